This design comes from an exercise in tuning for a short achievable clock period and few clock cycles on the open sky130 flow, not from production work.
RTL that was checked went through simulation tests only; none was proved equivalent to the original.
Runs are listed by start time; runs that overlapped did not see each other's results, and the first one shown may already differ from the original design.
Some runs may be left out. An edit can pass the tests and still lose a function that they never use.
No functional check of the RTL was part of runs 3 to 5 and 12.

==> design/flow/design.v <==
module pcodec (
  input  wire        clk,
  input  wire        rst,
  input  wire        start,
  input  wire [7:0]  op,
  input  wire [19:0] a_len,
  input  wire [19:0] out_cap,
  output wire        busy,
  output reg         done,
  output reg         fatal,
  output reg  [3:0]  err,
  output reg  [19:0] err_off,
  output reg  [19:0] out_len,
  output wire        in_re,
  output wire [19:0] in_addr,
  input  wire [7:0]  in_rdata,
  output reg         out_we,
  output reg  [19:0] out_addr,
  output reg  [7:0]  out_wdata
);
  localparam [7:0] OP_COMPRESS   = 8'h01;
  localparam [7:0] OP_DECOMPRESS = 8'h02;
  localparam [3:0] E_UNK_TYPE     = 4'd3;
  localparam [3:0] E_UNK_OPCODE   = 4'd4;
  localparam [3:0] E_TRUNC_STREAM = 4'd5;
  localparam [3:0] E_TRUNC_INSTR  = 4'd6;
  localparam [3:0] E_CAPACITY     = 4'd7;
  localparam [3:0] E_BAD_CMD      = 4'd8;
  localparam [15:0] MAX_LEN   = 16'hFFFF;
  localparam [19:0] MAX_COUNT = 20'd65535;
  localparam [5:0] S_IDLE    = 6'd0;
  localparam [5:0] S_RD      = 6'd1;    
  localparam [5:0] S_FIN     = 6'd2;
  localparam [5:0] C_INIT    = 6'd3;
  localparam [5:0] C_LOOP    = 6'd4;
  localparam [5:0] C_DET1    = 6'd5;
  localparam [5:0] C_DET2    = 6'd6;
  localparam [5:0] C_DETL    = 6'd7;
  localparam [5:0] C_DETG    = 6'd8;
  localparam [5:0] C_DECIDE  = 6'd9;
  localparam [5:0] C_CODE    = 6'd10;
  localparam [5:0] C_BRKG    = 6'd11;
  localparam [5:0] C_LIT     = 6'd12;
  localparam [5:0] C_LITG    = 6'd13;
  localparam [5:0] C_TAILG   = 6'd14;
  localparam [5:0] C_END     = 6'd15;
  localparam [5:0] C_APP     = 6'd16;
  localparam [5:0] C_CL0     = 6'd17;
  localparam [5:0] C_CL1     = 6'd18;
  localparam [5:0] C_CL2     = 6'd19;
  localparam [5:0] D_INIT    = 6'd20;
  localparam [5:0] D_HDR     = 6'd21;
  localparam [5:0] D_H0      = 6'd22;
  localparam [5:0] D_H1      = 6'd23;
  localparam [5:0] D_H2      = 6'd24;
  localparam [5:0] D_DATA    = 6'd25;
  localparam [5:0] D_DATAG   = 6'd26;
  localparam [5:0] D_CODE    = 6'd27;
  localparam [5:0] D_TAG     = 6'd28;
  localparam [5:0] D_S       = 6'd29;
  localparam [5:0] D_CL      = 6'd30;
  localparam [5:0] D_CH      = 6'd31;
  localparam [5:0] D_D       = 6'd32;
  localparam [5:0] D_EMIT    = 6'd33;
  reg [5:0]  state;
  reg [5:0]  rret;       
  reg [5:0]  aret;       
  reg [5:0]  cret;       
  reg [19:0] raddr;
  reg [19:0] n;
  reg [19:0] cap;
  reg [20:0] opos;       
  reg [19:0] a;          
  reg [19:0] j;          
  reg [19:0] k;          
  reg [7:0]  ba;         
  reg [7:0]  prev;       
  reg [7:0]  delta;
  reg [2:0]  cidx;       
  reg        dopen;      
  reg [20:0] hdr_pos;    
  reg [15:0] dlen;       
  reg [7:0]  app_byte;   
  reg [19:0] pc;
  reg        stype;
  reg [15:0] slen;
  reg [16:0] q;          
  reg [7:0]  di_val;
  reg [15:0] di_c;
  reg [7:0]  di_d;
  reg [15:0] di_k;
  assign busy    = (state != S_IDLE);
  assign in_re   = (state == S_RD);
  assign in_addr = raddr;
  wire [19:0] run_len  = j - a;
  wire [20:0] app_addr = dopen ? opos : opos + 21'd3;
  wire [20:0] code_addr = opos + {18'd0, cidx};
  wire [19:0] pay_addr = pc + 20'd3 + {3'd0, q};
  wire [16:0] slen_left = {1'b0, slen} - q;
  wire [21:0] sec_end  = {2'b0, pc} + 22'd3 + {6'd0, {in_rdata, slen[7:0]}};
  reg [7:0] code_byte;
  always @(*) begin
    case (cidx)
      3'd0: code_byte = 8'h01;            
      3'd1: code_byte = 8'h05;            
      3'd2: code_byte = 8'h00;
      3'd3: code_byte = 8'h00;            
      3'd4: code_byte = ba;               
      3'd5: code_byte = run_len[7:0];     
      3'd6: code_byte = run_len[15:8];
      default: code_byte = delta;
    endcase
  end
  always @(posedge clk) begin
    if (rst) begin
      state   <= S_IDLE;
      done    <= 1'b0;
      fatal   <= 1'b0;
      err     <= 4'd0;
      err_off <= 20'd0;
      out_len <= 20'd0;
      out_we  <= 1'b0;
    end else begin
      out_we <= 1'b0;
      case (state)
        S_IDLE: begin
          if (start) begin
            n       <= a_len;
            cap     <= out_cap;
            done    <= 1'b0;
            fatal   <= 1'b0;
            err     <= 4'd0;
            err_off <= 20'd0;
            out_len <= 20'd0;
            if (op == OP_COMPRESS)
              state <= C_INIT;
            else if (op == OP_DECOMPRESS)
              state <= D_INIT;
            else begin
              done  <= 1'b1;
              fatal <= 1'b1;
              err   <= E_BAD_CMD;
            end
          end
        end
        S_RD: state <= rret;
        S_FIN: begin
          done    <= 1'b1;
          out_len <= opos[19:0];
          state   <= S_IDLE;
        end
        C_INIT: begin
          opos  <= 21'd0;
          dopen <= 1'b0;
          a     <= 20'd0;
          if (n == 20'd0) begin
            dopen   <= 1'b1;
            hdr_pos <= 21'd0;
            dlen    <= 16'd0;
            opos    <= 21'd3;
            cret    <= S_FIN;
            state   <= C_CL0;
          end else
            state <= C_LOOP;
        end
        C_LOOP: begin
          if (a >= n)
            state <= C_END;
          else if (a == n - 20'd1) begin
            raddr <= a;
            rret  <= C_TAILG;
            state <= S_RD;
          end else begin
            raddr <= a;
            rret  <= C_DET1;
            state <= S_RD;
          end
        end
        C_DET1: begin
          ba    <= in_rdata;
          raddr <= a + 20'd1;
          rret  <= C_DET2;
          state <= S_RD;
        end
        C_DET2: begin
          delta <= in_rdata - ba;
          prev  <= in_rdata;
          j     <= a + 20'd2;
          state <= C_DETL;
        end
        C_DETL: begin
          if (j < n && run_len < MAX_COUNT) begin
            raddr <= j;
            rret  <= C_DETG;
            state <= S_RD;
          end else
            state <= C_DECIDE;
        end
        C_DETG: begin
          if (in_rdata - prev == delta) begin
            prev  <= in_rdata;
            j     <= j + 20'd1;
            state <= C_DETL;
          end else
            state <= C_DECIDE;
        end
        C_DECIDE: begin
          if (run_len > 20'd11) begin
            cidx <= 3'd0;
            if (dopen) begin
              cret  <= C_CODE;
              state <= C_CL0;
            end else
              state <= C_CODE;
          end else begin
            k     <= a;
            state <= C_LIT;
          end
        end
        C_CODE: begin
          if (code_addr >= {1'b0, cap}) begin
            done  <= 1'b1;
            fatal <= 1'b1;
            err   <= E_CAPACITY;
            state <= S_IDLE;
          end else begin
            out_we    <= 1'b1;
            out_addr  <= code_addr[19:0];
            out_wdata <= code_byte;
            cidx      <= cidx + 3'd1;
            if (cidx == 3'd7) begin
              opos <= opos + 21'd8;
              if (j < n) begin
                raddr <= j;
                rret  <= C_BRKG;
                state <= S_RD;
              end else begin
                a     <= n;
                state <= C_LOOP;
              end
            end
          end
        end
        C_BRKG: begin
          app_byte <= in_rdata;
          a        <= j + 20'd1;
          aret     <= C_LOOP;
          state    <= C_APP;
        end
        C_LIT: begin
          if (k < j) begin
            raddr <= k;
            rret  <= C_LITG;
            state <= S_RD;
          end else begin
            a     <= j;
            state <= C_LOOP;
          end
        end
        C_LITG: begin
          app_byte <= in_rdata;
          k        <= k + 20'd1;
          aret     <= C_LIT;
          state    <= C_APP;
        end
        C_TAILG: begin
          app_byte <= in_rdata;
          a        <= n;
          aret     <= C_LOOP;
          state    <= C_APP;
        end
        C_END: begin
          if (dopen) begin
            cret  <= S_FIN;
            state <= C_CL0;
          end else
            state <= S_FIN;
        end
        C_APP: begin
          if (dopen && dlen == MAX_LEN) begin
            cret  <= C_APP;
            state <= C_CL0;
          end else if (app_addr >= {1'b0, cap}) begin
            done  <= 1'b1;
            fatal <= 1'b1;
            err   <= E_CAPACITY;
            state <= S_IDLE;
          end else begin
            if (!dopen) begin
              dopen   <= 1'b1;
              hdr_pos <= opos;
              dlen    <= 16'd1;
            end else
              dlen <= dlen + 16'd1;
            out_we    <= 1'b1;
            out_addr  <= app_addr[19:0];
            out_wdata <= app_byte;
            opos      <= app_addr + 21'd1;
            state     <= aret;
          end
        end
        C_CL0: begin
          if (hdr_pos >= {1'b0, cap}) begin
            done  <= 1'b1;
            fatal <= 1'b1;
            err   <= E_CAPACITY;
            state <= S_IDLE;
          end else begin
            out_we    <= 1'b1;
            out_addr  <= hdr_pos[19:0];
            out_wdata <= 8'h00;
            state     <= C_CL1;
          end
        end
        C_CL1: begin
          if (hdr_pos + 21'd1 >= {1'b0, cap}) begin
            done  <= 1'b1;
            fatal <= 1'b1;
            err   <= E_CAPACITY;
            state <= S_IDLE;
          end else begin
            out_we    <= 1'b1;
            out_addr  <= hdr_pos[19:0] + 20'd1;
            out_wdata <= dlen[7:0];
            state     <= C_CL2;
          end
        end
        C_CL2: begin
          if (hdr_pos + 21'd2 >= {1'b0, cap}) begin
            done  <= 1'b1;
            fatal <= 1'b1;
            err   <= E_CAPACITY;
            state <= S_IDLE;
          end else begin
            out_we    <= 1'b1;
            out_addr  <= hdr_pos[19:0] + 20'd2;
            out_wdata <= dlen[15:8];
            dopen     <= 1'b0;
            state     <= cret;
          end
        end
        D_INIT: begin
          pc    <= 20'd0;
          opos  <= 21'd0;
          state <= D_HDR;
        end
        D_HDR: begin
          if (pc == n)
            state <= S_FIN;
          else if ({1'b0, pc} + 21'd3 > {1'b0, n}) begin
            done    <= 1'b1;
            fatal   <= 1'b1;
            err     <= E_TRUNC_STREAM;
            err_off <= pc;
            state   <= S_IDLE;
          end else begin
            raddr <= pc;
            rret  <= D_H0;
            state <= S_RD;
          end
        end
        D_H0: begin
          if (in_rdata > 8'd1) begin
            done    <= 1'b1;
            fatal   <= 1'b1;
            err     <= E_UNK_TYPE;
            err_off <= pc;
            state   <= S_IDLE;
          end else begin
            stype <= in_rdata[0];
            raddr <= pc + 20'd1;
            rret  <= D_H1;
            state <= S_RD;
          end
        end
        D_H1: begin
          slen[7:0] <= in_rdata;
          raddr     <= pc + 20'd2;
          rret      <= D_H2;
          state     <= S_RD;
        end
        D_H2: begin
          slen[15:8] <= in_rdata;
          if (sec_end > {2'b0, n}) begin
            done    <= 1'b1;
            fatal   <= 1'b1;
            err     <= E_TRUNC_STREAM;
            err_off <= pc;
            state   <= S_IDLE;
          end else begin
            q     <= 17'd0;
            state <= stype ? D_CODE : D_DATA;
          end
        end
        D_DATA: begin
          if (q < {1'b0, slen}) begin
            raddr <= pay_addr;
            rret  <= D_DATAG;
            state <= S_RD;
          end else begin
            pc    <= pc + 20'd3 + {4'd0, slen};
            state <= D_HDR;
          end
        end
        D_DATAG: begin
          if (opos >= {1'b0, cap}) begin
            done  <= 1'b1;
            fatal <= 1'b1;
            err   <= E_CAPACITY;
            state <= S_IDLE;
          end else begin
            out_we    <= 1'b1;
            out_addr  <= opos[19:0];
            out_wdata <= in_rdata;
            opos      <= opos + 21'd1;
            q         <= q + 17'd1;
            state     <= D_DATA;
          end
        end
        D_CODE: begin
          if (q < {1'b0, slen}) begin
            raddr <= pay_addr;
            rret  <= D_TAG;
            state <= S_RD;
          end else begin
            pc    <= pc + 20'd3 + {4'd0, slen};
            state <= D_HDR;
          end
        end
        D_TAG: begin
          if (in_rdata != 8'd0) begin
            done    <= 1'b1;
            fatal   <= 1'b1;
            err     <= E_UNK_OPCODE;
            err_off <= pay_addr;
            state   <= S_IDLE;
          end else if (slen_left < 17'd5) begin
            done    <= 1'b1;
            fatal   <= 1'b1;
            err     <= E_TRUNC_INSTR;
            err_off <= pay_addr;
            state   <= S_IDLE;
          end else begin
            raddr <= pay_addr + 20'd1;
            rret  <= D_S;
            state <= S_RD;
          end
        end
        D_S: begin
          di_val <= in_rdata;
          raddr  <= pay_addr + 20'd2;
          rret   <= D_CL;
          state  <= S_RD;
        end
        D_CL: begin
          di_c[7:0] <= in_rdata;
          raddr     <= pay_addr + 20'd3;
          rret      <= D_CH;
          state     <= S_RD;
        end
        D_CH: begin
          di_c[15:8] <= in_rdata;
          raddr      <= pay_addr + 20'd4;
          rret       <= D_D;
          state      <= S_RD;
        end
        D_D: begin
          di_d  <= in_rdata;
          di_k  <= 16'd0;
          q     <= q + 17'd5;
          state <= D_EMIT;
        end
        D_EMIT: begin
          if (di_k == di_c)
            state <= D_CODE;
          else if (opos >= {1'b0, cap}) begin
            done  <= 1'b1;
            fatal <= 1'b1;
            err   <= E_CAPACITY;
            state <= S_IDLE;
          end else begin
            out_we    <= 1'b1;
            out_addr  <= opos[19:0];
            out_wdata <= di_val;
            di_val    <= di_val + di_d;
            opos      <= opos + 21'd1;
            di_k      <= di_k + 16'd1;
          end
        end
        default: state <= S_IDLE;
      endcase
    end
  end
endmodule
==> design/flow/run.sh <==
#!/bin/bash
# synth_recipe.tcl (not shown) runs the flow's synth.tcl, then flattens the netlist and writes it again
# the make line also repeats each setting of config.mk as NAME=value (left out here)
make -C /OpenROAD-flow-scripts/flow DESIGN_CONFIG=/design/flow/config.mk WORK_HOME=/design/flow/orfs CLKGATE_MAP_FILE= SYNTH_SCRIPT=/design/flow/synth_recipe.tcl finish
==> design/flow/config.mk <==
export PLATFORM = sky130hd
export DESIGN_NAME = pcodec
export DESIGN_NICKNAME = pcodec
export VERILOG_FILES = /design/flow/design.v
export SDC_FILE = /design/flow/constraint.sdc
export NUM_CORES = 4
export LEC_CHECK = 0
export CAP_MARGIN = 20
export CORE_MARGIN = 2
export CORE_UTILIZATION = 40
export SLEW_MARGIN = 20
==> design/flow/constraint.sdc <==
create_clock -name core_clock -period 10.0 [get_ports {clk}]
set_input_delay 2.0000 -clock core_clock [delete_from_list [all_inputs] [get_ports {clk}]]
set_output_delay 2.0000 -clock core_clock [all_outputs]
set_load 0.01 [all_outputs]
==> flow_summary.toml, run 1 <==
[run_status]
status = "complete, no violations"

[synthesis]
netlist_area_sq_um = 35900
synth.distinct_cells = 101
ys_seq_area_share_pct = 32.6
syn_area_per_cell_sq_um = 8.79
synth_edf_count = 354
syn_inst = 4079
synth_top_area_cell = "edfxtp_1"
synthArstFlopShare_pct = 0
synth_flop_cell = "edfxtp_1"
synth_seq_cells = 407
synthTopCellsByArea = "edfxtp_1 (30%), ha_1 (13%), xnor2_1 (6.5%)"
syn-num-nets = 4514
yosys_warnings = 1
synth_top_area_share_pct = 29.7

[route]
first_pass_iters = 9
vias = 33500
drt-total-wl_um = 140000
wl_per_cell_um = 26.2
drcViolationCount = 0
drtAntennaViolNets = 0
viasPerCell = 6.24
drtIter0Drc = 4455

[cts]
clockBufferDepth = 3
cts-hold-fix-buffers = 0
htree_num_levels = 2
cts_setup_buffers = 0
clkLatencyLatePin_ns = 0.68
cts_tree = "built"
cts_sinks = 407
clk_pin_slew_ns = 0.06
ctsResizeCount = 0
cts_root_buffer = "clkbuf_16"
numCtsBuffers = 51

[grt]
grt_util_all_layers_pct = 29.7
antenna_found_initial = 3
grt_pass1_vias = 30600
grt_pass1_wl_um = 204000
grt_max_degree = 68
gr-total-overflow = 0

[timing]
worst_pin_slew_ns = 1.20
grt_setup_unrepaired = "false"
finalMaxSlewViolations = 0
fin_worst_skew_ns = 0.0496
setup_ws_ns = 3.22
finalSetupViolCount = 0
fin_crit_sh_pct = 67.8
hold_viol = 0
fin_setup_tns_ns = 0
fmax_mhz = 148
slew_headroom_pct = 19.1
layout_min_cycle_time_ns = 6.78

[worst_setup_path]
cp-end-kind = "register"
cp_data_arrival_time_ns = 7.04
cp_max_fo = 17
cp-start-kind = "input pin"
critPathKind = "in2reg"
worstPathRequired_ns = 10.26

[placed_design]
dp_hpwl_um = 106000
place_ws_ns = 2.59
port-buffer-count = 155
gp_congestion = 1.03

[layout]
multiInputGateArea_sq_um = 22700
final_nets = 4591
drive_above_1_share_pct = 5.43
num-fill-cells = 8741
synthToLayoutAreaGrowth_pct = 12.9
regArea_sq_um = 11700

[min_path]
worstHoldPathType = "reg2reg"

[die]
fp.dieH_um = 303
rows = 109
start_util_pct = 40.4
boundaryPins = 156
dieArea_sq_um = 92000
die_w_um = 303
coreArea_sq_um = 88600

[run]
maxCapViolCount = 0
[final timing paths]
path / startpoint / endpoint / slack [ns] / depth (start not counted)
max reg2reg: pc[1]$_SDFFCE_PN0P_ / q[8]$_SDFFCE_PN0P_ / 3.35 / 27
min: out_len[13]$_SDFFE_PP0P_ / out_len[13]$_SDFFE_PP0P_ / 0.50 / 2
max: in_rdata[0] / q[8]$_SDFFCE_PN0P_ / 3.22 / 20
min reg2reg: out_len[13]$_SDFFE_PP0P_ / out_len[13]$_SDFFE_PP0P_ / 0.50 / 2
[synthesized netlist by cell type (53+ instances only)]
master    instances
a21o_1          107
a21oi_1         230
a22oi_1          80
and3_1           85
clkbuf_1        175
dfxtp_1          53
edfxtp_1        354
ha_1            366
inv_1           203
nand2_1         346
nand3_1         153
nand4_1          65
nor2_1          365
nor3_1           93
o21ai_0         230
xnor2_1         265
xor2_1          168
[placed cells by master, fill, tap and decap left out, drive strengths merged, types with 29 or more instances in the layout]
master and n:
a31oi 33, nor2 366, a211oi 39, nor2b 39, clkbuf 75, edfxtp 354
a21oi 232, inv 209, and3 85, a21o 107, nand3 153, nor4 41
o21ai 232, ha 366, a221oi 29, dfxtp 53, nand2 346, xnor2 265
a22oi 80, o22ai 29, nor3 93, nand2b 46, clkdlybuf4s50 154, buf 78
o211ai 32, or3 35, nand4 65, a222oi 35, xor2 168
[registers in the layout, summed over array words and instances, names as in the netlist, 16 cells and up]
register	count
a	20
cap	20
di_c	16
di_k	16
dlen	16
err_off	20
hdr_pos	21
j	20
k	20
n	20
opos	21
out_addr	20
out_len	20
pc	20
q	17
raddr	20
slen	16
[cell families (layout without fill, tap and decap cells)]
kind of cell	count (synthesis)	count (layout)	synth area share, %
AND/OR/NAND/NOR	1370	1370	18.6
AO/OA/AOI/OAI	1059	1059	19.9
XOR/XNOR	433	433	10.6
buffers and inverters	415	535	4.39
flip-flops	407	407	32.6
adder cells (fa/ha/maj)	376	376	13.3
multiplexers	19	19	0.579
other	0	1	0
[worst max-delay path: stages]
cell and delay (ns):
clkdlybuf4s50_1 0.45, buf_4 0.22, ha_1 0.27, ha_1 0.35, o21ai_0 0.13, a21oi_1 0.13, o31ai_1 0.52, o21bai_1 0.11
a21oi_1 0.19, xnor2_1 0.14, ha_1 0.26, a21o_1 0.18, a21o_1 0.17, a21o_1 0.17, a21oi_1 0.14, nor2b_1 0.06
o21ai_0 0.17, nand4b_1 0.23, a21boi_0 0.27, a21oi_2 0.84
[metrics by stage]
stage | hold slack, ns | util (%) | std cells | area, sq um
finish | 0.497 | 45.7 | 5365 | 40500
global route | 0.518 | 45.7 | 5364 | 40500
CTS | 0.504 | 45.6 | 5364 | 40500
detailed placement | 0.489 | 43.7 | 5268 | 38700
global placement | 0.486 | 43.7 | 5268 | 38700
floorplan | 0.468 | - | 4079 | 35900
[layer usage]
layer	vias to the layer above	GRT usage (%)	part of all wire (%)
met1	16100	41.9	42
met3	319	5.39	11
met5	-	0	0.025
li1	15300	-	-
met4	6	12.8	4.5
met2	1787	44.6	43
[cell type report]
class,instances,area share (%)
multi-input cells,3257,56.1
flip-flops and latches,407,28.9
repair buffers,232,5.25
clock buffers,75,3.64
well taps,1165,3.60
inverters,207,1.92
clock inverters,21,0.612
diodes,1,0.00618
Testbench counts, summed over its fixed seeds: cycles 384,581.
Power of run 1 is not shown: the default activity estimate is doubtful for this run.
==> run 2, diff against run 1 <==
==> design/flow/design.v (replaced) <==
module pcodec (
  input  wire        clk,
  input  wire        rst,
  input  wire        start,
  input  wire [7:0]  op,
  input  wire [19:0] a_len,
  input  wire [19:0] out_cap,
  output wire        busy,
  output reg         done,
  output reg         fatal,
  output reg  [3:0]  err,
  output reg  [19:0] err_off,
  output reg  [19:0] out_len,
  output wire        in_re,
  output wire [19:0] in_addr,
  input  wire [7:0]  in_rdata,
  output reg         out_we,
  output reg  [19:0] out_addr,
  output reg  [7:0]  out_wdata
);
  localparam [7:0] OP_COMPRESS   = 8'h01;
  localparam [7:0] OP_DECOMPRESS = 8'h02;
  localparam [3:0] E_UNK_TYPE     = 4'd3;
  localparam [3:0] E_UNK_OPCODE   = 4'd4;
  localparam [3:0] E_TRUNC_STREAM = 4'd5;
  localparam [3:0] E_TRUNC_INSTR  = 4'd6;
  localparam [3:0] E_CAPACITY     = 4'd7;
  localparam [3:0] E_BAD_CMD      = 4'd8;
  reg        busy_r;
  reg        m_comp;       
  reg        m_dec;        
  reg [19:0] cap;
  reg        fin_pend;     
  reg        fin_fatal;
  reg [3:0]  fin_err;
  reg [19:0] fin_off;
  assign busy = busy_r;
  wire op_c   = (op == OP_COMPRESS);
  wire op_d   = (op == OP_DECOMPRESS);
  wire go     = start & ~busy_r;
  reg        in_re_r;
  reg [19:0] rd_addr;
  reg [19:0] rd_left;      
  reg        rdv;          
  reg        r_v;          
  reg [7:0]  r_byte;
  reg [4:0]  occ;          
  assign in_re   = in_re_r;
  assign in_addr = rd_addr;
  reg [127:0] wb;          
  reg [127:0] wd;          
  reg [15:0]  we_;         
  reg [15:0]  vld;         
  reg [7:0]   lastb;
  reg [7:0]   lastd;
  wire [7:0] b0 = wb[7:0];
  wire [7:0] b1 = wb[15:8];
  wire [7:0] b2 = wb[23:16];
  wire [7:0] b3 = wb[31:24];
  wire [7:0] b4 = wb[39:32];
  wire [7:0] d1 = wd[15:8];
  wire all_in = (rd_left == 20'd0) & ~in_re_r & ~rdv & ~r_v;
  reg [2:0] sh;             
  reg        w1_we;
  reg [20:0] w1_addr;
  reg [7:0]  w1_data;
  localparam [1:0] P_ANCH = 2'd0, P_CAND = 2'd1, P_RUN = 2'd2, P_BRK = 2'd3;
  reg [1:0]  pst;
  reg        c_end;        
  reg [20:0] opos;         
  reg        dopen;        
  reg [20:0] hdr_pos;      
  reg [15:0] dlen;
  reg        dfull;        
  reg        hval;         
  reg        hw_on;        
  reg [1:0]  hw_k;
  reg [20:0] cpos;         
  reg [15:0] rcnt;         
  reg [7:0]  rstart;
  reg [7:0]  rdelta;
  localparam [2:0] D_HDR = 3'd0, D_DATA = 3'd1, D_CODE = 3'd2, D_END = 3'd3, D_ERR = 3'd4;
  reg [2:0]  dst;
  reg [20:0] dleft;        
  reg [20:0] dleft3;       
  reg [19:0] dpos;         
  reg [15:0] srem;         
  reg [3:0]  perr;
  reg [19:0] perr_off;
  reg [1:0]  qn;
  reg [7:0]  q0_val, q1_val;
  reg [7:0]  q0_del, q1_del;
  reg [15:0] q0_cnt, q1_cnt;
  reg        cur_v;
  reg [7:0]  cur_val;
  reg [7:0]  cur_del;
  reg [15:0] cur_cnt;
  reg        cur_last;
  reg [19:0] o;
  reg [19:0] capleft;
  reg        capz;
  wire c_ready = m_comp & ~c_end & ~hw_on & vld[0] & (vld[11] | all_in);
  wire c_code  = vld[11] & (&we_[11:2]);
  wire r_cont1 = vld[1] & we_[1] & (rcnt != 16'd65534);
  wire r_cont2 = vld[2] & we_[2] & (rcnt != 16'd65534) & (rcnt != 16'd65533);
  wire c_lit   = (pst != P_RUN) & ~((pst == P_ANCH) & c_code);
  wire c_split = c_lit & dopen & dfull;
  wire c_take  = c_ready & ~c_split;
  wire [15:0] rcnt1 = rcnt + 16'd1;
  wire [7:0]  rcnt2 = rcnt[7:0] + 8'd2;
  wire [20:0] opos1 = opos + 21'd1;
  wire [20:0] opos3 = opos + 21'd3;
  wire [20:0] opos4 = opos + 21'd4;
  wire [20:0] opos8 = opos + 21'd8;
  wire        k_small = (rcnt[15:4] == 12'd0);
  wire [3:0]  k = rcnt[3:0];
  wire srem0   = (srem == 16'd0);
  wire srem1   = (srem == 16'd1);
  wire srem5   = (srem == 16'd5);
  wire sremlt5 = (srem < 16'd5);
  wire q_room  = (qn != 2'd2) | ~cur_v | cur_last;
  wire [15:0] hl = {b2, b1};
  wire h_trunc = (dleft3[20:16] == 5'd0) && (hl > dleft3[15:0]);
  wire d_run   = m_dec & (dst == D_HDR | dst == D_DATA | dst == D_CODE);
  wire hdr_go  = d_run & (dst == D_HDR) & (dleft != 21'd0) & (dleft >= 21'd3) & vld[2];
  wire dat_go  = d_run & (dst == D_DATA) & ~srem0 & vld[0] & q_room;
  wire cod_go  = d_run & (dst == D_CODE) & ~srem0 & ~sremlt5 & vld[4] & q_room & (b0 == 8'd0);
  wire [15:0] icnt = {b3, b2};
  wire push_it = dat_go | (cod_go & (icnt != 16'd0));
  wire [7:0]  p_val = dat_go ? b0 : b1;
  wire [7:0]  p_del = dat_go ? 8'd0 : b4;
  wire [15:0] p_cnt = dat_go ? 16'd1 : icnt;
  wire e_capfail = cur_v & capz;
  wire e_emit    = cur_v & ~capz;
  wire e_pop     = (~cur_v | cur_last) & (qn != 2'd0);
  always @(*) begin
    sh = 3'd0;
    if (c_take) sh = 3'd1;
    if (hdr_go) sh = 3'd3;
    if (dat_go) sh = 3'd1;
    if (cod_go) sh = 3'd5;
  end
  wire [127:0] wb_s = (sh == 3'd1) ? {8'd0, wb[127:8]} :
                      (sh == 3'd3) ? {24'd0, wb[127:24]} :
                      (sh == 3'd5) ? {40'd0, wb[127:40]} : wb;
  wire [127:0] wd_s = (sh == 3'd1) ? {8'd0, wd[127:8]} :
                      (sh == 3'd3) ? {24'd0, wd[127:24]} :
                      (sh == 3'd5) ? {40'd0, wd[127:40]} : wd;
  wire [15:0]  we_s = (sh == 3'd1) ? {1'd0, we_[15:1]} :
                      (sh == 3'd3) ? {3'd0, we_[15:3]} :
                      (sh == 3'd5) ? {5'd0, we_[15:5]} : we_;
  wire [15:0]  vl_s = (sh == 3'd1) ? {1'd0, vld[15:1]} :
                      (sh == 3'd3) ? {3'd0, vld[15:3]} :
                      (sh == 3'd5) ? {5'd0, vld[15:5]} : vld;
  wire [7:0] r_d = r_byte - lastb;
  wire       r_e = (r_d == lastd);
  integer i;
  always @(posedge clk) begin
    if (rst) begin
      busy_r   <= 1'b0;
      m_comp   <= 1'b0;
      m_dec    <= 1'b0;
      done     <= 1'b0;
      fatal    <= 1'b0;
      err      <= 4'd0;
      err_off  <= 20'd0;
      out_len  <= 20'd0;
      out_we   <= 1'b0;
      fin_pend <= 1'b0;
      in_re_r  <= 1'b0;
      rdv      <= 1'b0;
      r_v      <= 1'b0;
      w1_we    <= 1'b0;
      vld      <= 16'd0;
      occ      <= 5'd0;
      rd_left  <= 20'd0;
      hw_on    <= 1'b0;
    end else begin
      out_we    <= w1_we & (w1_addr < {1'b0, cap});
      out_addr  <= w1_addr[19:0];
      out_wdata <= w1_data;
      w1_we     <= 1'b0;
      rdv    <= in_re_r & ~go;
      r_v    <= rdv & ~go;
      r_byte <= in_rdata;
      if (in_re_r) begin
        rd_addr <= rd_addr + 20'd1;
        rd_left <= rd_left - 20'd1;
      end
      in_re_r <= (m_comp | m_dec) & ~fin_pend & (perr == 4'd0) &
                 (rd_left != 20'd0) & ~(in_re_r & (rd_left == 20'd1)) &
                 (({1'b0, occ} + {5'd0, in_re_r}) <= ({3'd0, sh} + 6'd15));
      occ <= occ + {4'd0, in_re_r} - {2'd0, sh};
      if (go) begin
        rd_addr <= 20'd0;
        rd_left <= a_len;
        in_re_r <= 1'b0;
        occ     <= 5'd0;
      end
      wb  <= wb_s;
      wd  <= wd_s;
      we_ <= we_s;
      vld <= vl_s;
      if (r_v) begin
        for (i = 0; i < 16; i = i + 1)
          if (!vl_s[i]) begin
            wb[i*8 +: 8] <= r_byte;
            wd[i*8 +: 8] <= r_d;
            we_[i]       <= r_e;
          end
        vld   <= {vl_s[14:0], 1'b1};
        lastb <= r_byte;
        lastd <= r_d;
      end
      if (go) vld <= 16'd0;
      if (fin_pend) begin
        fin_pend <= 1'b0;
        busy_r   <= 1'b0;
        m_comp   <= 1'b0;
        m_dec    <= 1'b0;
        done     <= 1'b1;
        fatal    <= fin_fatal;
        err      <= fin_err;
        err_off  <= fin_off;
        if (m_comp) begin
          if (opos > {1'b0, cap}) begin
            fatal   <= 1'b1;
            err     <= E_CAPACITY;
            err_off <= 20'd0;
            out_len <= 20'd0;
          end else
            out_len <= opos[19:0];
        end else
          out_len <= fin_fatal ? 20'd0 : o;
      end
      if (c_take) begin
        case (pst)
          P_ANCH: begin
            if (c_code) begin
              pst    <= P_RUN;
              rcnt   <= 16'd1;
              rstart <= b0;
              rdelta <= d1;
              cpos   <= opos;
              opos   <= opos8;
              hval   <= dopen;
              dopen  <= 1'b0;
              if (dopen) begin
                w1_we   <= 1'b1;
                w1_addr <= hdr_pos;
                w1_data <= 8'h00;
              end
            end else
              pst <= P_CAND;
          end
          P_CAND: pst <= (vld[1] & we_[1]) ? P_CAND : P_ANCH;
          P_BRK:  pst <= P_ANCH;
          default: begin   
            rcnt <= rcnt1;
            if (!r_cont1) pst <= vld[1] ? P_BRK : P_ANCH;
            if (k_small && k == 4'd1 && hval) begin
              w1_we <= 1'b1; w1_addr <= hdr_pos + 21'd1; w1_data <= dlen[7:0];
            end
            if (k_small && k == 4'd2 && hval) begin
              w1_we <= 1'b1; w1_addr <= hdr_pos + 21'd2; w1_data <= dlen[15:8];
            end
            if (k_small && k == 4'd3) begin
              w1_we <= 1'b1; w1_addr <= cpos; w1_data <= 8'h01;
            end
            if (k_small && k == 4'd4) begin
              w1_we <= 1'b1; w1_addr <= cpos + 21'd1; w1_data <= 8'h05;
            end
            if (k_small && k == 4'd5) begin
              w1_we <= 1'b1; w1_addr <= cpos + 21'd2; w1_data <= 8'h00;
            end
            if (k_small && k == 4'd6) begin
              w1_we <= 1'b1; w1_addr <= cpos + 21'd3; w1_data <= 8'h00;
            end
            if (k_small && k == 4'd7) begin
              w1_we <= 1'b1; w1_addr <= cpos + 21'd4; w1_data <= rstart;
            end
            if (k_small && k == 4'd8) begin
              w1_we <= 1'b1; w1_addr <= cpos + 21'd7; w1_data <= rdelta;
            end
            if (r_cont1 && !r_cont2) begin
              w1_we <= 1'b1; w1_addr <= cpos + 21'd5; w1_data <= rcnt2;
            end
            if (!r_cont1) begin
              w1_we <= 1'b1; w1_addr <= cpos + 21'd6; w1_data <= rcnt1[15:8];
            end
          end
        endcase
        if (c_lit) begin
          w1_we   <= 1'b1;
          w1_data <= b0;
          if (!dopen) begin
            w1_addr <= opos3;
            hdr_pos <= opos;
            dopen   <= 1'b1;
            dlen    <= 16'd1;
            dfull   <= 1'b0;
            opos    <= opos4;
          end else begin
            w1_addr <= opos;
            dlen    <= dlen + 16'd1;
            dfull   <= (dlen == 16'd65534);
            opos    <= opos1;
          end
        end
      end
      if (m_comp && !c_end && !hw_on && dopen &&
          ((c_ready && c_split) || (!vld[0] && all_in))) begin
        hw_on <= 1'b1;
        hw_k  <= 2'd0;
      end
      if (m_comp && hw_on) begin
        w1_we   <= 1'b1;
        w1_addr <= hdr_pos + {19'd0, hw_k};
        w1_data <= (hw_k == 2'd0) ? 8'h00 : (hw_k == 2'd1) ? dlen[7:0] : dlen[15:8];
        hw_k    <= hw_k + 2'd1;
        if (hw_k == 2'd2) begin
          hw_on <= 1'b0;
          dopen <= 1'b0;
        end
      end
      if (m_comp && !c_end && !hw_on && !dopen && !vld[0] && all_in) begin
        c_end     <= 1'b1;
        fin_pend  <= 1'b1;
        fin_fatal <= 1'b0;
        fin_err   <= 4'd0;
        fin_off   <= 20'd0;
      end
      if (d_run) begin
        case (dst)
          D_HDR: begin
            if (dleft == 21'd0)
              dst <= D_END;
            else if (dleft < 21'd3) begin
              dst <= D_ERR; perr <= E_TRUNC_STREAM; perr_off <= dpos;
            end else if (vld[2]) begin
              if (b0 > 8'd1) begin
                dst <= D_ERR; perr <= E_UNK_TYPE; perr_off <= dpos;
              end else if (h_trunc) begin
                dst <= D_ERR; perr <= E_TRUNC_STREAM; perr_off <= dpos;
              end else begin
                dst  <= b0[0] ? D_CODE : D_DATA;
                srem <= hl;
              end
            end
          end
          D_DATA: begin
            if (srem0)
              dst <= D_HDR;
            else if (dat_go) begin
              srem <= srem - 16'd1;
              if (srem1) dst <= D_HDR;
            end
          end
          default: begin  
            if (srem0)
              dst <= D_HDR;
            else if (vld[0] && b0 != 8'd0) begin
              dst <= D_ERR; perr <= E_UNK_OPCODE; perr_off <= dpos;
            end else if (vld[0] && sremlt5) begin
              dst <= D_ERR; perr <= E_TRUNC_INSTR; perr_off <= dpos;
            end else if (cod_go) begin
              srem <= srem - 16'd5;
              if (srem5) dst <= D_HDR;
            end
          end
        endcase
      end
      if (m_dec) begin
        dleft  <= dleft  - {18'd0, sh};
        dleft3 <= dleft3 - {18'd0, sh};
        dpos   <= dpos   + {17'd0, sh};
      end
      if (e_pop) begin
        q0_val <= q1_val; q0_del <= q1_del; q0_cnt <= q1_cnt;
      end
      if (push_it) begin
        if ((qn == 2'd0) || (qn == 2'd1 && e_pop)) begin
          q0_val <= p_val; q0_del <= p_del; q0_cnt <= p_cnt;
        end else begin
          q1_val <= p_val; q1_del <= p_del; q1_cnt <= p_cnt;
        end
      end
      qn <= qn + {1'b0, push_it} - {1'b0, e_pop};
      if (m_dec && !fin_pend) begin
        if (e_emit) begin
          w1_we   <= 1'b1;
          w1_addr <= {1'b0, o};
          w1_data <= cur_val;
          o       <= o + 20'd1;
          capleft <= capleft - 20'd1;
          capz    <= (capleft == 20'd1);
          cur_val <= cur_val + cur_del;
          cur_cnt <= cur_cnt - 16'd1;
          cur_last <= (cur_cnt == 16'd2);
        end
        if (cur_v && cur_last || !cur_v) begin
          cur_v <= e_pop;
          if (e_pop) begin
            cur_val  <= q0_val;
            cur_del  <= q0_del;
            cur_cnt  <= q0_cnt;
            cur_last <= (q0_cnt == 16'd1);
          end
        end
        if (e_capfail) begin
          fin_pend  <= 1'b1;
          fin_fatal <= 1'b1;
          fin_err   <= E_CAPACITY;
          fin_off   <= 20'd0;
          dst       <= D_ERR;
          perr      <= E_CAPACITY;
        end else if (!cur_v && qn == 2'd0 && (dst == D_END || dst == D_ERR)) begin
          fin_pend  <= 1'b1;
          fin_fatal <= (dst == D_ERR);
          fin_err   <= (dst == D_ERR) ? perr : 4'd0;
          fin_off   <= (dst == D_ERR) ? perr_off : 20'd0;
          dst       <= D_ERR;
          perr      <= E_CAPACITY;   
        end
      end
      if (go) begin
        done     <= 1'b0;
        fatal    <= 1'b0;
        err      <= 4'd0;
        err_off  <= 20'd0;
        out_len  <= 20'd0;
        cap      <= out_cap;
        c_end    <= 1'b0;
        pst      <= P_ANCH;
        opos     <= 21'd0;
        dopen    <= 1'b0;
        dlen     <= 16'd0;
        dfull    <= 1'b0;
        hw_on    <= 1'b0;
        hdr_pos  <= 21'd0;
        dst      <= D_HDR;
        dleft    <= {1'b0, a_len};
        dleft3   <= {1'b0, a_len} - 21'd3;
        dpos     <= 20'd0;
        perr     <= 4'd0;
        perr_off <= 20'd0;
        qn       <= 2'd0;
        cur_v    <= 1'b0;
        o        <= 20'd0;
        capleft  <= out_cap;
        capz     <= (out_cap == 20'd0);
        if (op_c) begin
          busy_r  <= 1'b1;
          m_comp  <= 1'b1;
          in_re_r <= (a_len != 20'd0);
          if (a_len == 20'd0) begin
            dopen <= 1'b1;
            opos  <= 21'd3;
          end
        end else if (op_d) begin
          busy_r  <= 1'b1;
          m_dec   <= 1'b1;
          in_re_r <= (a_len != 20'd0);
        end else begin
          done  <= 1'b1;
          fatal <= 1'b1;
          err   <= E_BAD_CMD;
        end
      end
    end
  end
endmodule
==> run 2 against run 1 <==
  * Maximum frequency is 15% lower
  * Core utilization is 0.51 points lower
  * First-iteration DRC count is 25% higher
  * Flip-flop and latch count is 464 higher
  * Synthesized cell count is 47% higher
  * Worst hold slack worse by 0.039 ns
  * Still clean on timing, DRC and antenna
  * Register-to-register slack worse by 1.3 ns
  * Count of clock-buffer cells in the layout is 50 higher
  * Critical endpoint is now wd[21]$_DFFE_PN_
  * Final area is 53% higher
  * Via count is 44% higher
  * Largest cell class unchanged
==> flow_summary.toml, run 2 <==
[worst_setup_path]
cp.depth = 14
cp_data_arrival_time_ns = 8.46
path_buf_inv = 2
r2r_slack_ns = 2.02
cp-start-kind = "register"
critPathLaunch = "dst[2]$_SDFFCE_PP0N_"
cpLargestDelayFamily = "simple AND/OR/NAND/NOR gates"
r2r_cells = 14
critPathKind = "reg2reg"
crit_slowest_cell = "clkinv_1"
r2r_end = "wd[21]$_DFFE_PN_"
crit_chain = "nor2b_1 -> a21boi_1 -> nand3_1 -> or2_2 -> nand4_1 -> ha_4 -> clkinv_1 -> a211oi_2 -> and2_4 -> buf_4 -> mux2i_1 -> a21oi_1 -> a221oi_1 -> a21oi_1"
cp-end-kind = "register"
cp_max_fo = 58
crit_top_cell = "a21oi_1"
reg2reg_from = "dst[2]$_SDFFCE_PP0N_"
worstPathRequired_ns = 10.48
max_stage_delay_ns = 0.94

[timing]
finalSetupViolCount = 0
worst_pin_slew_ns = 1.19
grt_setup_unrepaired = "false"
fin_setup_tns_ns = 0
layout_min_cycle_time_ns = 7.98
hold_viol = 0
fin_crit_sh_pct = 79.8
slew_headroom_pct = 19.8
fin_worst_skew_ns = 0.0520
fmax_mhz = 125
setup_ws_ns = 2.02
finalMaxSlewViolations = 0

[placed_design]
place_ws_ns = 2.09
dp_hpwl_um = 130000
gp_congestion = 1.01
placed_area_sq_um = 58500
place_inst = 7591
port-buffer-count = 155

[synthesis]
syn_inst = 6009
synth_seq_cells = 871
synth_top_area_share_pct = 41.9
synth_top_area_cell = "edfxtp_1"
synthTopCellsByCount = "edfxtp_1 (774), a21oi_1 (702), nand2_1 (550), nor2_1 (549), o21ai_0 (476)"
yosys_warnings = 1
ys_seq_area_share_pct = 45.4
syn_area_per_cell_sq_um = 9.23
netlist_area_sq_um = 55500
synth_edf_count = 774
synth_most_common_cell = "edfxtp_1"
synth.distinct_cells = 100
synthTopCellsByArea = "edfxtp_1 (42%), a21oi_1 (6.3%), o21ai_0 (4.3%)"
synth_flop_cell = "edfxtp_1"
synthArstFlopShare_pct = 0
syn-num-nets = 6219

[cts]
clk_pin_slew_ns = 0.06
cts-hold-fix-buffers = 0
numCtsBuffers = 102
ctsResizeCount = 0
cts_tree = "built"
htree_num_levels = 3
cts_sinks = 871
cts_root_buffer = "clkbuf_16"
clkLatencyLatePin_ns = 0.74
cts_setup_buffers = 0
clockBufferDepth = 3

[run_status]
status = "complete, no violations"

[layout]
largestRegisters = "wb x128, wd x120"
final_cell_mix = "edfxtp_1 (774), a21oi_1 (697), nand2_1 (546), nor2_1 (539), o21ai_0 (476)"
drive_above_1_share_pct = 6.70
top_register = "wb"
stdcell_area_sq_um = 62100
synthToLayoutAreaGrowth_pct = 11.9
final_common_cell = "edfxtp_1"
fin_cells = 7781
largest_reg_flops = 128
final_nets = 6113

[min_path]
whs_path_depth = 0
hold_path_end = "cur_del[0]$_DFFE_PP_"
worstHoldStart = "q0_del[0]$_DFFE_PN_"
worstHoldPathType = "reg2reg"

[route]
first_pass_iters = 9
drcViolationCount = 0
viasPerCell = 6.19
drtIter0Drc = 5566
wl_per_cell_um = 24.7
drtAntennaViolNets = 0
drt-total-wl_um = 192000
vias = 48200

[run]
maxCapViolCount = 0

[die]
dieArea_sq_um = 142000
die_w_um = 376
fp.dieH_um = 376
boundaryPins = 156
rows = 136
coreArea_sq_um = 137000
start_util_pct = 40.3

[grt]
grt_max_degree = 172
grt_util_all_layers_pct = 26.3
gr-total-overflow = 0
grt_pass1_wl_um = 289000
antenna_found_initial = 9
grt_pass1_vias = 45200
==> run 2: area by class of cell <==
cell class | count | area (sq um)
Fill cell | 13100 | 75400
Multi-Input combinational cell | 4511 | 28100
Sequential cell | 871 | 25200
Clock buffer | 125 | 2730
Timing Repair Buffer | 266 | 2430
Tap cell | 1794 | 2240
Clock inverter | 62 | 776
Inverter | 151 | 573
Antenna cell | 1 | 2.50
==> run 2: per-layer routing <==
metal,share of wire [%],track usage [%]
met1,42,36.1
met2,45,41.0
met3,8.3,4.76
met4,4.5,10.8
met5,0.0099,0
==> run 2: kinds of logic after synthesis <==
kind of cell | count (synthesis) | share of synthesized area (%)
multiplexers | 251 | 4.61
AND/OR/NAND/NOR | 1912 | 16.3
flip-flops | 871 | 45.4
adder cells (fa/ha/maj) | 151 | 3.50
buffers and inverters | 627 | 4.45
AO/OA/AOI/OAI | 1844 | 20.1
XOR/XNOR | 353 | 5.60
==> run 2: how the worst max path moves through the flow <==
stage / to / slack (ns)
finish: wd[21]$_DFFE_PN_ / 2.02
global route: wd[21]$_DFFE_PN_ / 1.59
CTS: wd[21]$_DFFE_PN_ / 2.11
detailed placement: wd[21]$_DFFE_PN_ / 2.09
global placement: wd[22]$_DFFE_PN_ / 2.37
floorplan: capleft[0]$_DFFE_PP_ / 0.69
==> run 2: stage by stage <==
step	utilization, %	hold slack, ns
2_1_floorplan	-	0.425
3_3_place_gp	42.5	0.442
3_5_place_dp	42.6	0.439
4_1_cts	45.1	0.456
5_1_grt	45.1	0.471
6_report	45.2	0.457
Testbench counts for the RTL of run 2, summed over its fixed seeds: cycles 132,093.
Power of run 2 is not shown: the default activity estimate is doubtful for this run.
==> run 3, diff against run 2 <==
==> design/flow/design.v (replaced) <==
module pcodec (
  input  wire        clk,
  input  wire        rst,
  input  wire        start,
  input  wire [7:0]  op,
  input  wire [19:0] a_len,
  input  wire [19:0] out_cap,
  output wire        busy,
  output reg         done,
  output reg         fatal,
  output reg  [3:0]  err,
  output reg  [19:0] err_off,
  output reg  [19:0] out_len,
  output wire        in_re,
  output wire [19:0] in_addr,
  input  wire [7:0]  in_rdata,
  output reg         out_we,
  output reg  [19:0] out_addr,
  output reg  [7:0]  out_wdata
);
  localparam [7:0] OP_COMPRESS   = 8'h01;
  localparam [7:0] OP_DECOMPRESS = 8'h02;
  localparam [3:0] E_UNK_TYPE     = 4'd3;
  localparam [3:0] E_UNK_OPCODE   = 4'd4;
  localparam [3:0] E_TRUNC_STREAM = 4'd5;
  localparam [3:0] E_TRUNC_INSTR  = 4'd6;
  localparam [3:0] E_CAPACITY     = 4'd7;
  localparam [3:0] E_BAD_CMD      = 4'd8;
  reg        busy_r;
  reg        m_comp;       
  reg        m_dec;        
  reg [19:0] cap;
  reg        fin_pend;     
  reg        fin_fatal;
  reg [3:0]  fin_err;
  reg [19:0] fin_off;
  reg        rd_stop;      
  assign busy = busy_r;
  wire go = start & ~busy_r;
  reg        in_re_r;
  reg [19:0] rd_addr;
  reg [19:0] rd_left;      
  reg        rd_more;      
  reg        rdv;          
  reg        r_v;          
  reg [7:0]  r_byte;
  reg [4:0]  occ;          
  assign in_re   = in_re_r;
  assign in_addr = rd_addr;
  reg [127:0] fb;          
  reg [15:0]  fe;          
  reg [15:0]  fr;          
  reg [15:0]  vld;         
  reg [7:0]   lastb;
  reg [7:0]   lastd;
  reg [3:0]   streak;      
  wire [7:0] b0 = fb[7:0];
  wire [7:0] b1 = fb[15:8];
  wire all_in = (rd_left == 20'd0) & ~rdv & ~r_v;
  wire pop;                 
  reg        w1_we;
  reg [20:0] w1_addr;
  reg [7:0]  w1_data;
  localparam [1:0] P_ANCH = 2'd0, P_CAND = 2'd1, P_RUN = 2'd2, P_BRK = 2'd3;
  reg [1:0]  pst;
  reg        c_end;        
  reg [20:0] opos;         
  reg        dopen;        
  reg [20:0] hdr_pos;      
  reg [15:0] dlen;
  reg        dfull;        
  reg        hval;         
  reg        hw_on;        
  reg [1:0]  hw_k;
  reg [20:0] cpos;         
  reg [15:0] rcnt;         
  reg        rlim1;        
  reg        rlim2;        
  reg [7:0]  rstart;
  reg [7:0]  rdelta;
  reg [8:0]  kk;           
  localparam [3:0] D_H0 = 4'd0, D_H1 = 4'd1, D_H2 = 4'd2, D_DATA = 4'd3,
                   D_T = 4'd4, D_S = 4'd5, D_CL = 4'd6, D_CH = 4'd7, D_D = 4'd8,
                   D_END = 4'd9, D_ERR = 4'd10;
  reg [3:0]  dst;
  reg [20:0] dleft;        
  reg        dl0;          
  reg        dllt3;        
  reg [19:0] dpos;         
  reg [19:0] hpos;         
  reg        stype;
  reg [7:0]  llo;
  reg [15:0] srem;         
  reg        srem1;        
  reg        srem5;        
  reg        sremlt5;      
  reg [7:0]  i_val;
  reg [7:0]  i_clo;
  reg [7:0]  i_chi;
  reg [3:0]  perr;
  reg [19:0] perr_off;
  reg [7:0]  qv [0:7];
  reg [7:0]  qd [0:7];
  reg [15:0] qc [0:7];
  reg [2:0]  qh, qt;
  reg [3:0]  qn;
  reg        cur_v;
  reg [7:0]  cur_val;
  reg [7:0]  cur_del;
  reg [15:0] cur_cnt;
  reg        cur_last;
  reg [19:0] o;
  reg [19:0] capleft;
  reg        capz;
  wire c_ready = m_comp & ~c_end & ~hw_on & vld[0] & (vld[11] | all_in);
  wire c_code  = vld[11] & fr[11];
  wire r_cont1 = vld[1] & fe[1] & ~rlim1;
  wire r_cont2 = vld[2] & fe[2] & ~rlim1 & ~rlim2;
  wire c_lit   = (pst != P_RUN) & ~((pst == P_ANCH) & c_code);
  wire c_split = c_lit & dopen & dfull;
  wire c_take  = c_ready & ~c_split;
  wire [15:0] rcnt1 = rcnt + 16'd1;
  wire [7:0]  rcnt2 = rcnt[7:0] + 8'd2;
  wire q_room  = ~qn[3];
  wire d_need  = (dst == D_DATA) | (dst == D_D);    
  wire d_pop   = m_dec & vld[0] & (dst <= D_D) & ~(dst == D_H0 & dllt3) &
                 (~d_need | q_room);
  wire [15:0] hl = {b0, llo};
  wire [20:0] dleft1 = dleft - 21'd1;
  wire h_trunc = (dleft1[20:16] == 5'd0) && (hl > dleft1[15:0]);
  wire [15:0] icnt = {i_chi, i_clo};
  wire push_lit = d_pop & (dst == D_DATA);
  wire push_run = d_pop & (dst == D_D) & (icnt != 16'd0);
  wire push_it  = push_lit | push_run;
  assign pop = c_take | d_pop;
  wire e_capfail = cur_v & capz;
  wire e_emit    = cur_v & ~capz;
  wire e_pop     = (~cur_v | cur_last) & (qn != 4'd0);
  wire [7:0] r_d = r_byte - lastb;
  wire       r_e = (r_d == lastd);
  wire       r_f = r_e & (streak >= 4'd9);
  integer i;
  always @(posedge clk) begin
    if (rst) begin
      busy_r   <= 1'b0;
      m_comp   <= 1'b0;
      m_dec    <= 1'b0;
      done     <= 1'b0;
      fatal    <= 1'b0;
      err      <= 4'd0;
      err_off  <= 20'd0;
      out_len  <= 20'd0;
      out_we   <= 1'b0;
      fin_pend <= 1'b0;
      in_re_r  <= 1'b0;
      rdv      <= 1'b0;
      r_v      <= 1'b0;
      w1_we    <= 1'b0;
      vld      <= 16'd0;
      occ      <= 5'd0;
      rd_left  <= 20'd0;
      rd_more  <= 1'b0;
      rd_stop  <= 1'b1;
      hw_on    <= 1'b0;
    end else begin
      out_we    <= w1_we & (w1_addr < {1'b0, cap});
      out_addr  <= w1_addr[19:0];
      out_wdata <= w1_data;
      w1_we     <= 1'b0;
      rdv    <= in_re_r & ~go;
      r_v    <= rdv & ~go;
      r_byte <= in_rdata;
      if (in_re_r) begin
        rd_addr <= rd_addr + 20'd1;
        rd_left <= rd_left - 20'd1;
        rd_more <= (rd_left > 20'd2);
      end
      in_re_r <= ~rd_stop & (in_re_r ? rd_more : (rd_left != 20'd0)) &
                 (({1'b0, occ} + {5'd0, in_re_r}) <= 6'd15);
      occ <= occ + {4'd0, in_re_r} - {4'd0, pop};
      for (i = 0; i < 16; i = i + 1) begin
        if (pop) begin
          if (i < 15 && vld[i+1]) begin
            fb[i*8 +: 8] <= fb[(i+1)*8 +: 8];
            fe[i] <= fe[i+1];
            fr[i] <= fr[i+1];
          end else begin
            fb[i*8 +: 8] <= r_byte;
            fe[i] <= r_e;
            fr[i] <= r_f;
          end
        end else if (!vld[i]) begin
          fb[i*8 +: 8] <= r_byte;
          fe[i] <= r_e;
          fr[i] <= r_f;
        end
      end
      case ({pop, r_v})
        2'b10: vld <= {1'b0, vld[15:1]};
        2'b01: vld <= {vld[14:0], 1'b1};
        default: ;
      endcase
      if (r_v) begin
        lastb  <= r_byte;
        lastd  <= r_d;
        streak <= !r_e ? 4'd0 : (streak >= 4'd10) ? 4'd10 : streak + 4'd1;
      end
      if (fin_pend) begin
        fin_pend <= 1'b0;
        busy_r   <= 1'b0;
        m_comp   <= 1'b0;
        m_dec    <= 1'b0;
        done     <= 1'b1;
        fatal    <= fin_fatal;
        err      <= fin_err;
        err_off  <= fin_off;
        if (m_comp) begin
          if (opos > {1'b0, cap}) begin
            fatal   <= 1'b1;
            err     <= E_CAPACITY;
            err_off <= 20'd0;
            out_len <= 20'd0;
          end else
            out_len <= opos[19:0];
        end else
          out_len <= fin_fatal ? 20'd0 : o;
      end
      if (c_take) begin
        case (pst)
          P_ANCH: begin
            if (c_code) begin
              pst    <= P_RUN;
              rcnt   <= 16'd1;
              rlim1  <= 1'b0;
              rlim2  <= 1'b0;
              kk     <= 9'b000000010;
              rstart <= b0;
              rdelta <= b1 - b0;
              cpos   <= opos;
              opos   <= opos + 21'd8;
              hval   <= dopen;
              dopen  <= 1'b0;
              if (dopen) begin
                w1_we   <= 1'b1;
                w1_addr <= hdr_pos;
                w1_data <= 8'h00;
              end
            end else
              pst <= P_CAND;
          end
          P_CAND: pst <= (vld[1] & fe[1]) ? P_CAND : P_ANCH;
          P_BRK:  pst <= P_ANCH;
          default: begin   
            rcnt  <= rcnt1;
            rlim1 <= (rcnt == 16'd65533);
            rlim2 <= (rcnt == 16'd65532);
            kk    <= {kk[7:0], 1'b0};
            if (!r_cont1) pst <= vld[1] ? P_BRK : P_ANCH;
            if (kk[1] && hval) begin
              w1_we <= 1'b1; w1_addr <= hdr_pos + 21'd1; w1_data <= dlen[7:0];
            end
            if (kk[2] && hval) begin
              w1_we <= 1'b1; w1_addr <= hdr_pos + 21'd2; w1_data <= dlen[15:8];
            end
            if (kk[3]) begin
              w1_we <= 1'b1; w1_addr <= cpos; w1_data <= 8'h01;
            end
            if (kk[4]) begin
              w1_we <= 1'b1; w1_addr <= cpos + 21'd1; w1_data <= 8'h05;
            end
            if (kk[5]) begin
              w1_we <= 1'b1; w1_addr <= cpos + 21'd2; w1_data <= 8'h00;
            end
            if (kk[6]) begin
              w1_we <= 1'b1; w1_addr <= cpos + 21'd3; w1_data <= 8'h00;
            end
            if (kk[7]) begin
              w1_we <= 1'b1; w1_addr <= cpos + 21'd4; w1_data <= rstart;
            end
            if (kk[8]) begin
              w1_we <= 1'b1; w1_addr <= cpos + 21'd7; w1_data <= rdelta;
            end
            if (r_cont1 && !r_cont2) begin
              w1_we <= 1'b1; w1_addr <= cpos + 21'd5; w1_data <= rcnt2;
            end
            if (!r_cont1) begin
              w1_we <= 1'b1; w1_addr <= cpos + 21'd6; w1_data <= rcnt1[15:8];
            end
          end
        endcase
        if (c_lit) begin
          w1_we   <= 1'b1;
          w1_data <= b0;
          if (!dopen) begin
            w1_addr <= opos + 21'd3;
            hdr_pos <= opos;
            dopen   <= 1'b1;
            dlen    <= 16'd1;
            dfull   <= 1'b0;
            opos    <= opos + 21'd4;
          end else begin
            w1_addr <= opos;
            dlen    <= dlen + 16'd1;
            dfull   <= (dlen == 16'd65534);
            opos    <= opos + 21'd1;
          end
        end
      end
      if (m_comp && !c_end && !hw_on && dopen &&
          ((c_ready && c_split) || (!vld[0] && all_in))) begin
        hw_on <= 1'b1;
        hw_k  <= 2'd0;
      end
      if (m_comp && hw_on) begin
        w1_we   <= 1'b1;
        w1_addr <= hdr_pos + {19'd0, hw_k};
        w1_data <= (hw_k == 2'd0) ? 8'h00 : (hw_k == 2'd1) ? dlen[7:0] : dlen[15:8];
        hw_k    <= hw_k + 2'd1;
        if (hw_k == 2'd2) begin
          hw_on <= 1'b0;
          dopen <= 1'b0;
        end
      end
      if (m_comp && !c_end && !hw_on && !dopen && !vld[0] && all_in) begin
        c_end     <= 1'b1;
        fin_pend  <= 1'b1;
        fin_fatal <= 1'b0;
        fin_err   <= 4'd0;
        fin_off   <= 20'd0;
        rd_stop   <= 1'b1;
      end
      if (m_dec && dst == D_H0 && (dllt3 || dl0)) begin
        if (dl0)
          dst <= D_END;
        else begin
          dst <= D_ERR; perr <= E_TRUNC_STREAM; perr_off <= dpos;
          rd_stop <= 1'b1;
        end
      end
      if (d_pop) begin
        dpos  <= dpos + 20'd1;
        dleft <= dleft1;
        dl0   <= (dleft == 21'd1);
        dllt3 <= (dleft < 21'd4);
        case (dst)
          D_H0: begin
            hpos  <= dpos;
            stype <= b0[0];
            if (b0 > 8'd1) begin
              dst <= D_ERR; perr <= E_UNK_TYPE; perr_off <= dpos;
              rd_stop <= 1'b1;
            end else
              dst <= D_H1;
          end
          D_H1: begin
            llo <= b0;
            dst <= D_H2;
          end
          D_H2: begin
            srem    <= hl;
            srem1   <= (hl == 16'd1);
            srem5   <= (hl == 16'd5);
            sremlt5 <= (hl < 16'd5);
            if (h_trunc) begin
              dst <= D_ERR; perr <= E_TRUNC_STREAM; perr_off <= hpos;
              rd_stop <= 1'b1;
            end else if (hl == 16'd0)
              dst <= D_H0;
            else
              dst <= stype ? D_T : D_DATA;
          end
          D_DATA: begin
            srem    <= srem - 16'd1;
            srem1   <= (srem == 16'd2);
            srem5   <= (srem == 16'd6);
            sremlt5 <= (srem < 16'd6);
            if (srem1) dst <= D_H0;
          end
          D_T: begin
            if (b0 != 8'd0) begin
              dst <= D_ERR; perr <= E_UNK_OPCODE; perr_off <= dpos;
              rd_stop <= 1'b1;
            end else if (sremlt5) begin
              dst <= D_ERR; perr <= E_TRUNC_INSTR; perr_off <= dpos;
              rd_stop <= 1'b1;
            end else
              dst <= D_S;
          end
          D_S:  begin i_val <= b0; dst <= D_CL; end
          D_CL: begin i_clo <= b0; dst <= D_CH; end
          D_CH: begin i_chi <= b0; dst <= D_D;  end
          default: begin  
            srem    <= srem - 16'd5;
            srem1   <= (srem == 16'd6);
            srem5   <= (srem == 16'd10);
            sremlt5 <= (srem < 16'd10);
            dst     <= srem5 ? D_H0 : D_T;
          end
        endcase
      end
      if (push_it) begin
        qv[qt] <= push_lit ? b0 : i_val;
        qd[qt] <= push_lit ? 8'd0 : b0;
        qc[qt] <= push_lit ? 16'd1 : icnt;
        qt     <= qt + 3'd1;
      end
      if (e_pop) qh <= qh + 3'd1;
      qn <= qn + {3'd0, push_it} - {3'd0, e_pop};
      if (m_dec && !fin_pend) begin
        if (e_emit) begin
          w1_we    <= 1'b1;
          w1_addr  <= {1'b0, o};
          w1_data  <= cur_val;
          o        <= o + 20'd1;
          capleft  <= capleft - 20'd1;
          capz     <= (capleft == 20'd1);
          cur_val  <= cur_val + cur_del;
          cur_cnt  <= cur_cnt - 16'd1;
          cur_last <= (cur_cnt == 16'd2);
        end
        if (!cur_v || cur_last) begin
          cur_v <= e_pop;
          if (e_pop) begin
            cur_val  <= qv[qh];
            cur_del  <= qd[qh];
            cur_cnt  <= qc[qh];
            cur_last <= (qc[qh] == 16'd1);
          end
        end
        if (e_capfail) begin
          fin_pend  <= 1'b1;
          fin_fatal <= 1'b1;
          fin_err   <= E_CAPACITY;
          fin_off   <= 20'd0;
          rd_stop   <= 1'b1;
        end else if (!cur_v && qn == 4'd0 && (dst == D_END || dst == D_ERR)) begin
          fin_pend  <= 1'b1;
          fin_fatal <= (dst == D_ERR);
          fin_err   <= (dst == D_ERR) ? perr : 4'd0;
          fin_off   <= (dst == D_ERR) ? perr_off : 20'd0;
          rd_stop   <= 1'b1;
        end
      end
      if (go) begin
        done     <= 1'b0;
        fatal    <= 1'b0;
        err      <= 4'd0;
        err_off  <= 20'd0;
        out_len  <= 20'd0;
        cap      <= out_cap;
        rd_addr  <= 20'd0;
        rd_left  <= a_len;
        rd_more  <= (a_len > 20'd1);
        in_re_r  <= 1'b0;
        rd_stop  <= 1'b1;
        occ      <= 5'd0;
        vld      <= 16'd0;
        streak   <= 4'd0;
        c_end    <= 1'b0;
        pst      <= P_ANCH;
        opos     <= 21'd0;
        dopen    <= 1'b0;
        dlen     <= 16'd0;
        dfull    <= 1'b0;
        hw_on    <= 1'b0;
        hdr_pos  <= 21'd0;
        dst      <= D_H0;
        dleft    <= {1'b0, a_len};
        dl0      <= (a_len == 20'd0);
        dllt3    <= (a_len < 20'd3);
        dpos     <= 20'd0;
        perr     <= 4'd0;
        perr_off <= 20'd0;
        qh       <= 3'd0;
        qt       <= 3'd0;
        qn       <= 4'd0;
        cur_v    <= 1'b0;
        o        <= 20'd0;
        capleft  <= out_cap;
        capz     <= (out_cap == 20'd0);
        if (op == OP_COMPRESS) begin
          busy_r  <= 1'b1;
          m_comp  <= 1'b1;
          rd_stop <= 1'b0;
          in_re_r <= (a_len != 20'd0);
          if (a_len == 20'd0) begin
            dopen <= 1'b1;
            opos  <= 21'd3;
          end
        end else if (op == OP_DECOMPRESS) begin
          busy_r  <= 1'b1;
          m_dec   <= 1'b1;
          rd_stop <= 1'b0;
          in_re_r <= (a_len != 20'd0);
        end else begin
          done  <= 1'b1;
          fatal <= 1'b1;
          err   <= E_BAD_CMD;
        end
      end
    end
  end
endmodule
--- a/design/flow/config.mk
+++ b/design/flow/config.mk
@@ -5,7 +5,9 @@
 export SDC_FILE = /design/flow/constraint.sdc
 export NUM_CORES = 4
 export LEC_CHECK = 0
+export ABC_CLOCK_PERIOD_IN_PS = 3000
 export CAP_MARGIN = 20
 export CORE_MARGIN = 2
 export CORE_UTILIZATION = 40
+export SETUP_SLACK_MARGIN = 5
 export SLEW_MARGIN = 20
==> run 3 against run 2 <==
  * Critical endpoint is now w1_addr[9]$_DFFE_PN_
  * Cell count decreased by 13%
  * First-iteration DRC count decreased by 20%
  * Register-to-register slack improved by 3.6 ns
  * Wire length decreased by 17%
  * Worst hold slack improved by 0.019 ns
  * Synthesized cell count decreased by 19%
  * Critical path type unchanged
  * Final area decreased by 2.5%
  * Count of clock-buffer cells in the layout increased by 4
  * Critical path depth decreased by 5
  * Area after synthesis decreased by 3.0%
  * Still clean
==> flow_summary.toml, run 3 <==
[run_status]
status = "complete, no violations"

[synthesis]
synthTopCellsByArea = "edfxtp_1 (51%), nor2_1 (4.4%), dfxtp_1 (3.8%)"
ys_seq_area_share_pct = 54.6
syn_inst = 4867
synth_most_common_cell = "edfxtp_1"
synthArstFlopShare_pct = 0
synth.distinct_cells = 98
syn-num-nets = 5075
syn_area_per_cell_sq_um = 11.1
synth_seq_cells = 1013
synth_top_area_share_pct = 50.8
synth_edf_count = 911
synth_top_area_cell = "edfxtp_1"
synthTopCellsByCount = "edfxtp_1 (911), nor2_1 (624), nand2_1 (326), a21oi_1 (262), o21ai_0 (245)"
netlist_area_sq_um = 53800
yosys_warnings = 5
synth_flop_cell = "edfxtp_1"

[worst_setup_path]
cp-end-kind = "register"
cp_max_fo = 13
critPathKind = "reg2reg"
cp-start-kind = "register"
cp_data_arrival_time_ns = 4.73
worstPathRequired_ns = 10.39

[layout]
fin_cells = 6757
largestRegisters = "fb x128, qc x128"
drive_above_1_share_pct = 8.94
final_common_cell = "edfxtp_1"
final_nets = 5109
diodes = 0
synthToLayoutAreaGrowth_pct = 12.4
stdcell_area_sq_um = 60500
num-fill-cells = 12300
final_cell_mix = "edfxtp_1 (911), nor2_1 (615), nand2_1 (326), a21oi_1 (260), o21ai_0 (242)"

[cts]
clk_pin_slew_ns = 0.06
cts_root_buffer = "clkbuf_16"
clkLatencyLatePin_ns = 0.72
cts_setup_buffers = 0
ctsResizeCount = 0
cts-hold-fix-buffers = 0
htree_num_levels = 3
numCtsBuffers = 104
cts_sinks = 1013
cts_tree = "built"
clockBufferDepth = 3

[run]
maxCapViolCount = 0

[timing]
fmax_mhz = 231
hold_viol = 0
hold_slack_ns = 0.477
fin_crit_sh_pct = 43.3
layout_min_cycle_time_ns = 4.33
finalSetupViolCount = 0
slew_headroom_pct = 25.6
fin_worst_skew_ns = 0.0291
fin_setup_tns_ns = 0
worst_pin_slew_ns = 1.11
grt_setup_unrepaired = "false"
finalMaxSlewViolations = 0

[placed_design]
port-buffer-count = 155
placed_area_sq_um = 57100
dp_hpwl_um = 110000
gp_congestion = 0.966
place_inst = 6562

[die]
fp.dieH_um = 371
boundaryPins = 156
die_w_um = 371
dieArea_sq_um = 138000
coreArea_sq_um = 133000
start_util_pct = 40.3
rows = 134

[route]
wl_per_cell_um = 23.7
vias = 40200
drtAntennaViolNets = 0
first_pass_iters = 5
drt-total-wl_um = 160000
drtIter0Drc = 4472
viasPerCell = 5.95
drcViolationCount = 0

[grt]
grt_util_all_layers_pct = 22.8
antenna_found_initial = 3
grt_pass1_wl_um = 242000
grt_pass1_vias = 38000
gr-total-overflow = 0
grt_max_degree = 148

[min_path]
worstHoldPathType = "reg2reg"
[run 3: cell count changes after synthesis, sizes merged, moves of 113 or more]
cell,delta
o21ai,-240
mux2i,-141
nand2,-188
clkbuf,-133
o22ai,+113
a21oi,-441
edfxtp,+137
[run 3: cells by family after synthesis]
kind of cell               after synthesis  share of synthesized area (%)
and+or+nand+nor                       1620                           14.6
AOI/OAI and AO/OA                     1155                           13.9
DFF                                   1013                           54.6
buffers and inverters                  446                           3.43
xor gates and xnor gates               317                           5.21
muxes                                  167                           4.66
adders and majority gates              149                           3.55
[run 3: layer usage]
metal	track usage, %	vias up	wire, um
met3	3.91	261	13200
li1	-	18400	-
met5	0	-	12
met4	6.87	2	4280
met1	33.0	19800	71300
met2	35.0	1709	71100
[run 3: per-stage QoR]
step           utilization [%]  setup WS (ns)
3_3_place_gp              42.8           5.04
3_5_place_dp              42.8           5.02
5_1_grt                   45.3           5.42
6_report                  45.3           5.67
2_1_floorplan                -           3.17
4_1_cts                   45.3           5.72
[run 3: area by class of cell]
| class | instances | area (sq um) | share of cell area [%] |
|---|---|---|---|
| Timing Repair Buffer | 243 | 2230 | 3.69 |
| Inverter | 131 | 510 | 0.844 |
| Clock buffer | 129 | 2790 | 4.60 |
| Clock inverter | 65 | 569 | 0.941 |
| Multi-Input combinational cell | 3408 | 22800 | 37.7 |
| Tap cell | 1768 | 2210 | 3.66 |
| Sequential cell | 1013 | 29400 | 48.6 |
[run 3: final timing paths]
path	slack (ns)	start	cells past startpoint	to
setup / recovery	5.67	cpos[1]$_DFFE_PP_	9	w1_addr[9]$_DFFE_PN_
hold / removal	0.48	err_off[9]$_SDFFE_PP0P_	1	err_off[9]$_SDFFE_PP0P_
setup reg to reg	5.67	cpos[1]$_DFFE_PP_	9	w1_addr[9]$_DFFE_PN_
hold reg to reg	0.48	err_off[9]$_SDFFE_PP0P_	1	err_off[9]$_SDFFE_PP0P_
[run 3: critical path, cell delays in order, from the launching register on]
cell       delay, ns
edfxtp_1        0.86
inv_1           0.43
ha_1            0.33
a21oi_1         0.73
or3_1           0.28
o311a_1         0.16
o31ai_1         0.08
o211ai_1        0.28
a21oi_1         0.15
a2111oi_0       0.69
Power of run 3 is not shown: the default activity estimate is doubtful for this run.
==> run 4, diff against run 3 <==
==> design/flow/config.mk (replaced) <==
export PLATFORM = sky130hd
export DESIGN_NAME = pcodec
export DESIGN_NICKNAME = pcodec
export VERILOG_FILES = /design/flow/design.v
export SDC_FILE = /design/flow/constraint.sdc
export NUM_CORES = 4
export LEC_CHECK = 0
export CAP_MARGIN = 20
export CORE_MARGIN = 2
export CORE_UTILIZATION = 40
export SLEW_MARGIN = 20
==> run 4 against run 3 <==
  * Register-to-register slack worse by 0.37 ns
  * Sequential share of layout area up 0.13 points
  * Wire length up 0.57%
  * Cell count about the same
  * Area after synthesis unchanged
  * Critical endpoint is now hdr_pos[8]$_SDFFCE_PP0P_
  * Still clean on timing, DRC and antenna
  * Clock skew down 0.0063 ns
  * Worst setup slack worse by 0.37 ns
  * Synthesized cell count unchanged
  * Non-clock buffer count down 2
  * Critical path depth up 1
  * Flip-flop and latch count unchanged
==> flow_summary.toml, run 4 <==
[route]
first_pass_iters = 10
wl_per_cell_um = 23.8
drtAntennaViolNets = 0
vias = 40200
drtIter0Drc = 4537
viasPerCell = 5.96
drt-total-wl_um = 161000
drcViolationCount = 0

[grt]
grt_util_all_layers_pct = 23.0
gr-total-overflow = 0
antenna_found_initial = 2
grt_pass1_wl_um = 243000
grt_max_degree = 92
grt_pass1_vias = 38100

[worst_setup_path]
critPathKind = "reg2reg"
max_stage_delay_ns = 0.85
cp_max_fo = 28
cpLargestDelayFamily = "simple AND/OR/NAND/NOR gates"
path_buf_inv = 3
cp_data_arrival_time_ns = 5.03
worstPathRequired_ns = 10.32
cp-end-kind = "register"
crit_chain = "buf_4 -> nor4bb_1 -> and2_1 -> a32o_2 -> and2_1 -> buf_4 -> a21oi_1 -> nor2_1 -> buf_4 -> and2_1"
crit_slowest_cell = "and2_1"
cp-start-kind = "register"

[timing]
layout_min_cycle_time_ns = 4.71
slew_headroom_pct = 23.3
finalSetupViolCount = 0
fmax_mhz = 213
fin_worst_skew_ns = 0.0228
hold_viol = 0
fin_crit_sh_pct = 47.1
finalMaxSlewViolations = 0
fin_setup_tns_ns = 0
grt_setup_unrepaired = "false"
worst_pin_slew_ns = 1.15

[layout]
final_cell_mix = "edfxtp_1 (911), nor2_1 (616), nand2_1 (325), a21oi_1 (260), o21ai_0 (242)"
synthToLayoutAreaGrowth_pct = 12.1
num-fill-cells = 12300
final_nets = 5109
final_core_util_pct = 45.2
final_common_cell = "edfxtp_1"
largestRegisters = "fb x128, qc x128"
drive_above_1_share_pct = 8.74

[cts]
clkLatencyLatePin_ns = 0.71
ctsResizeCount = 0
clockBufferDepth = 3
cts_setup_buffers = 0
cts_sinks = 1013
cts-hold-fix-buffers = 0
htree_num_levels = 3
clk_pin_slew_ns = 0.06
numCtsBuffers = 106
cts_tree = "built"
cts_root_buffer = "clkbuf_16"

[synthesis]
netlist_area_sq_um = 53800
synth_flop_cell = "edfxtp_1"
syn-num-nets = 5075
ys_seq_area_share_pct = 54.6
syn_area_per_cell_sq_um = 11.1
synth_top_area_share_pct = 50.8
synth.distinct_cells = 98
synthTopCellsByArea = "edfxtp_1 (51%), nor2_1 (4.4%), dfxtp_1 (3.8%)"
synth_most_common_cell = "edfxtp_1"
synthTopCellsByCount = "edfxtp_1 (911), nor2_1 (624), nand2_1 (326), a21oi_1 (262), o21ai_0 (245)"
synthArstFlopShare_pct = 0
synth_seq_cells = 1013
yosys_warnings = 5
syn_inst = 4867
synth_top_area_cell = "edfxtp_1"
synth_edf_count = 911

[placed_design]
dp_hpwl_um = 110000
port-buffer-count = 155
gp_congestion = 0.965

[die]
boundaryPins = 156
rows = 134
dieArea_sq_um = 138000
die_w_um = 371
fp.dieH_um = 371
coreArea_sq_um = 133000
start_util_pct = 40.3

[run_status]
status = "complete, no violations"

[min_path]
worstHoldPathType = "reg2reg"

[run]
maxCapViolCount = 0
==> run 4: cell counts after synthesis <==
Identical to the previous run, type by type.
==> run 4: routing by layer <==
layer  vias up  GRT usage (%)  wire length [um]
met5         -              0                 0
met1     19900           33.6             71600
met4         0           7.03              4380
met2      1713           34.7             71200
li1      18400              -                 -
met3       281           4.13             13800
==> run 4: worst register-to-register path, cell delays in order (launching register included) <==
cell and delay [ns]:
dfxtp_1 0.30, buf_4 0.32, nor4bb_1 0.76, and2_1 0.23
a32o_2 0.42, and2_1 0.19, buf_4 0.42, a21oi_1 0.34
nor2_1 0.16, buf_4 0.30, and2_1 0.86
==> run 4: cells by family (layout without fill, tap and decap cells) <==
group | after synthesis | after routing | synth area share (%)
simple gates | 1620 | 1620 | 14.6
compound gates | 1155 | 1155 | 13.9
flops | 1013 | 1013 | 54.6
buf+inv | 446 | 566 | 3.43
xor+xnor | 317 | 317 | 5.21
mux | 167 | 167 | 4.66
fa+ha+maj | 149 | 149 | 3.55
other cells | 0 | 1 | 0
==> run 4: stage by stage <==
stage | instances | instance area [sq um] | hold slack [ns] | worst slack, ns
after detailed placement | 6561 | 57100 | 0.463 | 4.64
after global placement | 6560 | 57000 | 0.458 | 4.70
final | 6756 | 60400 | 0.474 | 5.29
after CTS | 6755 | 60300 | 0.479 | 5.38
after global routing | 6755 | 60400 | 0.497 | 5.14
after floorplan | 4867 | 53800 | 0.421 | 0.642
==> run 4: final cells by class <==
cell class	count	area, sq um	area share (%)
clock buffer	141	2880	4.77
clock inverter	53	388	0.643
sequential	1013	29400	48.7
multi-input combinational	3408	22800	37.7
timing repair buffer	241	2190	3.63
inverter	131	514	0.852
antenna	1	2.50	0.00415
tap	1768	2210	3.67
==> run 4: final timing paths <==
| check | start | to | slack (ns) | cells past startpoint |
|---|---|---|---|---|
| setup / recovery | m_comp$_SDFF_PP0_ | hdr_pos[8]$_SDFFCE_PP0P_ | 5.29 | 10 |
| setup reg to reg | m_comp$_SDFF_PP0_ | hdr_pos[8]$_SDFFCE_PP0P_ | 5.29 | 10 |
| hold reg to reg | err_off[15]$_SDFFE_PP0P_ | err_off[15]$_SDFFE_PP0P_ | 0.47 | 1 |
| hold / removal | err_off[15]$_SDFFE_PP0P_ | err_off[15]$_SDFFE_PP0P_ | 0.47 | 1 |
Power of run 4 is not shown: the default activity estimate is doubtful for this run.
==> run 5, diff against run 4 <==
==> design/flow/flow/run.sh (new file) <==
#!/bin/bash
set -euo pipefail
bash standard.sh SETUP_SLACK_MARGIN=7 finish > standard.log 2>&1
==> design/flow/standard.sh (new file) <==
#!/bin/bash
# synth_recipe.tcl (not shown) runs the flow's synth.tcl, then flattens the netlist and writes it again
# the make line also repeats each setting of config.mk as NAME=value (left out here)
make -C /OpenROAD-flow-scripts/flow DESIGN_CONFIG=/design/flow/config.mk WORK_HOME=/design/flow/orfs CLKGATE_MAP_FILE= SYNTH_SCRIPT=/design/flow/synth_recipe.tcl "${@:-finish}"
--- a/design/flow/config.mk
+++ b/design/flow/config.mk
@@ -5,7 +5,9 @@
 export SDC_FILE = /design/flow/constraint.sdc
 export NUM_CORES = 4
 export LEC_CHECK = 0
+export ABC_CLOCK_PERIOD_IN_PS = 3000
 export CAP_MARGIN = 20
 export CORE_MARGIN = 2
 export CORE_UTILIZATION = 40
+export SETUP_SLACK_MARGIN = 5
 export SLEW_MARGIN = 20
removed: design/flow/run.sh
==> run 5 against run 4 <==
  * Clock skew up 0.016 ns
  * Synthesized cell count unchanged
  * Non-clock buffer count up 335
  * Largest cell class unchanged
==> flow_summary.toml, run 5 <==
[worst_setup_path]
path_buf_inv = 3
critPathLaunch = "dleft[12]$_DFFE_PP_"
r2r_end = "perr_off[15]$_SDFFCE_PP0N_"
cp_max_fo = 5
r2r_slack_ns = 6.55
r2r_cells = 16
max_stage_delay_ns = 0.51
critPathKind = "reg2reg"
crit_slowest_cell = "edfxtp_1"
reg2reg_from = "dleft[12]$_DFFE_PP_"
crit_chain = "nor4_4 -> nand2_1 -> nor2_1 -> xnor2_1 -> ha_1 -> nand4_1 -> nor2_1 -> a31oi_1 -> nand3_1 -> a31oi_4 -> buf_6 -> a21oi_4 -> o21ai_4 -> buf_6 -> buf_16 -> o221ai_2"
cp-start-kind = "register"
worstPathRequired_ns = 10.45
cpLargestDelayFamily = "simple AND/OR/NAND/NOR gates"
cp-end-kind = "register"
cp_data_arrival_time_ns = 3.90
cp.depth = 16

[synthesis]
synthTopCellsByCount = "edfxtp_1 (911), nor2_1 (624), nand2_1 (326), a21oi_1 (262), o21ai_0 (245)"
synth_top_area_share_pct = 50.8
syn-num-nets = 5075
syn_area_per_cell_sq_um = 11.1
ys_seq_area_share_pct = 54.6
yosys_warnings = 5
netlist_area_sq_um = 53800
synth_flop_cell = "edfxtp_1"
synth.distinct_cells = 98
synthTopCellsByArea = "edfxtp_1 (51%), nor2_1 (4.4%), dfxtp_1 (3.8%)"
synth_top_area_cell = "edfxtp_1"
syn_inst = 4867
synth_most_common_cell = "edfxtp_1"
synth_edf_count = 911
synthArstFlopShare_pct = 0
synth_seq_cells = 1013

[cts]
clk_pin_slew_ns = 0.06
numCtsBuffers = 105
cts-hold-fix-buffers = 0
clkLatencyLatePin_ns = 0.73
cts_root_buffer = "clkbuf_16"
clockBufferDepth = 3
cts_sinks = 1013
htree_num_levels = 3
cts_tree = "built"

[layout]
final_nets = 5463
final_core_util_pct = 49.8
num-fill-cells = 11900
drive_above_1_share_pct = 23.5
final_cell_mix = "edfxtp_1 (911), nor2_1 (583), buf_4 (330), nand2_1 (303), a21oi_1 (240)"
synthToLayoutAreaGrowth_pct = 23.5
largestRegisters = "fb x128, qc x128"
fin_cells = 7115
final_common_cell = "edfxtp_1"

[timing]
finalMaxSlewViolations = 0
fin_worst_skew_ns = 0.0385
grt_setup_unrepaired = "true"
worst_pin_slew_ns = 1.14
slew_headroom_pct = 22.8
fin_crit_sh_pct = 34.5
hold_viol = 0
layout_min_cycle_time_ns = 3.45
fin_setup_tns_ns = 0
finalSetupViolCount = 0
fmax_mhz = 290

[placed_design]
place_inst = 6552
dp_hpwl_um = 109000
port-buffer-count = 155
gp_congestion = 0.965

[run_status]
status = "complete, no violations"

[die]
coreArea_sq_um = 133000
die_w_um = 371
fp.dieH_um = 371
dieArea_sq_um = 138000
rows = 134
boundaryPins = 156
start_util_pct = 40.3

[route]
first_pass_iters = 8
drtIter0Drc = 5160
viasPerCell = 6.01
vias = 42800
drcViolationCount = 0
drt-total-wl_um = 176000
wl_per_cell_um = 24.7
drtAntennaViolNets = 0

[min_path]
whs_path_depth = 1
worstHoldPathType = "reg2reg"
hold_path_end = "err_off[9]$_SDFFE_PP0P_"
worstHoldStart = "err_off[9]$_SDFFE_PP0P_"

[grt]
grt_util_all_layers_pct = 24.3
grt_pass1_vias = 40100
grt_max_degree = 74
antenna_found_initial = 2
gr-total-overflow = 0
grt_pass1_wl_um = 256000

[run]
maxCapViolCount = 0
-- run 5: cell counts after synthesis --
No cell type changed its count.
-- run 5: repair_timing --
item | 4_1_cts | 5_1_grt
setup buffers | 226 | 103
resized for setup | 831 | 254
hold endpoints to repair | 0 | 0
cloned | 25 | 10
pin swaps | 86 | 93
setup endpoints to repair | 1613 | 796
-- run 5: layer usage --
layer / share of wire (%) / vias to the layer above / wire length (um) / global-route usage [%]
li1: - / 19200 / - / -
met4: 2.9 / 2 / 5090 / 7.40
met3: 9.4 / 327 / 16600 / 4.51
met5: 0.0068 / - / 12 / 0
met2: 45 / 2157 / 79800 / 37.5
met1: 42 / 21100 / 74500 / 34.8
-- run 5: metrics by stage --
stage | hold slack [ns] | setup slack [ns] | cell area, sq um
finish | 0.477 | 6.55 | 66500
global route | 0.492 | 6.39 | 66500
floorplan | 0.421 | 3.17 | 54500
detailed placement | 0.463 | 4.60 | 57400
global placement | 0.460 | 4.62 | 57400
CTS | 0.476 | 6.54 | 64400
-- run 5: cell type report --
cell class | instances | area [sq um] | area share (%)
multi-input cells | 3421 | 25000 | 37.6
diodes | 3 | 7.51 | 0.0113
repair inverters | 7 | 66.3 | 0.0997
well taps | 1768 | 2210 | 3.33
clock inverters | 68 | 771 | 1.16
inverters | 131 | 563 | 0.847
clock buffers | 128 | 2830 | 4.25
flip-flops and latches | 1013 | 29500 | 44.4
repair buffers | 576 | 5500 | 8.28
-- run 5: worst max path at each step --
stage | endpoint | slack, ns
3_5_place_dp | err_off[9]$_SDFFE_PP0P_ | 4.60
4_1_cts | fe[5]$_DFFE_PN_ | 6.54
3_3_place_gp | err_off[3]$_SDFFE_PP0P_ | 4.62
6_report | perr_off[15]$_SDFFCE_PP0N_ | 6.55
5_1_grt | perr_off[2]$_SDFFCE_PP0N_ | 6.39
2_1_floorplan | hpos[0]$_DFFE_PP_ | 3.17
-- run 5: logic make-up after synthesis --
| group | share of synthesized area (%) |
|---|---|
| AND/OR/NAND/NOR | 14.6 |
| AO/OA/AOI/OAI | 13.9 |
| flip-flops | 54.6 |
| buffers and inverters | 3.43 |
| XOR/XNOR | 5.21 |
| multiplexers | 4.66 |
| adder cells (fa/ha/maj) | 3.55 |
Power of run 5 is not shown: the default activity estimate is doubtful for this run.
==> run 6, diff against run 5 <==
--- a/design/flow/design.v
+++ b/design/flow/design.v
@@ -41,6 +41,7 @@
   reg [19:0] rd_addr;
   reg [19:0] rd_left;      
   reg        rd_more;      
+  reg        rd_zero;      
   reg        rdv;          
   reg        r_v;          
   reg [7:0]  r_byte;
@@ -56,8 +57,9 @@
   reg [3:0]   streak;      
   wire [7:0] b0 = fb[7:0];
   wire [7:0] b1 = fb[15:8];
-  wire all_in = (rd_left == 20'd0) & ~rdv & ~r_v;
+  wire all_in = rd_zero & ~rdv & ~r_v;
   wire pop;                 
+  wire pop2;                
   reg        w1_we;
   reg [20:0] w1_addr;
   reg [7:0]  w1_data;
@@ -74,16 +76,18 @@
   reg [1:0]  hw_k;
   reg [20:0] cpos;         
   reg [15:0] rcnt;         
-  reg        rlim1;        
-  reg        rlim2;        
   reg [7:0]  rstart;
   reg [7:0]  rdelta;
   reg [8:0]  kk;           
+  reg [20:0] opos3;        
+  reg [20:0] hp1, hp2;
+  reg [20:0] cp1, cp2, cp3, cp4, cp5, cp6, cp7;
   localparam [3:0] D_H0 = 4'd0, D_H1 = 4'd1, D_H2 = 4'd2, D_DATA = 4'd3,
                    D_T = 4'd4, D_S = 4'd5, D_CL = 4'd6, D_CH = 4'd7, D_D = 4'd8,
                    D_END = 4'd9, D_ERR = 4'd10;
   reg [3:0]  dst;
   reg [20:0] dleft;        
+  reg [20:0] dleft1;       
   reg        dl0;          
   reg        dllt3;        
   reg [19:0] dpos;         
@@ -112,13 +116,22 @@
   reg [19:0] o;
   reg [19:0] capleft;
   reg        capz;
-  wire c_ready = m_comp & ~c_end & ~hw_on & vld[0] & (vld[11] | all_in);
+  wire c_short = |(vld[11:2] & ~fe[11:2]);
+  wire c_seen  = (pst == P_ANCH) ? (vld[11] | c_short) :
+                 (pst == P_CAND) ? vld[1] :
+                 (pst == P_RUN)  ? vld[2] : 1'b1;
+  wire c_ready = m_comp & ~c_end & ~hw_on & vld[0] & (c_seen | all_in);
   wire c_code  = vld[11] & fr[11];
+  wire rlim1   = (rcnt == 16'd65534);
+  wire rlim2   = (rcnt == 16'd65533);
+  wire rnear   = (rcnt[15:4] == 12'hFFF);
   wire r_cont1 = vld[1] & fe[1] & ~rlim1;
   wire r_cont2 = vld[2] & fe[2] & ~rlim1 & ~rlim2;
+  wire r_two   = vld[3] & fe[3] & fe[2] & fe[1] & ~rnear & ~(|kk);
   wire c_lit   = (pst != P_RUN) & ~((pst == P_ANCH) & c_code);
   wire c_split = c_lit & dopen & dfull;
   wire c_take  = c_ready & ~c_split;
+  wire c_take2 = c_take & (pst == P_RUN) & r_two;
   wire [15:0] rcnt1 = rcnt + 16'd1;
   wire [7:0]  rcnt2 = rcnt[7:0] + 8'd2;
   wire q_room  = ~qn[3];
@@ -126,16 +139,19 @@
   wire d_pop   = m_dec & vld[0] & (dst <= D_D) & ~(dst == D_H0 & dllt3) &
                  (~d_need | q_room);
   wire [15:0] hl = {b0, llo};
-  wire [20:0] dleft1 = dleft - 21'd1;
   wire h_trunc = (dleft1[20:16] == 5'd0) && (hl > dleft1[15:0]);
   wire [15:0] icnt = {i_chi, i_clo};
   wire push_lit = d_pop & (dst == D_DATA);
   wire push_run = d_pop & (dst == D_D) & (icnt != 16'd0);
   wire push_it  = push_lit | push_run;
-  assign pop = c_take | d_pop;
+  assign pop  = c_take | d_pop;
+  assign pop2 = c_take2;
   wire e_capfail = cur_v & capz;
   wire e_emit    = cur_v & ~capz;
-  wire e_pop     = (~cur_v | cur_last) & (qn != 4'd0);
+  wire e_need    = ~cur_v | cur_last;
+  wire e_pop     = e_need & (qn != 4'd0);
+  wire e_byp     = e_need & (qn == 4'd0) & push_it;    
+  wire d_fin     = m_dec & ~cur_v & (qn == 4'd0) & ((dst == D_END) | (dst == D_ERR));
   wire [7:0] r_d = r_byte - lastb;
   wire       r_e = (r_d == lastd);
   wire       r_f = r_e & (streak >= 4'd9);
@@ -160,6 +176,7 @@
       occ      <= 5'd0;
       rd_left  <= 20'd0;
       rd_more  <= 1'b0;
+      rd_zero  <= 1'b1;
       rd_stop  <= 1'b1;
       hw_on    <= 1'b0;
     end else begin
@@ -174,12 +191,23 @@
         rd_addr <= rd_addr + 20'd1;
         rd_left <= rd_left - 20'd1;
         rd_more <= (rd_left > 20'd2);
+        rd_zero <= ~rd_more;
       end
-      in_re_r <= ~rd_stop & (in_re_r ? rd_more : (rd_left != 20'd0)) &
+      in_re_r <= ~rd_stop & ~e_capfail & (in_re_r ? rd_more : ~rd_zero) &
                  (({1'b0, occ} + {5'd0, in_re_r}) <= 6'd15);
-      occ <= occ + {4'd0, in_re_r} - {4'd0, pop};
+      occ <= occ + {4'd0, in_re_r} - {4'd0, pop} - {4'd0, pop2};
       for (i = 0; i < 16; i = i + 1) begin
-        if (pop) begin
+        if (pop2) begin
+          if (i < 14 && vld[i+2]) begin
+            fb[i*8 +: 8] <= fb[(i+2)*8 +: 8];
+            fe[i] <= fe[i+2];
+            fr[i] <= fr[i+2];
+          end else begin
+            fb[i*8 +: 8] <= r_byte;
+            fe[i] <= r_e;
+            fr[i] <= r_f;
+          end
+        end else if (pop) begin
           if (i < 15 && vld[i+1]) begin
             fb[i*8 +: 8] <= fb[(i+1)*8 +: 8];
             fe[i] <= fe[i+1];
@@ -195,9 +223,11 @@
           fr[i] <= r_f;
         end
       end
-      case ({pop, r_v})
-        2'b10: vld <= {1'b0, vld[15:1]};
-        2'b01: vld <= {vld[14:0], 1'b1};
+      case ({pop2, pop, r_v})
+        3'b110: vld <= {2'b0, vld[15:2]};
+        3'b111: vld <= {1'b0, vld[15:1]};
+        3'b010: vld <= {1'b0, vld[15:1]};
+        3'b001: vld <= {vld[14:0], 1'b1};
         default: ;
       endcase
       if (r_v) begin
@@ -205,6 +235,15 @@
         lastd  <= r_d;
         streak <= !r_e ? 4'd0 : (streak >= 4'd10) ? 4'd10 : streak + 4'd1;
       end
+      hp1 <= hdr_pos + 21'd1;
+      hp2 <= hdr_pos + 21'd2;
+      cp1 <= cpos + 21'd1;
+      cp2 <= cpos + 21'd2;
+      cp3 <= cpos + 21'd3;
+      cp4 <= cpos + 21'd4;
+      cp5 <= cpos + 21'd5;
+      cp6 <= cpos + 21'd6;
+      cp7 <= cpos + 21'd7;
       if (fin_pend) begin
         fin_pend <= 1'b0;
         busy_r   <= 1'b0;
@@ -231,13 +270,12 @@
             if (c_code) begin
               pst    <= P_RUN;
               rcnt   <= 16'd1;
-              rlim1  <= 1'b0;
-              rlim2  <= 1'b0;
               kk     <= 9'b000000010;
               rstart <= b0;
               rdelta <= b1 - b0;
               cpos   <= opos;
               opos   <= opos + 21'd8;
+              opos3  <= opos3 + 21'd8;
               hval   <= dopen;
               dopen  <= 1'b0;
               if (dopen) begin
@@ -251,40 +289,38 @@
           P_CAND: pst <= (vld[1] & fe[1]) ? P_CAND : P_ANCH;
           P_BRK:  pst <= P_ANCH;
           default: begin   
-            rcnt  <= rcnt1;
-            rlim1 <= (rcnt == 16'd65533);
-            rlim2 <= (rcnt == 16'd65532);
+            rcnt  <= c_take2 ? rcnt + 16'd2 : rcnt1;
             kk    <= {kk[7:0], 1'b0};
             if (!r_cont1) pst <= vld[1] ? P_BRK : P_ANCH;
             if (kk[1] && hval) begin
-              w1_we <= 1'b1; w1_addr <= hdr_pos + 21'd1; w1_data <= dlen[7:0];
+              w1_we <= 1'b1; w1_addr <= hp1; w1_data <= dlen[7:0];
             end
             if (kk[2] && hval) begin
-              w1_we <= 1'b1; w1_addr <= hdr_pos + 21'd2; w1_data <= dlen[15:8];
+              w1_we <= 1'b1; w1_addr <= hp2; w1_data <= dlen[15:8];
             end
             if (kk[3]) begin
               w1_we <= 1'b1; w1_addr <= cpos; w1_data <= 8'h01;
             end
             if (kk[4]) begin
-              w1_we <= 1'b1; w1_addr <= cpos + 21'd1; w1_data <= 8'h05;
+              w1_we <= 1'b1; w1_addr <= cp1; w1_data <= 8'h05;
             end
             if (kk[5]) begin
-              w1_we <= 1'b1; w1_addr <= cpos + 21'd2; w1_data <= 8'h00;
+              w1_we <= 1'b1; w1_addr <= cp2; w1_data <= 8'h00;
             end
             if (kk[6]) begin
-              w1_we <= 1'b1; w1_addr <= cpos + 21'd3; w1_data <= 8'h00;
+              w1_we <= 1'b1; w1_addr <= cp3; w1_data <= 8'h00;
             end
             if (kk[7]) begin
-              w1_we <= 1'b1; w1_addr <= cpos + 21'd4; w1_data <= rstart;
+              w1_we <= 1'b1; w1_addr <= cp4; w1_data <= rstart;
             end
             if (kk[8]) begin
-              w1_we <= 1'b1; w1_addr <= cpos + 21'd7; w1_data <= rdelta;
+              w1_we <= 1'b1; w1_addr <= cp7; w1_data <= rdelta;
             end
             if (r_cont1 && !r_cont2) begin
-              w1_we <= 1'b1; w1_addr <= cpos + 21'd5; w1_data <= rcnt2;
+              w1_we <= 1'b1; w1_addr <= cp5; w1_data <= rcnt2;
             end
             if (!r_cont1) begin
-              w1_we <= 1'b1; w1_addr <= cpos + 21'd6; w1_data <= rcnt1[15:8];
+              w1_we <= 1'b1; w1_addr <= cp6; w1_data <= rcnt1[15:8];
             end
           end
         endcase
@@ -292,28 +328,31 @@
           w1_we   <= 1'b1;
           w1_data <= b0;
           if (!dopen) begin
-            w1_addr <= opos + 21'd3;
+            w1_addr <= opos3;
             hdr_pos <= opos;
             dopen   <= 1'b1;
             dlen    <= 16'd1;
             dfull   <= 1'b0;
             opos    <= opos + 21'd4;
+            opos3   <= opos3 + 21'd4;
           end else begin
             w1_addr <= opos;
             dlen    <= dlen + 16'd1;
             dfull   <= (dlen == 16'd65534);
             opos    <= opos + 21'd1;
+            opos3   <= opos3 + 21'd1;
           end
         end
       end
-      if (m_comp && !c_end && !hw_on && dopen &&
-          ((c_ready && c_split) || (!vld[0] && all_in))) begin
+      if (m_comp && !c_end && !hw_on &&
+          ((dopen && c_ready && c_split) || (dopen && !vld[0] && all_in) ||
+           (c_take && c_lit && !vld[1] && all_in))) begin
         hw_on <= 1'b1;
         hw_k  <= 2'd0;
       end
       if (m_comp && hw_on) begin
         w1_we   <= 1'b1;
-        w1_addr <= hdr_pos + {19'd0, hw_k};
+        w1_addr <= (hw_k == 2'd0) ? hdr_pos : (hw_k == 2'd1) ? hp1 : hp2;
         w1_data <= (hw_k == 2'd0) ? 8'h00 : (hw_k == 2'd1) ? dlen[7:0] : dlen[15:8];
         hw_k    <= hw_k + 2'd1;
         if (hw_k == 2'd2) begin
@@ -339,7 +378,8 @@
       end
       if (d_pop) begin
         dpos  <= dpos + 20'd1;
-        dleft <= dleft1;
+        dleft  <= dleft1;
+        dleft1 <= dleft1 - 21'd1;
         dl0   <= (dleft == 21'd1);
         dllt3 <= (dleft < 21'd4);
         case (dst)
@@ -398,19 +438,19 @@
           end
         endcase
       end
-      if (push_it) begin
+      if (push_it && !e_byp) begin
         qv[qt] <= push_lit ? b0 : i_val;
         qd[qt] <= push_lit ? 8'd0 : b0;
         qc[qt] <= push_lit ? 16'd1 : icnt;
         qt     <= qt + 3'd1;
       end
       if (e_pop) qh <= qh + 3'd1;
-      qn <= qn + {3'd0, push_it} - {3'd0, e_pop};
-      if (m_dec && !fin_pend) begin
+      qn <= qn + {3'd0, push_it & ~e_byp} - {3'd0, e_pop};
+      if (m_dec) begin
+        out_we    <= e_emit;
+        out_addr  <= o;
+        out_wdata <= cur_val;
         if (e_emit) begin
-          w1_we    <= 1'b1;
-          w1_addr  <= {1'b0, o};
-          w1_data  <= cur_val;
           o        <= o + 20'd1;
           capleft  <= capleft - 20'd1;
           capz     <= (capleft == 20'd1);
@@ -418,27 +458,38 @@
           cur_cnt  <= cur_cnt - 16'd1;
           cur_last <= (cur_cnt == 16'd2);
         end
-        if (!cur_v || cur_last) begin
-          cur_v <= e_pop;
+        if (e_need) begin
+          cur_v <= e_pop | e_byp;
           if (e_pop) begin
             cur_val  <= qv[qh];
             cur_del  <= qd[qh];
             cur_cnt  <= qc[qh];
             cur_last <= (qc[qh] == 16'd1);
+          end else begin
+            cur_val  <= push_lit ? b0 : i_val;
+            cur_del  <= push_lit ? 8'd0 : b0;
+            cur_cnt  <= push_lit ? 16'd1 : icnt;
+            cur_last <= push_lit | (icnt == 16'd1);
           end
         end
-        if (e_capfail) begin
-          fin_pend  <= 1'b1;
-          fin_fatal <= 1'b1;
-          fin_err   <= E_CAPACITY;
-          fin_off   <= 20'd0;
-          rd_stop   <= 1'b1;
-        end else if (!cur_v && qn == 4'd0 && (dst == D_END || dst == D_ERR)) begin
-          fin_pend  <= 1'b1;
-          fin_fatal <= (dst == D_ERR);
-          fin_err   <= (dst == D_ERR) ? perr : 4'd0;
-          fin_off   <= (dst == D_ERR) ? perr_off : 20'd0;
-          rd_stop   <= 1'b1;
+        if (e_capfail || d_fin) begin
+          busy_r  <= 1'b0;
+          m_dec   <= 1'b0;
+          done    <= 1'b1;
+          rd_stop <= 1'b1;
+          out_we  <= 1'b0;
+          if (e_capfail) begin
+            fatal   <= 1'b1;
+            err     <= E_CAPACITY;
+            err_off <= 20'd0;
+            out_len <= 20'd0;
+          end else if (dst == D_ERR) begin
+            fatal   <= 1'b1;
+            err     <= perr;
+            err_off <= perr_off;
+            out_len <= 20'd0;
+          end else
+            out_len <= o;
         end
       end
       if (go) begin
@@ -451,6 +502,7 @@
         rd_addr  <= 20'd0;
         rd_left  <= a_len;
         rd_more  <= (a_len > 20'd1);
+        rd_zero  <= (a_len == 20'd0);
         in_re_r  <= 1'b0;
         rd_stop  <= 1'b1;
         occ      <= 5'd0;
@@ -459,6 +511,7 @@
         c_end    <= 1'b0;
         pst      <= P_ANCH;
         opos     <= 21'd0;
+        opos3    <= 21'd3;
         dopen    <= 1'b0;
         dlen     <= 16'd0;
         dfull    <= 1'b0;
@@ -466,6 +519,7 @@
         hdr_pos  <= 21'd0;
         dst      <= D_H0;
         dleft    <= {1'b0, a_len};
+        dleft1   <= {1'b0, a_len} - 21'd1;
         dl0      <= (a_len == 20'd0);
         dllt3    <= (a_len < 20'd3);
         dpos     <= 20'd0;
@@ -486,6 +540,7 @@
           if (a_len == 20'd0) begin
             dopen <= 1'b1;
             opos  <= 21'd3;
+            opos3 <= 21'd6;
           end
         end else if (op == OP_DECOMPRESS) begin
           busy_r  <= 1'b1;
==> run 6 against run 5 <==
  * Flip-flop and latch count grew 197
  * Clock skew shrank 0.0042 ns
  * Sequential share of layout area grew 2.1 points
  * Register-to-register slack gained 0.03 ns
  * First-iteration DRC count shrank 0.12%
  * Maximum frequency shrank 0.97%
  * Highest routed layer unchanged
==> flow_summary.toml, run 6 <==
[route]
viasPerCell = 5.90
drtIter0Drc = 5154
vias = 46500
drcViolationCount = 0
wl_per_cell_um = 25.0
drtAntennaViolNets = 0
drt-total-wl_um = 197000
first_pass_iters = 6

[placed_design]
gp_congestion = 0.872
port-buffer-count = 155
dp_hpwl_um = 114000

[timing]
finalSetupViolCount = 0
fin_crit_sh_pct = 34.9
worst_pin_slew_ns = 1.20
layout_min_cycle_time_ns = 3.49
fin_setup_tns_ns = 0
fin_worst_skew_ns = 0.0343
slew_headroom_pct = 20.1
finalMaxSlewViolations = 0
grt_setup_unrepaired = "true"
fmax_mhz = 287
hold_viol = 0

[grt]
grt_pass1_vias = 44500
gr-total-overflow = 0
grt_util_all_layers_pct = 23.9
antenna_found_initial = 13
grt_max_degree = 90
grt_pass1_wl_um = 287000

[cts]
cts_sinks = 1210
clk_pin_slew_ns = 0.06
clkLatencyLatePin_ns = 0.80
htree_num_levels = 4
cts_tree = "built"
cts_root_buffer = "clkbuf_16"
numCtsBuffers = 134
clockBufferDepth = 3
cts-hold-fix-buffers = 0

[worst_setup_path]
worstPathRequired_ns = 8.00
r2r_slack_ns = 6.58
path_buf_inv = 1
r2r_end = "occ[3]$_SDFF_PP0_"
cp-end-kind = "primary output"
critPathKind = "reg2out"
reg2reg_from = "pst[0]$_SDFFCE_PP0P_"
crit_slowest_cell = "edfxtp_1"
cp.depth = 1
max_stage_delay_ns = 0.50
crit_chain = "buf_2"
r2r_cells = 16
cp_max_fo = 1
crit_end = "out_wdata[2]"
critPathLaunch = "out_wdata[2]$_DFFE_PN_"
cp_data_arrival_time_ns = 1.49
cpLargestDelayFamily = "flip-flops"
cp-start-kind = "register"

[synthesis]
synthArstFlopShare_pct = 0
synth_most_common_cell = "edfxtp_1"
synthTopCellsByCount = "edfxtp_1 (1107), nor2_1 (484), nand2_1 (432), o21ai_0 (389), clkbuf_1 (255)"
synth_edf_count = 1107
synthTopCellsByArea = "edfxtp_1 (53%), mux2i_1 (3.9%), dfxtp_1 (3.3%)"
synth.distinct_cells = 94
synth_top_area_cell = "edfxtp_1"
syn_inst = 5377
synth_flop_cell = "edfxtp_1"
ys_seq_area_share_pct = 56.8
synth_seq_cells = 1210
synth_top_area_share_pct = 53.5
yosys_warnings = 13
syn-num-nets = 5580
netlist_area_sq_um = 62200
syn_area_per_cell_sq_um = 11.6

[die]
dieArea_sq_um = 159000
coreArea_sq_um = 154000
die_w_um = 398
boundaryPins = 156
fp.dieH_um = 398
rows = 144
start_util_pct = 40.3

[layout]
regArea_sq_um = 35400
final_common_cell = "edfxtp_1"
num-fill-cells = 13500
drive_above_1_share_pct = 20.2
final_cell_mix = "edfxtp_1 (1107), nor2_1 (458), nand2_1 (414), o21ai_0 (292), buf_4 (246)"
largestRegisters = "fb x128, qc x128"
synthToLayoutAreaGrowth_pct = 22.4
multiInputGateArea_sq_um = 26800
final_nets = 5944

[min_path]
whs_path_depth = 1
worstHoldPathType = "reg2reg"

[run]
maxCapViolCount = 0

[run_status]
status = "complete, no violations"
run 6: logic make-up after synthesis:
kind of cell | after synthesis | share of synthesized area, %
AND/OR/NAND/NOR | 1569 | 11.9
flip-flops | 1210 | 56.8
adder cells (fa/ha/maj) | 144 | 2.97
multiplexers | 346 | 6.94
buffers and inverters | 519 | 3.33
AO/OA/AOI/OAI | 1198 | 12.5
XOR/XNOR | 391 | 5.53
run 6: worst register-to-register path: cells and delay by family (launching register included):
family	cells	cell delay (ns)
compound gates	1	0.23
buf+inv	5	0.49
simple gates	5	0.86
xor+xnor	1	0.14
flops	1	0.46
fa+ha+maj	4	1.12
run 6: per-stage QoR:
step	instance area (sq um)	hold WS [ns]	setup WS [ns]	utilization, %	cells
floorplan	62500	0.424	1.30	-	5377
detailed placement	65800	0.478	4.13	42.7	7310
global route	76100	0.513	6.49	49.3	7890
global placement	65800	0.469	4.17	42.7	7308
CTS	73900	0.493	6.48	47.9	7786
finish	76100	0.490	6.51	49.3	7893
run 6: timing repair:
action                                   CTS  global route
endpoints found under the setup margin  1659           908
gates cloned                              43            23
resized for setup                        897           309
pin swaps                                 67            94
setup buffers                            194            79
run 6: cell type report:
cell class / count / share of cell area, %
timing repair inverter: 6 / 0.0641
multi-input combinational: 3661 / 35.2
antenna: 5 / 0.0164
clock inverter: 53 / 0.475
tap: 2044 / 3.36
inverter: 156 / 0.816
clock buffer: 186 / 5.03
sequential: 1210 / 46.5
timing repair buffer: 572 / 8.46
run 6: worst min path at each step:
stage / slack, ns / from / to
floorplan: 0.42 / r_byte[0]$_DFFE_PN_ / lastb[0]$_DFFE_PP_
global placement: 0.47 / rdv$_SDFF_PP0_ / r_v$_SDFF_PP0_
detailed placement: 0.48 / rdv$_SDFF_PP0_ / r_v$_SDFF_PP0_
CTS: 0.49 / rdv$_SDFF_PP0_ / r_v$_SDFF_PP0_
global route: 0.51 / rdv$_SDFF_PP0_ / r_v$_SDFF_PP0_
finish: 0.49 / rdv$_SDFF_PP0_ / r_v$_SDFF_PP0_
run 6: per-layer routing:
metal / track usage, % / vias to the layer above / share of wire (%)
met3: 4.09 / 407 / 7.8
met2: 37.4 / 2016 / 46
met4: 10.0 / 6 / 4.3
li1: - / 20900 / -
met5: 0 / - / 0.028
met1: 32.7 / 23200 / 42
Testbench counts for the RTL of run 6, summed over its fixed seeds: cycles 131,191.
Power of run 6 is not shown: the default activity estimate is doubtful for this run.
==> run 7, diff against run 6 <==
--- a/design/flow/design.v
+++ b/design/flow/design.v
@@ -152,6 +152,14 @@
   wire e_pop     = e_need & (qn != 4'd0);
   wire e_byp     = e_need & (qn == 4'd0) & push_it;    
   wire d_fin     = m_dec & ~cur_v & (qn == 4'd0) & ((dst == D_END) | (dst == D_ERR));
+  wire [4:0] occ_m0 = occ + {4'd0, in_re_r};
+  wire [4:0] occ_m1 = occ_m0 - 5'd1;
+  wire [4:0] occ_m2 = occ_m0 - 5'd2;
+  always @(posedge clk) begin
+    out_addr  <= m_dec ? o : w1_addr[19:0];
+    out_wdata <= m_dec ? cur_val : w1_data;
+    rd_addr   <= go ? 20'd0 : rd_addr + {19'd0, in_re_r};
+  end
   wire [7:0] r_d = r_byte - lastb;
   wire       r_e = (r_d == lastd);
   wire       r_f = r_e & (streak >= 4'd9);
@@ -181,21 +189,18 @@
       hw_on    <= 1'b0;
     end else begin
       out_we    <= w1_we & (w1_addr < {1'b0, cap});
-      out_addr  <= w1_addr[19:0];
-      out_wdata <= w1_data;
       w1_we     <= 1'b0;
       rdv    <= in_re_r & ~go;
       r_v    <= rdv & ~go;
       r_byte <= in_rdata;
       if (in_re_r) begin
-        rd_addr <= rd_addr + 20'd1;
         rd_left <= rd_left - 20'd1;
         rd_more <= (rd_left > 20'd2);
         rd_zero <= ~rd_more;
       end
       in_re_r <= ~rd_stop & ~e_capfail & (in_re_r ? rd_more : ~rd_zero) &
                  (({1'b0, occ} + {5'd0, in_re_r}) <= 6'd15);
-      occ <= occ + {4'd0, in_re_r} - {4'd0, pop} - {4'd0, pop2};
+      occ <= pop2 ? occ_m2 : pop ? occ_m1 : occ_m0;
       for (i = 0; i < 16; i = i + 1) begin
         if (pop2) begin
           if (i < 14 && vld[i+2]) begin
@@ -448,8 +453,6 @@
       qn <= qn + {3'd0, push_it & ~e_byp} - {3'd0, e_pop};
       if (m_dec) begin
         out_we    <= e_emit;
-        out_addr  <= o;
-        out_wdata <= cur_val;
         if (e_emit) begin
           o        <= o + 20'd1;
           capleft  <= capleft - 20'd1;
@@ -499,7 +502,6 @@
         err_off  <= 20'd0;
         out_len  <= 20'd0;
         cap      <= out_cap;
-        rd_addr  <= 20'd0;
         rd_left  <= a_len;
         rd_more  <= (a_len > 20'd1);
         rd_zero  <= (a_len == 20'd0);
==> run 7 against run 6 <==
  * Critical endpoint is now fe[2]$_DFFE_PN_
  * Highest routed layer unchanged
  * First-iteration DRC count is 5.3% lower
  * Cell count is 0.62% lower
  * Sequential share of layout area is 0.66 points higher
  * Maximum frequency is 5.2% higher
  * Largest cell class unchanged
  * Critical path depth is 10 higher
  * Final area is 2.5% lower
==> flow_summary.toml, run 7 <==
[placed_design]
dp_hpwl_um = 116000
port-buffer-count = 155
gp_congestion = 0.856

[synthesis]
synth_top_area_cell = "edfxtp_1"
ys_seq_area_share_pct = 56.7
synth_most_common_cell = "edfxtp_1"
synthTopCellsByArea = "edfxtp_1 (52%), dfxtp_1 (4.9%), nand2_1 (3.7%)"
yosys_warnings = 13
syn_inst = 5407
synthArstFlopShare_pct = 0
synth.distinct_cells = 92
synth_top_area_share_pct = 51.8
synth_edf_count = 1059
syn_area_per_cell_sq_um = 11.4
synthTopCellsByCount = "edfxtp_1 (1059), nand2_1 (612), nor2_1 (415), o21ai_0 (340), a21oi_1 (314)"
synth_seq_cells = 1210
netlist_area_sq_um = 61400
syn-num-nets = 5605
synth_flop_cell = "edfxtp_1"

[worst_setup_path]
cp_max_fo = 3
cp_data_arrival_time_ns = 3.94
reg2reg_from = "r_byte[0]$_DFFE_PN_"
worstPathRequired_ns = 10.62
cp-start-kind = "register"
cp-end-kind = "register"
critPathKind = "reg2reg"
critPathLaunch = "r_byte[0]$_DFFE_PN_"

[die]
die_w_um = 396
coreArea_sq_um = 152000
boundaryPins = 156
start_util_pct = 40.3
fp.dieH_um = 396
rows = 143
dieArea_sq_um = 157000

[cts]
clkLatencyLatePin_ns = 0.79
htree_num_levels = 4
clk_pin_slew_ns = 0.06
cts-hold-fix-buffers = 0
clockBufferDepth = 3
cts_sinks = 1210
cts_tree = "built"
cts_root_buffer = "clkbuf_16"
numCtsBuffers = 137

[timing]
layout_min_cycle_time_ns = 3.31
fin_worst_skew_ns = 0.0444
fin_crit_sh_pct = 33.1
finalSetupViolCount = 0
grt_setup_unrepaired = "true"
fmax_mhz = 302
worst_pin_slew_ns = 1.08
slew_headroom_pct = 27.7
hold_viol = 0
finalMaxSlewViolations = 0
fin_setup_tns_ns = 0

[layout]
final_nets = 5898
final_cell_mix = "edfxtp_1 (1059), nand2_1 (600), nor2_1 (385), a21oi_1 (296), o21ai_0 (292)"
largestRegisters = "fb x128, qc x128"
drive_above_1_share_pct = 19.5
synthToLayoutAreaGrowth_pct = 20.8
final_common_cell = "edfxtp_1"

[grt]
grt_max_degree = 96
grt_pass1_vias = 44100
antenna_found_initial = 13
grt_pass1_wl_um = 284000
gr-total-overflow = 0
grt_util_all_layers_pct = 23.7

[route]
vias = 46100
wl_per_cell_um = 24.5
drtIter0Drc = 4883
first_pass_iters = 6
viasPerCell = 5.87
drt-total-wl_um = 193000
drtAntennaViolNets = 0
drcViolationCount = 0

[min_path]
worstHoldStart = "w1_data[7]$_DFFE_PP_"
worstHoldPathType = "reg2reg"

[run_status]
status = "complete, no violations"

[run]
maxCapViolCount = 0
-- run 7: metrics by stage --
step	area (sq um)	hold slack [ns]	util (%)	std cells	worst slack [ns]
global route	74200	0.498	48.7	7841	6.59
CTS	72600	0.485	47.7	7757	6.67
floorplan	61600	0.424	-	5407	5.32
detailed placement	65000	0.478	42.7	7323	4.98
finish	74200	0.480	48.7	7844	6.69
global placement	65000	0.477	42.7	7323	4.99
-- run 7: cell type report --
type / instances / area (sq um)
fill: 13400 / 78100
sequential: 1210 / 35000
multi-input combinational: 3707 / 26000
timing repair buffer: 507 / 5650
clock buffer: 180 / 3700
tap: 2030 / 2540
clock inverter: 69 / 686
inverter: 134 / 532
timing repair inverter: 3 / 26.3
antenna: 4 / 10.0
-- run 7: cell families (layout without fill, tap and decap cells) --
kind of cell    count (synthesis)  after routing  synth area share, %
fa+ha+maj                     139            139                 2.88
xor+xnor                      396            397                 5.67
buf+inv                       506            893                 3.30
mux                           310            311                 6.49
compound gates               1205           1208                 12.6
flops                        1210           1210                 56.7
simple gates                 1641           1652                 12.3
other cells                     0              4                    0
-- run 7: critical path: stages, from the launching register on --
cell and delay (ns):
edfxtp_1 0.44, inv_2 0.12, ha_4 0.14, inv_2 0.03, fa_2 0.55, xnor2_2 0.12, nand4_1 0.10, a2111o_1 0.40
nor4_4 0.44, or3b_4 0.47, a211o_1 0.27, o211ai_1 0.08
-- run 7: worst paths after layout --
path,to,slack [ns],cells after the start
max,fe[2]$_DFFE_PN_,6.69,11
min,out_wdata[7]$_DFF_P_,0.48,1
max reg2reg,fe[2]$_DFFE_PN_,6.69,11
min reg2reg,out_wdata[7]$_DFF_P_,0.48,1
-- run 7: repair_timing --
item | in CTS | in global routing
resized for setup | 927 | 202
endpoints found under the setup margin | 1560 | 779
cloned | 38 | 16
setup buffers | 147 | 67
pin swaps | 64 | 81
-- run 7: metal layers --
metal	global-route usage [%]	up-vias	wire length (um)
met4	6.84	4	4720
li1	-	20700	-
met5	0	-	29
met1	33.4	22900	81700
met2	37.4	2081	89500
met3	4.18	322	16600
Testbench counts for the RTL of run 7, summed over its fixed seeds: cycles 131,191.
Power of run 7 is not shown: the default activity estimate is doubtful for this run.
==> run 8, diff against run 7 <==
--- a/design/flow/design.v
+++ b/design/flow/design.v
@@ -45,6 +45,8 @@
   reg        rdv;          
   reg        r_v;          
   reg [7:0]  r_byte;
+  reg [7:0]  r_dif;        
+  reg [7:0]  pb;           
   reg [4:0]  occ;          
   assign in_re   = in_re_r;
   assign in_addr = rd_addr;
@@ -52,7 +54,6 @@
   reg [15:0]  fe;          
   reg [15:0]  fr;          
   reg [15:0]  vld;         
-  reg [7:0]   lastb;
   reg [7:0]   lastd;
   reg [3:0]   streak;      
   wire [7:0] b0 = fb[7:0];
@@ -80,14 +81,15 @@
   reg [7:0]  rdelta;
   reg [8:0]  kk;           
   reg [20:0] opos3;        
-  reg [20:0] hp1, hp2;
-  reg [20:0] cp1, cp2, cp3, cp4, cp5, cp6, cp7;
+  reg [20:0] sa;
+  reg [20:0] cp5, cp6;
   localparam [3:0] D_H0 = 4'd0, D_H1 = 4'd1, D_H2 = 4'd2, D_DATA = 4'd3,
                    D_T = 4'd4, D_S = 4'd5, D_CL = 4'd6, D_CH = 4'd7, D_D = 4'd8,
                    D_END = 4'd9, D_ERR = 4'd10;
   reg [3:0]  dst;
   reg [20:0] dleft;        
   reg [20:0] dleft1;       
+  reg        d_init;       
   reg        dl0;          
   reg        dllt3;        
   reg [19:0] dpos;         
@@ -156,11 +158,23 @@
   wire [4:0] occ_m1 = occ_m0 - 5'd1;
   wire [4:0] occ_m2 = occ_m0 - 5'd2;
   always @(posedge clk) begin
+    cp5 <= cpos + 21'd5;
+    cp6 <= cpos + 21'd6;
+    if (c_take && pst == P_ANCH)
+      sa <= hdr_pos + 21'd1;
+    else if (hw_on && hw_k == 2'd0)
+      sa <= hdr_pos + 21'd1;
+    else if (kk[2])
+      sa <= cpos;
+    else if (kk[7])
+      sa <= sa + 21'd3;
+    else
+      sa <= sa + 21'd1;
     out_addr  <= m_dec ? o : w1_addr[19:0];
     out_wdata <= m_dec ? cur_val : w1_data;
     rd_addr   <= go ? 20'd0 : rd_addr + {19'd0, in_re_r};
   end
-  wire [7:0] r_d = r_byte - lastb;
+  wire [7:0] r_d = r_dif;
   wire       r_e = (r_d == lastd);
   wire       r_f = r_e & (streak >= 4'd9);
   integer i;
@@ -193,6 +207,8 @@
       rdv    <= in_re_r & ~go;
       r_v    <= rdv & ~go;
       r_byte <= in_rdata;
+      r_dif  <= in_rdata - pb;
+      if (rdv) pb <= in_rdata;
       if (in_re_r) begin
         rd_left <= rd_left - 20'd1;
         rd_more <= (rd_left > 20'd2);
@@ -236,19 +252,9 @@
         default: ;
       endcase
       if (r_v) begin
-        lastb  <= r_byte;
         lastd  <= r_d;
         streak <= !r_e ? 4'd0 : (streak >= 4'd10) ? 4'd10 : streak + 4'd1;
       end
-      hp1 <= hdr_pos + 21'd1;
-      hp2 <= hdr_pos + 21'd2;
-      cp1 <= cpos + 21'd1;
-      cp2 <= cpos + 21'd2;
-      cp3 <= cpos + 21'd3;
-      cp4 <= cpos + 21'd4;
-      cp5 <= cpos + 21'd5;
-      cp6 <= cpos + 21'd6;
-      cp7 <= cpos + 21'd7;
       if (fin_pend) begin
         fin_pend <= 1'b0;
         busy_r   <= 1'b0;
@@ -298,28 +304,28 @@
             kk    <= {kk[7:0], 1'b0};
             if (!r_cont1) pst <= vld[1] ? P_BRK : P_ANCH;
             if (kk[1] && hval) begin
-              w1_we <= 1'b1; w1_addr <= hp1; w1_data <= dlen[7:0];
+              w1_we <= 1'b1; w1_addr <= sa; w1_data <= dlen[7:0];
             end
             if (kk[2] && hval) begin
-              w1_we <= 1'b1; w1_addr <= hp2; w1_data <= dlen[15:8];
+              w1_we <= 1'b1; w1_addr <= sa; w1_data <= dlen[15:8];
             end
             if (kk[3]) begin
-              w1_we <= 1'b1; w1_addr <= cpos; w1_data <= 8'h01;
+              w1_we <= 1'b1; w1_addr <= sa; w1_data <= 8'h01;
             end
             if (kk[4]) begin
-              w1_we <= 1'b1; w1_addr <= cp1; w1_data <= 8'h05;
+              w1_we <= 1'b1; w1_addr <= sa; w1_data <= 8'h05;
             end
             if (kk[5]) begin
-              w1_we <= 1'b1; w1_addr <= cp2; w1_data <= 8'h00;
+              w1_we <= 1'b1; w1_addr <= sa; w1_data <= 8'h00;
             end
             if (kk[6]) begin
-              w1_we <= 1'b1; w1_addr <= cp3; w1_data <= 8'h00;
+              w1_we <= 1'b1; w1_addr <= sa; w1_data <= 8'h00;
             end
             if (kk[7]) begin
-              w1_we <= 1'b1; w1_addr <= cp4; w1_data <= rstart;
+              w1_we <= 1'b1; w1_addr <= sa; w1_data <= rstart;
             end
             if (kk[8]) begin
-              w1_we <= 1'b1; w1_addr <= cp7; w1_data <= rdelta;
+              w1_we <= 1'b1; w1_addr <= sa; w1_data <= rdelta;
             end
             if (r_cont1 && !r_cont2) begin
               w1_we <= 1'b1; w1_addr <= cp5; w1_data <= rcnt2;
@@ -357,7 +363,7 @@
       end
       if (m_comp && hw_on) begin
         w1_we   <= 1'b1;
-        w1_addr <= (hw_k == 2'd0) ? hdr_pos : (hw_k == 2'd1) ? hp1 : hp2;
+        w1_addr <= (hw_k == 2'd0) ? hdr_pos : sa;
         w1_data <= (hw_k == 2'd0) ? 8'h00 : (hw_k == 2'd1) ? dlen[7:0] : dlen[15:8];
         hw_k    <= hw_k + 2'd1;
         if (hw_k == 2'd2) begin
@@ -381,6 +387,10 @@
           rd_stop <= 1'b1;
         end
       end
+      if (d_init) begin
+        d_init <= 1'b0;
+        dleft1 <= dleft - 21'd1;
+      end
       if (d_pop) begin
         dpos  <= dpos + 20'd1;
         dleft  <= dleft1;
@@ -521,7 +531,7 @@
         hdr_pos  <= 21'd0;
         dst      <= D_H0;
         dleft    <= {1'b0, a_len};
-        dleft1   <= {1'b0, a_len} - 21'd1;
+        d_init   <= 1'b1;
         dl0      <= (a_len == 20'd0);
         dllt3    <= (a_len < 20'd3);
         dpos     <= 20'd0;
==> run 8 against run 7 <==
  * Final area shrank 12%
  * Worst setup slack lost 0.070 ns
  * Count of clock-buffer cells in the layout shrank 13
  * Register-to-register slack gained 0.11 ns
  * Wire length shrank 16%
  * Cell count shrank 12%
  * Worst hold slack lost 0.0028 ns
  * Maximum frequency shrank 2.1%
  * Core utilization shrank 0.35 points
  * Flip-flop and latch count shrank 109
  * Area after synthesis shrank 11%
  * First-iteration DRC count shrank 16%
  * Still clean
==> flow_summary.toml, run 8 <==
[run_status]
status = "complete, no violations"

[grt]
antenna_found_initial = 5
grt_pass1_vias = 38400
grt_max_degree = 84
grt_util_all_layers_pct = 22.2
grt_pass1_wl_um = 240000
gr-total-overflow = 0

[synthesis]
synthArstFlopShare_pct = 0
syn-num-nets = 4943
syn_inst = 4751
yosys_warnings = 13
synth_edf_count = 887
synth.distinct_cells = 89
syn_area_per_cell_sq_um = 11.5
netlist_area_sq_um = 54500
synthTopCellsByArea = "edfxtp_1 (49%), dfxtp_1 (7.9%), mux2i_1 (3.7%)"
synth_most_common_cell = "edfxtp_1"
synth_flop_cell = "edfxtp_1"
synthTopCellsByCount = "edfxtp_1 (887), nor2_1 (425), nand2_1 (415), o21ai_0 (303), a21oi_1 (246)"
ys_seq_area_share_pct = 56.8
synth_seq_cells = 1101
synth_top_area_cell = "edfxtp_1"
synth_top_area_share_pct = 48.9

[run]
maxCapViolCount = 0

[worst_setup_path]
cp_data_arrival_time_ns = 1.38
cp-start-kind = "register"
cp_max_fo = 2
cp-end-kind = "primary output"
worstPathRequired_ns = 8.00
r2r_slack_ns = 6.80
crit_slowest_cell = "dfxtp_4"
max_stage_delay_ns = 0.36
crit_chain = "buf_12 -> buf_6"
critPathKind = "reg2out"

[layout]
regArea_sq_um = 31100
final_cell_mix = "edfxtp_1 (887), nor2_1 (411), nand2_1 (403), o21ai_0 (284), a21oi_1 (230)"
final_common_cell = "edfxtp_1"
multiInputGateArea_sq_um = 22900
num-fill-cells = 12000
final_nets = 5226
largestRegisters = "fb x128, qc x128"
synthToLayoutAreaGrowth_pct = 20.1
drive_above_1_share_pct = 18.1

[cts]
clk_pin_slew_ns = 0.06
cts-hold-fix-buffers = 0
clockBufferDepth = 3
htree_num_levels = 3
cts_tree = "built"
clkLatencyLatePin_ns = 0.77
cts_sinks = 1101
numCtsBuffers = 120
cts_root_buffer = "clkbuf_16"

[timing]
fmax_mhz = 295
finalMaxSlewViolations = 0
grt_setup_unrepaired = "true"
worst_pin_slew_ns = 1.08
slew_headroom_pct = 27.2
fin_worst_skew_ns = 0.0619
hold_viol = 0
finalSetupViolCount = 0
fin_crit_sh_pct = 33.8
layout_min_cycle_time_ns = 3.38
fin_setup_tns_ns = 0

[placed_design]
port-buffer-count = 155
dp_hpwl_um = 96600
gp_congestion = 0.879

[route]
met3_length_um = 12700
top_layer = "met4"
wl_per_cell_um = 23.4
drtIter0Drc = 4121
drt-met1-wl_um = 70400
first_pass_iters = 8
met2_wirelength_um = 73700
drtAntennaViolNets = 0
viasPerCell = 5.78
vias = 40000
drt-total-wl_um = 162000
drcViolationCount = 0

[die]
coreArea_sq_um = 135000
die_w_um = 373
rows = 135
dieArea_sq_um = 139000
fp.dieH_um = 373
start_util_pct = 40.3
boundaryPins = 156

[min_path]
worstHoldPathType = "reg2reg"
## run 8: worst paths after layout
check | startpoint | end | depth (start not counted)
min | r_dif[5]$_DFFE_PN_ | lastd[5]$_DFFE_PP_ | 0
min reg2reg | r_dif[5]$_DFFE_PN_ | lastd[5]$_DFFE_PP_ | 0
max | in_re_r$_SDFF_PP0_ | in_re | 2
max reg2reg | dst[0]$_SDFFCE_PP0N_ | perr_off[19]$_SDFFCE_PP0N_ | 11
## run 8: repair_timing
action,4_1_cts,5_1_grt
setup buffers,106,50
gates resized for setup,778,125
pin swaps,47,29
setup endpoints to repair,1352,782
gates cloned,34,20
## run 8: through the flow
stage	cell area, sq um	utilization (%)	hold slack (ns)	setup WS [ns]	std cells
global route	65400	48.4	0.493	6.57	6919
CTS	64300	47.5	0.477	6.58	6848
detailed placement	58200	43.0	0.465	4.50	6483
finish	65400	48.4	0.478	6.62	6919
floorplan	55100	-	0.419	6.05	4751
global placement	58200	43.0	0.456	4.52	6483
## run 8: critical path: cells and delay by family (launching register included)
family,cells,cell delay [ns]
DFF,1,0.36
buffers and inverters,2,0.25
## run 8: logic make-up after synthesis
logic type | synth area share, %
simple gates | 12.7
flops | 56.8
compound gates | 12.0
buf+inv | 3.09
xor+xnor | 5.03
mux | 7.31
fa+ha+maj | 3.12
## run 8: per-layer routing
metal	GRT usage, %	vias up
met5	0	-
met4	7.19	0
met3	4.02	268
met2	35.0	1543
met1	30.9	19900
li1	-	18300
## run 8: layout make-up
type / instances / share of cell area (%)
antenna: 1 / 0.00382
clock buffer: 167 / 5.01
clock inverter: 58 / 0.835
inverter: 132 / 0.830
multi-input combinational: 3247 / 35.0
sequential: 1101 / 47.5
tap: 1781 / 3.40
timing repair buffer: 426 / 7.37
timing repair inverter: 6 / 0.0726
Testbench counts for the RTL of run 8, summed over its fixed seeds: cycles 131,191.
Power of run 8 is not shown: the default activity estimate is doubtful for this run.
==> run 9, diff against run 8 <==
--- a/design/flow/config.mk
+++ b/design/flow/config.mk
@@ -8,6 +8,6 @@
 export ABC_CLOCK_PERIOD_IN_PS = 3000
 export CAP_MARGIN = 20
 export CORE_MARGIN = 2
-export CORE_UTILIZATION = 40
+export CORE_UTILIZATION = 55
 export SETUP_SLACK_MARGIN = 5
 export SLEW_MARGIN = 20
==> run 9 against run 8 <==
  * Global-route usage grew 8.6 points
  * Worst hold slack got worse by 0.0083 ns
  * Synthesized cell count did not move
  * Flip-flop and latch count unchanged
  * Cell count fell by 7.3%
  * Clock skew shrank 0.040 ns
  * Worst setup slack gained 0.073 ns
  * Critical path type unchanged
==> flow_summary.toml, run 9 <==
[run_status]
status = "complete, no violations"

[synthesis]
synth.distinct_cells = 89
synth_top_area_share_pct = 48.9
synthTopCellsByCount = "edfxtp_1 (887), nor2_1 (425), nand2_1 (415), o21ai_0 (303), a21oi_1 (246)"
syn_inst = 4751
netlist_area_sq_um = 54500
synth_most_common_cell = "edfxtp_1"
syn-num-nets = 4943
synthArstFlopShare_pct = 0
synth_edf_count = 887
synth_top_area_cell = "edfxtp_1"
syn_area_per_cell_sq_um = 11.5
synth_seq_cells = 1101
synthTopCellsByArea = "edfxtp_1 (49%), dfxtp_1 (7.9%), mux2i_1 (3.7%)"
synth_flop_cell = "edfxtp_1"
ys_seq_area_share_pct = 56.8
yosys_warnings = 13

[min_path]
worstHoldPathType = "reg2reg"

[grt]
gr-total-overflow = 0
antenna_found_initial = 5
grt_util_all_layers_pct = 30.8
grt_max_degree = 149
grt_pass1_wl_um = 241000
grt_pass1_vias = 38200

[timing]
finalMaxSlewViolations = 0
slew_headroom_pct = 33.3
fmax_mhz = 302
hold_viol = 0
fin_setup_tns_ns = 0
fin_crit_sh_pct = 33.1
layout_min_cycle_time_ns = 3.31
fin_worst_skew_ns = 0.0221
grt_setup_unrepaired = "true"
worst_pin_slew_ns = 0.990
finalSetupViolCount = 0

[layout]
synthToLayoutAreaGrowth_pct = 19.5
num-fill-cells = 7517
final_cell_mix = "edfxtp_1 (887), nor2_1 (411), nand2_1 (400), o21ai_0 (288), a21oi_1 (232)"
largestRegisters = "fb x128, qc x128"
final_common_cell = "edfxtp_1"
final_nets = 5216
drive_above_1_share_pct = 18.8

[route]
drtIter0Drc = 4717
drcViolationCount = 0
first_pass_iters = 6
drtAntennaViolNets = 0
viasPerCell = 6.23
wl_per_cell_um = 25.1
drt-total-wl_um = 161000
vias = 39900

[cts]
cts_root_buffer = "clkbuf_16"
cts_tree = "built"
clkLatencyLatePin_ns = 0.71
cts_sinks = 1101
numCtsBuffers = 116
clk_pin_slew_ns = 0.06
clockBufferDepth = 3
htree_num_levels = 3

[worst_setup_path]
max_stage_delay_ns = 0.36
cp_data_arrival_time_ns = 1.31
crit_slowest_cell = "dfxtp_4"
critPathKind = "reg2out"
cpLargestDelayFamily = "flip-flops"
crit_chain = "buf_12 -> buf_6"
cp-start-kind = "register"
worstPathRequired_ns = 8.00
r2r_slack_ns = 6.81
path_buf_inv = 2
cp_max_fo = 2
cp-end-kind = "primary output"

[placed_design]
dp_hpwl_um = 96500
gp_congestion = 0.901
port-buffer-count = 155

[die]
die_w_um = 319
dieArea_sq_um = 102000
start_util_pct = 55.4
boundaryPins = 156
coreArea_sq_um = 98300
fp.dieH_um = 319
rows = 115

[run]
maxCapViolCount = 0
-- run 9: cell types whose count changed in the layout (fill, tap and decap cells not counted), moves of 7 or more --
cell and delta:
bufinv_16 +16, clkbuf_1 -15, buf_4 +12, clkinv_1 -12, clkbuf_8 +10, clkinvlp_4 +7
ha_1 -7, ha_4 +7
-- run 9: layer usage --
metal / routed length [um] / GRT usage, % / vias up
li1: - / - / 18300
met1: 70200 / 44.8 / 19800
met2: 74000 / 48.4 / 1594
met3: 13100 / 5.05 / 247
met4: 3900 / 7.95 / 2
met5: 13 / 0 / -
-- run 9: layout make-up --
cell class / instances / area, sq um / share of cell area, %
flip-flops and latches: 1101 / 31100 / 47.7
repair buffers: 424 / 4570 / 7.02
clock buffers: 159 / 3290 / 5.05
repair inverters: 4 / 30.0 / 0.0461
well taps: 1287 / 1610 / 2.47
inverters: 132 / 543 / 0.834
multi-input cells: 3245 / 23000 / 35.4
clock inverters: 61 / 931 / 1.43
diodes: 1 / 2.50 / 0.00384
-- run 9: path summary, 6_finish.rpt --
check | start | to | depth (start not counted)
max reg2reg | dst[1]$_SDFFCE_PP0N_ | qn[3]$_SDFFCE_PP0N_ | 14
min reg2reg | r_dif[0]$_DFFE_PN_ | lastd[0]$_DFFE_PP_ | 0
min | r_dif[0]$_DFFE_PN_ | lastd[0]$_DFFE_PP_ | 0
max | in_re_r$_SDFF_PP0_ | in_re | 2
-- run 9: cell families after synthesis --
kind of cell | Yosys count | share of synthesized area (%)
AND/OR/NAND/NOR | 1455 | 12.7
flip-flops | 1101 | 56.8
AO/OA/AOI/OAI | 1016 | 12.0
buffers and inverters | 421 | 3.09
XOR/XNOR | 313 | 5.03
multiplexers | 312 | 7.31
adder cells (fa/ha/maj) | 133 | 3.12
-- run 9: what timing repair did --
action	in CTS	in global routing
resized for setup	802	97
setup buffers	112	56
endpoints found under the setup margin	1296	470
pin swaps	53	24
hold buffers	0	0
cloned	24	15
endpoints found under the hold margin	0	0
-- run 9: metrics by stage --
step / instances / cell area (sq um) / setup slack (ns) / util [%] / hold slack [ns]
floorplan: 4751 / 55100 / 6.05 / - / 0.419
global placement: 5983 / 57600 / 4.93 / 58.6 / 0.453
detailed placement: 5986 / 57600 / 4.87 / 58.6 / 0.461
CTS: 6342 / 63900 / 6.65 / 65.0 / 0.474
global route: 6414 / 65100 / 6.65 / 66.2 / 0.488
finish: 6414 / 65100 / 6.69 / 66.2 / 0.469
Power of run 9 is not shown: the default activity estimate is doubtful for this run.
==> run 10, diff against run 9 <==
--- a/design/flow/design.v
+++ b/design/flow/design.v
@@ -30,14 +30,11 @@
   reg        m_comp;       
   reg        m_dec;        
   reg [19:0] cap;
-  reg        fin_pend;     
-  reg        fin_fatal;
-  reg [3:0]  fin_err;
-  reg [19:0] fin_off;
   reg        rd_stop;      
   assign busy = busy_r;
   wire go = start & ~busy_r;
-  reg        in_re_r;
+  reg        in_re_r;      
+  reg        in_re_o;      
   reg [19:0] rd_addr;
   reg [19:0] rd_left;      
   reg        rd_more;      
@@ -48,7 +45,7 @@
   reg [7:0]  r_dif;        
   reg [7:0]  pb;           
   reg [4:0]  occ;          
-  assign in_re   = in_re_r;
+  assign in_re   = in_re_o;
   assign in_addr = rd_addr;
   reg [127:0] fb;          
   reg [15:0]  fe;          
@@ -64,6 +61,9 @@
   reg        w1_we;
   reg [20:0] w1_addr;
   reg [7:0]  w1_data;
+  reg        w1_ok;        
+  reg [21:0] room;         
+  reg        n0;           
   localparam [1:0] P_ANCH = 2'd0, P_CAND = 2'd1, P_RUN = 2'd2, P_BRK = 2'd3;
   reg [1:0]  pst;
   reg        c_end;        
@@ -170,15 +170,20 @@
       sa <= sa + 21'd3;
     else
       sa <= sa + 21'd1;
-    out_addr  <= m_dec ? o : w1_addr[19:0];
-    out_wdata <= m_dec ? cur_val : w1_data;
     rd_addr   <= go ? 20'd0 : rd_addr + {19'd0, in_re_r};
   end
   wire [7:0] r_d = r_dif;
   wire       r_e = (r_d == lastd);
   wire       r_f = r_e & (streak >= 4'd9);
   integer i;
+  wire r_le  = ~room[21];                           
+  wire r_lt  = ~room[21] & (room[20:0] != 21'd0);   
+  wire r_lt3 = ~room[21] & (room[20:2] != 19'd0);   
   always @(posedge clk) begin
+    w1_we   = 1'b0;
+    w1_ok   = r_le;
+    w1_addr = opos;
+    w1_data = b0;
     if (rst) begin
       busy_r   <= 1'b0;
       m_comp   <= 1'b0;
@@ -189,11 +194,10 @@
       err_off  <= 20'd0;
       out_len  <= 20'd0;
       out_we   <= 1'b0;
-      fin_pend <= 1'b0;
       in_re_r  <= 1'b0;
+      in_re_o  <= 1'b0;
       rdv      <= 1'b0;
       r_v      <= 1'b0;
-      w1_we    <= 1'b0;
       vld      <= 16'd0;
       occ      <= 5'd0;
       rd_left  <= 20'd0;
@@ -202,8 +206,6 @@
       rd_stop  <= 1'b1;
       hw_on    <= 1'b0;
     end else begin
-      out_we    <= w1_we & (w1_addr < {1'b0, cap});
-      w1_we     <= 1'b0;
       rdv    <= in_re_r & ~go;
       r_v    <= rdv & ~go;
       r_byte <= in_rdata;
@@ -216,6 +218,8 @@
       end
       in_re_r <= ~rd_stop & ~e_capfail & (in_re_r ? rd_more : ~rd_zero) &
                  (({1'b0, occ} + {5'd0, in_re_r}) <= 6'd15);
+      in_re_o <= ~rd_stop & ~e_capfail & (in_re_o ? rd_more : ~rd_zero) &
+                 (({1'b0, occ} + {5'd0, in_re_o}) <= 6'd15);
       occ <= pop2 ? occ_m2 : pop ? occ_m1 : occ_m0;
       for (i = 0; i < 16; i = i + 1) begin
         if (pop2) begin
@@ -255,26 +259,6 @@
         lastd  <= r_d;
         streak <= !r_e ? 4'd0 : (streak >= 4'd10) ? 4'd10 : streak + 4'd1;
       end
-      if (fin_pend) begin
-        fin_pend <= 1'b0;
-        busy_r   <= 1'b0;
-        m_comp   <= 1'b0;
-        m_dec    <= 1'b0;
-        done     <= 1'b1;
-        fatal    <= fin_fatal;
-        err      <= fin_err;
-        err_off  <= fin_off;
-        if (m_comp) begin
-          if (opos > {1'b0, cap}) begin
-            fatal   <= 1'b1;
-            err     <= E_CAPACITY;
-            err_off <= 20'd0;
-            out_len <= 20'd0;
-          end else
-            out_len <= opos[19:0];
-        end else
-          out_len <= fin_fatal ? 20'd0 : o;
-      end
       if (c_take) begin
         case (pst)
           P_ANCH: begin
@@ -286,13 +270,14 @@
               rdelta <= b1 - b0;
               cpos   <= opos;
               opos   <= opos + 21'd8;
+              room   <= room - 22'd8;
               opos3  <= opos3 + 21'd8;
               hval   <= dopen;
               dopen  <= 1'b0;
               if (dopen) begin
-                w1_we   <= 1'b1;
-                w1_addr <= hdr_pos;
-                w1_data <= 8'h00;
+                w1_we = 1'b1;
+                w1_addr = hdr_pos;
+                w1_data = 8'h00;
               end
             end else
               pst <= P_CAND;
@@ -304,42 +289,44 @@
             kk    <= {kk[7:0], 1'b0};
             if (!r_cont1) pst <= vld[1] ? P_BRK : P_ANCH;
             if (kk[1] && hval) begin
-              w1_we <= 1'b1; w1_addr <= sa; w1_data <= dlen[7:0];
+              w1_we = 1'b1; w1_addr = sa; w1_data = dlen[7:0];
             end
             if (kk[2] && hval) begin
-              w1_we <= 1'b1; w1_addr <= sa; w1_data <= dlen[15:8];
+              w1_we = 1'b1; w1_addr = sa; w1_data = dlen[15:8];
             end
             if (kk[3]) begin
-              w1_we <= 1'b1; w1_addr <= sa; w1_data <= 8'h01;
+              w1_we = 1'b1; w1_addr = sa; w1_data = 8'h01;
             end
             if (kk[4]) begin
-              w1_we <= 1'b1; w1_addr <= sa; w1_data <= 8'h05;
+              w1_we = 1'b1; w1_addr = sa; w1_data = 8'h05;
             end
             if (kk[5]) begin
-              w1_we <= 1'b1; w1_addr <= sa; w1_data <= 8'h00;
+              w1_we = 1'b1; w1_addr = sa; w1_data = 8'h00;
             end
             if (kk[6]) begin
-              w1_we <= 1'b1; w1_addr <= sa; w1_data <= 8'h00;
+              w1_we = 1'b1; w1_addr = sa; w1_data = 8'h00;
             end
             if (kk[7]) begin
-              w1_we <= 1'b1; w1_addr <= sa; w1_data <= rstart;
+              w1_we = 1'b1; w1_addr = sa; w1_data = rstart;
             end
             if (kk[8]) begin
-              w1_we <= 1'b1; w1_addr <= sa; w1_data <= rdelta;
+              w1_we = 1'b1; w1_addr = sa; w1_data = rdelta;
             end
             if (r_cont1 && !r_cont2) begin
-              w1_we <= 1'b1; w1_addr <= cp5; w1_data <= rcnt2;
+              w1_we = 1'b1; w1_addr = cp5; w1_data = rcnt2;
             end
             if (!r_cont1) begin
-              w1_we <= 1'b1; w1_addr <= cp6; w1_data <= rcnt1[15:8];
+              w1_we = 1'b1; w1_addr = cp6; w1_data = rcnt1[15:8];
             end
           end
         endcase
         if (c_lit) begin
-          w1_we   <= 1'b1;
-          w1_data <= b0;
+          w1_we = 1'b1;
+          w1_data = b0;
           if (!dopen) begin
-            w1_addr <= opos3;
+            w1_addr = opos3;
+            w1_ok   = r_lt3;
+            room    <= room - 22'd4;
             hdr_pos <= opos;
             dopen   <= 1'b1;
             dlen    <= 16'd1;
@@ -347,7 +334,9 @@
             opos    <= opos + 21'd4;
             opos3   <= opos3 + 21'd4;
           end else begin
-            w1_addr <= opos;
+            w1_addr = opos;
+            w1_ok   = r_lt;
+            room    <= room - 22'd1;
             dlen    <= dlen + 16'd1;
             dfull   <= (dlen == 16'd65534);
             opos    <= opos + 21'd1;
@@ -362,22 +351,38 @@
         hw_k  <= 2'd0;
       end
       if (m_comp && hw_on) begin
-        w1_we   <= 1'b1;
-        w1_addr <= (hw_k == 2'd0) ? hdr_pos : sa;
-        w1_data <= (hw_k == 2'd0) ? 8'h00 : (hw_k == 2'd1) ? dlen[7:0] : dlen[15:8];
+        w1_we = 1'b1;
+        w1_addr = (hw_k == 2'd0) ? hdr_pos : sa;
+        w1_data = (hw_k == 2'd0) ? 8'h00 : (hw_k == 2'd1) ? dlen[7:0] : dlen[15:8];
         hw_k    <= hw_k + 2'd1;
         if (hw_k == 2'd2) begin
           hw_on <= 1'b0;
           dopen <= 1'b0;
         end
       end
-      if (m_comp && !c_end && !hw_on && !dopen && !vld[0] && all_in) begin
-        c_end     <= 1'b1;
-        fin_pend  <= 1'b1;
-        fin_fatal <= 1'b0;
-        fin_err   <= 4'd0;
-        fin_off   <= 20'd0;
-        rd_stop   <= 1'b1;
+      if (n0) begin
+        n0    <= 1'b0;
+        dopen <= 1'b1;
+        opos  <= 21'd3;
+        opos3 <= 21'd6;
+        room  <= room - 22'd3;
+      end
+      if (m_comp && !n0 && !c_end && !hw_on && !dopen && !vld[0] && all_in) begin
+        c_end   <= 1'b1;
+        rd_stop <= 1'b1;
+        busy_r  <= 1'b0;
+        m_comp  <= 1'b0;
+        done    <= 1'b1;
+        err_off <= 20'd0;
+        if (room[21]) begin
+          fatal   <= 1'b1;
+          err     <= E_CAPACITY;
+          out_len <= 20'd0;
+        end else begin
+          fatal   <= 1'b0;
+          err     <= 4'd0;
+          out_len <= opos[19:0];
+        end
       end
       if (m_dec && dst == D_H0 && (dllt3 || dl0)) begin
         if (dl0)
@@ -453,13 +458,13 @@
           end
         endcase
       end
-      if (push_it && !e_byp) begin
+      if (push_it) begin
         qv[qt] <= push_lit ? b0 : i_val;
         qd[qt] <= push_lit ? 8'd0 : b0;
         qc[qt] <= push_lit ? 16'd1 : icnt;
         qt     <= qt + 3'd1;
       end
-      if (e_pop) qh <= qh + 3'd1;
+      if (e_pop || e_byp) qh <= qh + 3'd1;
       qn <= qn + {3'd0, push_it & ~e_byp} - {3'd0, e_pop};
       if (m_dec) begin
         out_we    <= e_emit;
@@ -516,11 +521,14 @@
         rd_more  <= (a_len > 20'd1);
         rd_zero  <= (a_len == 20'd0);
         in_re_r  <= 1'b0;
+        in_re_o  <= 1'b0;
         rd_stop  <= 1'b1;
         occ      <= 5'd0;
         vld      <= 16'd0;
         streak   <= 4'd0;
         c_end    <= 1'b0;
+        n0       <= 1'b0;
+        room     <= {2'b0, out_cap};
         pst      <= P_ANCH;
         opos     <= 21'd0;
         opos3    <= 21'd3;
@@ -549,22 +557,23 @@
           m_comp  <= 1'b1;
           rd_stop <= 1'b0;
           in_re_r <= (a_len != 20'd0);
-          if (a_len == 20'd0) begin
-            dopen <= 1'b1;
-            opos  <= 21'd3;
-            opos3 <= 21'd6;
-          end
+          in_re_o <= (a_len != 20'd0);
+          n0 <= (a_len == 20'd0);
         end else if (op == OP_DECOMPRESS) begin
           busy_r  <= 1'b1;
           m_dec   <= 1'b1;
           rd_stop <= 1'b0;
           in_re_r <= (a_len != 20'd0);
+          in_re_o <= (a_len != 20'd0);
         end else begin
           done  <= 1'b1;
           fatal <= 1'b1;
           err   <= E_BAD_CMD;
         end
       end
+      if (!m_dec) out_we <= w1_we & w1_ok;
     end
+    out_addr  <= m_dec ? o : w1_addr[19:0];
+    out_wdata <= m_dec ? cur_val : w1_data;
   end
 endmodule
==> run 10 against run 9 <==
  * Still clean on timing, DRC and antenna
  * Register-to-register slack better by 0.12 ns
  * Core utilization down 0.74 points
  * Critical path depth down 1
  * Critical path type unchanged
  * Largest cell class unchanged
  * Highest routed layer unchanged
==> flow_summary.toml, run 10 <==
[layout]
num-fill-cells = 7833
final_nets = 5439
drive_above_1_share_pct = 16.2
final_common_cell = "edfxtp_1"
synthToLayoutAreaGrowth_pct = 18.0
final_cell_mix = "edfxtp_1 (857), nor2_1 (568), nand2_1 (391), a21oi_1 (383), o21ai_0 (285)"
largestRegisters = "fb x128, qc x128"

[placed_design]
dp_hpwl_um = 99700
port-buffer-count = 155
gp_congestion = 0.881

[synthesis]
synth_seq_cells = 1067
syn_inst = 5118
netlist_area_sq_um = 54600
syn-num-nets = 5278
synth.distinct_cells = 90
ys_seq_area_share_pct = 54.8
synth_top_area_share_pct = 47.1
synthTopCellsByArea = "edfxtp_1 (47%), dfxtp_1 (7.7%), nor2_1 (4.1%)"
synthTopCellsByCount = "edfxtp_1 (857), nor2_1 (596), nand2_1 (401), a21oi_1 (393), o21ai_0 (301)"
synth_most_common_cell = "edfxtp_1"
yosys_warnings = 13
synth_edf_count = 857
syn_area_per_cell_sq_um = 10.7
synth_top_area_cell = "edfxtp_1"
synth_flop_cell = "edfxtp_1"
synthArstFlopShare_pct = 0

[worst_setup_path]
cp_data_arrival_time_ns = 1.22
cp-start-kind = "register"
cpLargestDelayFamily = "flip-flops"
cp.depth = 1
reg2reg_from = "dst[2]$_SDFFCE_PP0N_"
crit_slowest_cell = "dfxtp_4"
cp-end-kind = "primary output"
critPathKind = "reg2out"
critPathLaunch = "out_wdata[0]$_DFF_P_"
path_buf_inv = 1
worstPathRequired_ns = 8.00
crit_chain = "buf_6"
max_stage_delay_ns = 0.38
r2r_cells = 12
cp_max_fo = 1

[min_path]
worstHoldPathType = "reg2reg"
worstHoldStart = "err_off[11]$_SDFF_PP0_"
whs_path_depth = 2

[timing]
grt_setup_unrepaired = "true"
fin_worst_skew_ns = 0.0219
finalMaxSlewViolations = 0
finalSetupViolCount = 0
fmax_mhz = 311
slew_headroom_pct = 22.9
worst_pin_slew_ns = 1.14
hold_viol = 0
fin_setup_tns_ns = 0
fin_crit_sh_pct = 32.2
layout_min_cycle_time_ns = 3.22

[die]
dieArea_sq_um = 102000
rows = 115
die_w_um = 319
coreArea_sq_um = 98400
boundaryPins = 156
start_util_pct = 55.5
fp.dieH_um = 319

[cts]
numCtsBuffers = 114
htree_num_levels = 3
cts_sinks = 1067
cts_tree = "built"
clk_pin_slew_ns = 0.06
clockBufferDepth = 3
cts_root_buffer = "clkbuf_16"
clkLatencyLatePin_ns = 0.72

[route]
drt-total-wl_um = 166000
drcViolationCount = 0
vias = 41900
drtAntennaViolNets = 0
wl_per_cell_um = 24.9
drtIter0Drc = 4538
viasPerCell = 6.28
first_pass_iters = 6

[grt]
grt_max_degree = 90
grt_pass1_vias = 39800
antenna_found_initial = 2
gr-total-overflow = 0
grt_pass1_wl_um = 247000
grt_util_all_layers_pct = 31.5

[run]
maxCapViolCount = 0

[run_status]
status = "complete, no violations"
-- run 10: changes by cell type in the layout (fill, tap and decap cells not counted), moves of 25 or more --
cell and change:
mux2_2 -25, buf_4 -34, o21ai_1 +57, edfxtp_1 -30, a21oi_1 +151, o211ai_1 -25, ha_1 -26, o221ai_1 -42
o22a_1 -55, nor2_1 +157, nor3_1 +101
-- run 10: final cells by class --
type	count	area, sq um	area share, %
Clock buffer	147	3090	4.79
Timing Repair Buffer	380	4100	6.36
Sequential cell	1067	30100	46.7
Timing Repair inverter	5	43.8	0.0679
Multi-Input combinational cell	3583	24000	37.3
Antenna cell	5	12.5	0.0194
Clock inverter	70	952	1.48
Inverter	128	514	0.798
Tap cell	1287	1610	2.50
-- run 10: worst paths after layout --
path	to	slack, ns
hold reg to reg	err_off[11]$_SDFF_PP0_	0.46
setup / recovery	out_wdata[0]	6.78
hold / removal	err_off[11]$_SDFF_PP0_	0.46
setup reg to reg	qn[1]$_SDFFCE_PP0N_	6.93
-- run 10: tightest hold or removal path, delay by kind of cell, from the launching register on --
family | cells | cell delay [ns]
AOI/OAI and AO/OA | 1 | 0.05
DFF | 1 | 0.32
and+or+nand+nor | 1 | 0.05
-- run 10: per-stage QoR --
stage | hold slack [ns] | cell area [sq um] | std cells | setup slack [ns] | utilization, %
after CTS | 0.463 | 63500 | 6627 | 6.75 | 64.5
final | 0.458 | 64500 | 6672 | 6.78 | 65.5
after detailed placement | 0.449 | 57300 | 6282 | 4.77 | 58.2
after global placement | 0.447 | 57300 | 6281 | 4.82 | 58.2
after floorplan | 0.418 | 54900 | 5118 | 5.71 | -
after global routing | 0.476 | 64400 | 6667 | 6.76 | 65.5
-- run 10: timing repair --
item | CTS | global route
hold buffers | 0 | 0
pin swaps | 47 | 34
endpoints found under the setup margin | 1524 | 728
cloned | 24 | 12
setup buffers | 104 | 28
gates resized for setup | 789 | 143
-- run 10: cell families (layout without fill, tap and decap cells) --
family | count (synthesis) | count (layout) | synth area share (%)
multiplexers | 289 | 289 | 6.81
AO/OA/AOI/OAI | 1132 | 1138 | 12.5
AND/OR/NAND/NOR | 1717 | 1726 | 14.7
buffers and inverters | 483 | 730 | 3.49
other | 0 | 5 | 0
XOR/XNOR | 329 | 329 | 5.27
adder cells (fa/ha/maj) | 101 | 101 | 2.38
flip-flops | 1067 | 1067 | 54.8
-- run 10: layer usage --
layer | up-vias | wire, um | GRT usage [%]
met3 | 292 | 13900 | 6.04
li1 | 19200 | - | -
met4 | 4 | 4950 | 9.90
met2 | 1763 | 76100 | 48.9
met5 | - | 27 | 0
met1 | 20600 | 71300 | 44.8
Testbench counts for the RTL of run 10, summed over its fixed seeds: cycles 131,095.
Power of run 10 is not shown: the default activity estimate is doubtful for this run.
==> run 11, diff against run 10 <==
--- a/design/flow/config.mk
+++ b/design/flow/config.mk
@@ -8,6 +8,6 @@
 export ABC_CLOCK_PERIOD_IN_PS = 3000
 export CAP_MARGIN = 20
 export CORE_MARGIN = 2
-export CORE_UTILIZATION = 55
+export CORE_UTILIZATION = 65
 export SETUP_SLACK_MARGIN = 5
 export SLEW_MARGIN = 20
==> run 11 against run 10 <==
  * Worst setup slack gained 0.037 ns
  * Via count increased by 1.9%
  * Highest routed layer is now met4
  * Flip-flop and latch count stayed put
  * Synthesized cell count unchanged
  * Area after synthesis did not move
  * Count of clock-buffer cells in the layout is 17 higher
  * Maximum frequency rose by 1.2%
  * First-iteration DRC count grew 19%
  * Critical path type unchanged
  * Worst hold slack better by 0.0032 ns
  * Sequential share of layout area up 0.33 points
  * Critical path depth is the same
==> flow_summary.toml, run 11 <==
[grt]
use_met2_pct = 56.5
gr-total-overflow = 0
grt_util_all_layers_pct = 36.0
antenna_found_initial = 2
busiest_layer = "met2"
grt_max_degree = 95
grtUsageMet1_pct = 49.6
grt_pass1_vias = 40600
grt_pass1_wl_um = 239000
grt_util_met3_pct = 7.37

[timing]
finalMaxSlewViolations = 0
fin_worst_skew_ns = 0.0569
hold_viol = 0
fmax_mhz = 314
slew_headroom_pct = 24.3
layout_min_cycle_time_ns = 3.18
worst_pin_slew_ns = 1.13
fin_setup_tns_ns = 0
hold_slack_ns = 0.461
fin_crit_sh_pct = 31.8
finalSetupViolCount = 0
grt_setup_unrepaired = "true"

[layout]
final_core_util_pct = 76.7
num-fill-cells = 5516
drive_above_1_share_pct = 16.4
largestRegisters = "fb x128, qc x128"
final_cell_mix = "edfxtp_1 (857), nor2_1 (568), nand2_1 (387), a21oi_1 (385), o21ai_0 (284)"
final_common_cell = "edfxtp_1"
synthToLayoutAreaGrowth_pct = 17.1
final_nets = 5450
fin_cells = 6468

[route]
drcViolationCount = 0
drtIter0Drc = 5411
drtAntennaViolNets = 0
first_pass_iters = 7
viasPerCell = 6.61
vias = 42700
wl_per_cell_um = 24.9
drt-total-wl_um = 161000

[synthesis]
ys_seq_area_share_pct = 54.8
synth_most_common_cell = "edfxtp_1"
synthArstFlopShare_pct = 0
syn_area_per_cell_sq_um = 10.7
synth.distinct_cells = 90
synth_seq_cells = 1067
synth_flop_cell = "edfxtp_1"
syn-num-nets = 5278
synth_top_area_share_pct = 47.1
synth_top_area_cell = "edfxtp_1"
synthTopCellsByCount = "edfxtp_1 (857), nor2_1 (596), nand2_1 (401), a21oi_1 (393), o21ai_0 (301)"
yosys_warnings = 13
synthTopCellsByArea = "edfxtp_1 (47%), dfxtp_1 (7.7%), nor2_1 (4.1%)"
syn_inst = 5118
synth_edf_count = 857
netlist_area_sq_um = 54600

[min_path]
worstHoldStart = "err_off[17]$_SDFF_PP0_"
hold_path_end = "err_off[17]$_SDFF_PP0_"
worstHoldPathType = "reg2reg"
whs_path_depth = 2

[run_status]
status = "complete, no violations"

[cts]
clkLatencyLatePin_ns = 0.72
clk_pin_slew_ns = 0.06
cts_root_buffer = "clkbuf_16"
htree_num_levels = 3
cts_sinks = 1067
cts_tree = "built"
cts-hold-fix-buffers = 0
clockBufferDepth = 3
numCtsBuffers = 108

[worst_setup_path]
r2r_end = "qn[1]$_SDFFCE_PP0N_"
critPathKind = "reg2out"
max_stage_delay_ns = 0.36
r2r_slack_ns = 6.86
crit_chain = "buf_6"
cp-end-kind = "primary output"
worstPathRequired_ns = 8.00
cp-start-kind = "register"
reg2reg_from = "dst[1]$_SDFFCE_PP0N_"
r2r_cells = 12
crit_slowest_cell = "dfxtp_2"
path_buf_inv = 1
cp_data_arrival_time_ns = 1.18
cpLargestDelayFamily = "flip-flops"
cp_max_fo = 1

[placed_design]
gp_congestion = 0.928
dp_hpwl_um = 94300
port-buffer-count = 155
place_inst = 6069

[die]
coreArea_sq_um = 83400
die_w_um = 294
boundaryPins = 156
rows = 106
start_util_pct = 65.5
fp.dieH_um = 294
dieArea_sq_um = 86400

[run]
maxCapViolCount = 0
-- run 11: layout make-up --
class	count	area, sq um	share of cell area, %
well taps	1080	1350	2.11
multi-input cells	3580	24000	37.5
clock buffers	164	3160	4.93
clock inverters	42	443	0.692
diodes	2	5.00	0.00782
flip-flops and latches	1067	30100	47.1
inverters	128	514	0.804
repair buffers	401	4360	6.81
repair inverters	4	35.0	0.0548
-- run 11: cells by family (layout without fill, tap and decap cells) --
kind of cell               after synthesis  in the layout  synth area share (%)
muxes                                  289            289                  6.81
xor gates and xnor gates               329            329                  5.27
adders and majority gates              101            101                  2.38
other                                    0              2                     0
DFF                                   1067           1067                  54.8
AOI/OAI and AO/OA                     1132           1138                  12.5
and+or+nand+nor                       1717           1723                  14.7
buffers and inverters                  483            739                  3.49
-- run 11: timing repair --
| item | in CTS | in global routing |
|---|---|---|
| gates resized for setup | 814 | 112 |
| endpoints found under the setup margin | 1472 | 749 |
| setup buffers | 106 | 47 |
| pin swaps | 49 | 37 |
| gates cloned | 26 | 12 |
-- run 11: how the worst max path moves through the flow --
stage                          from                        end  slack [ns]  depth (start not counted)
2_1_floorplan                   rst         qc[1][0]$_DFFE_PP_        5.71                          5
3_3_place_gp                  start            dllt3$_DFFE_PP_        4.92                          9
3_5_place_dp                  start  perr_off[0]$_SDFFCE_PP0N_        4.85                          7
4_1_cts        out_addr[16]$_DFF_P_               out_addr[16]        6.81                          1
5_1_grt        out_addr[16]$_DFF_P_               out_addr[16]        6.80                          1
6_report       out_addr[16]$_DFF_P_               out_addr[16]        6.82                          1
-- run 11: routing by layer --
metal | routed length, um | vias to the layer above
met1 | 62500 | 20600
met2 | 74800 | 2442
met4 | 6660 | 0
met3 | 17300 | 469
li1 | - | 19200
met5 | 0 | -
-- run 11: per-stage QoR --
step                area, sq um  worst slack (ns)
floorplan                 54900              5.71
CTS                       62900              6.81
global route              64000              6.80
global placement          57000              4.92
finish                    64000              6.82
detailed placement        57000              4.85
Power of run 11 is not shown: the default activity estimate is doubtful for this run.
==> run 12, diff against run 11 <==
--- a/design/flow/design.v
+++ b/design/flow/design.v
@@ -210,7 +210,8 @@
       r_v    <= rdv & ~go;
       r_byte <= in_rdata;
       r_dif  <= in_rdata - pb;
-      if (rdv) pb <= in_rdata;
+      if (go) pb <= 8'd0;
+      else if (rdv) pb <= in_rdata;
       if (in_re_r) begin
         rd_left <= rd_left - 20'd1;
         rd_more <= (rd_left > 20'd2);
@@ -526,6 +527,7 @@
         occ      <= 5'd0;
         vld      <= 16'd0;
         streak   <= 4'd0;
+        lastd    <= 8'd0;
         c_end    <= 1'b0;
         n0       <= 1'b0;
         room     <= {2'b0, out_cap};
--- a/design/flow/config.mk
+++ b/design/flow/config.mk
@@ -8,6 +8,7 @@
 export ABC_CLOCK_PERIOD_IN_PS = 3000
 export CAP_MARGIN = 20
 export CORE_MARGIN = 2
-export CORE_UTILIZATION = 65
+export CORE_UTILIZATION = 72
+export PLACE_DENSITY = 0.8
 export SETUP_SLACK_MARGIN = 5
 export SLEW_MARGIN = 20
==> run 12 against run 11 <==
  * Still clean
  * Die area fell by 9.7%
  * Global-route usage rose by 6.5 points
  * Critical path depth did not move
  * Clock skew barely moved
  * Maximum frequency fell by 1.4%
  * Count of clock-buffer cells in the layout fell by 25
  * Register-to-register slack got worse by 0.07 ns
  * Wire length rose by 8.4%
  * Worst hold slack improved by 0.042 ns
  * Synthesized cell count fell by 1.8%
  * Cell count fell by 2.8%
  * Critical path type unchanged
==> flow_summary.toml, run 12 <==
[synthesis]
syn_area_per_cell_sq_um = 10.9
synthTopCellsByArea = "edfxtp_1 (47%), dfxtp_1 (7.7%), nor2_1 (4.5%)"
synthTopCellsByCount = "edfxtp_1 (857), nor2_1 (650), a21oi_1 (337), nand2_1 (331), o21ai_0 (309)"
syn-num-nets = 5186
synth_top_area_share_pct = 47.2
netlist_area_sq_um = 54600
ys_seq_area_share_pct = 54.9
synth_top_area_cell = "edfxtp_1"
yosys_warnings = 13
synth.distinct_cells = 95
synth_most_common_cell = "edfxtp_1"
synth_edf_count = 857
syn_inst = 5026
synthArstFlopShare_pct = 0
synth_flop_cell = "edfxtp_1"
synth_seq_cells = 1067

[die]
coreArea_sq_um = 74700
dieArea_sq_um = 78000
rows = 100
start_util_pct = 73.0
fp.dieH_um = 279
die_w_um = 279
boundaryPins = 156

[route]
viasPerCell = 7.15
drtAntennaViolNets = 0
vias = 44900
wl_per_cell_um = 27.8
drtIter0Drc = 7033
drcViolationCount = 0
first_pass_iters = 9
drt-total-wl_um = 175000

[layout]
final_nets = 5384
synthToLayoutAreaGrowth_pct = 17.6
largestRegisters = "fb x128, qc x128"
final_cell_mix = "edfxtp_1 (857), nor2_1 (628), nand2_1 (320), a21oi_1 (318), o21ai_0 (286)"
drive_above_1_share_pct = 17.8
final_common_cell = "edfxtp_1"
fin_cells = 6287

[worst_setup_path]
max_stage_delay_ns = 0.40
worstPathRequired_ns = 8.00
critPathKind = "reg2out"
cp-start-kind = "register"
cp-end-kind = "primary output"
cp_max_fo = 2
crit_chain = "buf_6"
cp_data_arrival_time_ns = 1.23
path_buf_inv = 1
crit_slowest_cell = "dfxtp_4"
cpLargestDelayFamily = "flip-flops"

[cts]
clockBufferDepth = 3
cts-hold-fix-buffers = 0
clkLatencyLatePin_ns = 0.73
clk_pin_slew_ns = 0.06
numCtsBuffers = 107
cts_tree = "built"
cts_sinks = 1067
cts_root_buffer = "clkbuf_16"
htree_num_levels = 3

[grt]
grt_max_degree = 119
grt_util_all_layers_pct = 42.5
grt_pass1_vias = 42000
grt_pass1_wl_um = 252000
gr-total-overflow = 0
antenna_found_initial = 2

[timing]
worst_pin_slew_ns = 1.12
slew_headroom_pct = 25.3
finalSetupViolCount = 0
fin_setup_tns_ns = 0
fmax_mhz = 310
fin_worst_skew_ns = 0.0572
hold_viol = 0
finalMaxSlewViolations = 0
hold_slack_ns = 0.503
layout_min_cycle_time_ns = 3.23
setup_ws_ns = 6.77
grt_setup_unrepaired = "true"
fin_crit_sh_pct = 32.3

[run_status]
status = "complete, no violations"

[placed_design]
place_inst = 5873
port-buffer-count = 155
gp_congestion = 0.967
place_ws_ns = 4.91
dp_hpwl_um = 96000

[min_path]
worstHoldPathType = "reg2reg"

[run]
maxCapViolCount = 0
-- run 12: cell types whose count changed in the layout (fill, tap and decap cells not counted), moves of 19 or more --
cell and change:
o21ai_1 -42, a21o_1 +19, mux2i_1 +24, nor2_1 +60, a211oi_1 +27, a22o_1 +22, nand2_1 -67, a21oi_1 -67
nor3_1 -29, buf_4 +25
-- run 12: what timing repair did --
action,in CTS,in global routing
hold endpoints to repair,0,0
setup buffers,97,72
pin swaps,35,54
gates resized for setup,840,108
endpoints found under the setup margin,1595,698
gates cloned,32,10
-- run 12: final timing paths --
path,start,slack [ns],cells past startpoint,endpoint
hold / removal,qh[2]$_SDFFCE_PP0P_,0.50,1,register
setup reg to reg,i_clo[6]$_DFFE_PP_,6.79,13,qn[2]$_SDFFCE_PP0N_
hold reg to reg,qh[2]$_SDFFCE_PP0P_,0.50,1,register
setup / recovery,err[3]$_SDFF_PP0_,6.77,1,err[3]
-- run 12: metal layers --
metal | vias up | routed length [um] | track usage (%)
li1 | 18900 | - | -
met1 | 21300 | 60400 | 56.0
met2 | 3849 | 78400 | 65.2
met3 | 889 | 24300 | 10.5
met4 | 2 | 11800 | 23.0
met5 | - | 12 | 0.375
-- run 12: area by class of cell --
type                            count  area, sq um
Multi-Input combinational cell   3501        24000
Inverter                          129          547
Clock buffer                      139         3010
Timing Repair Buffer              414         4520
Sequential cell                  1067        30100
Antenna cell                        1         2.50
Fill cell                        3698        10500
Tap cell                          969         1210
Clock inverter                     63          746
Timing Repair inverter              4         37.5
-- run 12: through the flow --
stage	area [sq um]	utilization (%)
after floorplan	55300	-
after global placement	56900	76.2
after detailed placement	56900	76.2
after CTS	63000	84.3
after global routing	64200	85.9
final	64200	85.9
-- run 12: kinds of logic (layout without fill, tap and decap cells) --
logic type               Yosys count  in the layout  synth area share (%)
XOR/XNOR                         334            334                  5.36
AND/OR/NAND/NOR                 1649           1661                  14.1
buffers and inverters            474            749                  3.50
adder cells (fa/ha/maj)          101            101                  2.38
AO/OA/AOI/OAI                   1090           1094                  12.6
multiplexers                     311            311                  7.22
flip-flops                      1067           1067                  54.9
other                              0              1                     0
-- run 12: worst register-to-register path, stage by stage, from the launching register on --
cell      delay (ns)
edfxtp_1        0.47
nor4_4          0.36
nand4_1         0.19
buf_6           0.18
o211ai_1        0.34
a21oi_2         0.15
o21ai_2         0.10
ha_1            0.26
inv_2           0.07
ha_4            0.13
inv_1           0.05
fa_1            0.37
xor2_1          0.18
nor2_1          0.06
Power of run 12 is not shown: the default activity estimate is doubtful for this run.
==> run 13, diff against run 12 <==
--- a/design/flow/design.v
+++ b/design/flow/design.v
@@ -148,11 +148,15 @@
   wire push_it  = push_lit | push_run;
   assign pop  = c_take | d_pop;
   assign pop2 = c_take2;
-  wire e_capfail = cur_v & capz;
-  wire e_emit    = cur_v & ~capz;
   wire e_need    = ~cur_v | cur_last;
   wire e_pop     = e_need & (qn != 4'd0);
-  wire e_byp     = e_need & (qn == 4'd0) & push_it;    
+  wire e_take    = e_need & (qn == 4'd0) & push_it;    
+  wire e_dir     = e_take & ~cur_v;
+  wire e_byp     = e_take & cur_v;                     
+  wire e_capfail = (cur_v | e_dir) & capz;
+  wire e_emit    = cur_v & ~capz;
+  wire e_wr      = (cur_v | e_dir) & ~capz;
+  wire [15:0] icnt1 = icnt - 16'd1;
   wire d_fin     = m_dec & ~cur_v & (qn == 4'd0) & ((dst == D_END) | (dst == D_ERR));
   wire [4:0] occ_m0 = occ + {4'd0, in_re_r};
   wire [4:0] occ_m1 = occ_m0 - 5'd1;
@@ -205,6 +209,7 @@
       rd_zero  <= 1'b1;
       rd_stop  <= 1'b1;
       hw_on    <= 1'b0;
+      kk       <= 9'd0;
     end else begin
       rdv    <= in_re_r & ~go;
       r_v    <= rdv & ~go;
@@ -465,19 +470,27 @@
         qc[qt] <= push_lit ? 16'd1 : icnt;
         qt     <= qt + 3'd1;
       end
-      if (e_pop || e_byp) qh <= qh + 3'd1;
-      qn <= qn + {3'd0, push_it & ~e_byp} - {3'd0, e_pop};
+      if (e_pop || e_take) qh <= qh + 3'd1;
+      qn <= qn + {3'd0, push_it & ~e_take} - {3'd0, e_pop};
       if (m_dec) begin
-        out_we    <= e_emit;
-        if (e_emit) begin
+        out_we    <= e_wr;
+        if (e_wr) begin
           o        <= o + 20'd1;
           capleft  <= capleft - 20'd1;
           capz     <= (capleft == 20'd1);
+        end
+        if (e_emit) begin
           cur_val  <= cur_val + cur_del;
           cur_cnt  <= cur_cnt - 16'd1;
           cur_last <= (cur_cnt == 16'd2);
         end
-        if (e_need) begin
+        if (e_dir) begin
+          cur_v    <= push_run & (icnt != 16'd1);
+          cur_val  <= i_val + b0;
+          cur_del  <= b0;
+          cur_cnt  <= icnt1;
+          cur_last <= (icnt == 16'd2);
+        end else if (e_need) begin
           cur_v <= e_pop | e_byp;
           if (e_pop) begin
             cur_val  <= qv[qh];
@@ -529,6 +542,7 @@
         streak   <= 4'd0;
         lastd    <= 8'd0;
         c_end    <= 1'b0;
+        kk       <= 9'd0;
         n0       <= 1'b0;
         room     <= {2'b0, out_cap};
         pst      <= P_ANCH;
@@ -576,6 +590,6 @@
       if (!m_dec) out_we <= w1_we & w1_ok;
     end
     out_addr  <= m_dec ? o : w1_addr[19:0];
-    out_wdata <= m_dec ? cur_val : w1_data;
+    out_wdata <= !m_dec ? w1_data : cur_v ? cur_val : push_lit ? b0 : i_val;
   end
 endmodule
--- a/design/flow/config.mk
+++ b/design/flow/config.mk
@@ -8,7 +8,6 @@
 export ABC_CLOCK_PERIOD_IN_PS = 3000
 export CAP_MARGIN = 20
 export CORE_MARGIN = 2
-export CORE_UTILIZATION = 72
-export PLACE_DENSITY = 0.8
+export CORE_UTILIZATION = 65
 export SETUP_SLACK_MARGIN = 5
 export SLEW_MARGIN = 20
==> run 13 against run 12 <==
  * Count of clock-buffer cells in the layout down 3
  * Maximum frequency shrank 0.48%
  * Wire length down 6.0%
  * Worst setup slack got worse by 0.016 ns
  * First-iteration DRC count shrank 15%
  * Critical endpoint is now err[1]
==> flow_summary.toml, run 13 <==
[run_status]
status = "complete, no violations"

[synthesis]
ys_seq_area_share_pct = 54.0
synth_top_area_share_pct = 46.1
synthArstFlopShare_pct = 0
synthTopCellsByArea = "edfxtp_1 (46%), dfxtp_1 (7.9%), mux2i_1 (3.8%)"
synthTopCellsByCount = "edfxtp_1 (849), nand2_1 (417), nor2_1 (417), a21oi_1 (399), o21ai_0 (352)"
syn_area_per_cell_sq_um = 10.8
netlist_area_sq_um = 55300
synth_flop_cell = "edfxtp_1"
yosys_warnings = 13
syn-num-nets = 5282
synth_seq_cells = 1067
synth_most_common_cell = "edfxtp_1"
synth_top_area_cell = "edfxtp_1"
synth_edf_count = 849
synth.distinct_cells = 88
syn_inst = 5111

[timing]
hold_slack_ns = 0.476
fin_worst_skew_ns = 0.0282
finalSetupViolCount = 0
finalMaxSlewViolations = 0
fin_crit_sh_pct = 32.4
setup_ws_ns = 6.76
fin_setup_tns_ns = 0
fmax_mhz = 308
grt_setup_unrepaired = "true"
layout_min_cycle_time_ns = 3.24
worst_pin_slew_ns = 1.13
slew_headroom_pct = 24.4
hold_viol = 0

[worst_setup_path]
crit_end = "err[1]"
path_buf_inv = 1
crit_slowest_cell = "dfxtp_4"
critPathKind = "reg2out"
r2r_slack_ns = 6.97
max_stage_delay_ns = 0.42
cp-end-kind = "primary output"
worstPathRequired_ns = 8.00
cpLargestDelayFamily = "flip-flops"
critPathLaunch = "err[1]$_SDFF_PP0_"
cp_max_fo = 2
reg2reg_from = "dst[3]$_SDFFCE_PP0N_"
cp.depth = 1
cp-start-kind = "register"
r2r_cells = 11
crit_chain = "buf_6"
cp_data_arrival_time_ns = 1.24
r2r_end = "fr[11]$_DFFE_PP_"

[die]
fp.dieH_um = 296
dieArea_sq_um = 87400
rows = 106
start_util_pct = 65.9
die_w_um = 296
boundaryPins = 156
coreArea_sq_um = 84000

[route]
wl_per_cell_um = 25.2
drcViolationCount = 0
drt-met1-wl_um = 65200
viasPerCell = 6.70
top_layer = "met5"
met2_wirelength_um = 74300
drt-total-wl_um = 164000
drtIter0Drc = 5996
vias = 43600
first_pass_iters = 6
drtAntennaViolNets = 0
met3_length_um = 19600

[grt]
grt_max_degree = 94
grt_util_all_layers_pct = 36.1
antenna_found_initial = 2
gr-total-overflow = 0
grt_pass1_vias = 40500
grt_pass1_wl_um = 242000

[cts]
cts_sinks = 1067
clockBufferDepth = 3
cts_root_buffer = "clkbuf_16"
cts-hold-fix-buffers = 0
htree_num_levels = 3
numCtsBuffers = 110
clk_pin_slew_ns = 0.06
cts_tree = "built"
clkLatencyLatePin_ns = 0.70

[layout]
final_cell_mix = "edfxtp_1 (849), nand2_1 (406), nor2_1 (401), a21oi_1 (381), o21ai_0 (337)"
num-fill-cells = 5404
final_nets = 5458
drive_above_1_share_pct = 16.8
final_common_cell = "edfxtp_1"
synthToLayoutAreaGrowth_pct = 17.3
final_core_util_pct = 77.3
diodes = 0
largestRegisters = "fb x128, qc x128"

[placed_design]
port-buffer-count = 155
gp_congestion = 0.910
dp_hpwl_um = 97500
place_ws_ns = 4.63

[run]
maxCapViolCount = 0

[min_path]
worstHoldPathType = "reg2reg"
## run 13: logic make-up (layout without fill, tap and decap cells)
group | count (synthesis) | in the layout | synth area share (%)
AOI/OAI and AO/OA | 1302 | 1303 | 14.7
xor gates and xnor gates | 336 | 336 | 5.33
adders and majority gates | 112 | 112 | 2.62
buffers and inverters | 521 | 780 | 3.78
DFF | 1067 | 1067 | 54.0
muxes | 290 | 290 | 6.73
and+or+nand+nor | 1483 | 1491 | 12.8
## run 13: worst reg2reg max path: stages, from the launching register on
cell      delay, ns
edfxtp_1       0.46
buf_4          0.18
nor4_4         0.43
a21oi_4        0.15
nand3_4        0.13
buf_4          0.15
buf_12         0.21
o21ai_4        0.11
buf_12         0.18
a21oi_1        0.18
a311oi_1       0.07
a21oi_1        0.51
## run 13: how the worst min path moves through the flow
stage / from / to / slack (ns) / cells after the start
2_1_floorplan: cpos[0]$_DFFE_PP_ / cp6[0]$_DFF_P_ / 0.42 / 0
3_3_place_gp: err_off[17]$_SDFF_PP0_ / err_off[17]$_SDFF_PP0_ / 0.46 / 1
3_5_place_dp: err_off[17]$_SDFF_PP0_ / err_off[17]$_SDFF_PP0_ / 0.46 / 1
4_1_cts: err_off[17]$_SDFF_PP0_ / err_off[17]$_SDFF_PP0_ / 0.48 / 1
5_1_grt: err_off[17]$_SDFF_PP0_ / err_off[17]$_SDFF_PP0_ / 0.48 / 1
6_report: err_off[17]$_SDFF_PP0_ / err_off[17]$_SDFF_PP0_ / 0.48 / 1
## run 13: area by class of cell
class                           count  area, sq um  area share, %
Clock buffer                      136         2940           4.54
Timing Repair Buffer              412         4630           7.14
Multi-Input combinational cell   3532        24500           37.7
Timing Repair inverter              2         13.8         0.0212
Clock inverter                     68          709           1.09
Tap cell                         1134         1420           2.19
Sequential cell                  1067        30000           46.3
Inverter                          162          648          0.999
## run 13: what timing repair did
item / CTS / global route
gates cloned: 27 / 13
setup buffers: 93 / 57
setup endpoints to repair: 1775 / 714
gates resized for setup: 806 / 105
pin swaps: 41 / 29
## run 13: routing by layer
layer / GRT usage, % / up-vias
met5: 0 / -
met4: 11.7 / 6
met3: 7.62 / 359
met2: 54.7 / 2651
met1: 52.3 / 21200
li1: - / 19400
## run 13: per-stage QoR
step	cell area, sq um	std cells
floorplan	55900	5111
global placement	57800	6119
detailed placement	57900	6119
CTS	63800	6443
global route	64900	6513
finish	64900	6513
Testbench counts for the RTL of run 13, summed over its fixed seeds: cycles 130,999.
Power of run 13 is not shown: the default activity estimate is doubtful for this run.
==> run 14, diff against run 13 <==
--- a/design/flow/config.mk
+++ b/design/flow/config.mk
@@ -9,5 +9,7 @@
 export CAP_MARGIN = 20
 export CORE_MARGIN = 2
 export CORE_UTILIZATION = 65
+export CTS_CLUSTER_DIAMETER = 30
+export CTS_CLUSTER_SIZE = 12
 export SETUP_SLACK_MARGIN = 5
 export SLEW_MARGIN = 20
==> run 14 against run 13 <==
  * Via count grew 3.3%
  * Area after synthesis is the same
  * Sequential share of layout area shrank 2.3 points
  * Non-clock buffer count shrank 7
  * Clock skew grew 0.0066 ns
  * Final area grew 5.3%
  * Still clean on timing, DRC and antenna
  * Maximum frequency shrank 3.2%
  * Cell count grew 2.6%
  * Register-to-register slack lost 0.07 ns
  * Critical path depth is the same
==> flow_summary.toml, run 14 <==
[route]
drcViolationCount = 0
viasPerCell = 6.74
drt-met1-wl_um = 64900
drtIter0Drc = 6080
drtAntennaViolNets = 0
met3_length_um = 22200
vias = 45100
first_pass_iters = 8
wl_per_cell_um = 25.9
drt-total-wl_um = 173000
top_layer = "met5"
met2_wirelength_um = 79300

[cts]
clk_pin_slew_ns = 0.05
cts_root_buffer = "clkbuf_16"
clockBufferDepth = 3
htree_num_levels = 4
cts_tree = "built"
cts-hold-fix-buffers = 0
clkLatencyLatePin_ns = 0.79
cts_sinks = 1067
numCtsBuffers = 202

[synthesis]
synth_seq_cells = 1067
syn-num-nets = 5282
synthTopCellsByCount = "edfxtp_1 (849), nand2_1 (417), nor2_1 (417), a21oi_1 (399), o21ai_0 (352)"
syn_inst = 5111
netlist_area_sq_um = 55300
ys_seq_area_share_pct = 54.0
synth_top_area_share_pct = 46.1
synthXorXnorAreaFrac_pct = 5.33
synth_most_common_cell = "edfxtp_1"
synthTopCellsByArea = "edfxtp_1 (46%), dfxtp_1 (7.9%), mux2i_1 (3.8%)"
synth.distinct_cells = 88
syn_area_per_cell_sq_um = 10.8
synthMuxAreaShare_pct = 6.73
synthArstFlopShare_pct = 0
yosys_warnings = 13
synth_flop_cell = "edfxtp_1"
yosys.area_share.simple_pct = 12.8
synth_compound_area_share_pct = 14.7
synth_fa_ha_area_share_pct = 2.62
synth_top_area_cell = "edfxtp_1"
synth_comb_area_leader = "compound AO/OA/AOI/OAI gates"
synth_edf_count = 849

[layout]
fin_cells = 6682
largestRegisters = "fb x128, qc x128"
final_nets = 5542
final_cell_mix = "edfxtp_1 (849), nand2_1 (405), nor2_1 (401), a21oi_1 (382), o21ai_0 (337)"
synthToLayoutAreaGrowth_pct = 23.5
drive_above_1_share_pct = 19.4
final_common_cell = "edfxtp_1"
stdcell_area_sq_um = 68300
diodes = 0

[die]
rows = 106
boundaryPins = 156
coreArea_sq_um = 84000
dieArea_sq_um = 87400
fp.dieH_um = 296
start_util_pct = 65.9
die_w_um = 296

[placed_design]
place_inst = 6119
dp_hpwl_um = 97500
gp_congestion = 0.910
placed_area_sq_um = 57900
port-buffer-count = 155

[timing]
fmax_mhz = 299
fin_worst_skew_ns = 0.0348
worst_pin_slew_ns = 1.19
hold_viol = 0
finalMaxSlewViolations = 0
fin_setup_tns_ns = 0
slew_headroom_pct = 19.6
fin_crit_sh_pct = 33.5
grt_setup_unrepaired = "true"
layout_min_cycle_time_ns = 3.35
finalSetupViolCount = 0

[run]
maxCapViolCount = 0

[worst_setup_path]
crit_slowest_cell = "dfxtp_4"
worstPathRequired_ns = 8.00
cp-end-kind = "primary output"
cp_max_fo = 2
max_stage_delay_ns = 0.42
cp-start-kind = "register"
path_buf_inv = 1
crit_chain = "buf_6"
cp_data_arrival_time_ns = 1.35
critPathKind = "reg2out"
cpLargestDelayFamily = "flip-flops"

[run_status]
status = "complete, no violations"

[grt]
antenna_found_initial = 3
grt_pass1_vias = 42800
grt_util_all_layers_pct = 38.0
grt_max_degree = 94
gr-total-overflow = 0
grt_pass1_wl_um = 254000

[min_path]
worstHoldPathType = "reg2reg"
## run 14: final timing paths
kind,from,end,slack (ns),cells after the start
min,err_off[10]$_SDFF_PP0_,err_off[10]$_SDFF_PP0_,0.48,1
max,err[1]$_SDFF_PP0_,err[1],6.65,1
min reg2reg,err_off[10]$_SDFF_PP0_,err_off[10]$_SDFF_PP0_,0.48,1
max reg2reg,dopen$_SDFFCE_PP0N_,out_wdata[0]$_DFF_P_,6.90,9
## run 14: per-layer routing
layer / up-vias / GRT usage [%]
met3: 511 / 9.21
met1: 21700 / 52.6
met4: 6 / 15.0
li1: 19700 / -
met2: 3165 / 58.2
met5: - / 0
## run 14: repair_timing
action / 4_1_cts / 5_1_grt
resized for setup: 809 / 98
setup endpoints to repair: 1712 / 690
pin swaps: 42 / 35
setup buffers: 97 / 46
cloned: 25 / 14
hold endpoints to repair: 0 / 0
## run 14: logic make-up (layout without fill, tap and decap cells)
group,count (synthesis),after routing
muxes,290,290
buffers and inverters,521,950
and+or+nand+nor,1483,1490
adders and majority gates,112,112
DFF,1067,1067
AOI/OAI and AO/OA,1302,1303
xor gates and xnor gates,336,336
## run 14: layout make-up
cell class              count  area (sq um)
flip-flops and latches   1067         30000
multi-input cells        3531         24500
fillers                  4827         15700
clock buffers             237          5510
repair buffers            405          4550
clock inverters           144          1580
well taps                1134          1420
inverters                 162           651
repair inverters            2          13.8
## run 14: through the flow
stage	hold slack, ns	setup WS [ns]	utilization, %
floorplan	0.419	5.78	-
global placement	0.457	4.65	68.9
detailed placement	0.465	4.63	68.9
CTS	0.475	6.66	80.1
global route	0.501	6.68	81.4
finish	0.476	6.65	81.4
Power of run 14 is not shown: the default activity estimate is doubtful for this run.
==> run 15, diff against run 14 <==
--- a/design/flow/config.mk
+++ b/design/flow/config.mk
@@ -8,8 +8,6 @@
 export ABC_CLOCK_PERIOD_IN_PS = 3000
 export CAP_MARGIN = 20
 export CORE_MARGIN = 2
-export CORE_UTILIZATION = 65
-export CTS_CLUSTER_DIAMETER = 30
-export CTS_CLUSTER_SIZE = 12
+export CORE_UTILIZATION = 60
 export SETUP_SLACK_MARGIN = 5
 export SLEW_MARGIN = 20
==> run 15 against run 14 <==
  * Largest cell class unchanged
  * Critical path type unchanged
  * Synthesized cell count unchanged
  * Highest routed layer is now met4
  * Maximum frequency increased by 3.5%
  * Worst setup slack improved by 0.11 ns
  * Global-route usage decreased by 4.2 points
  * Non-clock buffer count increased by 9
  * Count of clock-buffer cells in the layout decreased by 86
  * Wire length decreased by 3.3%
  * Cell count decreased by 1.5%
  * Area after synthesis unchanged
  * Critical path depth unchanged
==> flow_summary.toml, run 15 <==
[run_status]
status = "complete, no violations"

[worst_setup_path]
cpLargestDelayFamily = "flip-flops"
cp-start-kind = "register"
worstPathRequired_ns = 8.00
crit_slowest_cell = "dfxtp_4"
path_buf_inv = 1
cp_data_arrival_time_ns = 1.24
crit_chain = "buf_6"
cp_max_fo = 2
critPathKind = "reg2out"
max_stage_delay_ns = 0.40
cp-end-kind = "primary output"

[cts]
htree_num_levels = 3
clockBufferDepth = 3
cts_tree = "built"
cts_root_buffer = "clkbuf_16"
numCtsBuffers = 113
clkLatencyLatePin_ns = 0.72
clk_pin_slew_ns = 0.06
cts_sinks = 1067
cts-hold-fix-buffers = 0

[min_path]
worstHoldPathType = "reg2reg"

[route]
wl_per_cell_um = 25.4
first_pass_iters = 7
vias = 43300
drcViolationCount = 0
drt-total-wl_um = 167000
drtIter0Drc = 6014
drtAntennaViolNets = 0
viasPerCell = 6.58

[placed_design]
dp_hpwl_um = 101000
gp_congestion = 0.920
port-buffer-count = 155
place_inst = 6172
placed_area_sq_um = 57900
place_ws_ns = 4.83

[timing]
layout_min_cycle_time_ns = 3.24
slew_headroom_pct = 16.9
finalMaxSlewViolations = 0
fin_crit_sh_pct = 32.4
fin_setup_tns_ns = 0
fin_worst_skew_ns = 0.0204
setup_ws_ns = 6.76
grt_setup_unrepaired = "true"
worst_pin_slew_ns = 1.23
fmax_mhz = 309
hold_viol = 0
finalSetupViolCount = 0

[grt]
antenna_found_initial = 0
grt_max_degree = 79
grt_pass1_wl_um = 247000
gr-total-overflow = 0
grt_pass1_vias = 40600
grt_util_all_layers_pct = 33.8

[layout]
fin_cells = 6579
final_common_cell = "edfxtp_1"
final_cell_mix = "edfxtp_1 (849), nand2_1 (403), nor2_1 (401), a21oi_1 (385), o21ai_0 (340)"
drive_above_1_share_pct = 17.0
diodes = 0
largestRegisters = "fb x128, qc x128"
stdcell_area_sq_um = 65200
synthToLayoutAreaGrowth_pct = 17.9
final_nets = 5463

[synthesis]
ys_seq_area_share_pct = 54.0
synth_top_area_cell = "edfxtp_1"
synth_seq_cells = 1067
syn_inst = 5111
synth.distinct_cells = 88
synthArstFlopShare_pct = 0
synth_top_area_share_pct = 46.1
synth_most_common_cell = "edfxtp_1"
synthTopCellsByCount = "edfxtp_1 (849), nand2_1 (417), nor2_1 (417), a21oi_1 (399), o21ai_0 (352)"
synthTopCellsByArea = "edfxtp_1 (46%), dfxtp_1 (7.9%), mux2i_1 (3.8%)"
syn_area_per_cell_sq_um = 10.8
syn-num-nets = 5282
netlist_area_sq_um = 55300
synth_flop_cell = "edfxtp_1"
synth_edf_count = 849
yosys_warnings = 13

[die]
dieArea_sq_um = 94600
boundaryPins = 156
die_w_um = 308
coreArea_sq_um = 91500
start_util_pct = 60.4
rows = 111
fp.dieH_um = 308

[run]
maxCapViolCount = 0
run 15: cell count changes in the layout (fill, tap and decap cells not counted), moves of 11 or more:
cell	delta
clkbuf_1	+15
inv_6	-11
clkinvlp_4	-24
buf_6	+11
clkbuf_16	-94
clkinv_4	-19
run 15: what timing repair did:
action	CTS	global route
gates resized for setup	829	120
cloned	25	17
setup buffers	105	44
setup endpoints to repair	1581	787
pin swaps	33	29
run 15: cells by family after synthesis:
kind of cell	share of synthesized area, %
simple gates	12.8
compound gates	14.7
flops	54.0
buf+inv	3.78
xor+xnor	5.33
mux	6.73
fa+ha+maj	2.62
run 15: path summary, 6_finish.rpt:
path	startpoint	end	slack (ns)	cells past startpoint
worst max register to register	vld[6]$_SDFFE_PP0P_	out_addr[16]$_DFF_P_	7.04	11
worst min register to register	err_off[16]$_SDFF_PP0_	err_off[16]$_SDFF_PP0_	0.48	1
worst max-delay path	err[1]$_SDFF_PP0_	err[1]	6.76	1
worst min-delay path	err_off[16]$_SDFF_PP0_	err_off[16]$_SDFF_PP0_	0.48	1
run 15: cell type report:
cell class	count	area, sq um
repair buffers	414	4630
multi-input cells	3531	24500
fillers	6563	26300
flip-flops and latches	1067	30100
clock buffers	151	3080
clock inverters	65	729
inverters	162	657
repair inverters	3	22.5
well taps	1186	1480
run 15: metrics by stage:
stage               hold slack, ns  utilization [%]
CTS                          0.477             69.9
global route                 0.496             71.2
floorplan                    0.419                -
global placement             0.458             63.3
detailed placement           0.464             63.3
finish                       0.477             71.2
run 15: per-layer routing:
| layer | track usage, % | wire length (um) |
|---|---|---|
| met1 | 49.2 | 68900 |
| met2 | 51.0 | 75300 |
| met3 | 7.18 | 18400 |
| met4 | 10.4 | 4640 |
| met5 | 0 | 0 |
Power of run 15 is not shown: the default activity estimate is doubtful for this run.
==> run 16, diff against run 15 <==
--- a/design/flow/design.v
+++ b/design/flow/design.v
@@ -26,13 +26,19 @@
   localparam [3:0] E_TRUNC_INSTR  = 4'd6;
   localparam [3:0] E_CAPACITY     = 4'd7;
   localparam [3:0] E_BAD_CMD      = 4'd8;
-  reg        busy_r;
+  reg        busy_r;       
+  reg        busy_n, done_n, fatal_n;
+  reg [3:0]  err_n;
+  reg [19:0] err_off_n, out_len_n;
+  reg        nx_busy, nx_done, nx_fatal;
+  reg [3:0]  nx_err;
+  reg [19:0] nx_err_off, nx_out_len;
   reg        m_comp;       
   reg        m_dec;        
   reg [19:0] cap;
   reg        rd_stop;      
   assign busy = busy_r;
-  wire go = start & ~busy_r;
+  wire go = start & busy_n;
   reg        in_re_r;      
   reg        in_re_o;      
   reg [19:0] rd_addr;
@@ -184,19 +190,25 @@
   wire r_lt  = ~room[21] & (room[20:0] != 21'd0);   
   wire r_lt3 = ~room[21] & (room[20:2] != 19'd0);   
   always @(posedge clk) begin
+    nx_busy    = ~busy_n;
+    nx_done    = ~done_n;
+    nx_fatal   = ~fatal_n;
+    nx_err     = ~err_n;
+    nx_err_off = ~err_off_n;
+    nx_out_len = ~out_len_n;
     w1_we   = 1'b0;
     w1_ok   = r_le;
     w1_addr = opos;
     w1_data = b0;
     if (rst) begin
-      busy_r   <= 1'b0;
+      nx_busy   = 1'b0;
       m_comp   <= 1'b0;
       m_dec    <= 1'b0;
-      done     <= 1'b0;
-      fatal    <= 1'b0;
-      err      <= 4'd0;
-      err_off  <= 20'd0;
-      out_len  <= 20'd0;
+      nx_done     = 1'b0;
+      nx_fatal    = 1'b0;
+      nx_err      = 4'd0;
+      nx_err_off  = 20'd0;
+      nx_out_len  = 20'd0;
       out_we   <= 1'b0;
       in_re_r  <= 1'b0;
       in_re_o  <= 1'b0;
@@ -376,18 +388,18 @@
       if (m_comp && !n0 && !c_end && !hw_on && !dopen && !vld[0] && all_in) begin
         c_end   <= 1'b1;
         rd_stop <= 1'b1;
-        busy_r  <= 1'b0;
+        nx_busy  = 1'b0;
         m_comp  <= 1'b0;
-        done    <= 1'b1;
-        err_off <= 20'd0;
+        nx_done    = 1'b1;
+        nx_err_off = 20'd0;
         if (room[21]) begin
-          fatal   <= 1'b1;
-          err     <= E_CAPACITY;
-          out_len <= 20'd0;
+          nx_fatal   = 1'b1;
+          nx_err     = E_CAPACITY;
+          nx_out_len = 20'd0;
         end else begin
-          fatal   <= 1'b0;
-          err     <= 4'd0;
-          out_len <= opos[19:0];
+          nx_fatal   = 1'b0;
+          nx_err     = 4'd0;
+          nx_out_len = opos[19:0];
         end
       end
       if (m_dec && dst == D_H0 && (dllt3 || dl0)) begin
@@ -505,31 +517,31 @@
           end
         end
         if (e_capfail || d_fin) begin
-          busy_r  <= 1'b0;
+          nx_busy  = 1'b0;
           m_dec   <= 1'b0;
-          done    <= 1'b1;
+          nx_done    = 1'b1;
           rd_stop <= 1'b1;
           out_we  <= 1'b0;
           if (e_capfail) begin
-            fatal   <= 1'b1;
-            err     <= E_CAPACITY;
-            err_off <= 20'd0;
-            out_len <= 20'd0;
+            nx_fatal   = 1'b1;
+            nx_err     = E_CAPACITY;
+            nx_err_off = 20'd0;
+            nx_out_len = 20'd0;
           end else if (dst == D_ERR) begin
-            fatal   <= 1'b1;
-            err     <= perr;
-            err_off <= perr_off;
-            out_len <= 20'd0;
+            nx_fatal   = 1'b1;
+            nx_err     = perr;
+            nx_err_off = perr_off;
+            nx_out_len = 20'd0;
           end else
-            out_len <= o;
+            nx_out_len = o;
         end
       end
       if (go) begin
-        done     <= 1'b0;
-        fatal    <= 1'b0;
-        err      <= 4'd0;
-        err_off  <= 20'd0;
-        out_len  <= 20'd0;
+        nx_done     = 1'b0;
+        nx_fatal    = 1'b0;
+        nx_err      = 4'd0;
+        nx_err_off  = 20'd0;
+        nx_out_len  = 20'd0;
         cap      <= out_cap;
         rd_left  <= a_len;
         rd_more  <= (a_len > 20'd1);
@@ -569,26 +581,38 @@
         capleft  <= out_cap;
         capz     <= (out_cap == 20'd0);
         if (op == OP_COMPRESS) begin
-          busy_r  <= 1'b1;
+          nx_busy  = 1'b1;
           m_comp  <= 1'b1;
           rd_stop <= 1'b0;
           in_re_r <= (a_len != 20'd0);
           in_re_o <= (a_len != 20'd0);
           n0 <= (a_len == 20'd0);
         end else if (op == OP_DECOMPRESS) begin
-          busy_r  <= 1'b1;
+          nx_busy  = 1'b1;
           m_dec   <= 1'b1;
           rd_stop <= 1'b0;
           in_re_r <= (a_len != 20'd0);
           in_re_o <= (a_len != 20'd0);
         end else begin
-          done  <= 1'b1;
-          fatal <= 1'b1;
-          err   <= E_BAD_CMD;
+          nx_done  = 1'b1;
+          nx_fatal = 1'b1;
+          nx_err   = E_BAD_CMD;
         end
       end
       if (!m_dec) out_we <= w1_we & w1_ok;
     end
+    busy_r    <= nx_busy;
+    done      <= nx_done;
+    fatal     <= nx_fatal;
+    err       <= nx_err;
+    err_off   <= nx_err_off;
+    out_len   <= nx_out_len;
+    busy_n    <= ~nx_busy;
+    done_n    <= ~nx_done;
+    fatal_n   <= ~nx_fatal;
+    err_n     <= ~nx_err;
+    err_off_n <= ~nx_err_off;
+    out_len_n <= ~nx_out_len;
     out_addr  <= m_dec ? o : w1_addr[19:0];
     out_wdata <= !m_dec ? w1_data : cur_v ? cur_val : push_lit ? b0 : i_val;
   end
--- a/design/flow/config.mk
+++ b/design/flow/config.mk
@@ -8,6 +8,6 @@
 export ABC_CLOCK_PERIOD_IN_PS = 3000
 export CAP_MARGIN = 20
 export CORE_MARGIN = 2
-export CORE_UTILIZATION = 60
+export CORE_UTILIZATION = 65
 export SETUP_SLACK_MARGIN = 5
 export SLEW_MARGIN = 20
==> run 16 against run 15 <==
  * Cell count up 2.4%
  * Die area down 4.9%
  * Sequential share of layout area up 0.17 points
  * Core utilization up 5.9 points
  * Largest cell class unchanged
==> flow_summary.toml, run 16 <==
[placed_design]
port-buffer-count = 155
dp_hpwl_um = 103000
place_inst = 6322
gp_congestion = 0.928

[layout]
final_nets = 5655
drive_above_1_share_pct = 18.6
fin_cells = 6737
largestRegisters = "fb x128, qc x128"
synthToLayoutAreaGrowth_pct = 17.5
diodes = 0
final_cell_mix = "edfxtp_1 (849), nand2_1 (601), nor2_1 (365), o21ai_0 (289), a21oi_1 (262)"
final_common_cell = "edfxtp_1"

[die]
dieArea_sq_um = 90000
fp.dieH_um = 300
coreArea_sq_um = 86800
boundaryPins = 156
rows = 108
die_w_um = 300
start_util_pct = 65.7

[worst_setup_path]
worstPathRequired_ns = 8.00
cpLargestDelayFamily = "flip-flops"
max_stage_delay_ns = 0.40
cp_data_arrival_time_ns = 1.23
cp-start-kind = "register"
critPathKind = "reg2out"
crit_slowest_cell = "dfxtp_4"
path_buf_inv = 1
cp_max_fo = 2
crit_chain = "buf_6"
cp-end-kind = "primary output"

[synthesis]
synth_flop_cell = "edfxtp_1"
netlist_area_sq_um = 57000
synth.distinct_cells = 85
ys_seq_area_share_pct = 54.1
synth_most_common_cell = "edfxtp_1"
synth_top_area_cell = "edfxtp_1"
synth_seq_cells = 1114
synthArstFlopShare_pct = 0
synthTopCellsByCount = "edfxtp_1 (849), nand2_1 (613), nor2_1 (389), o21ai_0 (301), a21oi_1 (278)"
syn_inst = 5274
syn-num-nets = 5445
synthTopCellsByArea = "edfxtp_1 (45%), dfxtp_1 (9.3%), nand2_1 (4.0%)"
yosys_warnings = 13
synth_top_area_share_pct = 44.8
syn_area_per_cell_sq_um = 10.8
synth_edf_count = 849

[cts]
clk_pin_slew_ns = 0.06
htree_num_levels = 3
cts-hold-fix-buffers = 0
cts_root_buffer = "clkbuf_16"
clkLatencyLatePin_ns = 0.72
numCtsBuffers = 112
cts_sinks = 1114
clockBufferDepth = 3
cts_tree = "built"

[route]
vias = 44800
first_pass_iters = 10
drt-total-wl_um = 170000
drtAntennaViolNets = 0
drtIter0Drc = 6050
wl_per_cell_um = 25.2
drcViolationCount = 0
viasPerCell = 6.65

[grt]
grt_max_degree = 98
busiest_layer = "met2"
gr-total-overflow = 0
grt_pass1_wl_um = 251000
use_met2_pct = 56.7
grt_util_all_layers_pct = 36.2
grt_util_met3_pct = 7.54
grtUsageMet1_pct = 50.3
grt_pass1_vias = 42000
antenna_found_initial = 1

[timing]
grt_setup_unrepaired = "true"
fin_crit_sh_pct = 32.3
worst_pin_slew_ns = 0.955
layout_min_cycle_time_ns = 3.23
fin_worst_skew_ns = 0.0179
slew_headroom_pct = 36.2
finalMaxSlewViolations = 0
fin_setup_tns_ns = 0
fmax_mhz = 310
hold_viol = 0
finalSetupViolCount = 0

[run]
maxCapViolCount = 0

[run_status]
status = "complete, no violations"

[min_path]
worstHoldPathType = "reg2reg"
[run 16: per-stage QoR]
step | hold slack [ns] | util (%) | area (sq um) | worst slack (ns)
2_1_floorplan | 0.418 | - | 57300 | 5.47
3_3_place_gp | 0.436 | 68.7 | 59600 | 4.85
3_5_place_dp | 0.440 | 68.7 | 59600 | 4.74
4_1_cts | 0.439 | 75.4 | 65400 | 6.76
5_1_grt | 0.462 | 77.1 | 66900 | 6.75
6_report | 0.435 | 77.1 | 66900 | 6.77
[run 16: area by class of cell]
| cell class | instances | area (sq um) |
|---|---|---|
| clock buffers | 168 | 3330 |
| clock inverters | 44 | 455 |
| fillers | 5620 | 19800 |
| inverters | 168 | 671 |
| multi-input cells | 3655 | 25400 |
| flip-flops and latches | 1114 | 31000 |
| well taps | 1155 | 1450 |
| repair buffers | 430 | 4630 |
| repair inverters | 3 | 26.3 |
[run 16: repair_timing]
| action | CTS | global route |
|---|---|---|
| endpoints found under the setup margin | 1539 | 854 |
| setup buffers | 104 | 54 |
| pin swaps | 50 | 49 |
| gates resized for setup | 808 | 165 |
| cloned | 27 | 18 |
[run 16: per-layer routing]
metal  wire length (um)  vias to the layer above
met4               6320                        0
li1                   -                    20000
met5                  0                        -
met3              18700                      431
met2              78800                     2681
met1              66100                    21700
[run 16: path summary, 6_finish.rpt]
| kind | from | end | slack, ns | cells past startpoint |
|---|---|---|---|---|
| min | err_off_n[1]$_DFF_P_ | err_off[1]$_DFF_P_ | 0.43 | 1 |
| max reg2reg | dst[0]$_SDFFCE_PP0N_ | o[9]$_SDFFCE_PP0P_ | 6.82 | 13 |
| min reg2reg | err_off_n[1]$_DFF_P_ | err_off[1]$_DFF_P_ | 0.43 | 1 |
| max | in_re_o$_SDFF_PP0_ | in_re | 6.77 | 1 |
[run 16: cells by family after synthesis]
logic type | count (synthesis) | synth area share, %
simple gates | 1673 | 13.8
compound gates | 1172 | 13.2
flops | 1114 | 54.1
buf+inv | 519 | 3.51
mux | 343 | 7.68
xor+xnor | 340 | 5.23
fa+ha+maj | 113 | 2.56
Testbench counts for the RTL of run 16, summed over its fixed seeds: cycles 130,999.
Power of run 16 is not shown: the default activity estimate is doubtful for this run.

==> port drivers added, routing unchanged <==
Ports are ideal in the flow. The routed layouts listed here were re-timed in OpenROAD. Step 1 assumes that a clkbuf_16 drives the clock port and a buf_2 every other input. Step 2 moves the port delays by t, midway between the first and last clock arrival at a register: inputs arrive t later, outputs are due t later. That takes back most of the time a late clock gives input paths. Slacks: ideal / step 1 / step 2; pairs: ideal / step 1.
| run | t, ns | slack for setup (ns) | worst register clock-pin slew, ns | worst slew at a driven data input, ns |
|---|---|---|---|---|
| run 1 | 0.723 | 3.224 / 3.178 / 2.455 | 0.08 / 0.08 | 0.15 |
| run 2 | 0.793 | 2.018 / 2.018 / 2.018 | 0.06 / 0.06 | 0.07 |
| run 3 | 0.784 | 5.666 / 5.666 / 5.104 | 0.07 / 0.07 | 0.07 |
| run 4 | 0.776 | 5.294 / 5.294 / 4.599 | 0.07 / 0.07 | 0.06 |
| run 5 | 0.790 | 6.546 / 6.546 / 6.178 | 0.07 / 0.07 | 0.15 |
| run 6 | 0.863 | 6.513 / 6.431 / 6.030 | 0.06 / 0.06 | 0.24 |
| run 7 | 0.857 | 6.685 / 6.634 / 5.946 | 0.07 / 0.07 | 0.16 |
| run 8 | 0.824 | 6.615 / 6.534 / 6.120 | 0.07 / 0.07 | 0.09 |
| run 9 | 0.778 | 6.688 / 6.611 / 6.123 | 0.07 / 0.07 | 0.12 |
| run 10 | 0.796 | 6.782 / 6.700 / 6.231 | 0.07 / 0.07 | 0.10 |
| run 11 | 0.761 | 6.818 / 6.748 / 6.142 | 0.07 / 0.07 | 0.21 |
| run 12 | 0.769 | 6.773 / 6.700 / 6.212 | 0.08 / 0.08 | 0.22 |
| run 13 | 0.753 | 6.757 / 6.690 / 6.143 | 0.07 / 0.07 | 0.27 |
| run 14 | 0.849 | 6.651 / 6.579 / 5.963 | 0.06 / 0.06 | 0.31 |
| run 15 | 0.783 | 6.763 / 6.687 / 6.077 | 0.07 / 0.07 | 0.29 |
| run 16 | 0.782 | 6.771 / 6.696 / 6.132 | 0.07 / 0.07 | 0.23 |
After both steps every run listed still meets setup and hold. The setup slack of run 1, which loses most, moves by -0.046 ns with the drivers and by -0.769 ns with both steps.
